This is an optimization exercise on Yosys and OpenROAD, whose aim is small area, a short achievable clock period and few clock cycles per item, not a production implementation.
RTL that was checked went through simulation tests only; none was proved equivalent to the original.
The runs stand in the order in which they began. Some may have run side by side, so a run need not build on the results above it, and the first need not be the original design.
Not every run is shown, and edits may drop behaviour that the tests do not exercise.
Function not checked in runs 2, 3 and 6: the RTL went through the layout flow alone.

### flow/design.v
module ctl_rom (
    input  wire [1:0] sel,
    input  wire [7:0] addr,
    output reg  [7:0] data
);
    reg [7:0] hfwd, hrev, mfwd, mrev;
    always @(*) begin
        case (addr)
            8'h00: hfwd = 8'h40;
            8'h01: hfwd = 8'h01;
            8'h02: hfwd = 8'hce;
            8'h03: hfwd = 8'h4f;
            8'h04: hfwd = 8'h10;
            8'h05: hfwd = 8'hd3;
            8'h06: hfwd = 8'h54;
            8'h07: hfwd = 8'h15;
            8'h08: hfwd = 8'h83;
            8'h09: hfwd = 8'h02;
            8'h0a: hfwd = 8'hcd;
            8'h0b: hfwd = 8'h8c;
            8'h0c: hfwd = 8'h51;
            8'h0d: hfwd = 8'h52;
            8'h0e: hfwd = 8'h97;
            8'h0f: hfwd = 8'h16;
            8'h10: hfwd = 8'h04;
            8'h11: hfwd = 8'hc7;
            8'h12: hfwd = 8'h08;
            8'h13: hfwd = 8'hcb;
            8'h14: hfwd = 8'h9e;
            8'h15: hfwd = 8'h9d;
            8'h16: hfwd = 8'h58;
            8'h17: hfwd = 8'h19;
            8'h18: hfwd = 8'h45;
            8'h19: hfwd = 8'h46;
            8'h1a: hfwd = 8'h49;
            8'h1b: hfwd = 8'h4a;
            8'h1c: hfwd = 8'h1f;
            8'h1d: hfwd = 8'hdc;
            8'h1e: hfwd = 8'h9b;
            8'h1f: hfwd = 8'h1a;
            8'h20: hfwd = 8'hba;
            8'h21: hfwd = 8'hb9;
            8'h22: hfwd = 8'hb6;
            8'h23: hfwd = 8'hb5;
            8'h24: hfwd = 8'h20;
            8'h25: hfwd = 8'he3;
            8'h26: hfwd = 8'h64;
            8'h27: hfwd = 8'h25;
            8'h28: hfwd = 8'h3b;
            8'h29: hfwd = 8'hf8;
            8'h2a: hfwd = 8'h37;
            8'h2b: hfwd = 8'hf4;
            8'h2c: hfwd = 8'h61;
            8'h2d: hfwd = 8'h62;
            8'h2e: hfwd = 8'ha7;
            8'h2f: hfwd = 8'h26;
            8'h30: hfwd = 8'h7c;
            8'h31: hfwd = 8'h3d;
            8'h32: hfwd = 8'hf2;
            8'h33: hfwd = 8'h73;
            8'h34: hfwd = 8'hae;
            8'h35: hfwd = 8'had;
            8'h36: hfwd = 8'h68;
            8'h37: hfwd = 8'h29;
            8'h38: hfwd = 8'hbf;
            8'h39: hfwd = 8'h3e;
            8'h3a: hfwd = 8'hf1;
            8'h3b: hfwd = 8'hb0;
            8'h3c: hfwd = 8'h2f;
            8'h3d: hfwd = 8'hec;
            8'h3e: hfwd = 8'hab;
            8'h3f: hfwd = 8'h2a;
            8'h40: hfwd = 8'h00;
            8'h41: hfwd = 8'hc3;
            8'h42: hfwd = 8'h44;
            8'h43: hfwd = 8'h05;
            8'h44: hfwd = 8'hfa;
            8'h45: hfwd = 8'h7b;
            8'h46: hfwd = 8'h3c;
            8'h47: hfwd = 8'hff;
            8'h48: hfwd = 8'h41;
            8'h49: hfwd = 8'h42;
            8'h4a: hfwd = 8'h87;
            8'h4b: hfwd = 8'h06;
            8'h4c: hfwd = 8'hf9;
            8'h4d: hfwd = 8'hb8;
            8'h4e: hfwd = 8'h7d;
            8'h4f: hfwd = 8'h7e;
            8'h50: hfwd = 8'h8e;
            8'h51: hfwd = 8'h8d;
            8'h52: hfwd = 8'h48;
            8'h53: hfwd = 8'h09;
            8'h54: hfwd = 8'hf6;
            8'h55: hfwd = 8'h77;
            8'h56: hfwd = 8'hb2;
            8'h57: hfwd = 8'hb1;
            8'h58: hfwd = 8'h0f;
            8'h59: hfwd = 8'hcc;
            8'h5a: hfwd = 8'h8b;
            8'h5b: hfwd = 8'h0a;
            8'h5c: hfwd = 8'hf5;
            8'h5d: hfwd = 8'hb4;
            8'h5e: hfwd = 8'h33;
            8'h5f: hfwd = 8'hf0;
            8'h60: hfwd = 8'h50;
            8'h61: hfwd = 8'h11;
            8'h62: hfwd = 8'hde;
            8'h63: hfwd = 8'h5f;
            8'h64: hfwd = 8'h60;
            8'h65: hfwd = 8'h21;
            8'h66: hfwd = 8'hee;
            8'h67: hfwd = 8'h6f;
            8'h68: hfwd = 8'h93;
            8'h69: hfwd = 8'h12;
            8'h6a: hfwd = 8'hdd;
            8'h6b: hfwd = 8'h9c;
            8'h6c: hfwd = 8'ha3;
            8'h6d: hfwd = 8'h22;
            8'h6e: hfwd = 8'hed;
            8'h6f: hfwd = 8'hac;
            8'h70: hfwd = 8'h14;
            8'h71: hfwd = 8'hd7;
            8'h72: hfwd = 8'h18;
            8'h73: hfwd = 8'hdb;
            8'h74: hfwd = 8'h24;
            8'h75: hfwd = 8'he7;
            8'h76: hfwd = 8'h28;
            8'h77: hfwd = 8'heb;
            8'h78: hfwd = 8'h55;
            8'h79: hfwd = 8'h56;
            8'h7a: hfwd = 8'h59;
            8'h7b: hfwd = 8'h5a;
            8'h7c: hfwd = 8'h65;
            8'h7d: hfwd = 8'h66;
            8'h7e: hfwd = 8'h69;
            8'h7f: hfwd = 8'h6a;
            8'h80: hfwd = 8'haa;
            8'h81: hfwd = 8'ha9;
            8'h82: hfwd = 8'ha6;
            8'h83: hfwd = 8'ha5;
            8'h84: hfwd = 8'h9a;
            8'h85: hfwd = 8'h99;
            8'h86: hfwd = 8'h96;
            8'h87: hfwd = 8'h95;
            8'h88: hfwd = 8'h2b;
            8'h89: hfwd = 8'he8;
            8'h8a: hfwd = 8'h27;
            8'h8b: hfwd = 8'he4;
            8'h8c: hfwd = 8'h1b;
            8'h8d: hfwd = 8'hd8;
            8'h8e: hfwd = 8'h17;
            8'h8f: hfwd = 8'hd4;
            8'h90: hfwd = 8'h6c;
            8'h91: hfwd = 8'h2d;
            8'h92: hfwd = 8'he2;
            8'h93: hfwd = 8'h63;
            8'h94: hfwd = 8'h5c;
            8'h95: hfwd = 8'h1d;
            8'h96: hfwd = 8'hd2;
            8'h97: hfwd = 8'h53;
            8'h98: hfwd = 8'haf;
            8'h99: hfwd = 8'h2e;
            8'h9a: hfwd = 8'he1;
            8'h9b: hfwd = 8'ha0;
            8'h9c: hfwd = 8'h9f;
            8'h9d: hfwd = 8'h1e;
            8'h9e: hfwd = 8'hd1;
            8'h9f: hfwd = 8'h90;
            8'ha0: hfwd = 8'h30;
            8'ha1: hfwd = 8'hf3;
            8'ha2: hfwd = 8'h74;
            8'ha3: hfwd = 8'h35;
            8'ha4: hfwd = 8'hca;
            8'ha5: hfwd = 8'h4b;
            8'ha6: hfwd = 8'h0c;
            8'ha7: hfwd = 8'hcf;
            8'ha8: hfwd = 8'h71;
            8'ha9: hfwd = 8'h72;
            8'haa: hfwd = 8'hb7;
            8'hab: hfwd = 8'h36;
            8'hac: hfwd = 8'hc9;
            8'had: hfwd = 8'h88;
            8'hae: hfwd = 8'h4d;
            8'haf: hfwd = 8'h4e;
            8'hb0: hfwd = 8'hbe;
            8'hb1: hfwd = 8'hbd;
            8'hb2: hfwd = 8'h78;
            8'hb3: hfwd = 8'h39;
            8'hb4: hfwd = 8'hc6;
            8'hb5: hfwd = 8'h47;
            8'hb6: hfwd = 8'h82;
            8'hb7: hfwd = 8'h81;
            8'hb8: hfwd = 8'h3f;
            8'hb9: hfwd = 8'hfc;
            8'hba: hfwd = 8'hbb;
            8'hbb: hfwd = 8'h3a;
            8'hbc: hfwd = 8'hc5;
            8'hbd: hfwd = 8'h84;
            8'hbe: hfwd = 8'h03;
            8'hbf: hfwd = 8'hc0;
            8'hc0: hfwd = 8'hea;
            8'hc1: hfwd = 8'h6b;
            8'hc2: hfwd = 8'h2c;
            8'hc3: hfwd = 8'hef;
            8'hc4: hfwd = 8'h70;
            8'hc5: hfwd = 8'h31;
            8'hc6: hfwd = 8'hfe;
            8'hc7: hfwd = 8'h7f;
            8'hc8: hfwd = 8'he9;
            8'hc9: hfwd = 8'ha8;
            8'hca: hfwd = 8'h6d;
            8'hcb: hfwd = 8'h6e;
            8'hcc: hfwd = 8'hb3;
            8'hcd: hfwd = 8'h32;
            8'hce: hfwd = 8'hfd;
            8'hcf: hfwd = 8'hbc;
            8'hd0: hfwd = 8'he6;
            8'hd1: hfwd = 8'h67;
            8'hd2: hfwd = 8'ha2;
            8'hd3: hfwd = 8'ha1;
            8'hd4: hfwd = 8'h34;
            8'hd5: hfwd = 8'hf7;
            8'hd6: hfwd = 8'h38;
            8'hd7: hfwd = 8'hfb;
            8'hd8: hfwd = 8'he5;
            8'hd9: hfwd = 8'ha4;
            8'hda: hfwd = 8'h23;
            8'hdb: hfwd = 8'he0;
            8'hdc: hfwd = 8'h75;
            8'hdd: hfwd = 8'h76;
            8'hde: hfwd = 8'h79;
            8'hdf: hfwd = 8'h7a;
            8'he0: hfwd = 8'hda;
            8'he1: hfwd = 8'h5b;
            8'he2: hfwd = 8'h1c;
            8'he3: hfwd = 8'hdf;
            8'he4: hfwd = 8'h8a;
            8'he5: hfwd = 8'h89;
            8'he6: hfwd = 8'h86;
            8'he7: hfwd = 8'h85;
            8'he8: hfwd = 8'hd9;
            8'he9: hfwd = 8'h98;
            8'hea: hfwd = 8'h5d;
            8'heb: hfwd = 8'h5e;
            8'hec: hfwd = 8'h0b;
            8'hed: hfwd = 8'hc8;
            8'hee: hfwd = 8'h07;
            8'hef: hfwd = 8'hc4;
            8'hf0: hfwd = 8'hd6;
            8'hf1: hfwd = 8'h57;
            8'hf2: hfwd = 8'h92;
            8'hf3: hfwd = 8'h91;
            8'hf4: hfwd = 8'h4c;
            8'hf5: hfwd = 8'h0d;
            8'hf6: hfwd = 8'hc2;
            8'hf7: hfwd = 8'h43;
            8'hf8: hfwd = 8'hd5;
            8'hf9: hfwd = 8'h94;
            8'hfa: hfwd = 8'h13;
            8'hfb: hfwd = 8'hd0;
            8'hfc: hfwd = 8'h8f;
            8'hfd: hfwd = 8'h0e;
            8'hfe: hfwd = 8'hc1;
            8'hff: hfwd = 8'h80;
            default: hfwd = 8'h00;
        endcase
    end
    always @(*) begin
        case (addr)
            8'h00: hrev = 8'h40;
            8'h01: hrev = 8'h01;
            8'h02: hrev = 8'h09;
            8'h03: hrev = 8'h88;
            8'h04: hrev = 8'h10;
            8'h05: hrev = 8'h58;
            8'h06: hrev = 8'h59;
            8'h07: hrev = 8'hd1;
            8'h08: hrev = 8'h12;
            8'h09: hrev = 8'h5a;
            8'h0a: hrev = 8'h5b;
            8'h0b: hrev = 8'hd3;
            8'h0c: hrev = 8'h8b;
            8'h0d: hrev = 8'hca;
            8'h0e: hrev = 8'hc2;
            8'h0f: hrev = 8'h43;
            8'h10: hrev = 8'h04;
            8'h11: hrev = 8'h4c;
            8'h12: hrev = 8'h4d;
            8'h13: hrev = 8'hc5;
            8'h14: hrev = 8'h46;
            8'h15: hrev = 8'h07;
            8'h16: hrev = 8'h0f;
            8'h17: hrev = 8'h8e;
            8'h18: hrev = 8'h56;
            8'h19: hrev = 8'h17;
            8'h1a: hrev = 8'h1f;
            8'h1b: hrev = 8'h9e;
            8'h1c: hrev = 8'hdd;
            8'h1d: hrev = 8'h95;
            8'h1e: hrev = 8'h94;
            8'h1f: hrev = 8'h1c;
            8'h20: hrev = 8'h24;
            8'h21: hrev = 8'h6c;
            8'h22: hrev = 8'h6d;
            8'h23: hrev = 8'he5;
            8'h24: hrev = 8'h66;
            8'h25: hrev = 8'h27;
            8'h26: hrev = 8'h2f;
            8'h27: hrev = 8'hae;
            8'h28: hrev = 8'h76;
            8'h29: hrev = 8'h37;
            8'h2a: hrev = 8'h3f;
            8'h2b: hrev = 8'hbe;
            8'h2c: hrev = 8'hfd;
            8'h2d: hrev = 8'hb5;
            8'h2e: hrev = 8'hb4;
            8'h2f: hrev = 8'h3c;
            8'h30: hrev = 8'hbb;
            8'h31: hrev = 8'hfa;
            8'h32: hrev = 8'hf2;
            8'h33: hrev = 8'h73;
            8'h34: hrev = 8'heb;
            8'h35: hrev = 8'ha3;
            8'h36: hrev = 8'ha2;
            8'h37: hrev = 8'h2a;
            8'h38: hrev = 8'he9;
            8'h39: hrev = 8'ha1;
            8'h3a: hrev = 8'ha0;
            8'h3b: hrev = 8'h28;
            8'h3c: hrev = 8'h70;
            8'h3d: hrev = 8'h31;
            8'h3e: hrev = 8'h39;
            8'h3f: hrev = 8'hb8;
            8'h40: hrev = 8'h00;
            8'h41: hrev = 8'h48;
            8'h42: hrev = 8'h49;
            8'h43: hrev = 8'hc1;
            8'h44: hrev = 8'h42;
            8'h45: hrev = 8'h03;
            8'h46: hrev = 8'h0b;
            8'h47: hrev = 8'h8a;
            8'h48: hrev = 8'h52;
            8'h49: hrev = 8'h13;
            8'h4a: hrev = 8'h1b;
            8'h4b: hrev = 8'h9a;
            8'h4c: hrev = 8'hd9;
            8'h4d: hrev = 8'h91;
            8'h4e: hrev = 8'h90;
            8'h4f: hrev = 8'h18;
            8'h50: hrev = 8'h60;
            8'h51: hrev = 8'h21;
            8'h52: hrev = 8'h29;
            8'h53: hrev = 8'ha8;
            8'h54: hrev = 8'h30;
            8'h55: hrev = 8'h78;
            8'h56: hrev = 8'h79;
            8'h57: hrev = 8'hf1;
            8'h58: hrev = 8'h32;
            8'h59: hrev = 8'h7a;
            8'h5a: hrev = 8'h7b;
            8'h5b: hrev = 8'hf3;
            8'h5c: hrev = 8'hab;
            8'h5d: hrev = 8'hea;
            8'h5e: hrev = 8'he2;
            8'h5f: hrev = 8'h63;
            8'h60: hrev = 8'h64;
            8'h61: hrev = 8'h25;
            8'h62: hrev = 8'h2d;
            8'h63: hrev = 8'hac;
            8'h64: hrev = 8'h34;
            8'h65: hrev = 8'h7c;
            8'h66: hrev = 8'h7d;
            8'h67: hrev = 8'hf5;
            8'h68: hrev = 8'h36;
            8'h69: hrev = 8'h7e;
            8'h6a: hrev = 8'h7f;
            8'h6b: hrev = 8'hf7;
            8'h6c: hrev = 8'haf;
            8'h6d: hrev = 8'hee;
            8'h6e: hrev = 8'he6;
            8'h6f: hrev = 8'h67;
            8'h70: hrev = 8'hdf;
            8'h71: hrev = 8'h97;
            8'h72: hrev = 8'h96;
            8'h73: hrev = 8'h1e;
            8'h74: hrev = 8'h9d;
            8'h75: hrev = 8'hdc;
            8'h76: hrev = 8'hd4;
            8'h77: hrev = 8'h55;
            8'h78: hrev = 8'h8d;
            8'h79: hrev = 8'hcc;
            8'h7a: hrev = 8'hc4;
            8'h7b: hrev = 8'h45;
            8'h7c: hrev = 8'h06;
            8'h7d: hrev = 8'h4e;
            8'h7e: hrev = 8'h4f;
            8'h7f: hrev = 8'hc7;
            8'h80: hrev = 8'hff;
            8'h81: hrev = 8'hb7;
            8'h82: hrev = 8'hb6;
            8'h83: hrev = 8'h3e;
            8'h84: hrev = 8'hbd;
            8'h85: hrev = 8'hfc;
            8'h86: hrev = 8'hf4;
            8'h87: hrev = 8'h75;
            8'h88: hrev = 8'had;
            8'h89: hrev = 8'hec;
            8'h8a: hrev = 8'he4;
            8'h8b: hrev = 8'h65;
            8'h8c: hrev = 8'h26;
            8'h8d: hrev = 8'h6e;
            8'h8e: hrev = 8'h6f;
            8'h8f: hrev = 8'he7;
            8'h90: hrev = 8'h9f;
            8'h91: hrev = 8'hde;
            8'h92: hrev = 8'hd6;
            8'h93: hrev = 8'h57;
            8'h94: hrev = 8'hcf;
            8'h95: hrev = 8'h87;
            8'h96: hrev = 8'h86;
            8'h97: hrev = 8'h0e;
            8'h98: hrev = 8'hcd;
            8'h99: hrev = 8'h85;
            8'h9a: hrev = 8'h84;
            8'h9b: hrev = 8'h0c;
            8'h9c: hrev = 8'h54;
            8'h9d: hrev = 8'h15;
            8'h9e: hrev = 8'h1d;
            8'h9f: hrev = 8'h9c;
            8'ha0: hrev = 8'h9b;
            8'ha1: hrev = 8'hda;
            8'ha2: hrev = 8'hd2;
            8'ha3: hrev = 8'h53;
            8'ha4: hrev = 8'hcb;
            8'ha5: hrev = 8'h83;
            8'ha6: hrev = 8'h82;
            8'ha7: hrev = 8'h0a;
            8'ha8: hrev = 8'hc9;
            8'ha9: hrev = 8'h81;
            8'haa: hrev = 8'h80;
            8'hab: hrev = 8'h08;
            8'hac: hrev = 8'h50;
            8'had: hrev = 8'h11;
            8'hae: hrev = 8'h19;
            8'haf: hrev = 8'h98;
            8'hb0: hrev = 8'h20;
            8'hb1: hrev = 8'h68;
            8'hb2: hrev = 8'h69;
            8'hb3: hrev = 8'he1;
            8'hb4: hrev = 8'h62;
            8'hb5: hrev = 8'h23;
            8'hb6: hrev = 8'h2b;
            8'hb7: hrev = 8'haa;
            8'hb8: hrev = 8'h72;
            8'hb9: hrev = 8'h33;
            8'hba: hrev = 8'h3b;
            8'hbb: hrev = 8'hba;
            8'hbc: hrev = 8'hf9;
            8'hbd: hrev = 8'hb1;
            8'hbe: hrev = 8'hb0;
            8'hbf: hrev = 8'h38;
            8'hc0: hrev = 8'hbf;
            8'hc1: hrev = 8'hfe;
            8'hc2: hrev = 8'hf6;
            8'hc3: hrev = 8'h77;
            8'hc4: hrev = 8'hef;
            8'hc5: hrev = 8'ha7;
            8'hc6: hrev = 8'ha6;
            8'hc7: hrev = 8'h2e;
            8'hc8: hrev = 8'hed;
            8'hc9: hrev = 8'ha5;
            8'hca: hrev = 8'ha4;
            8'hcb: hrev = 8'h2c;
            8'hcc: hrev = 8'h74;
            8'hcd: hrev = 8'h35;
            8'hce: hrev = 8'h3d;
            8'hcf: hrev = 8'hbc;
            8'hd0: hrev = 8'hfb;
            8'hd1: hrev = 8'hb3;
            8'hd2: hrev = 8'hb2;
            8'hd3: hrev = 8'h3a;
            8'hd4: hrev = 8'hb9;
            8'hd5: hrev = 8'hf8;
            8'hd6: hrev = 8'hf0;
            8'hd7: hrev = 8'h71;
            8'hd8: hrev = 8'ha9;
            8'hd9: hrev = 8'he8;
            8'hda: hrev = 8'he0;
            8'hdb: hrev = 8'h61;
            8'hdc: hrev = 8'h22;
            8'hdd: hrev = 8'h6a;
            8'hde: hrev = 8'h6b;
            8'hdf: hrev = 8'he3;
            8'he0: hrev = 8'hdb;
            8'he1: hrev = 8'h93;
            8'he2: hrev = 8'h92;
            8'he3: hrev = 8'h1a;
            8'he4: hrev = 8'h99;
            8'he5: hrev = 8'hd8;
            8'he6: hrev = 8'hd0;
            8'he7: hrev = 8'h51;
            8'he8: hrev = 8'h89;
            8'he9: hrev = 8'hc8;
            8'hea: hrev = 8'hc0;
            8'heb: hrev = 8'h41;
            8'hec: hrev = 8'h02;
            8'hed: hrev = 8'h4a;
            8'hee: hrev = 8'h4b;
            8'hef: hrev = 8'hc3;
            8'hf0: hrev = 8'h44;
            8'hf1: hrev = 8'h05;
            8'hf2: hrev = 8'h0d;
            8'hf3: hrev = 8'h8c;
            8'hf4: hrev = 8'h14;
            8'hf5: hrev = 8'h5c;
            8'hf6: hrev = 8'h5d;
            8'hf7: hrev = 8'hd5;
            8'hf8: hrev = 8'h16;
            8'hf9: hrev = 8'h5e;
            8'hfa: hrev = 8'h5f;
            8'hfb: hrev = 8'hd7;
            8'hfc: hrev = 8'h8f;
            8'hfd: hrev = 8'hce;
            8'hfe: hrev = 8'hc6;
            8'hff: hrev = 8'h47;
            default: hrev = 8'h00;
        endcase
    end
    always @(*) begin
        case (addr)
            8'h00: mfwd = 8'h15;
            8'h01: mfwd = 8'h16;
            8'h02: mfwd = 8'h19;
            8'h03: mfwd = 8'h1a;
            8'h04: mfwd = 8'h25;
            8'h05: mfwd = 8'h26;
            8'h06: mfwd = 8'h29;
            8'h07: mfwd = 8'h2a;
            8'h08: mfwd = 8'h54;
            8'h09: mfwd = 8'h97;
            8'h0a: mfwd = 8'h58;
            8'h0b: mfwd = 8'h9b;
            8'h0c: mfwd = 8'h64;
            8'h0d: mfwd = 8'ha7;
            8'h0e: mfwd = 8'h68;
            8'h0f: mfwd = 8'hab;
            8'h10: mfwd = 8'hd3;
            8'h11: mfwd = 8'h52;
            8'h12: mfwd = 8'h9d;
            8'h13: mfwd = 8'hdc;
            8'h14: mfwd = 8'he3;
            8'h15: mfwd = 8'h62;
            8'h16: mfwd = 8'had;
            8'h17: mfwd = 8'hec;
            8'h18: mfwd = 8'h10;
            8'h19: mfwd = 8'h51;
            8'h1a: mfwd = 8'h9e;
            8'h1b: mfwd = 8'h1f;
            8'h1c: mfwd = 8'h20;
            8'h1d: mfwd = 8'h61;
            8'h1e: mfwd = 8'hae;
            8'h1f: mfwd = 8'h2f;
            8'h20: mfwd = 8'h4f;
            8'h21: mfwd = 8'h8c;
            8'h22: mfwd = 8'hcb;
            8'h23: mfwd = 8'h4a;
            8'h24: mfwd = 8'hb5;
            8'h25: mfwd = 8'hf4;
            8'h26: mfwd = 8'h73;
            8'h27: mfwd = 8'hb0;
            8'h28: mfwd = 8'hce;
            8'h29: mfwd = 8'hcd;
            8'h2a: mfwd = 8'h08;
            8'h2b: mfwd = 8'h49;
            8'h2c: mfwd = 8'hb6;
            8'h2d: mfwd = 8'h37;
            8'h2e: mfwd = 8'hf2;
            8'h2f: mfwd = 8'hf1;
            8'h30: mfwd = 8'h01;
            8'h31: mfwd = 8'h02;
            8'h32: mfwd = 8'hc7;
            8'h33: mfwd = 8'h46;
            8'h34: mfwd = 8'hb9;
            8'h35: mfwd = 8'hf8;
            8'h36: mfwd = 8'h3d;
            8'h37: mfwd = 8'h3e;
            8'h38: mfwd = 8'h40;
            8'h39: mfwd = 8'h83;
            8'h3a: mfwd = 8'h04;
            8'h3b: mfwd = 8'h45;
            8'h3c: mfwd = 8'hba;
            8'h3d: mfwd = 8'h3b;
            8'h3e: mfwd = 8'h7c;
            8'h3f: mfwd = 8'hbf;
            8'h40: mfwd = 8'hff;
            8'h41: mfwd = 8'h7e;
            8'h42: mfwd = 8'hb1;
            8'h43: mfwd = 8'hf0;
            8'h44: mfwd = 8'h6f;
            8'h45: mfwd = 8'hac;
            8'h46: mfwd = 8'heb;
            8'h47: mfwd = 8'h6a;
            8'h48: mfwd = 8'h3c;
            8'h49: mfwd = 8'h7d;
            8'h4a: mfwd = 8'hb2;
            8'h4b: mfwd = 8'h33;
            8'h4c: mfwd = 8'hee;
            8'h4d: mfwd = 8'hed;
            8'h4e: mfwd = 8'h28;
            8'h4f: mfwd = 8'h69;
            8'h50: mfwd = 8'h7b;
            8'h51: mfwd = 8'hb8;
            8'h52: mfwd = 8'h77;
            8'h53: mfwd = 8'hb4;
            8'h54: mfwd = 8'h21;
            8'h55: mfwd = 8'h22;
            8'h56: mfwd = 8'he7;
            8'h57: mfwd = 8'h66;
            8'h58: mfwd = 8'hfa;
            8'h59: mfwd = 8'hf9;
            8'h5a: mfwd = 8'hf6;
            8'h5b: mfwd = 8'hf5;
            8'h5c: mfwd = 8'h60;
            8'h5d: mfwd = 8'ha3;
            8'h5e: mfwd = 8'h24;
            8'h5f: mfwd = 8'h65;
            8'h60: mfwd = 8'h05;
            8'h61: mfwd = 8'h06;
            8'h62: mfwd = 8'h09;
            8'h63: mfwd = 8'h0a;
            8'h64: mfwd = 8'h5f;
            8'h65: mfwd = 8'h9c;
            8'h66: mfwd = 8'hdb;
            8'h67: mfwd = 8'h5a;
            8'h68: mfwd = 8'h44;
            8'h69: mfwd = 8'h87;
            8'h6a: mfwd = 8'h48;
            8'h6b: mfwd = 8'h8b;
            8'h6c: mfwd = 8'hde;
            8'h6d: mfwd = 8'hdd;
            8'h6e: mfwd = 8'h18;
            8'h6f: mfwd = 8'h59;
            8'h70: mfwd = 8'hc3;
            8'h71: mfwd = 8'h42;
            8'h72: mfwd = 8'h8d;
            8'h73: mfwd = 8'hcc;
            8'h74: mfwd = 8'h11;
            8'h75: mfwd = 8'h12;
            8'h76: mfwd = 8'hd7;
            8'h77: mfwd = 8'h56;
            8'h78: mfwd = 8'h00;
            8'h79: mfwd = 8'h41;
            8'h7a: mfwd = 8'h8e;
            8'h7b: mfwd = 8'h0f;
            8'h7c: mfwd = 8'h50;
            8'h7d: mfwd = 8'h93;
            8'h7e: mfwd = 8'h14;
            8'h7f: mfwd = 8'h55;
            8'h80: mfwd = 8'h95;
            8'h81: mfwd = 8'hd4;
            8'h82: mfwd = 8'h53;
            8'h83: mfwd = 8'h90;
            8'h84: mfwd = 8'hcf;
            8'h85: mfwd = 8'h4e;
            8'h86: mfwd = 8'h81;
            8'h87: mfwd = 8'hc0;
            8'h88: mfwd = 8'h96;
            8'h89: mfwd = 8'h17;
            8'h8a: mfwd = 8'hd2;
            8'h8b: mfwd = 8'hd1;
            8'h8c: mfwd = 8'h0c;
            8'h8d: mfwd = 8'h4d;
            8'h8e: mfwd = 8'h82;
            8'h8f: mfwd = 8'h03;
            8'h90: mfwd = 8'h99;
            8'h91: mfwd = 8'hd8;
            8'h92: mfwd = 8'h1d;
            8'h93: mfwd = 8'h1e;
            8'h94: mfwd = 8'h4b;
            8'h95: mfwd = 8'h88;
            8'h96: mfwd = 8'h47;
            8'h97: mfwd = 8'h84;
            8'h98: mfwd = 8'h9a;
            8'h99: mfwd = 8'h1b;
            8'h9a: mfwd = 8'h5c;
            8'h9b: mfwd = 8'h9f;
            8'h9c: mfwd = 8'hca;
            8'h9d: mfwd = 8'hc9;
            8'h9e: mfwd = 8'hc6;
            8'h9f: mfwd = 8'hc5;
            8'ha0: mfwd = 8'ha5;
            8'ha1: mfwd = 8'he4;
            8'ha2: mfwd = 8'h63;
            8'ha3: mfwd = 8'ha0;
            8'ha4: mfwd = 8'h35;
            8'ha5: mfwd = 8'h36;
            8'ha6: mfwd = 8'h39;
            8'ha7: mfwd = 8'h3a;
            8'ha8: mfwd = 8'ha6;
            8'ha9: mfwd = 8'h27;
            8'haa: mfwd = 8'he2;
            8'hab: mfwd = 8'he1;
            8'hac: mfwd = 8'h74;
            8'had: mfwd = 8'hb7;
            8'hae: mfwd = 8'h78;
            8'haf: mfwd = 8'hbb;
            8'hb0: mfwd = 8'ha9;
            8'hb1: mfwd = 8'he8;
            8'hb2: mfwd = 8'h2d;
            8'hb3: mfwd = 8'h2e;
            8'hb4: mfwd = 8'hf3;
            8'hb5: mfwd = 8'h72;
            8'hb6: mfwd = 8'hbd;
            8'hb7: mfwd = 8'hfc;
            8'hb8: mfwd = 8'haa;
            8'hb9: mfwd = 8'h2b;
            8'hba: mfwd = 8'h6c;
            8'hbb: mfwd = 8'haf;
            8'hbc: mfwd = 8'h30;
            8'hbd: mfwd = 8'h71;
            8'hbe: mfwd = 8'hbe;
            8'hbf: mfwd = 8'h3f;
            8'hc0: mfwd = 8'h7f;
            8'hc1: mfwd = 8'hbc;
            8'hc2: mfwd = 8'hfb;
            8'hc3: mfwd = 8'h7a;
            8'hc4: mfwd = 8'h85;
            8'hc5: mfwd = 8'hc4;
            8'hc6: mfwd = 8'h43;
            8'hc7: mfwd = 8'h80;
            8'hc8: mfwd = 8'hfe;
            8'hc9: mfwd = 8'hfd;
            8'hca: mfwd = 8'h38;
            8'hcb: mfwd = 8'h79;
            8'hcc: mfwd = 8'h86;
            8'hcd: mfwd = 8'h07;
            8'hce: mfwd = 8'hc2;
            8'hcf: mfwd = 8'hc1;
            8'hd0: mfwd = 8'h31;
            8'hd1: mfwd = 8'h32;
            8'hd2: mfwd = 8'hf7;
            8'hd3: mfwd = 8'h76;
            8'hd4: mfwd = 8'h89;
            8'hd5: mfwd = 8'hc8;
            8'hd6: mfwd = 8'h0d;
            8'hd7: mfwd = 8'h0e;
            8'hd8: mfwd = 8'h70;
            8'hd9: mfwd = 8'hb3;
            8'hda: mfwd = 8'h34;
            8'hdb: mfwd = 8'h75;
            8'hdc: mfwd = 8'h8a;
            8'hdd: mfwd = 8'h0b;
            8'hde: mfwd = 8'h4c;
            8'hdf: mfwd = 8'h8f;
            8'he0: mfwd = 8'hef;
            8'he1: mfwd = 8'h6e;
            8'he2: mfwd = 8'ha1;
            8'he3: mfwd = 8'he0;
            8'he4: mfwd = 8'hdf;
            8'he5: mfwd = 8'h5e;
            8'he6: mfwd = 8'h91;
            8'he7: mfwd = 8'hd0;
            8'he8: mfwd = 8'h2c;
            8'he9: mfwd = 8'h6d;
            8'hea: mfwd = 8'ha2;
            8'heb: mfwd = 8'h23;
            8'hec: mfwd = 8'h1c;
            8'hed: mfwd = 8'h5d;
            8'hee: mfwd = 8'h92;
            8'hef: mfwd = 8'h13;
            8'hf0: mfwd = 8'h6b;
            8'hf1: mfwd = 8'ha8;
            8'hf2: mfwd = 8'h67;
            8'hf3: mfwd = 8'ha4;
            8'hf4: mfwd = 8'h5b;
            8'hf5: mfwd = 8'h98;
            8'hf6: mfwd = 8'h57;
            8'hf7: mfwd = 8'h94;
            8'hf8: mfwd = 8'hea;
            8'hf9: mfwd = 8'he9;
            8'hfa: mfwd = 8'he6;
            8'hfb: mfwd = 8'he5;
            8'hfc: mfwd = 8'hda;
            8'hfd: mfwd = 8'hd9;
            8'hfe: mfwd = 8'hd6;
            8'hff: mfwd = 8'hd5;
            default: mfwd = 8'h00;
        endcase
    end
    always @(*) begin
        case (addr)
            8'h00: mrev = 8'h78;
            8'h01: mrev = 8'h30;
            8'h02: mrev = 8'h31;
            8'h03: mrev = 8'hb9;
            8'h04: mrev = 8'h3a;
            8'h05: mrev = 8'h7b;
            8'h06: mrev = 8'h73;
            8'h07: mrev = 8'hf2;
            8'h08: mrev = 8'h2a;
            8'h09: mrev = 8'h6b;
            8'h0a: mrev = 8'h63;
            8'h0b: mrev = 8'he2;
            8'h0c: mrev = 8'ha1;
            8'h0d: mrev = 8'he9;
            8'h0e: mrev = 8'he8;
            8'h0f: mrev = 8'h60;
            8'h10: mrev = 8'h18;
            8'h11: mrev = 8'h59;
            8'h12: mrev = 8'h51;
            8'h13: mrev = 8'hd0;
            8'h14: mrev = 8'h48;
            8'h15: mrev = 8'h00;
            8'h16: mrev = 8'h01;
            8'h17: mrev = 8'h89;
            8'h18: mrev = 8'h4a;
            8'h19: mrev = 8'h02;
            8'h1a: mrev = 8'h03;
            8'h1b: mrev = 8'h8b;
            8'h1c: mrev = 8'hd3;
            8'h1d: mrev = 8'h92;
            8'h1e: mrev = 8'h9a;
            8'h1f: mrev = 8'h1b;
            8'h20: mrev = 8'h1c;
            8'h21: mrev = 8'h5d;
            8'h22: mrev = 8'h55;
            8'h23: mrev = 8'hd4;
            8'h24: mrev = 8'h4c;
            8'h25: mrev = 8'h04;
            8'h26: mrev = 8'h05;
            8'h27: mrev = 8'h8d;
            8'h28: mrev = 8'h4e;
            8'h29: mrev = 8'h06;
            8'h2a: mrev = 8'h07;
            8'h2b: mrev = 8'h8f;
            8'h2c: mrev = 8'hd7;
            8'h2d: mrev = 8'h96;
            8'h2e: mrev = 8'h9e;
            8'h2f: mrev = 8'h1f;
            8'h30: mrev = 8'ha7;
            8'h31: mrev = 8'hef;
            8'h32: mrev = 8'hee;
            8'h33: mrev = 8'h66;
            8'h34: mrev = 8'he5;
            8'h35: mrev = 8'ha4;
            8'h36: mrev = 8'hac;
            8'h37: mrev = 8'h2d;
            8'h38: mrev = 8'hf5;
            8'h39: mrev = 8'hb4;
            8'h3a: mrev = 8'hbc;
            8'h3b: mrev = 8'h3d;
            8'h3c: mrev = 8'h7e;
            8'h3d: mrev = 8'h36;
            8'h3e: mrev = 8'h37;
            8'h3f: mrev = 8'hbf;
            8'h40: mrev = 8'h38;
            8'h41: mrev = 8'h79;
            8'h42: mrev = 8'h71;
            8'h43: mrev = 8'hf0;
            8'h44: mrev = 8'h68;
            8'h45: mrev = 8'h20;
            8'h46: mrev = 8'h21;
            8'h47: mrev = 8'ha9;
            8'h48: mrev = 8'h6a;
            8'h49: mrev = 8'h22;
            8'h4a: mrev = 8'h23;
            8'h4b: mrev = 8'hab;
            8'h4c: mrev = 8'hf3;
            8'h4d: mrev = 8'hb2;
            8'h4e: mrev = 8'hba;
            8'h4f: mrev = 8'h3b;
            8'h50: mrev = 8'h7c;
            8'h51: mrev = 8'h34;
            8'h52: mrev = 8'h35;
            8'h53: mrev = 8'hbd;
            8'h54: mrev = 8'h3e;
            8'h55: mrev = 8'h7f;
            8'h56: mrev = 8'h77;
            8'h57: mrev = 8'hf6;
            8'h58: mrev = 8'h2e;
            8'h59: mrev = 8'h6f;
            8'h5a: mrev = 8'h67;
            8'h5b: mrev = 8'he6;
            8'h5c: mrev = 8'ha5;
            8'h5d: mrev = 8'hed;
            8'h5e: mrev = 8'hec;
            8'h5f: mrev = 8'h64;
            8'h60: mrev = 8'h5c;
            8'h61: mrev = 8'h14;
            8'h62: mrev = 8'h15;
            8'h63: mrev = 8'h9d;
            8'h64: mrev = 8'h1e;
            8'h65: mrev = 8'h5f;
            8'h66: mrev = 8'h57;
            8'h67: mrev = 8'hd6;
            8'h68: mrev = 8'h0e;
            8'h69: mrev = 8'h4f;
            8'h6a: mrev = 8'h47;
            8'h6b: mrev = 8'hc6;
            8'h6c: mrev = 8'h85;
            8'h6d: mrev = 8'hcd;
            8'h6e: mrev = 8'hcc;
            8'h6f: mrev = 8'h44;
            8'h70: mrev = 8'hc3;
            8'h71: mrev = 8'h82;
            8'h72: mrev = 8'h8a;
            8'h73: mrev = 8'h0b;
            8'h74: mrev = 8'h93;
            8'h75: mrev = 8'hdb;
            8'h76: mrev = 8'hda;
            8'h77: mrev = 8'h52;
            8'h78: mrev = 8'h91;
            8'h79: mrev = 8'hd9;
            8'h7a: mrev = 8'hd8;
            8'h7b: mrev = 8'h50;
            8'h7c: mrev = 8'h08;
            8'h7d: mrev = 8'h49;
            8'h7e: mrev = 8'h41;
            8'h7f: mrev = 8'hc0;
            8'h80: mrev = 8'hc7;
            8'h81: mrev = 8'h86;
            8'h82: mrev = 8'h8e;
            8'h83: mrev = 8'h0f;
            8'h84: mrev = 8'h97;
            8'h85: mrev = 8'hdf;
            8'h86: mrev = 8'hde;
            8'h87: mrev = 8'h56;
            8'h88: mrev = 8'h95;
            8'h89: mrev = 8'hdd;
            8'h8a: mrev = 8'hdc;
            8'h8b: mrev = 8'h54;
            8'h8c: mrev = 8'h0c;
            8'h8d: mrev = 8'h4d;
            8'h8e: mrev = 8'h45;
            8'h8f: mrev = 8'hc4;
            8'h90: mrev = 8'h83;
            8'h91: mrev = 8'hcb;
            8'h92: mrev = 8'hca;
            8'h93: mrev = 8'h42;
            8'h94: mrev = 8'hc1;
            8'h95: mrev = 8'h80;
            8'h96: mrev = 8'h88;
            8'h97: mrev = 8'h09;
            8'h98: mrev = 8'hd1;
            8'h99: mrev = 8'h90;
            8'h9a: mrev = 8'h98;
            8'h9b: mrev = 8'h19;
            8'h9c: mrev = 8'h5a;
            8'h9d: mrev = 8'h12;
            8'h9e: mrev = 8'h13;
            8'h9f: mrev = 8'h9b;
            8'ha0: mrev = 8'ha3;
            8'ha1: mrev = 8'heb;
            8'ha2: mrev = 8'hea;
            8'ha3: mrev = 8'h62;
            8'ha4: mrev = 8'he1;
            8'ha5: mrev = 8'ha0;
            8'ha6: mrev = 8'ha8;
            8'ha7: mrev = 8'h29;
            8'ha8: mrev = 8'hf1;
            8'ha9: mrev = 8'hb0;
            8'haa: mrev = 8'hb8;
            8'hab: mrev = 8'h39;
            8'hac: mrev = 8'h7a;
            8'had: mrev = 8'h32;
            8'hae: mrev = 8'h33;
            8'haf: mrev = 8'hbb;
            8'hb0: mrev = 8'h3c;
            8'hb1: mrev = 8'h7d;
            8'hb2: mrev = 8'h75;
            8'hb3: mrev = 8'hf4;
            8'hb4: mrev = 8'h6c;
            8'hb5: mrev = 8'h24;
            8'hb6: mrev = 8'h25;
            8'hb7: mrev = 8'had;
            8'hb8: mrev = 8'h6e;
            8'hb9: mrev = 8'h26;
            8'hba: mrev = 8'h27;
            8'hbb: mrev = 8'haf;
            8'hbc: mrev = 8'hf7;
            8'hbd: mrev = 8'hb6;
            8'hbe: mrev = 8'hbe;
            8'hbf: mrev = 8'h3f;
            8'hc0: mrev = 8'h87;
            8'hc1: mrev = 8'hcf;
            8'hc2: mrev = 8'hce;
            8'hc3: mrev = 8'h46;
            8'hc4: mrev = 8'hc5;
            8'hc5: mrev = 8'h84;
            8'hc6: mrev = 8'h8c;
            8'hc7: mrev = 8'h0d;
            8'hc8: mrev = 8'hd5;
            8'hc9: mrev = 8'h94;
            8'hca: mrev = 8'h9c;
            8'hcb: mrev = 8'h1d;
            8'hcc: mrev = 8'h5e;
            8'hcd: mrev = 8'h16;
            8'hce: mrev = 8'h17;
            8'hcf: mrev = 8'h9f;
            8'hd0: mrev = 8'he7;
            8'hd1: mrev = 8'ha6;
            8'hd2: mrev = 8'hae;
            8'hd3: mrev = 8'h2f;
            8'hd4: mrev = 8'hb7;
            8'hd5: mrev = 8'hff;
            8'hd6: mrev = 8'hfe;
            8'hd7: mrev = 8'h76;
            8'hd8: mrev = 8'hb5;
            8'hd9: mrev = 8'hfd;
            8'hda: mrev = 8'hfc;
            8'hdb: mrev = 8'h74;
            8'hdc: mrev = 8'h2c;
            8'hdd: mrev = 8'h6d;
            8'hde: mrev = 8'h65;
            8'hdf: mrev = 8'he4;
            8'he0: mrev = 8'he3;
            8'he1: mrev = 8'ha2;
            8'he2: mrev = 8'haa;
            8'he3: mrev = 8'h2b;
            8'he4: mrev = 8'hb3;
            8'he5: mrev = 8'hfb;
            8'he6: mrev = 8'hfa;
            8'he7: mrev = 8'h72;
            8'he8: mrev = 8'hb1;
            8'he9: mrev = 8'hf9;
            8'hea: mrev = 8'hf8;
            8'heb: mrev = 8'h70;
            8'hec: mrev = 8'h28;
            8'hed: mrev = 8'h69;
            8'hee: mrev = 8'h61;
            8'hef: mrev = 8'he0;
            8'hf0: mrev = 8'h58;
            8'hf1: mrev = 8'h10;
            8'hf2: mrev = 8'h11;
            8'hf3: mrev = 8'h99;
            8'hf4: mrev = 8'h1a;
            8'hf5: mrev = 8'h5b;
            8'hf6: mrev = 8'h53;
            8'hf7: mrev = 8'hd2;
            8'hf8: mrev = 8'h0a;
            8'hf9: mrev = 8'h4b;
            8'hfa: mrev = 8'h43;
            8'hfb: mrev = 8'hc2;
            8'hfc: mrev = 8'h81;
            8'hfd: mrev = 8'hc9;
            8'hfe: mrev = 8'hc8;
            8'hff: mrev = 8'h40;
            default: mrev = 8'h00;
        endcase
    end
    always @(*) begin
        case (sel)
            2'd0:    data = hfwd;
            2'd1:    data = hrev;
            2'd2:    data = mfwd;
            default: data = mrev;
        endcase
    end
endmodule
module chunked_transition_lut_fsm (
    input  wire         clk,
    input  wire         rst,
    input  wire         start,
    input  wire [15:0]  cmd,
    input  wire [63:0]  xin,
    input  wire [63:0]  yin,
    input  wire [127:0] hin,
    output wire         busy,
    output wire         done,
    output wire         fault,
    output wire [1:0]   cause,
    output wire [127:0] hout,
    output wire [63:0]  xout,
    output wire [63:0]  yout
);
    localparam [1:0] PH_IDLE = 2'd0;
    localparam [1:0] PH_RUN  = 2'd1;
    localparam [1:0] PH_DONE = 2'd2;
    localparam [1:0] CAUSE_NONE        = 2'd0;
    localparam [1:0] CAUSE_ILLEGAL_CMD = 2'd1;
    localparam [1:0] CAUSE_ORDER_RANGE = 2'd2;
    reg [1:0]         phase;
    reg [15:0]        cmdr;
    reg               fault_r;
    reg [1:0]         cause_r;
    reg [63:0]        xr;
    reg [63:0]        yr;
    reg [127:0]       hr;
    reg [127:0]       acch;
    reg [63:0]        accx;
    reg [63:0]        accy;
    reg signed [7:0]  sh;
    reg [1:0]         st;
    reg               inv;
    assign busy  = (phase == PH_RUN);
    assign done  = (phase == PH_DONE);
    assign fault = fault_r;
    assign cause = cause_r;
    assign hout  = acch;
    assign xout  = accx;
    assign yout  = accy;
    function [7:0] bitlen64;
        input [63:0] v;
        integer i;
        begin
            bitlen64 = 8'd0;
            for (i = 0; i < 64; i = i + 1)
                if (v[i]) bitlen64 = i + 1;
        end
    endfunction
    function [7:0] bitlen128;
        input [127:0] v;
        integer i;
        begin
            bitlen128 = 8'd0;
            for (i = 0; i < 128; i = i + 1)
                if (v[i]) bitlen128 = i + 1;
        end
    endfunction
    wire       c_var   = cmd[12];
    wire       c_dir   = cmd[11];
    wire       c_auto  = cmd[10];
    wire [1:0] c_wsel  = cmd[9:8];
    wire [7:0] c_order = cmd[7:0];
    wire       c_p     = cmd[0];
    wire [7:0] w_bits = 8'd8 << c_wsel;
    reg [63:0]  cmask;
    reg [127:0] hmask;
    always @(*) begin
        case (c_wsel)
            2'd0: begin cmask = 64'h0000_0000_0000_00ff; hmask = {112'd0, 16'hffff}; end
            2'd1: begin cmask = 64'h0000_0000_0000_ffff; hmask = {96'd0, 32'hffff_ffff}; end
            2'd2: begin cmask = 64'h0000_0000_ffff_ffff; hmask = {64'd0, {64{1'b1}}}; end
            default: begin cmask = {64{1'b1}}; hmask = {128{1'b1}}; end
        endcase
    end
    wire [63:0]  x_m = xin & cmask;
    wire [63:0]  y_m = yin & cmask;
    wire [127:0] h_m = hin & hmask;
    wire illegal   = (cmd[15:13] != 3'd0) || (c_var && c_auto);
    wire order_bad = !c_auto && (c_order > w_bits);
    wire [7:0] clz_w   = w_bits - bitlen64(x_m | y_m);
    wire [7:0] clz_2w  = (w_bits << 1) - bitlen128(h_m);
    wire [7:0] n_henca = w_bits - (clz_w & 8'hfe) + {7'd0, c_p};
    wire [7:0] n_hdeca = w_bits - ((clz_2w >> 1) & 8'hfe) + {7'd0, c_p};
    wire [7:0] om1      = c_order - 8'd1;
    wire       m_top    = (c_order != 8'd0);
    wire       me_xb    = x_m[om1[5:0]];
    wire       me_yb    = y_m[om1[5:0]];
    wire [1:0] me_q     = {me_xb, me_xb ^ me_yb};
    wire [127:0] h_top  = h_m >> {om1[6:0], 1'b0};
    wire [1:0] md_q     = h_top[1:0];
    wire       md_xb    = md_q[1];
    wire       md_yb    = md_q[1] ^ md_q[0];
    reg [7:0]   l_neng;
    reg [1:0]   l_st;
    reg         l_inv;
    reg [127:0] l_acch;
    reg [63:0]  l_accx;
    reg [63:0]  l_accy;
    always @(*) begin
        l_neng = c_order;
        l_st   = 2'd0;
        l_inv  = 1'b0;
        l_acch = 128'd0;
        l_accx = 64'd0;
        l_accy = 64'd0;
        if (!c_var) begin
            if (c_auto)
                l_neng = c_dir ? n_hdeca : n_henca;
        end else if (m_top) begin
            l_neng = om1;
            if (!c_dir) begin
                l_st   = me_xb ? 2'd3 : 2'd0;
                l_acch = {126'd0, me_q} << {om1[6:0], 1'b0};
            end else begin
                l_inv  = md_q[1];
                l_accx = {63'd0, md_xb} << om1[5:0];
                l_accy = {63'd0, md_yb} << om1[5:0];
            end
        end
    end
    wire       r_dir  = cmdr[11];
    wire       sh_neg = sh[7];
    wire [7:0] nsh    = -sh;
    wire [63:0]  x_sh  = sh_neg ? (xr << nsh) : (xr >> sh);
    wire [63:0]  y_sh  = sh_neg ? (yr << nsh) : (yr >> sh);
    wire [127:0] h_sh  = sh_neg ? (hr << {nsh, 1'b0}) : (hr >> {sh, 1'b0});
    wire [2:0] x3 = x_sh[2:0];
    wire [2:0] y3 = y_sh[2:0];
    wire [5:0] h6 = h_sh[5:0];
    wire [7:0] rom_addr = r_dir ? {st, h6} : {st, x3, y3};
    wire [7:0] rom_data;
    ctl_rom u_rom (
        .sel  (cmdr[12:11]),
        .addr (rom_addr),
        .data (rom_data)
    );
    wire [5:0] e_h6 = rom_data[5:0];
    wire [2:0] e_x3 = rom_data[5:3] ^ {3{inv}};
    wire [2:0] e_y3 = rom_data[2:0] ^ {3{inv}};
    wire [127:0] h_ins = sh_neg ? ({122'd0, e_h6} >> {nsh, 1'b0})
                                : ({122'd0, e_h6} << {sh, 1'b0});
    wire [63:0]  x_ins = sh_neg ? ({61'd0, e_x3} >> nsh) : ({61'd0, e_x3} << sh);
    wire [63:0]  y_ins = sh_neg ? ({61'd0, e_y3} >> nsh) : ({61'd0, e_y3} << sh);
    wire last_chunk = sh_neg || (sh == 8'sd0);
    always @(posedge clk) begin
        if (rst) begin
            phase   <= PH_IDLE;
            fault_r <= 1'b0;
            cause_r <= CAUSE_NONE;
        end else if (phase == PH_RUN) begin
            st <= rom_data[7:6];
            if (r_dir) begin
                accx <= accx | x_ins;
                accy <= accy | y_ins;
            end else begin
                acch <= acch | h_ins;
            end
            if (last_chunk)
                phase <= PH_DONE;
            else
                sh <= sh - 8'sd3;
        end else if (start) begin
            cmdr <= cmd;
            if (illegal) begin
                fault_r <= 1'b1;
                cause_r <= CAUSE_ILLEGAL_CMD;
                phase   <= PH_DONE;
            end else if (order_bad) begin
                fault_r <= 1'b1;
                cause_r <= CAUSE_ORDER_RANGE;
                phase   <= PH_DONE;
            end else begin
                fault_r <= 1'b0;
                cause_r <= CAUSE_NONE;
                xr      <= x_m;
                yr      <= y_m;
                hr      <= h_m;
                st      <= l_st;
                inv     <= l_inv;
                sh      <= l_neng - 8'd3;
                if (c_dir) begin
                    accx <= l_accx;
                    accy <= l_accy;
                end else begin
                    acch <= l_acch;
                end
                phase <= (l_neng != 8'd0) ? PH_RUN : PH_DONE;
            end
        end
    end
endmodule
### flow/run.sh
#!/bin/bash
# synth_recipe.tcl (not shown) runs the flow's synth.tcl, then flattens the netlist and writes it again
# the make line also repeats each setting of config.mk as NAME=value (left out here)
make -C /OpenROAD-flow-scripts/flow DESIGN_CONFIG=/design/flow/config.mk WORK_HOME=/design/flow/orfs CLKGATE_MAP_FILE= SYNTH_SCRIPT=/design/flow/synth_recipe.tcl finish
### flow/config.mk
export PLATFORM = sky130hd
export DESIGN_NAME = chunked_transition_lut_fsm
export DESIGN_NICKNAME = chunked_transition_lut_fsm
export VERILOG_FILES = /design/flow/design.v
export SDC_FILE = /design/flow/constraint.sdc
export NUM_CORES = 4
export LEC_CHECK = 0
export CAP_MARGIN = 20
export CORE_MARGIN = 2
export CORE_UTILIZATION = 40
export SLEW_MARGIN = 20
### flow/constraint.sdc
create_clock -name core_clock -period 10.0 [get_ports {clk}]
set_input_delay 2.0000 -clock core_clock [delete_from_list [all_inputs] [get_ports {clk}]]
set_output_delay 2.0000 -clock core_clock [all_outputs]
set_load 0.01 [all_outputs]
==> reports/qor.yml, run 1 <==
status:
  status: "timing/DRC/antenna clean"
routing:
  firstDrtPassIters: 6
  drc_errors: 0
  top_layer: "met5"
  wl_met1_mm: 73.95
  first_iter_violations: 6502
  routed_via_density: 6.885
  vias: 40170
  wirelength_mm: 186.8
  met2_length_mm: 80.56
  post_drt_wl_per_cell_um: 32.03
  met3_length_mm: 21.07
  drtAntennaViolNets: 0
cts:
  cts_root_buf: "clkbuf_16"
  post_cts_buffers: 0
  htreeDepth: 2
  worstSkewPairLatency_ns: 0.70
  clk_pin_slew_ns: 0.06
  ctsHoldBuffers: 0
  cts_made_buffers: 60
  clockBufferDepth: 3
  post_cts_resized: 0
  cts_sinks: 530
  cts_tree: "done"
layout:
  final.fill_count: 9273
  final_util: 0.4916
  final_common_cell: "clkdlybuf4s50_1"
  layout-drive-gt1-share: 0.1014
  multiInputGateArea_um2: 22300
  final_nets: 4821
  mostFrequentLayoutCells: "clkdlybuf4s50_1 (532), edfxtp_1 (525), nor2_1 (431)"
  syn_to_final_growth_pct: 21.51
  seq_area_um2: 15870
grt:
  overflow: 0
  gr-usage-all-layers: 0.3507
  grt_pass1_vias: 37160
  grt_start_max_net_pins: 127
  grt_pass1_wl_mm: 267.4
  antenna_found_initial: 11
min_path:
  worst_hold_path.num_cells: 2
  hold_path.class: "reg2reg"
synth:
  synth_cell_types: 108
  async_flop_share: 0
  synthesis.area_um2: 39940
  synth_edf_count: 525
  yosysTopAreaCell: "edfxtp_1"
  ys.flop_type: "edfxtp_1"
  syn_nets: 4423
  syn_avg_cell_area_um2: 9.752
  yosys.area.top_type_share: 0.3948
  yosys_register_bits: 530
  seq_area_frac_synth: 0.3973
  yosys-top-cells-area: "edfxtp_1 (39%), mux4_2 (7.0%), mux2i_1 (5.3%)"
  synthesis.instances: 4095
  ys_warn_count: 2
timing:
  hold_viol_final: 0
  rsz0062_at_grt: "no"
  setup-tns-final_ns: 0
  finClkSkew_ns: 0.07740
  worst_pin_slew_ns: 1.212
  report.final.slew_viol_count: 0
  fmax_mhz: 123.3
  setup_ws_ns: 1.889
  max-slew-margin-rel: 0.1888
  period_share: 0.8111
  fin_crit_ns: 8.111
  setup_violations: 0
critical_path:
  worst-path-buf-inv: 1
  slowest_stage: "clkdlybuf4s50_1"
  cp.depth: 27
  cp.required_ns: 10.55
  reg2reg_depth: 18
  cp.arrival_ns: 8.66
  max_stage_delay_ns: 0.61
  worst-path-max-fanout: 6
  crit_top_cell: "a21oi_1"
  startpoint_type: "primary input"
  cpLargestDelayFamily: "compound AO/OA/AOI/OAI gates"
  path_class: "in2reg"
  critPathCaptureType: "register"
floorplanning:
  num_io_pins: 536
  die_h_um: 320.0
  dieArea_um2: 102400
  core_um2: 98710
  die_w_um: 320.0
  start_util: 0.4046
  rows: 115
place:
  port_buffers: 535
  post-place-ws_ns: 1.385
  place_congestion: 1.038
  hpwl_mm: 141.6
flow_run:
  maxCapViolCount: 0
## path summary, 6_finish.rpt
| kind | start | end | slack [ns] |
|---|---|---|---|
| setup reg to reg | sh[0]$_DFFE_PP_ | accx[7]$_DFFE_PP_ | 1.97 |
| setup / recovery | hin[28] | phase[0]$_SDFFE_PP0P_ | 1.89 |
| hold / removal | cause_r[1]$_SDFFE_PP0P_ | cause_r[1]$_SDFFE_PP0P_ | 0.51 |
| hold reg to reg | cause_r[1]$_SDFFE_PP0P_ | cause_r[1]$_SDFFE_PP0P_ | 0.51 |
## worst min-delay path, delay by kind of cell, from the launching register on
kind,cells,cell delay (ns)
flops,1,0.34
simple gates,1,0.07
compound gates,1,0.06
## cell type report
class / count / area share
Inverter: 102 / 0.008045
Tap cell: 1287 / 0.03318
Clock inverter: 42 / 0.009772
Antenna cell: 2 / 0.0001031
Sequential cell: 530 / 0.3269
Clock buffer: 72 / 0.03187
Multi-Input combinational cell: 3137 / 0.4595
Timing Repair Buffer: 662 / 0.1306
## cells by family after synthesis
logic type,count (synthesis),share of synthesized area
AO/OA/AOI/OAI,1238,0.2227
XOR/XNOR,61,0.01357
adder cells (fa/ha/maj),53,0.01661
buffers and inverters,428,0.04743
flip-flops,530,0.3973
multiplexers,366,0.1316
AND/OR/NAND/NOR,1419,0.1708
## synthesized netlist by cell type (21+ instances only)
| library cell | instances |
|---|---|
| and3_1 | 132 |
| buf_1 | 27 |
| o221ai_1 | 78 |
| buf_4 | 21 |
| xnor2_1 | 49 |
| a211oi_1 | 63 |
| nand4_1 | 23 |
| nor3_1 | 97 |
| inv_1 | 83 |
| nor4_1 | 62 |
| mux4_2 | 124 |
| o22ai_1 | 79 |
| buf_2 | 62 |
| a22oi_1 | 73 |
| a221o_1 | 103 |
| ha_1 | 53 |
| o31ai_1 | 29 |
| o21ai_0 | 233 |
| edfxtp_1 | 525 |
| nand2b_1 | 34 |
| o41ai_1 | 27 |
| nand3_1 | 71 |
| and2_1 | 114 |
| a221oi_1 | 23 |
| a31oi_1 | 42 |
| nor2b_1 | 26 |
| mux2_2 | 30 |
| a21oi_1 | 193 |
| nand2_1 | 348 |
| nor2_1 | 434 |
| o211ai_1 | 47 |
| mux2i_1 | 211 |
| clkbuf_1 | 199 |
## state kept, by name, summed over array words and instances, names as in the netlist
signal / flops
accx: 64
phase: 2
yr: 64
fault_r: 1
acch: 128
sh: 8
inv: 1
st: 2
cause_r: 2
accy: 64
hr: 128
cmdr: 2
xr: 64
## routing by layer
layer,GRT usage,vias up
met5,0,-
met4,0.1748,14
met3,0.07206,525
met2,0.5251,2966
met1,0.4816,19710
li1,-,16960
## metrics by stage
| stage | instance area [um^2] | hold WS, ns | instances |
|---|---|---|---|
| detailed placement | 46490 | 0.5105 | 5718 |
| global route | 48530 | 0.5460 | 5834 |
| global placement | 46490 | 0.4994 | 5718 |
| CTS | 48520 | 0.5196 | 5832 |
| floorplan | 39940 | 0.5150 | 4095 |
| finish | 48530 | 0.5073 | 5834 |
Testbench counts, summed over its fixed seeds: cycles 60,561, items 8,000.
Power of run 1 is not shown: the default activity estimate is doubtful for this run.
==> inputs of run 2 (changes only) <==
==> flow/design.v (replaced) <==
module chunked_transition_lut_fsm (
    input  wire         clk,
    input  wire         rst,
    input  wire         start,
    input  wire [15:0]  cmd,
    input  wire [63:0]  xin,
    input  wire [63:0]  yin,
    input  wire [127:0] hin,
    output wire         busy,
    output wire         done,
    output wire         fault,
    output wire [1:0]   cause,
    output wire [127:0] hout,
    output wire [63:0]  xout,
    output wire [63:0]  yout
);
    localparam integer K  = 16;            
    localparam integer LK = 4;             
    localparam integer NB = 64 / K;        
    localparam integer LB = 6 - LK;        
    wire       c_var   = cmd[12];
    wire       c_dir   = cmd[11];
    wire       c_auto  = cmd[10];
    wire [1:0] c_wsel  = cmd[9:8];
    wire [7:0] c_order = cmd[7:0];
    wire [7:0] w_bits    = 8'd8 << c_wsel;
    wire       illegal   = (cmd[15:13] != 3'd0) || (c_var && c_auto);
    wire       order_bad = !c_auto && (c_order > w_bits);
    wire       c_fault   = illegal | order_bad;
    wire [5:0] om1    = c_order[5:0] - 6'd1;
    wire [5:0] c_top  = c_auto ? (w_bits[6:0] - 7'd1) : om1;
    wire       c_none = !c_auto && (c_order[6:0] == 7'd0);
    wire [LB-1:0] c_b0 = c_top[5:LK];
    reg [127:0]   r;
    reg           busy_r, done_r;
    reg [1:0]     cause_r;
    reg [LB-1:0]  blk;
    reg           first;
    reg [LK-1:0]  tpos;
    reg           var_r, dir_r;
    reg           su, sv;
    assign busy  = busy_r;
    assign done  = done_r;
    assign cause = cause_r;
    assign fault = cause_r[0] | cause_r[1];
    assign hout  = r;
    genvar g;
    generate
        for (g = 0; g < 64; g = g + 1) begin : g_o
            assign xout[g] = r[2*g+1];
            assign yout[g] = r[2*g];
        end
    endgenerate
    wire [2*K-1:0] bin = r[2*K*blk +: 2*K];
    function [5:0] comp;    
        input [5:0] lo, hi;
        reg a00, a01, a10, a11, c00, c01, c10, c11;
        begin
            {a00, a01, a10, a11} = lo[5:2];
            {c00, c01, c10, c11} = hi[5:2];
            comp[5] = (a00 & c00) ^ (a01 & c10);
            comp[4] = (a00 & c01) ^ (a01 & c11);
            comp[3] = (a10 & c00) ^ (a11 & c10);
            comp[2] = (a10 & c01) ^ (a11 & c11);
            comp[1] = (a00 & hi[1]) ^ (a01 & hi[0]) ^ lo[1];
            comp[0] = (a10 & hi[1]) ^ (a11 & hi[0]) ^ lo[0];
        end
    endfunction
    reg  [K-1:0] la, lb;
    reg  [K-1:0] lpad;
    reg  [5:0]   lmap [0:K];      
    integer j;
    reg a, b, c, pad, top, low;
    always @(*) begin
        lmap[0] = {4'b0000, su, sv};
        for (j = K - 1; j >= 0; j = j - 1) begin
            pad = first && (j > tpos);
            top = first && (j == tpos) && var_r;
            low = var_r && !pad && !top;
            a = bin[2*j+1] ^ low;
            b = bin[2*j] ^ (low & dir_r);
            c = a ^ b;
            la[j] = a;
            lb[j] = b;
            lpad[j] = pad;
            if (pad)
                lmap[K-j] = 6'b100100;
            else if (top)
                lmap[K-j] = {4'b0000, a ^ dir_r, ~(a ^ dir_r)};
            else if (!dir_r)
                lmap[K-j] = {1'b1, c, ~c, 1'b1, c & a, ~c & ~a};
            else
                lmap[K-j] = {4'b1001, a & b, ~a & ~b};
        end
    end
    wire [5:0] pre [0:LK][0:K-1];
    genvar s2, e2;
    generate
        for (e2 = 0; e2 < K; e2 = e2 + 1) begin : g_p0
            assign pre[0][e2] = lmap[e2];
        end
        for (s2 = 0; s2 < LK; s2 = s2 + 1) begin : g_st
            for (e2 = 0; e2 < K; e2 = e2 + 1) begin : g_nd
                if ((e2 >> s2) & 1) begin : g_c
                    assign pre[s2+1][e2] = comp(pre[s2][e2], pre[s2][((e2 >> s2) << s2) - 1]);
                end else begin : g_t
                    assign pre[s2+1][e2] = pre[s2][e2];
                end
            end
        end
    endgenerate
    reg  [2*K-1:0] bout;
    reg            nu, nv;
    reg u, v, sw;
    always @(*) begin
        for (j = K - 1; j >= 0; j = j - 1) begin
            u = pre[LK][K-1-j][1];
            v = pre[LK][K-1-j][0];
            a = la[j];
            b = lb[j];
            c = a ^ b;
            sw = u ^ v;
            if (lpad[j])
                bout[2*j +: 2] = 2'b00;
            else if (!dir_r)
                bout[2*j +: 2] = {a ^ (c ? v : u), c};
            else
                bout[2*j +: 2] = {(sw ? c : a) ^ u, (sw ? a : c) ^ u};
        end
    end
    wire [5:0] lastm = lmap[K];
    wire [1:0] s_in0 = pre[LK][K-1][1:0];
    always @(*) begin
        nu = (lastm[5] & s_in0[1]) ^ (lastm[4] & s_in0[0]) ^ lastm[1];
        nv = (lastm[3] & s_in0[1]) ^ (lastm[2] & s_in0[0]) ^ lastm[0];
    end
    wire launch = start && !busy_r;
    wire [NB-1:0] keep;
    generate
        for (g = 0; g < NB; g = g + 1) begin : g_keep
            assign keep[g] = !c_none && (g <= c_b0);
        end
    endgenerate
    integer i;
    always @(posedge clk) begin
        if (rst) begin
            busy_r  <= 1'b0;
            done_r  <= 1'b0;
            cause_r <= 2'd0;
        end else if (launch) begin
            cause_r <= illegal ? 2'd1 : order_bad ? 2'd2 : 2'd0;
            busy_r  <= !c_fault && !c_none;
            done_r  <= c_fault || c_none;
        end else if (busy_r && blk == {LB{1'b0}}) begin
            busy_r  <= 1'b0;
            done_r  <= 1'b1;
        end
        if (launch) begin
            for (i = 0; i < 64; i = i + 1) begin
                r[2*i+1] <= keep[i/K] & (c_dir ? hin[2*i+1] : xin[i]);
                r[2*i]   <= keep[i/K] & (c_dir ? hin[2*i]   : yin[i]);
            end
            blk   <= c_b0;
            first <= 1'b1;
            tpos  <= c_top[LK-1:0];
            var_r <= c_var;
            dir_r <= c_dir;
            su    <= 1'b0;
            sv    <= c_auto & c_order[0];
        end else if (busy_r) begin
            r[2*K*blk +: 2*K] <= bout;
            blk   <= blk - 1'b1;
            first <= 1'b0;
            su    <= nu;
            sv    <= nv;
        end
    end
endmodule
--- a/flow/config.mk
+++ b/flow/config.mk
@@ -7,5 +7,6 @@
 export LEC_CHECK = 0
 export CAP_MARGIN = 20
 export CORE_MARGIN = 2
-export CORE_UTILIZATION = 40
+export CORE_UTILIZATION = 55
+export SETUP_SLACK_MARGIN = 5
 export SLEW_MARGIN = 20
==> run 2 against run 1 <==
Still clean on timing, DRC and antenna. Core utilization rose by 31 points. Area after synthesis is 55% lower. Flip-flop and latch count fell by 387. Clock skew shrank 0.057 ns. Synthesized cell count down 48%. Register-to-register slack better by 2.0 ns. Setup slack better by 2.1 ns. Sequential share of layout area fell by 16 points. Largest cell class unchanged.
==> reports/qor.yml, run 2 <==
synth:
  seq_area_frac_synth: 0.2357  # -0.1616
  synthesis.area_um2: 17960  # -55%
  synth_cell_types: 104  # -3.7%
  ys_warn_count: 3  # +1
  yosys.area.top_type_share: 0.2290  # -0.1658
  synth_common_cells: "nor2_1 (242), nand2_1 (198), mux2i_1 (153)"
  synth_edf_count: 137  # -74%
  ys.flop_type: "edfxtp_1"
  syn_nets: 2427  # -45%
  yosys_register_bits: 143  # -73%
  yosysTopAreaCell: "edfxtp_1"
  syn_avg_cell_area_um2: 8.383  # -14%
  synthesis.instances: 2143  # -48%
  async_flop_share: 0  # unchanged
  yosysMostFrequentCell: "nor2_1"
  yosys-top-cells-area: "edfxtp_1 (23%), mux2i_1 (8.5%), xnor2_1 (6.0%)"
floorplanning:
  num_io_pins: 536  # unchanged
  start_util: 0.5550  # +0.1504
  dieArea_um2: 34130  # -67%
  core_um2: 32370  # -67%
  rows: 66  # -43%
  die_w_um: 184.7  # -42%
  die_h_um: 184.7  # -42%
critical_path:
  cp.required_ns: 10.18  # -0.37 ns
  reg2reg_slack_ns: 4.01  # +2.04 ns
  cp_cell_sequence: "mux4_2 > buf_4 > xnor2_2 > o211ai_1 > a21oi_2 > nand2b_4 > a2111oi_4 > xnor3_2 > nor2_4 > xnor3_4 > buf_6 > buf_12 > a21o_1 > a211o_1 > a31oi_1 > a31oi_1 > xnor2_1 > nand2b_1 > o221ai_1"
  slowest_stage: "edfxtp_1"
  startpoint_type: "register"
  worst-path-max-fanout: 7  # +1
  reg2reg_depth: 19  # +1
  worstReg2RegEnd: "r[42]$_DFFE_PP_"
  path_class: "reg2reg"
  crit_top_cell: "a31oi_1"
  max_stage_delay_ns: 0.68  # +0.07 ns
  timing.rr.start: "r[126]$_DFFE_PP_"
  critPathCaptureType: "register"
  cp.arrival_ns: 6.17  # -2.49 ns
layout:
  finalInstanceArea_um2: 26070  # -46%
  final_common_cell: "clkdlybuf4s50_1"
  stdcell_count: 3069  # -47%
  syn_to_final_growth_pct: 45.12
  layout-drive-gt1-share: 0.2045  # +0.1031
  final_nets: 2882  # -40%
  reg_top3: "r: 128 flops, tpos: 4 flops"
  largest-register: "r"
  largest_register_ff_count: 128
  mostFrequentLayoutCells: "clkdlybuf4s50_1 (533), nor2_1 (223), nand2_1 (186)"
cts:
  cts_sinks: 143  # -73%
  ctsHoldBuffers: 0  # unchanged
  htreeDepth: 4  # +2
  worstSkewPairLatency_ns: 0.48  # -0.22 ns
  cts_tree: "done"
  clockBufferDepth: 2  # -1
  cts_made_buffers: 17  # -72%
  clk_pin_slew_ns: 0.07  # about the same
  cts_root_buf: "clkbuf_16"
timing:
  finClkSkew_ns: 0.02080  # -0.05660 ns
  rsz0062_at_grt: "yes"
  period_share: 0.5989  # -0.2122
  hold_viol_final: 0  # unchanged
  worst_pin_slew_ns: 1.275  # +0.06282 ns
  report.final.slew_viol_count: 0  # unchanged
  fin_crit_ns: 5.989  # -2.122 ns
  fmax_mhz: 167.0  # +35%
  max-slew-margin-rel: 0.1479  # -0.04091
  whs_ns: 0.5805  # +0.07323 ns
  setup_violations: 0  # unchanged
  setup-tns-final_ns: 0  # unchanged
routing:
  routed_via_density: 7.388  # +7.3%
  drc_errors: 0  # unchanged
  vias: 22680  # -44%
  first_iter_violations: 4777  # -27%
  wirelength_mm: 97.71  # -48%
  drtAntennaViolNets: 0  # unchanged
  post_drt_wl_per_cell_um: 31.84  # -0.60%
  firstDrtPassIters: 8  # +2
grt:
  gr-usage-all-layers: 0.5259  # +0.1752
  antenna_found_initial: 17  # +6
  grt_pass1_vias: 19860  # -47%
  grt_start_max_net_pins: 77  # -39%
  overflow: 0  # unchanged
  grt_pass1_wl_mm: 130.7  # -51%
status:
  status: "timing/DRC/antenna clean"
place:
  hpwl_mm: 66.79  # -53%
  place_congestion: 1.022  # -1.6%
  place_inst: 2886  # -50%
  port_buffers: 535  # unchanged
  dpl-instance-area_um2: 22780  # -51%
min_path:
  hold_end: "cause_r[1]$_SDFFE_PP0P_"
  worstHoldStart: "cause_r[1]$_SDFFE_PP0P_"
  worst_hold_path.num_cells: 2  # unchanged
  hold_path.class: "reg2reg"
flow_run:
  maxCapViolCount: 0  # unchanged
## run 2: per-stage QoR
step           setup slack (ns)    util
3_3_place_gp              3.197  0.7036
4_1_cts                   4.405  0.7638
2_1_floorplan             4.859       -
3_5_place_dp              2.971  0.7038
5_1_grt                   4.037  0.8050
6_report                  4.011  0.8053
## run 2: cells by family after synthesis
group | share of synthesized area
compound gates | 0.2200
mux | 0.1325
flops | 0.2357
xor+xnor | 0.1220
fa+ha+maj | 0.006268
buf+inv | 0.09291
simple gates | 0.1906
## run 2: area by class of cell
type	instances	area, um^2
antenna	16	40.04
clock buffer	17	425.4
clock inverter	15	156.4
fill	2018	6301
inverter	28	108.9
multi-input combinational	1708	13740
sequential	143	4234
tap	442	553.0
timing repair buffer	700	6814
## run 2: repair_timing
item	in CTS	in global routing
resized for setup	159	164
gates cloned	4	2
setup buffers	66	63
endpoints found under the setup margin	116	106
pin swaps	69	120
## run 2: metal layers
layer	wire length, um	track usage
met5	172	0.04444
met4	6992	0.2425
met3	18510	0.2654
met2	39120	0.7298
met1	32920	0.6740
## run 2: worst max-delay path by stage
stage                       startpoint              end  slack, ns  depth (start not counted)
floorplan             blk[0]$_DFFE_PP_  r[34]$_DFFE_PP_       4.86                         18
global placement       dir_r$_DFFE_PP_  r[64]$_DFFE_PP_       3.20                         18
detailed placement     dir_r$_DFFE_PP_  r[64]$_DFFE_PP_       2.97                         18
CTS                   blk[0]$_DFFE_PP_  r[37]$_DFFE_PP_       4.40                         19
global route        first$_SDFFE_PP1P_  r[69]$_DFFE_PP_       4.04                         19
finish                r[126]$_DFFE_PP_  r[42]$_DFFE_PP_       4.01                         19
## run 2: critical path: cells and delay by family (launching register included)
kind	cells	cell delay (ns)
buffers and inverters	3	0.49
and+or+nand+nor	3	0.59
DFF	1	0.68
muxes	1	0.65
xor gates and xnor gates	4	1.45
AOI/OAI and AO/OA	8	1.81
Power of run 2 is not shown: the default activity estimate is doubtful for this run.
==> inputs of run 3 (changes only) <==
--- a/flow/design.v
+++ b/flow/design.v
@@ -32,23 +32,26 @@
     wire       c_none = !c_auto && (c_order[6:0] == 7'd0);
     wire [LB-1:0] c_b0 = c_top[5:LK];
     reg [127:0]   r;
-    reg           busy_r, done_r;
+    reg           act_r, done_r;
     reg [1:0]     cause_r;
     reg [LB-1:0]  blk;
     reg           first;
     reg [LK-1:0]  tpos;
     reg           var_r, dir_r;
     reg           su, sv;
-    assign busy  = busy_r;
-    assign done  = done_r;
+    wire last = act_r && (blk == {LB{1'b0}});
+    wire [2*K-1:0] bout;
+    wire [127:0] res = {r[127:2*K], last ? bout : r[2*K-1:0]};
+    assign busy  = act_r && !last;
+    assign done  = done_r || last;
     assign cause = cause_r;
     assign fault = cause_r[0] | cause_r[1];
-    assign hout  = r;
+    assign hout  = res;
     genvar g;
     generate
         for (g = 0; g < 64; g = g + 1) begin : g_o
-            assign xout[g] = r[2*g+1];
-            assign yout[g] = r[2*g];
+            assign xout[g] = res[2*g+1];
+            assign yout[g] = res[2*g];
         end
     endgenerate
     wire [2*K-1:0] bin = r[2*K*blk +: 2*K];
@@ -93,23 +96,58 @@
                 lmap[K-j] = {4'b1001, a & b, ~a & ~b};
         end
     end
+    wire [5:0] e_m [0:K-1];
+    genvar e2;
+    generate
+        for (e2 = 0; e2 < K; e2 = e2 + 1) begin : g_e
+            assign e_m[e2] = lmap[e2];
+        end
+    endgenerate
+    wire [5:0] bk1 = comp(e_m[1], e_m[0]);
+    wire [5:0] bk2 = comp(e_m[3], e_m[2]);
+    wire [5:0] bk3 = comp(e_m[5], e_m[4]);
+    wire [5:0] bk4 = comp(e_m[7], e_m[6]);
+    wire [5:0] bk5 = comp(e_m[9], e_m[8]);
+    wire [5:0] bk6 = comp(e_m[11], e_m[10]);
+    wire [5:0] bk7 = comp(e_m[13], e_m[12]);
+    wire [5:0] bk8 = comp(e_m[15], e_m[14]);
+    wire [5:0] bk9 = comp(bk2, bk1);
+    wire [5:0] bk10 = comp(bk4, bk3);
+    wire [5:0] bk11 = comp(bk6, bk5);
+    wire [5:0] bk12 = comp(bk8, bk7);
+    wire [5:0] bk13 = comp(bk10, bk9);
+    wire [5:0] bk14 = comp(bk12, bk11);
+    wire [5:0] bk15 = comp(bk14, bk13);
+    wire [5:0] bk16 = comp(bk11, bk13);
+    wire [5:0] bk17 = comp(bk3, bk9);
+    wire [5:0] bk18 = comp(bk5, bk13);
+    wire [5:0] bk19 = comp(bk7, bk16);
+    wire [5:0] bk20 = comp(e_m[2], bk1);
+    wire [5:0] bk21 = comp(e_m[4], bk9);
+    wire [5:0] bk22 = comp(e_m[6], bk17);
+    wire [5:0] bk23 = comp(e_m[8], bk13);
+    wire [5:0] bk24 = comp(e_m[10], bk18);
+    wire [5:0] bk25 = comp(e_m[12], bk16);
+    wire [5:0] bk26 = comp(e_m[14], bk19);
     wire [5:0] pre [0:LK][0:K-1];
-    genvar s2, e2;
-    generate
-        for (e2 = 0; e2 < K; e2 = e2 + 1) begin : g_p0
-            assign pre[0][e2] = lmap[e2];
-        end
-        for (s2 = 0; s2 < LK; s2 = s2 + 1) begin : g_st
-            for (e2 = 0; e2 < K; e2 = e2 + 1) begin : g_nd
-                if ((e2 >> s2) & 1) begin : g_c
-                    assign pre[s2+1][e2] = comp(pre[s2][e2], pre[s2][((e2 >> s2) << s2) - 1]);
-                end else begin : g_t
-                    assign pre[s2+1][e2] = pre[s2][e2];
-                end
-            end
-        end
-    endgenerate
-    reg  [2*K-1:0] bout;
+    assign pre[LK][0] = e_m[0];
+    assign pre[LK][1] = bk1;
+    assign pre[LK][2] = bk20;
+    assign pre[LK][3] = bk9;
+    assign pre[LK][4] = bk21;
+    assign pre[LK][5] = bk17;
+    assign pre[LK][6] = bk22;
+    assign pre[LK][7] = bk13;
+    assign pre[LK][8] = bk23;
+    assign pre[LK][9] = bk18;
+    assign pre[LK][10] = bk24;
+    assign pre[LK][11] = bk16;
+    assign pre[LK][12] = bk25;
+    assign pre[LK][13] = bk19;
+    assign pre[LK][14] = bk26;
+    assign pre[LK][15] = bk15;
+    reg  [2*K-1:0] bo;
+    assign bout = bo;
     reg            nu, nv;
     reg u, v, sw;
     always @(*) begin
@@ -121,11 +159,11 @@
             c = a ^ b;
             sw = u ^ v;
             if (lpad[j])
-                bout[2*j +: 2] = 2'b00;
+                bo[2*j +: 2] = 2'b00;
             else if (!dir_r)
-                bout[2*j +: 2] = {a ^ (c ? v : u), c};
+                bo[2*j +: 2] = {a ^ (c ? v : u), c};
             else
-                bout[2*j +: 2] = {(sw ? c : a) ^ u, (sw ? a : c) ^ u};
+                bo[2*j +: 2] = {(sw ? c : a) ^ u, (sw ? a : c) ^ u};
         end
     end
     wire [5:0] lastm = lmap[K];
@@ -134,7 +172,7 @@
         nu = (lastm[5] & s_in0[1]) ^ (lastm[4] & s_in0[0]) ^ lastm[1];
         nv = (lastm[3] & s_in0[1]) ^ (lastm[2] & s_in0[0]) ^ lastm[0];
     end
-    wire launch = start && !busy_r;
+    wire launch = start && !busy;
     wire [NB-1:0] keep;
     generate
         for (g = 0; g < NB; g = g + 1) begin : g_keep
@@ -144,15 +182,15 @@
     integer i;
     always @(posedge clk) begin
         if (rst) begin
-            busy_r  <= 1'b0;
+            act_r   <= 1'b0;
             done_r  <= 1'b0;
             cause_r <= 2'd0;
         end else if (launch) begin
             cause_r <= illegal ? 2'd1 : order_bad ? 2'd2 : 2'd0;
-            busy_r  <= !c_fault && !c_none;
+            act_r   <= !c_fault && !c_none;
             done_r  <= c_fault || c_none;
-        end else if (busy_r && blk == {LB{1'b0}}) begin
-            busy_r  <= 1'b0;
+        end else if (last) begin
+            act_r   <= 1'b0;
             done_r  <= 1'b1;
         end
         if (launch) begin
@@ -167,7 +205,7 @@
             dir_r <= c_dir;
             su    <= 1'b0;
             sv    <= c_auto & c_order[0];
-        end else if (busy_r) begin
+        end else if (act_r) begin
             r[2*K*blk +: 2*K] <= bout;
             blk   <= blk - 1'b1;
             first <= 1'b0;
==> flow/flow/run.sh (new file) <==
#!/bin/bash
# Standard layout, with the port buffers made from the smallest buffer cell.
set -euo pipefail
export BUFFER_PORTS_ARGS="-buffer_cell sky130_fd_sc_hd__buf_1"
bash standard.sh > standard_flow.log 2>&1
==> flow/standard.sh (new file) <==
#!/bin/bash
# synth_recipe.tcl (not shown) runs the flow's synth.tcl, then flattens the netlist and writes it again
# the make line also repeats each setting of config.mk as NAME=value (left out here)
make -C /OpenROAD-flow-scripts/flow DESIGN_CONFIG=/design/flow/config.mk WORK_HOME=/design/flow/orfs CLKGATE_MAP_FILE= SYNTH_SCRIPT=/design/flow/synth_recipe.tcl "${@:-finish}"
--- a/flow/config.mk
+++ b/flow/config.mk
@@ -5,8 +5,9 @@
 export SDC_FILE = /design/flow/constraint.sdc
 export NUM_CORES = 4
 export LEC_CHECK = 0
+export ABC_AREA = 1
 export CAP_MARGIN = 20
 export CORE_MARGIN = 2
-export CORE_UTILIZATION = 55
-export SETUP_SLACK_MARGIN = 5
+export CORE_UTILIZATION = 45
+export SETUP_SLACK_MARGIN = 3
 export SLEW_MARGIN = 20
removed: flow/run.sh
==> run 3 against run 2 <==
Still clean on timing, DRC and antenna. Setup slack got worse by 1.2 ns. Clock skew decreased by 0.0076 ns. Global-route usage decreased by 16 points. Critical path depth increased by 10. Synthesized cell count increased by 33%. Design area decreased by 12%. Largest cell class unchanged.
==> reports/qor.yml, run 3 <==
layout:
  final_common_cell: "nand2_1"
  syn_to_final_growth_pct: 24.67
  multiInputGateArea_um2: 12870  # -6.3%
  final.fill_count: 4055  # +100%
  mostFrequentLayoutCells: "nand2_1 (727), buf_1 (514), o21ai_0 (214)"
  largest_register_ff_count: 128  # unchanged
  final_nets: 3511  # +22%
  seq_area_um2: 4238  # about the same
  largest-register: "r"
  layout-drive-gt1-share: 0.2160  # +0.01153
  reg_top3: "r: 128 flops, tpos: 4 flops"
grt:
  gr-max-usage-layer: "met2"
  use_met1: 0.5321  # -0.1420
  grtUsageMet3: 0.07537  # -0.1900
  grt_pass1_wl_mm: 117.6  # -10%
  antenna_found_initial: 4  # -13
  grt_pass1_vias: 19170  # -3.4%
  gr-usage-all-layers: 0.3673  # -0.1585
  grt_start_max_net_pins: 73  # -5.2%
  overflow: 0  # unchanged
  use_met2: 0.5470  # -0.1828
cts:
  cts_made_buffers: 17  # unchanged
  cts_sinks: 143  # unchanged
  ctsHoldBuffers: 0  # unchanged
  clockBufferDepth: 2  # unchanged
  cts_root_buf: "clkbuf_16"
  htreeDepth: 4  # unchanged
  cts_tree: "done"
  clk_pin_slew_ns: 0.07  # about the same
  worstSkewPairLatency_ns: 0.45  # -0.03 ns
critical_path:
  worst-path-buf-inv: 8  # +5
  worst-path-max-fanout: 18  # +11
  cp.required_ns: 8.00  # -2.18 ns
  startpoint_type: "register"
  max_stage_delay_ns: 0.81  # +0.13 ns
  cpLargestDelayFamily: "simple AND/OR/NAND/NOR gates"
  slowest_stage: "o21ai_0"
  critPathCaptureType: "output pin"
  path_class: "reg2out"
  crit_top_cell: "nand2_2"
  cp.arrival_ns: 5.15  # -1.02 ns
  reg2reg_slack_ns: 4.72  # +0.71 ns
routing:
  post_drt_wl_per_cell_um: 22.01  # -31%
  firstDrtPassIters: 6  # -2
  wirelength_mm: 83.12  # -15%
  first_iter_violations: 2657  # -44%
  drtAntennaViolNets: 0  # unchanged
  drc_errors: 0  # unchanged
  vias: 21900  # -3.4%
  routed_via_density: 5.801  # -21%
synth:
  synthesis.area_um2: 18410  # +2.5%
  ys.flop_type: "edfxtp_1"
  synth_edf_count: 137  # unchanged
  yosysMostFrequentCell: "nand2_1"
  yosys.area.top_type_share: 0.2235  # -0.005525
  syn_nets: 3132  # +29%
  seq_area_frac_synth: 0.2300  # -0.005687
  yosys-top-cells-area: "edfxtp_1 (22%), nand2_1 (18%), buf_4 (9.6%)"
  async_flop_share: 0  # unchanged
  yosysTopAreaCell: "edfxtp_1"
  synth_cell_types: 64  # -38%
  ys_warn_count: 3  # unchanged
  yosys_register_bits: 143  # unchanged
  synth_common_cells: "nand2_1 (865), o21ai_0 (250), buf_4 (236)"
  syn_avg_cell_area_um2: 6.464  # -23%
  synthesis.instances: 2848  # +33%
timing:
  fmax_mhz: 140.0  # -16%
  setup_violations: 0  # unchanged
  hold_viol_final: 0  # unchanged
  report.final.slew_viol_count: 0  # unchanged
  worst_pin_slew_ns: 1.081  # -0.1937 ns
  fin_crit_ns: 7.145  # +1.156 ns
  max-slew-margin-rel: 0.2783  # +0.1304
  period_share: 0.7145  # +0.1156
  finClkSkew_ns: 0.01317  # -0.007635 ns
  rsz0062_at_grt: "yes"
  setup-tns-final_ns: 0  # unchanged
flow_run:
  maxCapViolCount: 0  # unchanged
place:
  hpwl_mm: 60.19  # -9.9%
  place_congestion: 0.9757  # -4.5%
  port_buffers: 535  # unchanged
floorplanning:
  core_um2: 40650  # +26%
  die_h_um: 206.3  # +12%
  die_w_um: 206.3  # +12%
  num_io_pins: 536  # unchanged
  start_util: 0.4529  # -0.1021
  dieArea_um2: 42540  # +25%
  rows: 74  # +12%
min_path:
  hold_path.class: "reg2reg"
status:
  status: "timing/DRC/antenna clean"
run 3: changes by cell type after synthesis, sizes merged, moves of 47 or more:
| cell | delta |
|---|---|
| buf | +113 |
| inv | +193 |
| mux2i | -79 |
| nand2 | +713 |
| nand3 | +148 |
| o21ai | +208 |
| o221ai | -47 |
| xnor2 | -83 |
run 3: kinds of logic (layout without fill, tap and decap cells):
family                   after synthesis  in the layout  share of synthesized area
buffers and inverters                570            961                     0.1773
AO/OA/AOI/OAI                        529            529                     0.1643
XOR/XNOR                             113            113                    0.05906
flip-flops                           143            143                     0.2300
multiplexers                          74             74                    0.04024
other                                  0              4                          0
AND/OR/NAND/NOR                     1410           1411                     0.3229
adder cells (fa/ha/maj)                9              9                   0.006117
run 3: metrics by stage:
step	hold slack (ns)	area (um^2)	instances	setup WS, ns	utilization
2_1_floorplan	0.4613	18410	2848	3.650	-
3_3_place_gp	0.4909	18860	3586	1.923	0.4641
3_5_place_dp	0.5023	18860	3586	1.820	0.4641
4_1_cts	0.5204	21370	3723	2.964	0.5257
5_1_grt	0.5575	22950	3774	2.634	0.5645
6_report	0.5225	22950	3776	2.855	0.5646
run 3: layout make-up:
type | instances | area share
Antenna cell | 4 | 0.0004361
Clock buffer | 17 | 0.01854
Clock inverter | 15 | 0.006597
Inverter | 220 | 0.03963
Multi-Input combinational cell | 2136 | 0.5607
Sequential cell | 143 | 0.1846
Tap cell | 532 | 0.02900
Timing Repair Buffer | 705 | 0.1585
Timing Repair inverter | 4 | 0.001963
run 3: path summary, 6_finish.rpt:
check | startpoint | endpoint | depth (start not counted)
worst max-delay path | blk[1]$_DFFE_PP_ | xout[8] | 29
worst min-delay path | cause_r[1]$_SDFFE_PP0P_ | cause_r[1]$_SDFFE_PP0P_ | 2
worst max register to register | blk[0]$_DFFE_PP_ | r[38]$_DFFE_PP_ | 43
worst min register to register | cause_r[1]$_SDFFE_PP0P_ | cause_r[1]$_SDFFE_PP0P_ | 2
run 3: worst register-to-register path, delay by kind of cell, from the launching register on:
| kind | cells | cell delay (ns) |
|---|---|---|
| xor gates and xnor gates | 3 | 0.51 |
| DFF | 1 | 0.40 |
| and+or+nand+nor | 31 | 3.09 |
| AOI/OAI and AO/OA | 3 | 0.36 |
| buffers and inverters | 6 | 0.79 |
run 3: routing by layer:
layer,share of wire,wire [um]
met2,0.44,36240
met1,0.42,34840
met4,0.030,2477
met5,0.00016,13
met3,0.11,9552
run 3: what timing repair did:
action / CTS / global route
pin swaps: 73 / 144
endpoints found under the setup margin: 48 / 42
cloned: 7 / 1
gates resized for setup: 278 / 283
setup buffers: 98 / 47
Power of run 3 is not shown: the default activity estimate is doubtful for this run.
==> inputs of run 4 (changes only) <==
--- a/flow/design.v
+++ b/flow/design.v
@@ -14,8 +14,8 @@
     output wire [63:0]  xout,
     output wire [63:0]  yout
 );
-    localparam integer K  = 16;            
-    localparam integer LK = 4;             
+    localparam integer K  = 32;            
+    localparam integer LK = 5;             
     localparam integer NB = 64 / K;        
     localparam integer LB = 6 - LK;        
     wire       c_var   = cmd[12];
@@ -70,25 +70,20 @@
         end
     endfunction
     reg  [K-1:0] la, lb;
-    reg  [K-1:0] lpad;
     reg  [5:0]   lmap [0:K];      
     integer j;
-    reg a, b, c, pad, top, low;
+    reg a, b, c, top, low;
     always @(*) begin
         lmap[0] = {4'b0000, su, sv};
         for (j = K - 1; j >= 0; j = j - 1) begin
-            pad = first && (j > tpos);
             top = first && (j == tpos) && var_r;
-            low = var_r && !pad && !top;
+            low = var_r && !(first && (j >= tpos));
             a = bin[2*j+1] ^ low;
             b = bin[2*j] ^ (low & dir_r);
             c = a ^ b;
             la[j] = a;
             lb[j] = b;
-            lpad[j] = pad;
-            if (pad)
-                lmap[K-j] = 6'b100100;
-            else if (top)
+            if (top)
                 lmap[K-j] = {4'b0000, a ^ dir_r, ~(a ^ dir_r)};
             else if (!dir_r)
                 lmap[K-j] = {1'b1, c, ~c, 1'b1, c & a, ~c & ~a};
@@ -111,59 +106,104 @@
     wire [5:0] bk6 = comp(e_m[11], e_m[10]);
     wire [5:0] bk7 = comp(e_m[13], e_m[12]);
     wire [5:0] bk8 = comp(e_m[15], e_m[14]);
-    wire [5:0] bk9 = comp(bk2, bk1);
-    wire [5:0] bk10 = comp(bk4, bk3);
-    wire [5:0] bk11 = comp(bk6, bk5);
-    wire [5:0] bk12 = comp(bk8, bk7);
-    wire [5:0] bk13 = comp(bk10, bk9);
-    wire [5:0] bk14 = comp(bk12, bk11);
-    wire [5:0] bk15 = comp(bk14, bk13);
-    wire [5:0] bk16 = comp(bk11, bk13);
-    wire [5:0] bk17 = comp(bk3, bk9);
-    wire [5:0] bk18 = comp(bk5, bk13);
-    wire [5:0] bk19 = comp(bk7, bk16);
-    wire [5:0] bk20 = comp(e_m[2], bk1);
-    wire [5:0] bk21 = comp(e_m[4], bk9);
-    wire [5:0] bk22 = comp(e_m[6], bk17);
-    wire [5:0] bk23 = comp(e_m[8], bk13);
-    wire [5:0] bk24 = comp(e_m[10], bk18);
-    wire [5:0] bk25 = comp(e_m[12], bk16);
-    wire [5:0] bk26 = comp(e_m[14], bk19);
+    wire [5:0] bk9 = comp(e_m[17], e_m[16]);
+    wire [5:0] bk10 = comp(e_m[19], e_m[18]);
+    wire [5:0] bk11 = comp(e_m[21], e_m[20]);
+    wire [5:0] bk12 = comp(e_m[23], e_m[22]);
+    wire [5:0] bk13 = comp(e_m[25], e_m[24]);
+    wire [5:0] bk14 = comp(e_m[27], e_m[26]);
+    wire [5:0] bk15 = comp(e_m[29], e_m[28]);
+    wire [5:0] bk16 = comp(e_m[31], e_m[30]);
+    wire [5:0] bk17 = comp(bk2, bk1);
+    wire [5:0] bk18 = comp(bk4, bk3);
+    wire [5:0] bk19 = comp(bk6, bk5);
+    wire [5:0] bk20 = comp(bk8, bk7);
+    wire [5:0] bk21 = comp(bk10, bk9);
+    wire [5:0] bk22 = comp(bk12, bk11);
+    wire [5:0] bk23 = comp(bk14, bk13);
+    wire [5:0] bk24 = comp(bk16, bk15);
+    wire [5:0] bk25 = comp(bk18, bk17);
+    wire [5:0] bk26 = comp(bk20, bk19);
+    wire [5:0] bk27 = comp(bk22, bk21);
+    wire [5:0] bk28 = comp(bk24, bk23);
+    wire [5:0] bk29 = comp(bk26, bk25);
+    wire [5:0] bk30 = comp(bk28, bk27);
+    wire [5:0] bk31 = comp(bk30, bk29);
+    wire [5:0] bk32 = comp(bk27, bk29);
+    wire [5:0] bk33 = comp(bk19, bk25);
+    wire [5:0] bk34 = comp(bk21, bk29);
+    wire [5:0] bk35 = comp(bk23, bk32);
+    wire [5:0] bk36 = comp(bk3, bk17);
+    wire [5:0] bk37 = comp(bk5, bk25);
+    wire [5:0] bk38 = comp(bk7, bk33);
+    wire [5:0] bk39 = comp(bk9, bk29);
+    wire [5:0] bk40 = comp(bk11, bk34);
+    wire [5:0] bk41 = comp(bk13, bk32);
+    wire [5:0] bk42 = comp(bk15, bk35);
+    wire [5:0] bk43 = comp(e_m[2], bk1);
+    wire [5:0] bk44 = comp(e_m[4], bk17);
+    wire [5:0] bk45 = comp(e_m[6], bk36);
+    wire [5:0] bk46 = comp(e_m[8], bk25);
+    wire [5:0] bk47 = comp(e_m[10], bk37);
+    wire [5:0] bk48 = comp(e_m[12], bk33);
+    wire [5:0] bk49 = comp(e_m[14], bk38);
+    wire [5:0] bk50 = comp(e_m[16], bk29);
+    wire [5:0] bk51 = comp(e_m[18], bk39);
+    wire [5:0] bk52 = comp(e_m[20], bk34);
+    wire [5:0] bk53 = comp(e_m[22], bk40);
+    wire [5:0] bk54 = comp(e_m[24], bk32);
+    wire [5:0] bk55 = comp(e_m[26], bk41);
+    wire [5:0] bk56 = comp(e_m[28], bk35);
+    wire [5:0] bk57 = comp(e_m[30], bk42);
     wire [5:0] pre [0:LK][0:K-1];
     assign pre[LK][0] = e_m[0];
     assign pre[LK][1] = bk1;
-    assign pre[LK][2] = bk20;
-    assign pre[LK][3] = bk9;
-    assign pre[LK][4] = bk21;
-    assign pre[LK][5] = bk17;
-    assign pre[LK][6] = bk22;
-    assign pre[LK][7] = bk13;
-    assign pre[LK][8] = bk23;
-    assign pre[LK][9] = bk18;
-    assign pre[LK][10] = bk24;
-    assign pre[LK][11] = bk16;
-    assign pre[LK][12] = bk25;
-    assign pre[LK][13] = bk19;
-    assign pre[LK][14] = bk26;
-    assign pre[LK][15] = bk15;
+    assign pre[LK][2] = bk43;
+    assign pre[LK][3] = bk17;
+    assign pre[LK][4] = bk44;
+    assign pre[LK][5] = bk36;
+    assign pre[LK][6] = bk45;
+    assign pre[LK][7] = bk25;
+    assign pre[LK][8] = bk46;
+    assign pre[LK][9] = bk37;
+    assign pre[LK][10] = bk47;
+    assign pre[LK][11] = bk33;
+    assign pre[LK][12] = bk48;
+    assign pre[LK][13] = bk38;
+    assign pre[LK][14] = bk49;
+    assign pre[LK][15] = bk29;
+    assign pre[LK][16] = bk50;
+    assign pre[LK][17] = bk39;
+    assign pre[LK][18] = bk51;
+    assign pre[LK][19] = bk34;
+    assign pre[LK][20] = bk52;
+    assign pre[LK][21] = bk40;
+    assign pre[LK][22] = bk53;
+    assign pre[LK][23] = bk32;
+    assign pre[LK][24] = bk54;
+    assign pre[LK][25] = bk41;
+    assign pre[LK][26] = bk55;
+    assign pre[LK][27] = bk35;
+    assign pre[LK][28] = bk56;
+    assign pre[LK][29] = bk42;
+    assign pre[LK][30] = bk57;
+    assign pre[LK][31] = bk31;
     reg  [2*K-1:0] bo;
     assign bout = bo;
     reg            nu, nv;
-    reg u, v, sw;
+    reg u, v, sw, oa, oc;
+    integer k;
     always @(*) begin
-        for (j = K - 1; j >= 0; j = j - 1) begin
-            u = pre[LK][K-1-j][1];
-            v = pre[LK][K-1-j][0];
-            a = la[j];
-            b = lb[j];
-            c = a ^ b;
+        for (k = K - 1; k >= 0; k = k - 1) begin
+            u  = pre[LK][K-1-k][1];
+            v  = pre[LK][K-1-k][0];
+            oa = la[k];
+            oc = la[k] ^ lb[k];
             sw = u ^ v;
-            if (lpad[j])
-                bo[2*j +: 2] = 2'b00;
-            else if (!dir_r)
-                bo[2*j +: 2] = {a ^ (c ? v : u), c};
+            if (!dir_r)
+                bo[2*k +: 2] = {oa ^ (oc ? v : u), oc};
             else
-                bo[2*j +: 2] = {(sw ? c : a) ^ u, (sw ? a : c) ^ u};
+                bo[2*k +: 2] = {(sw ? oc : oa) ^ u, (sw ? oa : oc) ^ u};
         end
     end
     wire [5:0] lastm = lmap[K];
@@ -173,10 +213,18 @@
         nv = (lastm[3] & s_in0[1]) ^ (lastm[2] & s_in0[0]) ^ lastm[0];
     end
     wire launch = start && !busy;
-    wire [NB-1:0] keep;
-    generate
-        for (g = 0; g < NB; g = g + 1) begin : g_keep
-            assign keep[g] = !c_none && (g <= c_b0);
+    wire [7:0] th_lt, th_eq, tl_le;
+    generate
+        for (g = 0; g < 8; g = g + 1) begin : g_th
+            assign th_lt[g] = !c_none && (g < c_top[5:3]);
+            assign th_eq[g] = !c_none && (g == c_top[5:3]);
+            assign tl_le[g] = (g <= c_top[2:0]);
+        end
+    endgenerate
+    wire [63:0] keep;
+    generate
+        for (g = 0; g < 64; g = g + 1) begin : g_keep
+            assign keep[g] = th_lt[g/8] | (th_eq[g/8] & tl_le[g%8]);
         end
     endgenerate
     integer i;
@@ -195,8 +243,8 @@
         end
         if (launch) begin
             for (i = 0; i < 64; i = i + 1) begin
-                r[2*i+1] <= keep[i/K] & (c_dir ? hin[2*i+1] : xin[i]);
-                r[2*i]   <= keep[i/K] & (c_dir ? hin[2*i]   : yin[i]);
+                r[2*i+1] <= keep[i] & (c_dir ? hin[2*i+1] : xin[i]);
+                r[2*i]   <= keep[i] & (c_dir ? hin[2*i]   : yin[i]);
             end
             blk   <= c_b0;
             first <= 1'b1;
@@ -204,7 +252,7 @@
             var_r <= c_var;
             dir_r <= c_dir;
             su    <= 1'b0;
-            sv    <= c_auto & c_order[0];
+            sv    <= c_order[0];
         end else if (act_r) begin
             r[2*K*blk +: 2*K] <= bout;
             blk   <= blk - 1'b1;
==> run 4 against run 3 <==
Setup slack worse by 0.87 ns. Design area grew 34%. Final cell count increased by 33%. Routed wire length up 29%. Core utilization up 4.7 points. Clock skew up 0.0065 ns. Still clean on timing, DRC and antenna.
==> reports/qor.yml, run 4 <==
min_path:
  worstHoldStart: "cause_r[1]$_SDFFE_PP0P_"
  hold_path.class: "reg2reg"
critical_path:
  critPathCaptureType: "output pin"
  startpoint_type: "register"
  cp.depth: 45  # +55%
  reg2reg_depth: 40  # -7.0%
  timing.rr.start: "blk$_DFFE_PP_"
  worst-path-buf-inv: 10  # +2
  startpoint: "blk$_DFFE_PP_"
  cpLargestDelayFamily: "simple AND/OR/NAND/NOR gates"
  worst-path-max-fanout: 8  # -10
  slowest_stage: "edfxtp_1"
  crit_top_cell: "nand2_2"
  reg2reg_slack_ns: 4.24  # -0.48 ns
  cp.arrival_ns: 6.01  # +0.86 ns
  crit_end: "hout[18]"
  max_stage_delay_ns: 0.44  # -0.37 ns
  cp.required_ns: 8.00  # about the same
  path_class: "reg2out"
place:
  hpwl_mm: 79.03  # +31%
  place_congestion: 1.008  # +3.3%
  dpl-instance-area_um2: 23830  # +26%
  port_buffers: 535  # unchanged
  place_inst: 4718  # +32%
layout:
  final.fill_count: 4881  # +20%
  syn_to_final_growth_pct: 34.45
  stdcell_count: 5025  # +33%
  final_util: 0.6120  # +0.04731
  final_nets: 4620  # +32%
  layout-drive-gt1-share: 0.2724  # +0.05636
  mostFrequentLayoutCells: "nand2_1 (1008), buf_1 (455), inv_1 (335)"
  final_common_cell: "nand2_1"
  finalInstanceArea_um2: 30640  # +34%
cts:
  clockBufferDepth: 2  # unchanged
  cts_sinks: 143  # unchanged
  cts_made_buffers: 17  # unchanged
  cts_root_buf: "clkbuf_16"
  clk_pin_slew_ns: 0.06  # about the same
  cts_tree: "done"
  worstSkewPairLatency_ns: 0.48  # +0.03 ns
  htreeDepth: 4  # unchanged
synth:
  seq_area_frac_synth: 0.1858  # -0.04420
  synthesis.instances: 3794  # +33%
  synthesis.area_um2: 22790  # +24%
  yosys.area.top_type_share: 0.2049  # -0.01857
  yosys_register_bits: 143  # unchanged
  syn_avg_cell_area_um2: 6.006  # -7.1%
  synth_common_cells: "nand2_1 (1244), inv_1 (361), nor2_1 (348)"
  ys_warn_count: 2  # -1
  yosysTopAreaCell: "nand2_1"
  yosys-top-cells-area: "nand2_1 (20%), edfxtp_1 (18%), nand3_1 (7.2%)"
  syn_nets: 4077  # +30%
  ys.flop_type: "edfxtp_1"
  yosysMostFrequentCell: "nand2_1"
  synth_cell_types: 66  # +3.1%
  synth_edf_count: 137  # unchanged
  async_flop_share: 0  # unchanged
timing:
  worst_pin_slew_ns: 1.248  # +0.1664 ns
  setup_violations: 0  # unchanged
  fmax_mhz: 124.8  # -11%
  finClkSkew_ns: 0.01965  # +0.006481 ns
  setup-tns-final_ns: 0  # unchanged
  fin_crit_ns: 8.014  # +0.8689 ns
  report.final.slew_viol_count: 0  # unchanged
  rsz0062_at_grt: "yes"
  hold_viol_final: 0  # unchanged
  period_share: 0.8014  # +0.08689
  max-slew-margin-rel: 0.1650  # -0.1132
routing:
  firstDrtPassIters: 6  # unchanged
  first_iter_violations: 3157  # +19%
  wirelength_mm: 107.3  # +29%
  drtAntennaViolNets: 0  # unchanged
  post_drt_wl_per_cell_um: 21.36  # -3.0%
  routed_via_density: 5.745  # -0.96%
  vias: 28870  # +32%
  drc_errors: 0  # unchanged
floorplanning:
  core_um2: 50070  # +23%
  num_io_pins: 536  # unchanged
  die_w_um: 229.0  # +11%
  dieArea_um2: 52460  # +23%
  rows: 82  # +11%
  die_h_um: 229.0  # +11%
  start_util: 0.4551  # +0.002240
grt:
  grt_pass1_wl_mm: 154.8  # +32%
  grt_start_max_net_pins: 79  # +8.2%
  grt_pass1_vias: 25570  # +33%
  overflow: 0  # unchanged
  antenna_found_initial: 8  # +4
  gr-usage-all-layers: 0.3848  # +0.01747
flow_run:
  maxCapViolCount: 0  # unchanged
status:
  status: "timing/DRC/antenna clean"
[run 4: changes by cell type in the layout (fill, tap and decap cells not counted), sizes merged, moves of 30 or more]
cell / before / now
xnor2: 49 / 79
inv: 226 / 418
o21ai: 284 / 236
nand3: 197 / 338
o32ai: 10 / 84
nand2: 912 / 1300
xor2: 64 / 130
nor2: 232 / 368
buf: 700 / 817
[run 4: final cells by class]
| class | instances | area, um^2 | area share |
|---|---|---|---|
| Multi-Input combinational cell | 2924 | 18370 | 0.5997 |
| Tap cell | 672 | 840.8 | 0.02744 |
| Inverter | 421 | 1660 | 0.05419 |
| Timing Repair Buffer | 830 | 4892 | 0.1597 |
| Antenna cell | 3 | 7.507 | 0.0002450 |
| Clock buffer | 21 | 440.4 | 0.01437 |
| Sequential cell | 143 | 4238 | 0.1383 |
| Clock inverter | 11 | 186.4 | 0.006085 |
[run 4: timing repair]
| action | in CTS | in global routing |
|---|---|---|
| hold endpoints to repair | 0 | 0 |
| pin swaps | 142 | 207 |
| endpoints found under the setup margin | 112 | 110 |
| resized for setup | 590 | 457 |
| hold buffers | 0 | 0 |
| setup buffers | 169 | 91 |
| gates cloned | 11 | 1 |
[run 4: cells by family after synthesis]
logic type,count (synthesis),synth area share
xor+xnor,209,0.08280
compound gates,522,0.1434
buf+inv,730,0.1596
fa+ha+maj,8,0.004393
simple gates,2109,0.3920
mux,73,0.03206
flops,143,0.1858
[run 4: worst min path at each step]
stage                                    to  slack, ns  cells past startpoint
finish              cause_r[1]$_SDFFE_PP0P_       0.50                      2
global route        cause_r[1]$_SDFFE_PP0P_       0.52                      2
CTS                     done_r$_SDFFE_PP0P_       0.51                      2
detailed placement      done_r$_SDFFE_PP0P_       0.50                      2
global placement        done_r$_SDFFE_PP0P_       0.48                      2
floorplan                first$_SDFFE_PP1P_       0.43                      1
[run 4: routing by layer]
metal | vias to the layer above | part of all wire | track usage
met3 | 290 | 0.12 | 0.08055
met1 | 13600 | 0.40 | 0.5196
met4 | 6 | 0.051 | 0.1668
li1 | 13330 | - | -
met5 | - | 0.00035 | 0
met2 | 1639 | 0.44 | 0.5931
[run 4: per-stage QoR]
stage / hold WS [ns] / worst slack, ns
after floorplan: 0.4334 / 3.234
after global placement: 0.4811 / 1.518
after detailed placement: 0.4982 / 1.440
after CTS: 0.5105 / 2.103
after global routing: 0.5221 / 1.663
final: 0.4998 / 1.986
[run 4: tightest hold or removal path: cells and delay by family (launching register included)]
kind,cells,cell delay [ns]
AO/OA/AOI/OAI,1,0.06
AND/OR/NAND/NOR,1,0.06
flip-flops,1,0.32
Testbench counts for the RTL of run 4, summed over its fixed seeds: cycles 9,326, items 8,000.
Power of run 4 is left out: the tool's default activity adds up to more than one toggle a clock period on the data nets, which glitch-free logic cannot reach.
==> inputs of run 5 (changes only) <==
--- a/flow/design.v
+++ b/flow/design.v
@@ -34,16 +34,14 @@
     reg [127:0]   r;
     reg           act_r, done_r;
     reg [1:0]     cause_r;
-    reg [LB-1:0]  blk;
     reg           first;
     reg [LK-1:0]  tpos;
     reg           var_r, dir_r;
     reg           su, sv;
-    wire last = act_r && (blk == {LB{1'b0}});
     wire [2*K-1:0] bout;
-    wire [127:0] res = {r[127:2*K], last ? bout : r[2*K-1:0]};
-    assign busy  = act_r && !last;
-    assign done  = done_r || last;
+    wire [127:0] res = {r[127:2*K], bout};
+    assign busy  = act_r;
+    assign done  = done_r;
     assign cause = cause_r;
     assign fault = cause_r[0] | cause_r[1];
     assign hout  = res;
@@ -54,7 +52,7 @@
             assign yout[g] = res[2*g];
         end
     endgenerate
-    wire [2*K-1:0] bin = r[2*K*blk +: 2*K];
+    wire [2*K-1:0] bin = act_r ? r[4*K-1:2*K] : r[2*K-1:0];
     function [5:0] comp;    
         input [5:0] lo, hi;
         reg a00, a01, a10, a11, c00, c01, c10, c11;
@@ -212,7 +210,6 @@
         nu = (lastm[5] & s_in0[1]) ^ (lastm[4] & s_in0[0]) ^ lastm[1];
         nv = (lastm[3] & s_in0[1]) ^ (lastm[2] & s_in0[0]) ^ lastm[0];
     end
-    wire launch = start && !busy;
     wire [7:0] th_lt, th_eq, tl_le;
     generate
         for (g = 0; g < 8; g = g + 1) begin : g_th
@@ -227,6 +224,7 @@
             assign keep[g] = th_lt[g/8] | (th_eq[g/8] & tl_le[g%8]);
         end
     endgenerate
+    wire launch = start && !act_r;
     integer i;
     always @(posedge clk) begin
         if (rst) begin
@@ -235,9 +233,9 @@
             cause_r <= 2'd0;
         end else if (launch) begin
             cause_r <= illegal ? 2'd1 : order_bad ? 2'd2 : 2'd0;
-            act_r   <= !c_fault && !c_none;
-            done_r  <= c_fault || c_none;
-        end else if (last) begin
+            act_r   <= !c_fault && !c_none && c_b0[0];
+            done_r  <= c_fault || c_none || !c_b0[0];
+        end else if (act_r) begin
             act_r   <= 1'b0;
             done_r  <= 1'b1;
         end
@@ -246,16 +244,14 @@
                 r[2*i+1] <= keep[i] & (c_dir ? hin[2*i+1] : xin[i]);
                 r[2*i]   <= keep[i] & (c_dir ? hin[2*i]   : yin[i]);
             end
-            blk   <= c_b0;
             first <= 1'b1;
             tpos  <= c_top[LK-1:0];
-            var_r <= c_var;
+            var_r <= c_var && !c_none;
             dir_r <= c_dir;
             su    <= 1'b0;
             sv    <= c_order[0];
         end else if (act_r) begin
-            r[2*K*blk +: 2*K] <= bout;
-            blk   <= blk - 1'b1;
+            r[4*K-1:2*K] <= bout;
             first <= 1'b0;
             su    <= nu;
             sv    <= nv;
--- a/flow/config.mk
+++ b/flow/config.mk
@@ -9,5 +9,5 @@
 export CAP_MARGIN = 20
 export CORE_MARGIN = 2
 export CORE_UTILIZATION = 45
-export SETUP_SLACK_MARGIN = 3
+export SETUP_SLACK_MARGIN = 2
 export SLEW_MARGIN = 20
==> run 5 against run 4 <==
Still clean. Routed wire length shrank 12%. First-iteration DRC count shrank 9.9%. Clock skew decreased by 0.0090 ns. Flip-flop and latch count down 1. Critical endpoint is now yout[5]. Highest routed layer is now met4.
==> reports/qor.yml, run 5 <==
critical_path:
  timing.rr.start: "tpos[4]$_DFFE_PP_"
  critPathCaptureType: "output pin"
  cp.arrival_ns: 5.96  # -0.05 ns
  slowest_stage: "edfxtp_1"
  startpoint_type: "register"
  worstReg2RegEnd: "r[66]$_DFFE_PP_"
  reg2reg_depth: 49  # +23%
  cp.required_ns: 8.00  # about the same
  startpoint: "tpos[4]$_DFFE_PP_"
  max_stage_delay_ns: 0.49  # +0.05 ns
  worst-path-max-fanout: 6  # -2
  path_class: "reg2out"
  crit_end: "yout[5]"
  reg2reg_slack_ns: 4.22  # -0.02 ns
  crit_top_cell: "nand2_1"
min_path:
  hold_path.class: "reg2reg"
synth:
  syn_nets: 3835  # -5.9%
  synth_common_cells: "nand2_1 (1183), inv_1 (332), nand3_1 (303)"
  yosysMostFrequentCell: "nand2_1"
  synthesis.area_um2: 21470  # -5.8%
  yosys-top-cells-area: "nand2_1 (21%), edfxtp_1 (19%), nand3_1 (7.1%)"
  seq_area_frac_synth: 0.1958  # +0.01004
  ys.flop_type: "edfxtp_1"
  async_flop_share: 0  # unchanged
  synth_cell_types: 60  # -9.1%
  synthesis.instances: 3552  # -6.4%
  yosysTopAreaCell: "nand2_1"
  syn_avg_cell_area_um2: 6.044  # +0.62%
  yosys_register_bits: 142  # -0.70%
  ys_warn_count: 2  # unchanged
  yosys.area.top_type_share: 0.2069  # +0.001946
  synth_edf_count: 136  # -0.73%
routing:
  drc_errors: 0  # unchanged
  drtAntennaViolNets: 0  # unchanged
  vias: 25400  # -12%
  routed_via_density: 5.528  # -3.8%
  firstDrtPassIters: 6  # unchanged
  first_iter_violations: 2843  # -9.9%
  post_drt_wl_per_cell_um: 20.59  # -3.6%
  wirelength_mm: 94.60  # -12%
layout:
  mostFrequentLayoutCells: "nand2_1 (1054), buf_1 (518), inv_1 (322)"
  final_common_cell: "nand2_1"
  largest-register: "r"
  syn_to_final_growth_pct: 21.88
  stdcell_count: 4595  # -8.6%
  largest_register_ff_count: 128
  reg_top3: "r: 128 flops, tpos: 5 flops, cause_r: 2 flops"
  layout-drive-gt1-share: 0.1787  # -0.09373
  final_nets: 4249  # -8.0%
timing:
  worst_pin_slew_ns: 1.186  # -0.06162 ns
  setup-tns-final_ns: 0  # unchanged
  report.final.slew_viol_count: 0  # unchanged
  rsz0062_at_grt: "yes"
  finClkSkew_ns: 0.01070  # -0.008955 ns
  max-slew-margin-rel: 0.2024  # +0.03740
  setup_ws_ns: 2.039  # +0.05326 ns
  hold_viol_final: 0  # unchanged
  fin_crit_ns: 7.961  # -0.05326 ns
  period_share: 0.7961  # -0.005326
  fmax_mhz: 125.6  # +0.67%
  whs_ns: 0.4972  # -0.002547 ns
  setup_violations: 0  # unchanged
cts:
  cts_tree: "done"
  worstSkewPairLatency_ns: 0.44  # -0.04 ns
  ctsHoldBuffers: 0  # unchanged
  clockBufferDepth: 2  # unchanged
  htreeDepth: 4  # unchanged
  cts_sinks: 142  # -0.70%
  clk_pin_slew_ns: 0.06  # about the same
  cts_root_buf: "clkbuf_16"
  cts_made_buffers: 17  # unchanged
grt:
  use_met1: 0.5204  # +0.0008020
  use_met2: 0.5209  # -0.07221
  grtUsageMet3: 0.07326  # -0.007292
  overflow: 0  # unchanged
  antenna_found_initial: 2  # -6
  grt_start_max_net_pins: 82  # +3.8%
  gr-max-usage-layer: "met2"
  gr-usage-all-layers: 0.3545  # -0.03033
  grt_pass1_vias: 21450  # -16%
  grt_pass1_wl_mm: 132.3  # -15%
place:
  port_buffers: 535  # unchanged
  post-place-ws_ns: 1.826  # +0.3862 ns
  hpwl_mm: 73.80  # -6.6%
  place_inst: 4439  # -5.9%
  place_congestion: 1.017  # +0.89%
floorplanning:
  num_io_pins: 536  # unchanged
  core_um2: 47450  # -5.2%
  start_util: 0.4525  # -0.002690
  die_h_um: 222.4  # -2.9%
  rows: 80  # -2.4%
  dieArea_um2: 49470  # -5.7%
  die_w_um: 222.4  # -2.9%
flow_run:
  maxCapViolCount: 0  # unchanged
status:
  status: "timing/DRC/antenna clean"
-- run 5: changes by cell type in the layout (fill, tap and decap cells not counted), moves of 19 or more --
cell	previous run	this run
o22ai_1	26	4
buf_6	41	13
buf_2	50	2
o21ai_2	51	19
nand2_1	1008	1054
nand2_4	76	29
xnor2_2	38	19
buf_4	257	116
buf_1	455	518
o32ai_1	80	5
o21ai_0	126	168
a21oi_1	65	122
nand2_2	212	148
nor2_1	293	251
-- run 5: per-layer routing --
layer,up-vias,share of wire
li1,12140,-
met1,11720,0.43
met2,1392,0.43
met3,150,0.11
met4,0,0.033
met5,-,0
-- run 5: how the worst min path moves through the flow --
stage | from | to | slack, ns | depth (start not counted)
floorplan | su$_SDFFE_PP0P_ | su$_SDFFE_PP0P_ | 0.47 | 2
global placement | cause_r[1]$_SDFFE_PP0P_ | cause_r[1]$_SDFFE_PP0P_ | 0.48 | 2
detailed placement | cause_r[1]$_SDFFE_PP0P_ | cause_r[1]$_SDFFE_PP0P_ | 0.48 | 2
CTS | cause_r[1]$_SDFFE_PP0P_ | cause_r[1]$_SDFFE_PP0P_ | 0.49 | 2
global route | cause_r[1]$_SDFFE_PP0P_ | cause_r[1]$_SDFFE_PP0P_ | 0.51 | 2
finish | cause_r[1]$_SDFFE_PP0P_ | cause_r[1]$_SDFFE_PP0P_ | 0.50 | 2
-- run 5: final cells by class --
type                    count  area [um^2]
diodes                      1        2.502
clock buffers              26        489.2
clock inverters             6        60.06
fillers                  4936        21280
inverters                 393         1545
multi-input cells        2740        15800
flip-flops and latches    142         4212
well taps                 615        769.5
repair buffers            671         3282
repair inverters            1        8.758
-- run 5: metrics by stage --
stage / util / cell area (um^2)
floorplan: - / 21470
global placement: 0.4743 / 22500
detailed placement: 0.4743 / 22500
CTS: 0.4976 / 23610
global route: 0.5515 / 26160
finish: 0.5515 / 26160
-- run 5: cell families (layout without fill, tap and decap cells) --
group	count (synthesis)	after routing	synth area share
compound gates	472	472	0.1284
xor+xnor	207	207	0.09005
fa+ha+maj	8	8	0.004663
buf+inv	671	1097	0.1567
flops	142	142	0.1958
mux	68	68	0.03188
other cells	0	1	0
simple gates	1984	1985	0.3924
-- run 5: worst max-delay path: cells and delay by family (launching register included) --
family | cells | cell delay [ns]
AO/OA/AOI/OAI | 2 | 0.58
AND/OR/NAND/NOR | 28 | 2.82
buffers and inverters | 10 | 1.11
XOR/XNOR | 2 | 0.52
flip-flops | 1 | 0.49
-- run 5: what timing repair did --
item                                    CTS  global route
endpoints found under the setup margin   66            74
pin swaps                                11            89
resized for setup                        43           451
hold endpoints to repair                  0             0
setup buffers                            32            85
cloned                                    3             3
Testbench counts for the RTL of run 5, summed over its fixed seeds: cycles 9,326, items 8,000.
Power of run 5 is not shown: the default activity estimate is doubtful for this run.
==> inputs of run 6 (changes only) <==
--- a/flow/design.v
+++ b/flow/design.v
@@ -34,8 +34,9 @@
     reg [127:0]   r;
     reg           act_r, done_r;
     reg [1:0]     cause_r;
-    reg           first;
-    reg [LK-1:0]  tpos;
+    reg           mtop;           
+    reg [3:0]     tq1;            
+    reg [7:0]     tq0;            
     reg           var_r, dir_r;
     reg           su, sv;
     wire [2*K-1:0] bout;
@@ -74,8 +75,8 @@
     always @(*) begin
         lmap[0] = {4'b0000, su, sv};
         for (j = K - 1; j >= 0; j = j - 1) begin
-            top = first && (j == tpos) && var_r;
-            low = var_r && !(first && (j >= tpos));
+            top = mtop && tq1[j/8] && tq0[j%8];
+            low = var_r && !top;
             a = bin[2*j+1] ^ low;
             b = bin[2*j] ^ (low & dir_r);
             c = a ^ b;
@@ -225,6 +226,7 @@
         end
     endgenerate
     wire launch = start && !act_r;
+    wire [NB-1:0] padb = {c_b0[0] & !c_none, !c_none};
     integer i;
     always @(posedge clk) begin
         if (rst) begin
@@ -241,18 +243,21 @@
         end
         if (launch) begin
             for (i = 0; i < 64; i = i + 1) begin
-                r[2*i+1] <= keep[i] & (c_dir ? hin[2*i+1] : xin[i]);
-                r[2*i]   <= keep[i] & (c_dir ? hin[2*i]   : yin[i]);
+                r[2*i+1] <= keep[i] ? (c_dir ? hin[2*i+1] : xin[i]) : padb[i/K] & c_var;
+                r[2*i]   <= keep[i] ? (c_dir ? hin[2*i]   : yin[i]) : padb[i/K] & c_var & c_dir;
             end
-            first <= 1'b1;
-            tpos  <= c_top[LK-1:0];
+            mtop  <= c_var && !c_none;
+            for (i = 0; i < 4; i = i + 1)
+                tq1[i] <= (c_top[4:3] == i);
+            for (i = 0; i < 8; i = i + 1)
+                tq0[i] <= (c_top[2:0] == i);
             var_r <= c_var && !c_none;
             dir_r <= c_dir;
             su    <= 1'b0;
             sv    <= c_order[0];
         end else if (act_r) begin
             r[4*K-1:2*K] <= bout;
-            first <= 1'b0;
+            mtop  <= 1'b0;
             su    <= nu;
             sv    <= nv;
         end
==> run 6 against run 5 <==
Highest routed layer is now met5. Still clean on timing, DRC and antenna. Setup slack improved by 0.22 ns. Register-to-register slack improved by 0.32 ns. Non-clock buffer count decreased by 10. Design area increased by 0.23%. Critical endpoint is now xout[3].
==> reports/qor.yml, run 6 <==
status:
  status: "timing/DRC/antenna clean"
cts:
  htreeDepth: 4  # unchanged
  cts_made_buffers: 17  # unchanged
  cts_sinks: 149  # +4.9%
  cts_root_buf: "clkbuf_16"
  clk_pin_slew_ns: 0.07  # about the same
  ctsHoldBuffers: 0  # unchanged
  clockBufferDepth: 2  # unchanged
  cts_tree: "done"
  worstSkewPairLatency_ns: 0.46  # +0.02 ns
synth:
  yosysMostFrequentCell: "nand2_1"
  synth_common_cells: "nand2_1 (1274), nor2_1 (375), inv_1 (293)"
  synthesis.area_um2: 22060  # +2.8%
  ys.flop_type: "edfxtp_1"
  syn_avg_cell_area_um2: 5.926  # -1.9%
  ys_warn_count: 2  # unchanged
  synth_edf_count: 144  # +5.9%
  yosys.area.top_type_share: 0.2168  # +0.009898
  async_flop_share: 0  # unchanged
  synth_cell_types: 59  # -1.7%
  yosys_register_bits: 149  # +4.9%
  seq_area_frac_synth: 0.2005  # +0.004695
  synthesis.instances: 3723  # +4.8%
  yosys-top-cells-area: "nand2_1 (22%), edfxtp_1 (20%), buf_4 (6.7%)"
  yosysTopAreaCell: "nand2_1"
  syn_nets: 4006  # +4.5%
routing:
  drtAntennaViolNets: 0  # unchanged
  vias: 25870  # +1.9%
  met2_length_mm: 39.38  # -2.1%
  drc_errors: 0  # unchanged
  post_drt_wl_per_cell_um: 18.94  # -8.0%
  wirelength_mm: 89.67  # -5.2%
  top_layer: "met5"
  first_iter_violations: 2270  # -20%
  met3_length_mm: 8.409  # -17%
  routed_via_density: 5.464  # -1.2%
  wl_met1_mm: 39.38  # -4.3%
  firstDrtPassIters: 5  # -1
timing:
  report.final.slew_viol_count: 0  # unchanged
  fin_crit_ns: 7.743  # -0.2176 ns
  finClkSkew_ns: 0.01520  # +0.004506 ns
  setup_violations: 0  # unchanged
  worst_pin_slew_ns: 1.091  # -0.09534 ns
  hold_viol_final: 0  # unchanged
  fmax_mhz: 129.1  # +2.8%
  rsz0062_at_grt: "yes"
  whs_ns: 0.5171  # +0.01986 ns
  period_share: 0.7743  # -0.02176
  max-slew-margin-rel: 0.2701  # +0.06763
  setup-tns-final_ns: 0  # unchanged
floorplanning:
  core_um2: 48650  # +2.5%
  die_h_um: 225.4  # +1.4%
  num_io_pins: 536  # unchanged
  dieArea_um2: 50810  # +2.7%
  die_w_um: 225.4  # +1.4%
  start_util: 0.4535  # +0.001071
  rows: 81  # +1.3%
critical_path:
  worstReg2RegEnd: "r[71]$_DFFE_PP_"
  cp.arrival_ns: 5.74  # -0.22 ns
  worst-path-max-fanout: 9  # +3
  critPathCaptureType: "output pin"
  path_class: "reg2out"
  crit_top_cell: "nand2_1"
  crit_end: "xout[3]"
  timing.rr.start: "act_r$_SDFF_PP0_"
  slowest_stage: "dfxtp_4"
  startpoint_type: "register"
  max_stage_delay_ns: 0.39  # -0.10 ns
  cp.required_ns: 8.00  # about the same
  startpoint: "act_r$_SDFF_PP0_"
  reg2reg_slack_ns: 4.54  # +0.32 ns
  reg2reg_depth: 42  # -14%
place:
  place_inst: 4594  # +3.5%
  place_congestion: 0.9578  # -5.8%
  port_buffers: 535  # unchanged
  hpwl_mm: 67.63  # -8.4%
grt:
  grt_start_max_net_pins: 142  # +73%
  overflow: 0  # unchanged
  grt_pass1_wl_mm: 126.8  # -4.2%
  grt_pass1_vias: 21960  # +2.4%
  gr-usage-all-layers: 0.3255  # -0.02892
  antenna_found_initial: 6  # +4
layout:
  layout-drive-gt1-share: 0.1626  # -0.01612
  mostFrequentLayoutCells: "nand2_1 (1148), buf_1 (522), nor2_1 (346)"
  largest-register: "r"
  seq_area_um2: 4428  # +5.1%
  final.fill_count: 5102  # +3.4%
  multiInputGateArea_um2: 15550  # -1.5%
  syn_to_final_growth_pct: 18.86
  largest_register_ff_count: 128  # unchanged
  final_common_cell: "nand2_1"
  stdcell_count: 4735  # +3.0%
  reg_top3: "r: 128 flops, tq0: 8 flops, tq1: 4 flops"
  final_nets: 4379  # +3.1%
flow_run:
  maxCapViolCount: 0  # unchanged
min_path:
  hold_path.class: "reg2reg"
==> run 6: area by class of cell <==
type	instances	share of cell area
diodes	4	0.0003817
clock buffers	18	0.01637
clock inverters	14	0.004819
inverters	400	0.05916
multi-input cells	2865	0.5932
flip-flops and latches	149	0.1689
well taps	622	0.02968
repair buffers	661	0.1267
repair inverters	2	0.0008588
==> run 6: what timing repair did <==
item                                    CTS  global route
gates resized for setup                  10           383
pin swaps                                 0           101
endpoints found under the setup margin   69            72
setup buffers                             5            91
gates cloned                              0             9
==> run 6: worst min-delay path by stage <==
stage / start / cells after the start / endpoint / slack [ns]
finish: done_r$_SDFFE_PP0P_ / 2 / done_r$_SDFFE_PP0P_ / 0.52
global route: done_r$_SDFFE_PP0P_ / 2 / done_r$_SDFFE_PP0P_ / 0.53
CTS: done_r$_SDFFE_PP0P_ / 2 / done_r$_SDFFE_PP0P_ / 0.51
detailed placement: done_r$_SDFFE_PP0P_ / 2 / done_r$_SDFFE_PP0P_ / 0.49
global placement: done_r$_SDFFE_PP0P_ / 2 / done_r$_SDFFE_PP0P_ / 0.50
floorplan: su$_SDFFE_PP0P_ / 2 / su$_SDFFE_PP0P_ / 0.48
==> run 6: cell families after synthesis <==
family | share of synthesized area
compound gates | 0.1493
xor+xnor | 0.08961
fa+ha+maj | 0.004537
buf+inv | 0.1590
flops | 0.2005
mux | 0.005898
simple gates | 0.3912
==> run 6: stage by stage <==
step                      utilization  instance area [um^2]  setup slack [ns]
after floorplan                     -                 22060             3.466
after global placement         0.4750                 23110             1.871
after detailed placement       0.4750                 23110             1.785
after CTS                      0.4885                 23760             2.001
after global routing           0.5390                 26220             1.864
final                          0.5391                 26220             2.257
==> run 6: critical path, delay by kind of cell (launching register included) <==
kind                      cells  cell delay (ns)
and+or+nand+nor              26             2.82
xor gates and xnor gates      4             0.98
buffers and inverters         8             0.79
DFF                           1             0.39
AOI/OAI and AO/OA             3             0.27
==> run 6: routing by layer <==
metal,global-route usage,vias up
met5,0,-
met4,0.09442,4
met3,0.05319,124
met2,0.4930,1238
met1,0.4732,11900
li1,-,12600
Power of run 6 is not shown: the default activity estimate is doubtful for this run.
==> inputs of run 7 (changes only) <==
--- a/flow/design.v
+++ b/flow/design.v
@@ -30,7 +30,9 @@
     wire [5:0] om1    = c_order[5:0] - 6'd1;
     wire [5:0] c_top  = c_auto ? (w_bits[6:0] - 7'd1) : om1;
     wire       c_none = !c_auto && (c_order[6:0] == 7'd0);
-    wire [LB-1:0] c_b0 = c_top[5:LK];
+    wire       c_upz  = c_dir ? (hin[127:64] == 64'd0)
+                              : ((xin[63:32] | yin[63:32]) == 32'd0);
+    wire [LB-1:0] c_b0 = c_top[5:LK] & ~(c_auto & c_upz);
     reg [127:0]   r;
     reg           act_r, done_r;
     reg [1:0]     cause_r;
==> run 7 against run 6 <==
Still clean. Final cell count grew 2.6%. Setup slack lost 0.025 ns. Critical path depth grew 1. Via count is 2.4% higher. Critical path type unchanged. Highest routed layer unchanged.
==> reports/qor.yml, run 7 <==
critical_path:
  reg2reg_slack_ns: 4.47  # -0.07 ns
  worst-path-max-fanout: 8  # -1
  path_class: "reg2out"
  max_stage_delay_ns: 0.59  # +0.20 ns
  crit_top_cell: "nand2_2"
  timing.rr.start: "mtop$_SDFFCE_PN0P_"
  critPathCaptureType: "output pin"
  slowest_stage: "o31ai_1"
  worstReg2RegEnd: "r[85]$_DFFE_PP_"
  cp.arrival_ns: 5.77  # +0.03 ns
  reg2reg_depth: 37  # -12%
  startpoint_type: "register"
  cp.required_ns: 8.00  # about the same
routing:
  drtAntennaViolNets: 0  # unchanged
  vias: 26490  # +2.4%
  drc_errors: 0  # unchanged
  met2_length_mm: 42.16  # +7.1%
  wirelength_mm: 95.58  # +6.6%
  first_iter_violations: 2574  # +13%
  top_layer: "met5"
  wl_met1_mm: 41.45  # +5.2%
  met3_length_mm: 8.562  # +1.8%
  post_drt_wl_per_cell_um: 19.68  # +3.9%
  routed_via_density: 5.455  # -0.16%
  firstDrtPassIters: 6  # +1
timing:
  fin_crit_ns: 7.768  # +0.02506 ns
  hold_viol_final: 0  # unchanged
  rsz0062_at_grt: "yes"
  period_share: 0.7768  # +0.002506
  setup_violations: 0  # unchanged
  max-slew-margin-rel: 0.2959  # +0.02580
  finClkSkew_ns: 0.01123  # -0.003971 ns
  report.final.slew_viol_count: 0  # unchanged
  fmax_mhz: 128.7  # -0.32%
  setup-tns-final_ns: 0  # unchanged
  worst_pin_slew_ns: 1.047  # -0.04362 ns
synth:
  synth_cell_types: 61  # +3.4%
  ys_warn_count: 2  # unchanged
  synthesis.area_um2: 22660  # +2.7%
  async_flop_share: 0  # unchanged
  yosys-top-cells-area: "nand2_1 (21%), edfxtp_1 (19%), buf_4 (6.7%)"
  synth_edf_count: 144  # unchanged
  yosys.area.top_type_share: 0.2123  # -0.004407
  ys.flop_type: "edfxtp_1"
  yosysTopAreaCell: "nand2_1"
  yosys_register_bits: 149  # unchanged
  synth_common_cells: "nand2_1 (1282), nor2_1 (346), inv_1 (324)"
  syn_nets: 4066  # +1.5%
  syn_avg_cell_area_um2: 5.990  # +1.1%
  seq_area_frac_synth: 0.1952  # -0.005303
  yosysMostFrequentCell: "nand2_1"
  synthesis.instances: 3783  # +1.6%
floorplanning:
  rows: 82  # +1.2%
  num_io_pins: 536  # unchanged
  core_um2: 49970  # +2.7%
  start_util: 0.4535  # about the same
  die_h_um: 228.4  # +1.3%
  die_w_um: 228.4  # +1.3%
  dieArea_um2: 52170  # +2.7%
cts:
  cts_tree: "done"
  clk_pin_slew_ns: 0.07  # about the same
  cts_root_buf: "clkbuf_16"
  cts_made_buffers: 17  # unchanged
  ctsHoldBuffers: 0  # unchanged
  worstSkewPairLatency_ns: 0.46  # about the same
  cts_sinks: 149  # unchanged
  htreeDepth: 4  # unchanged
  clockBufferDepth: 2  # unchanged
status:
  status: "timing/DRC/antenna clean"
place:
  port_buffers: 535  # unchanged
  place_congestion: 0.9472  # -1.1%
  place_inst: 4704  # +2.4%
  hpwl_mm: 73.14  # +8.1%
min_path:
  worstHoldStart: "done_r$_SDFFE_PP0P_"
  worst_hold_path.num_cells: 2  # unchanged
  hold_path.class: "reg2reg"
  hold_end: "done_r$_SDFFE_PP0P_"
grt:
  antenna_found_initial: 13  # +7
  grt_pass1_vias: 22720  # +3.5%
  overflow: 0  # unchanged
  grt_pass1_wl_mm: 138.3  # +9.1%
  gr-usage-all-layers: 0.3452  # +0.01970
  grt_start_max_net_pins: 136  # -4.2%
layout:
  stdcell_count: 4857  # +2.6%
  final_common_cell: "nand2_1"
  layout-drive-gt1-share: 0.1498  # -0.01274
  syn_to_final_growth_pct: 17.44
  reg_top3: "r: 128 flops, tq0: 8 flops, tq1: 4 flops"
  mostFrequentLayoutCells: "nand2_1 (1196), buf_1 (520), nor2_1 (322)"
  largest-register: "r"
  final.fill_count: 5261  # +3.1%
  largest_register_ff_count: 128  # unchanged
  final_nets: 4448  # +1.6%
flow_run:
  maxCapViolCount: 0  # unchanged
==> run 7: cell count changes after synthesis, moves of 19 or more <==
cell	delta
nand2_2	+20
nor4_1	+32
inv_2	-35
nor2_1	-29
inv_1	+31
o21ai_1	-19
==> run 7: logic make-up after synthesis <==
family          synth area share
compound gates            0.1442
xor+xnor                 0.08922
simple gates              0.4025
mux                     0.009276
fa+ha+maj               0.004417
flops                     0.1952
buf+inv                   0.1551
==> run 7: layout make-up <==
cell class	count	area, um^2	area share
antenna	7	17.52	0.0006582
inverter	395	1520	0.05712
multi-input combinational	2933	15840	0.5953
timing repair inverter	1	11.26	0.0004231
tap	672	840.8	0.03159
clock buffer	17	425.4	0.01598
timing repair buffer	668	3346	0.1257
sequential	149	4428	0.1664
clock inverter	15	181.4	0.006817
==> run 7: what timing repair did <==
action | in CTS | in global routing
gates cloned | 4 | 3
setup buffers | 19 | 87
pin swaps | 0 | 92
resized for setup | 18 | 292
endpoints found under the setup margin | 72 | 64
==> run 7: metal layers <==
metal,vias up,GRT usage
met5,-,0
met4,12,0.1127
met3,158,0.05077
met2,1272,0.5382
met1,12150,0.4887
li1,12900,-
==> run 7: worst max path at each step <==
stage / startpoint / end / depth (start not counted)
3_3_place_gp: act_r$_SDFF_PP0_ / hout[4] / 42
3_5_place_dp: act_r$_SDFF_PP0_ / hout[3] / 48
4_1_cts: mtop$_SDFFCE_PN0P_ / hout[3] / 46
2_1_floorplan: act_r$_SDFF_PP0_ / yout[0] / 28
6_report: mtop$_SDFFCE_PN0P_ / hout[4] / 42
5_1_grt: mtop$_SDFFCE_PN0P_ / hout[11] / 45
==> run 7: critical path: cells and delay by family, from the launching register on <==
| family | cells | cell delay, ns |
|---|---|---|
| AO/OA/AOI/OAI | 2 | 0.82 |
| XOR/XNOR | 1 | 0.22 |
| buffers and inverters | 7 | 0.83 |
| flip-flops | 1 | 0.44 |
| AND/OR/NAND/NOR | 32 | 2.98 |
==> run 7: stage by stage <==
stage	utilization	worst slack [ns]	hold WS (ns)	instance area, um^2
floorplan	-	3.395	0.4839	22660
global placement	0.4742	1.785	0.5114	23690
detailed placement	0.4742	1.699	0.5044	23690
CTS	0.4951	2.008	0.5162	24740
global route	0.5325	1.810	0.5617	26610
finish	0.5327	2.232	0.5165	26610
Testbench counts for the RTL of run 7, summed over its fixed seeds: cycles 9,256, items 8,000.
Power of run 7 is not shown: the default activity estimate is doubtful for this run.
==> inputs of run 8 (changes only) <==
--- a/flow/config.mk
+++ b/flow/config.mk
@@ -8,6 +8,7 @@
 export ABC_AREA = 1
 export CAP_MARGIN = 20
 export CORE_MARGIN = 2
-export CORE_UTILIZATION = 45
+export CORE_UTILIZATION = 60
+export PLACE_DENSITY = 0.75
 export SETUP_SLACK_MARGIN = 2
 export SLEW_MARGIN = 20
==> run 8 against run 7 <==
Via count rose by 2.1%. Die area fell by 25%. Routed wire length down 5.9%. Design area shrank 1.5%. Final cell count is 3.7% lower. Global-route usage grew 8.0 points. Count of clock-buffer cells in the layout stayed put. Synthesized cell count unchanged. Critical path type unchanged.
==> reports/qor.yml, run 8 <==
cts:
  clockBufferDepth: 2  # unchanged
  cts_root_buf: "clkbuf_16"
  htreeDepth: 4  # unchanged
  cts_sinks: 149  # unchanged
  cts_made_buffers: 17  # unchanged
  worstSkewPairLatency_ns: 0.46  # about the same
  clk_pin_slew_ns: 0.07  # about the same
  ctsHoldBuffers: 0  # unchanged
  cts_tree: "done"
place:
  place_congestion: 1.031  # +8.9%
  post-place-ws_ns: 1.878  # +0.1789 ns
  place_inst: 4540  # -3.5%
  port_buffers: 535  # unchanged
  hpwl_mm: 66.43  # -9.2%
grt:
  antenna_found_initial: 7  # -6
  grt_pass1_vias: 22820  # +0.42%
  gr-usage-all-layers: 0.4250  # +0.07979
  grt_start_max_net_pins: 136  # unchanged
  grt_pass1_wl_mm: 127.2  # -8.0%
  overflow: 0  # unchanged
timing:
  period_share: 0.7795  # +0.002663
  hold_viol_final: 0  # unchanged
  setup-tns-final_ns: 0  # unchanged
  max-slew-margin-rel: 0.2270  # -0.06886
  rsz0062_at_grt: "yes"
  fin_crit_ns: 7.795  # +0.02663 ns
  setup_violations: 0  # unchanged
  report.final.slew_viol_count: 0  # unchanged
  fmax_mhz: 128.3  # -0.34%
  worst_pin_slew_ns: 1.147  # +0.1001 ns
  whs_ns: 0.4952  # -0.02137 ns
  finClkSkew_ns: 0.01246  # +0.001234 ns
  setup_ws_ns: 2.205  # -0.02663 ns
synth:
  synthesis.area_um2: 22660  # unchanged
  synth_edf_count: 144  # unchanged
  yosys_register_bits: 149  # unchanged
  syn_avg_cell_area_um2: 5.990  # unchanged
  synthMuxAreaShare: 0.009276  # unchanged
  yosysMostFrequentCell: "nand2_1"
  seq_area_frac_synth: 0.1952  # unchanged
  synthAdderAreaFrac: 0.004417  # unchanged
  yosys.area.top_type_share: 0.2123  # unchanged
  synth_common_cells: "nand2_1 (1282), nor2_1 (346), inv_1 (324)"
  synth_cell_types: 61  # unchanged
  yosysTopAreaCell: "nand2_1"
  ys.flop_type: "edfxtp_1"
  synth_compound_area_frac: 0.1442  # unchanged
  ys_warn_count: 2  # unchanged
  synthSimpleGateAreaFrac: 0.4025  # unchanged
  synthesis.instances: 3783  # unchanged
  synth_comb_area_leader: "simple AND/OR/NAND/NOR gates"
  yosys-top-cells-area: "nand2_1 (21%), edfxtp_1 (19%), buf_4 (6.7%)"
  async_flop_share: 0  # unchanged
  synth_xor_area_frac: 0.08922  # unchanged
  syn_nets: 4066  # unchanged
floorplanning:
  num_io_pins: 536  # unchanged
  core_um2: 37400  # -25%
  die_w_um: 198.3  # -13%
  rows: 71  # -13%
  start_util: 0.6059  # +0.1524
  dieArea_um2: 39340  # -25%
  die_h_um: 198.3  # -13%
layout:
  mostFrequentLayoutCells: "nand2_1 (1199), buf_1 (525), nor2_1 (327)"
  layout-drive-gt1-share: 0.1398  # -0.01003
  final_nets: 4433  # -0.34%
  final_common_cell: "nand2_1"
  largest-register: "r"
  syn_to_final_growth_pct: 15.65
  reg_top3: "r: 128 flops, tq0: 8 flops, tq1: 4 flops"
  stdcell_count: 4677  # -3.7%
  largest_register_ff_count: 128  # unchanged
critical_path:
  slowest_stage: "dfxtp_4"
  worstReg2RegEnd: "r[65]$_DFFE_PP_"
  cp.required_ns: 8.00  # about the same
  path_class: "reg2out"
  cp.arrival_ns: 5.79  # +0.02 ns
  timing.rr.start: "mtop$_SDFFCE_PN0P_"
  critPathCaptureType: "output pin"
  reg2reg_slack_ns: 4.50  # +0.03 ns
  startpoint_type: "register"
  worst-path-max-fanout: 15  # +7
  crit_top_cell: "nand2_1"
  max_stage_delay_ns: 0.42  # -0.17 ns
  reg2reg_depth: 33  # -11%
routing:
  top_layer: "met5"
  first_iter_violations: 2806  # +9.0%
  vias: 27040  # +2.1%
  wirelength_mm: 89.91  # -5.9%
  met3_length_mm: 11.29  # +32%
  wl_met1_mm: 34.42  # -17%
  routed_via_density: 5.781  # +6.0%
  drc_errors: 0  # unchanged
  firstDrtPassIters: 7  # +1
  post_drt_wl_per_cell_um: 19.22  # -2.3%
  drtAntennaViolNets: 0  # unchanged
  met2_length_mm: 38.63  # -8.4%
flow_run:
  maxCapViolCount: 0  # unchanged
status:
  status: "timing/DRC/antenna clean"
min_path:
  worst_hold_path.num_cells: 2  # unchanged
  worstHoldStart: "cause_r[1]$_SDFFE_PP0P_"
  hold_end: "cause_r[1]$_SDFFE_PP0P_"
  hold_path.class: "reg2reg"
==> run 8: cell types whose count changed in the layout (fill, tap and decap cells not counted), sizes merged <==
cell    before   now
inv        400   397
nand2     1352  1353
diode        7     3
buf        653   637
bufbuf       3     2
clkinv       8    12
==> run 8: repair_timing <==
| item | in CTS | in global routing |
|---|---|---|
| cloned | 2 | 7 |
| setup endpoints to repair | 56 | 58 |
| gates resized for setup | 16 | 274 |
| pin swaps | 0 | 56 |
| setup buffers | 11 | 82 |
==> run 8: worst max path at each step <==
stage	startpoint	endpoint	slack [ns]	depth (start not counted)
finish	act_r$_SDFF_PP0_	hout[2]	2.21	44
CTS	mtop$_SDFFCE_PN0P_	hout[3]	2.00	41
global placement	act_r$_SDFF_PP0_	hout[4]	1.97	42
global route	act_r$_SDFF_PP0_	yout[1]	1.76	44
detailed placement	act_r$_SDFF_PP0_	hout[4]	1.88	40
floorplan	act_r$_SDFF_PP0_	yout[0]	3.40	28
==> run 8: cells by family (layout without fill, tap and decap cells) <==
family / count (synthesis) / in the layout
flops: 149 / 149
buf+inv: 701 / 1080
xor+xnor: 212 / 212
other cells: 0 / 3
simple gates: 2129 / 2130
compound gates: 563 / 563
mux: 21 / 21
fa+ha+maj: 8 / 8
==> run 8: layout make-up <==
class,instances,area (um^2)
antenna,3,7.507
clock buffer,17,425.4
clock inverter,15,168.9
fill,3507,11190
inverter,395,1539
multi-input combinational,2934,15820
sequential,149,4428
tap,511,639.4
timing repair buffer,651,3147
timing repair inverter,2,31.28
==> run 8: metrics by stage <==
| stage | area [um^2] | util |
|---|---|---|
| 2_1_floorplan | 22660 | - |
| 3_3_place_gp | 23470 | 0.6275 |
| 3_5_place_dp | 23470 | 0.6275 |
| 4_1_cts | 24290 | 0.6495 |
| 5_1_grt | 26210 | 0.7007 |
| 6_report | 26210 | 0.7007 |
==> run 8: routing by layer <==
metal	track usage	vias to the layer above
li1	-	12860
met3	0.1128	308
met5	0	-
met4	0.2261	8
met1	0.5536	12240
met2	0.6429	1631
==> run 8: critical path, delay by kind of cell, from the launching register on <==
family          cells  cell delay (ns)
compound gates      1             0.10
xor+xnor            2             0.36
flops               1             0.42
buf+inv             8             0.85
simple gates       33             3.56
Power of run 8 is not shown: the default activity estimate is doubtful for this run.
==> inputs of run 9 (changes only) <==
--- a/flow/design.v
+++ b/flow/design.v
@@ -36,7 +36,6 @@
     reg [127:0]   r;
     reg           act_r, done_r;
     reg [1:0]     cause_r;
-    reg           mtop;           
     reg [3:0]     tq1;            
     reg [7:0]     tq0;            
     reg           var_r, dir_r;
@@ -77,7 +76,7 @@
     always @(*) begin
         lmap[0] = {4'b0000, su, sv};
         for (j = K - 1; j >= 0; j = j - 1) begin
-            top = mtop && tq1[j/8] && tq0[j%8];
+            top = tq1[j/8] && tq0[j%8];
             low = var_r && !top;
             a = bin[2*j+1] ^ low;
             b = bin[2*j] ^ (low & dir_r);
@@ -248,9 +247,8 @@
                 r[2*i+1] <= keep[i] ? (c_dir ? hin[2*i+1] : xin[i]) : padb[i/K] & c_var;
                 r[2*i]   <= keep[i] ? (c_dir ? hin[2*i]   : yin[i]) : padb[i/K] & c_var & c_dir;
             end
-            mtop  <= c_var && !c_none;
             for (i = 0; i < 4; i = i + 1)
-                tq1[i] <= (c_top[4:3] == i);
+                tq1[i] <= c_var && !c_none && (c_top[4:3] == i);
             for (i = 0; i < 8; i = i + 1)
                 tq0[i] <= (c_top[2:0] == i);
             var_r <= c_var && !c_none;
@@ -259,7 +257,7 @@
             sv    <= c_order[0];
         end else if (act_r) begin
             r[4*K-1:2*K] <= bout;
-            mtop  <= 1'b0;
+            tq1   <= 4'd0;
             su    <= nu;
             sv    <= nv;
         end
--- a/flow/config.mk
+++ b/flow/config.mk
@@ -8,7 +8,6 @@
 export ABC_AREA = 1
 export CAP_MARGIN = 20
 export CORE_MARGIN = 2
-export CORE_UTILIZATION = 60
-export PLACE_DENSITY = 0.75
+export CORE_UTILIZATION = 45
 export SETUP_SLACK_MARGIN = 2
 export SLEW_MARGIN = 20
==> run 9 against run 8 <==
Critical endpoint is now yout[5]. Flip-flop and latch count is 1 lower. Sequential share of layout area is 0.41 points lower. Synthesized cell count is 2.4% lower. Non-clock buffer count is 28 higher. Routed wire length is 5.5% higher.
==> reports/qor.yml, run 9 <==
synth:
  synthesis.area_um2: 22050  # -2.7%
  synth_edf_count: 143  # -0.69%
  yosysTopAreaCell: "nand2_1"
  yosys.area.top_type_share: 0.2160  # +0.003630
  yosys_register_bits: 148  # -0.67%
  seq_area_frac_synth: 0.1992  # +0.004010
  yosysMostFrequentCell: "nand2_1"
  ys_warn_count: 2  # unchanged
  yosys-top-cells-area: "nand2_1 (22%), edfxtp_1 (19%), buf_4 (7.0%)"
  synthesis.instances: 3692  # -2.4%
  syn_avg_cell_area_um2: 5.974  # -0.28%
  ys.flop_type: "edfxtp_1"
  syn_nets: 3975  # -2.2%
  synth_cell_types: 61  # unchanged
  synth_common_cells: "nand2_1 (1269), nor2_1 (406), inv_1 (273)"
  async_flop_share: 0  # unchanged
timing:
  max-slew-margin-rel: 0.1880  # -0.03900
  fmax_mhz: 128.9  # +0.44%
  finClkSkew_ns: 0.01094  # -0.001526 ns
  report.final.slew_viol_count: 0  # unchanged
  setup_violations: 0  # unchanged
  period_share: 0.7761  # -0.003412
  worst_pin_slew_ns: 1.208  # +0.06030 ns
  rsz0062_at_grt: "yes"
  hold_viol_final: 0  # unchanged
  fin_crit_ns: 7.761  # -0.03412 ns
  setup-tns-final_ns: 0  # unchanged
routing:
  post_drt_wl_per_cell_um: 20.05  # +4.3%
  vias: 26120  # -3.4%
  drtAntennaViolNets: 0  # unchanged
  drc_errors: 0  # unchanged
  routed_via_density: 5.522  # -4.5%
  first_iter_violations: 3025  # +7.8%
  firstDrtPassIters: 8  # +1
  wirelength_mm: 94.82  # +5.5%
layout:
  largest_register_ff_count: 128  # unchanged
  syn_to_final_growth_pct: 20.97
  reg_top3: "r: 128 flops, tq0: 8 flops, tq1: 4 flops"
  mostFrequentLayoutCells: "nand2_1 (1128), buf_1 (524), nor2_1 (372)"
  final_nets: 4366  # -1.5%
  largest-register: "r"
  layout-drive-gt1-share: 0.1636  # +0.02377
  final_common_cell: "nand2_1"
floorplanning:
  core_um2: 48650  # +30%
  rows: 81  # +14%
  dieArea_um2: 50800  # +29%
  die_h_um: 225.4  # +14%
  start_util: 0.4534  # -0.1526
  die_w_um: 225.4  # +14%
  num_io_pins: 536  # unchanged
place:
  place_congestion: 1.021  # -0.96%
  port_buffers: 535  # unchanged
  hpwl_mm: 72.27  # +8.8%
critical_path:
  cp.arrival_ns: 5.76  # -0.03 ns
  slowest_stage: "dfxtp_4"
  worst-path-buf-inv: 3  # -5
  critPathCaptureType: "output pin"
  startpoint_type: "register"
  crit_top_cell: "nand2_1"
  path_class: "reg2out"
  worst-path-max-fanout: 18  # +3
  cpLargestDelayFamily: "simple AND/OR/NAND/NOR gates"
  max_stage_delay_ns: 0.49  # +0.07 ns
  cp.required_ns: 8.00  # about the same
status:
  status: "timing/DRC/antenna clean"
grt:
  overflow: 0  # unchanged
  grt_pass1_wl_mm: 133.2  # +4.7%
  gr-usage-all-layers: 0.3463  # -0.07872
  antenna_found_initial: 14  # +7
  grt_pass1_vias: 22040  # -3.4%
  grt_start_max_net_pins: 88  # -35%
cts:
  clk_pin_slew_ns: 0.07  # about the same
  cts_sinks: 148  # -0.67%
  htreeDepth: 4  # unchanged
  cts_tree: "done"
  worstSkewPairLatency_ns: 0.45  # about the same
  cts_root_buf: "clkbuf_16"
  clockBufferDepth: 2  # unchanged
  cts_made_buffers: 17  # unchanged
min_path:
  hold_path.class: "reg2reg"
flow_run:
  maxCapViolCount: 0  # unchanged
==> run 9: changes by cell type after synthesis, moves of 9 or more <==
| cell | delta |
|---|---|
| o211ai_1 | +10 |
| nand3_1 | -64 |
| nand3_2 | -11 |
| nand2_2 | -18 |
| nor2_1 | +60 |
| nand2_1 | -13 |
| xor2_1 | +22 |
| mux2i_1 | -19 |
| xnor2_1 | +9 |
| o21ai_0 | +29 |
| inv_1 | -51 |
| a21oi_1 | -36 |
==> run 9: final timing paths <==
check,startpoint,end,slack [ns],cells past startpoint
setup / recovery,act_r$_SDFF_PP0_,yout[5],2.24,32
hold / removal,cause_r[1]$_SDFFE_PP0P_,cause_r[1]$_SDFFE_PP0P_,0.50,2
setup reg to reg,act_r$_SDFF_PP0_,r[86]$_DFFE_PP_,4.24,35
hold reg to reg,cause_r[1]$_SDFFE_PP0P_,cause_r[1]$_SDFFE_PP0P_,0.50,2
==> run 9: metrics by stage <==
stage | utilization | std cells | setup slack, ns | hold slack, ns | instance area (um^2)
after floorplan | - | 3692 | 3.412 | 0.4897 | 22050
after global placement | 0.4735 | 4563 | 1.822 | 0.4915 | 23030
after detailed placement | 0.4735 | 4563 | 1.779 | 0.4949 | 23030
after CTS | 0.4932 | 4618 | 2.000 | 0.5044 | 23990
after global routing | 0.5484 | 4728 | 1.841 | 0.5256 | 26680
final | 0.5485 | 4729 | 2.239 | 0.5038 | 26680
==> run 9: cell type report <==
class	instances	area [um^2]
clock buffer	20	436.7
timing repair inverter	4	40.04
antenna	11	27.53
clock inverter	12	178.9
tap	622	778.2
inverter	344	1338
timing repair buffer	679	3481
fill	5060	21970
sequential	148	4398
multi-input combinational	2889	16000
==> run 9: worst min-delay path: cells and delay by family, from the launching register on <==
family / cells / cell delay [ns]
flops: 1 / 0.33
simple gates: 1 / 0.07
compound gates: 1 / 0.05
==> run 9: cell families (layout without fill, tap and decap cells) <==
family	after synthesis	in the layout	share of synthesized area
adder cells (fa/ha/maj)	8	8	0.004539
AO/OA/AOI/OAI	566	566	0.1490
other	0	11	0
XOR/XNOR	245	245	0.1055
AND/OR/NAND/NOR	2068	2068	0.3896
buffers and inverters	655	1059	0.1512
multiplexers	2	2	0.0009077
flip-flops	148	148	0.1992
==> run 9: timing repair <==
| action | CTS | global route |
|---|---|---|
| gates resized for setup | 31 | 415 |
| setup buffers | 22 | 90 |
| pin swaps | 3 | 116 |
| hold buffers | 0 | 0 |
| cloned | 1 | 10 |
| hold endpoints to repair | 0 | 0 |
| setup endpoints to repair | 64 | 70 |
==> run 9: layer usage <==
metal | part of all wire | wire length (um) | up-vias | track usage
met1 | 0.44 | 41460 | 12110 | 0.5112
met5 | 0.00013 | 12 | - | 0
met4 | 0.031 | 2976 | 2 | 0.1081
met2 | 0.44 | 41670 | 1277 | 0.5177
li1 | - | - | 12590 | -
met3 | 0.092 | 8708 | 142 | 0.04863
Testbench counts for the RTL of run 9, summed over its fixed seeds: cycles 9,256, items 8,000.
Power of run 9 is not shown: the default activity estimate is doubtful for this run.
==> inputs of run 10 (changes only) <==
--- a/flow/config.mk
+++ b/flow/config.mk
@@ -9,5 +9,5 @@
 export CAP_MARGIN = 20
 export CORE_MARGIN = 2
 export CORE_UTILIZATION = 45
-export SETUP_SLACK_MARGIN = 2
+export SETUP_SLACK_MARGIN = 2.5
 export SLEW_MARGIN = 20
==> run 10 against run 9 <==
Final cell count rose by 2.2%. Via count rose by 3.3%. Routed wire length rose by 4.7%. First-iteration DRC count rose by 4.3%. Die area did not move. Synthesized cell count did not move. Flip-flop and latch count did not move. Register-to-register slack barely moved.
==> reports/qor.yml, run 10 <==
synth:
  ys.flop_type: "edfxtp_1"
  synth_common_cells: "nand2_1 (1269), nor2_1 (406), inv_1 (273)"
  syn_nets: 3975  # unchanged
  async_flop_share: 0  # unchanged
  ys_warn_count: 2  # unchanged
  yosys-top-cells-area: "nand2_1 (22%), edfxtp_1 (19%), buf_4 (7.0%)"
  syn_avg_cell_area_um2: 5.974  # unchanged
  synth_cell_types: 61  # unchanged
  synthesis.area_um2: 22050  # unchanged
  yosysMostFrequentCell: "nand2_1"
  seq_area_frac_synth: 0.1992  # unchanged
  yosys_register_bits: 148  # unchanged
  synthesis.instances: 3692  # unchanged
  yosysTopAreaCell: "nand2_1"
  synth_edf_count: 143  # unchanged
  yosys.area.top_type_share: 0.2160  # unchanged
critical_path:
  timing.rr.start: "tq1[2]$_SDFFCE_PN0P_"
  cp.arrival_ns: 5.76  # about the same
  reg2reg_depth: 37  # +5.7%
  critPathCaptureType: "output pin"
  path_class: "reg2out"
  cp.required_ns: 8.00  # about the same
  startpoint_type: "register"
  max_stage_delay_ns: 0.41  # -0.08 ns
  reg2reg_slack_ns: 4.23  # about the same
  crit_top_cell: "nand2_2"
  slowest_stage: "edfxtp_1"
  worstReg2RegEnd: "r[87]$_DFFE_PP_"
  worst-path-max-fanout: 7  # -11
grt:
  gr-usage-all-layers: 0.3602  # +0.01386
  grt_start_max_net_pins: 88  # unchanged
  grt_pass1_vias: 22870  # +3.8%
  overflow: 0  # unchanged
  antenna_found_initial: 13  # -1
  grt_pass1_wl_mm: 138.1  # +3.6%
timing:
  fmax_mhz: 128.9  # about the same
  max-slew-margin-rel: 0.2087  # +0.02072
  period_share: 0.7758  # about the same
  worst_pin_slew_ns: 1.177  # -0.03081 ns
  setup_violations: 0  # unchanged
  finClkSkew_ns: 0.01141  # +0.0004691 ns
  setup-tns-final_ns: 0  # unchanged
  rsz0062_at_grt: "yes"
  report.final.slew_viol_count: 0  # unchanged
  fin_crit_ns: 7.758  # -0.002260 ns
  hold_viol_final: 0  # unchanged
status:
  status: "timing/DRC/antenna clean"
cts:
  clk_pin_slew_ns: 0.07  # about the same
  cts_made_buffers: 17  # unchanged
  cts_sinks: 148  # unchanged
  cts_root_buf: "clkbuf_16"
  htreeDepth: 4  # unchanged
  clockBufferDepth: 2  # unchanged
  cts_tree: "done"
  worstSkewPairLatency_ns: 0.46  # about the same
  ctsHoldBuffers: 0  # unchanged
routing:
  post_drt_wl_per_cell_um: 20.53  # +2.4%
  routed_via_density: 5.582  # +1.1%
  vias: 26990  # +3.3%
  drtAntennaViolNets: 0  # unchanged
  wirelength_mm: 99.24  # +4.7%
  drc_errors: 0  # unchanged
  first_iter_violations: 3154  # +4.3%
  firstDrtPassIters: 6  # -2
floorplanning:
  die_w_um: 225.4  # unchanged
  start_util: 0.4534  # unchanged
  num_io_pins: 536  # unchanged
  rows: 81  # unchanged
  die_h_um: 225.4  # unchanged
  dieArea_um2: 50800  # unchanged
  core_um2: 48650  # unchanged
place:
  place_congestion: 1.021  # unchanged
  port_buffers: 535  # unchanged
  hpwl_mm: 72.27  # unchanged
layout:
  mostFrequentLayoutCells: "nand2_1 (1026), buf_1 (499), nor2_1 (354)"
  final_common_cell: "nand2_1"
  reg_top3: "r: 128 flops, tq0: 8 flops, tq1: 4 flops"
  syn_to_final_growth_pct: 31.28
  final_nets: 4475  # +2.5%
  largest_register_ff_count: 128  # unchanged
  layout-drive-gt1-share: 0.2423  # +0.07876
  largest-register: "r"
min_path:
  worst_hold_path.num_cells: 2  # unchanged
  hold_path.class: "reg2reg"
  worstHoldStart: "cause_r[1]$_SDFFE_PP0P_"
  hold_end: "cause_r[1]$_SDFFE_PP0P_"
flow_run:
  maxCapViolCount: 0  # unchanged
-- run 10: worst max path at each step --
stage               slack, ns       end  depth (start not counted)                  from
floorplan                3.41   yout[3]                         34      act_r$_SDFF_PP0_
finish                   2.24  hout[10]                         31  tq1[2]$_SDFFCE_PN0P_
CTS                      2.49   xout[1]                         46       var_r$_DFFE_PP_
detailed placement       1.78   yout[1]                         47       var_r$_DFFE_PP_
global route             1.95  hout[11]                         37      act_r$_SDFF_PP0_
global placement         1.82  hout[22]                         34       var_r$_DFFE_PP_
-- run 10: worst max-delay path: cells and delay by family (launching register included) --
family,cells,cell delay [ns]
XOR/XNOR,6,1.31
AND/OR/NAND/NOR,19,2.41
flip-flops,1,0.41
AO/OA/AOI/OAI,2,0.46
buffers and inverters,4,0.68
-- run 10: repair_timing --
item,4_1_cts,5_1_grt
endpoints found under the hold margin,0,0
setup buffers,104,113
pin swaps,79,176
cloned,8,7
endpoints found under the setup margin,88,75
resized for setup,267,553
-- run 10: kinds of logic after synthesis --
group / share of synthesized area
AND/OR/NAND/NOR: 0.3896
buffers and inverters: 0.1512
AO/OA/AOI/OAI: 0.1490
XOR/XNOR: 0.1055
flip-flops: 0.1992
adder cells (fa/ha/maj): 0.004539
multiplexers: 0.0009077
-- run 10: cell type report --
| cell class | instances | area [um^2] |
|---|---|---|
| diodes | 8 | 20.02 |
| clock buffers | 20 | 436.7 |
| clock inverters | 12 | 178.9 |
| fillers | 4782 | 19690 |
| inverters | 344 | 1333 |
| multi-input cells | 2889 | 17170 |
| flip-flops and latches | 148 | 4398 |
| well taps | 622 | 778.2 |
| repair buffers | 788 | 4601 |
| repair inverters | 4 | 37.54 |
-- run 10: layer usage --
layer  GRT usage  vias to the layer above  routed length (um)
li1            -                    12800                   -
met1      0.5205                    12620               42000
met2      0.5493                     1385               44410
met3     0.05463                      185                9382
met4      0.1126                        4                3421
met5           0                        -                  30
-- run 10: through the flow --
| step | util | std cells | area, um^2 | setup WS, ns | hold slack, ns |
|---|---|---|---|---|---|
| floorplan | - | 3692 | 22050 | 3.412 | 0.4897 |
| finish | 0.5952 | 4835 | 28950 | 2.242 | 0.5110 |
| detailed placement | 0.4735 | 4563 | 23030 | 1.779 | 0.4949 |
| global placement | 0.4735 | 4563 | 23030 | 1.822 | 0.4915 |
| global route | 0.5952 | 4835 | 28950 | 1.948 | 0.5256 |
| CTS | 0.5296 | 4707 | 25760 | 2.487 | 0.5044 |
Power of run 10 is not shown: the default activity estimate is doubtful for this run.

-- separate check: timing with driven ports --
Ports are ideal in the flow. The routed layouts listed here were re-timed in OpenROAD.
Step 1: set_driving_cell puts a clkbuf_16 on clk and a buf_2 on each other input, an assumption about the parent block.
Step 2 times the ports against the registers' clock, not the clock port: input delays grow and output delays shrink by t, the midpoint of the rising clock arrivals with the driver on.
Three values: no drivers, after step 1, after step 2; two values: the first two.
| run | t, ns | slack for setup (ns) | worst setup path at the end | slew at the worst register clock pin (ns) |
|---|---|---|---|---|
| run 1 | 0.741 | 1.889 / 1.946 / 1.205 | input to register | 0.07 / 0.07 |
| run 2 | 0.530 | 4.011 / 4.011 / 4.011 | register to register | 0.08 / 0.08 |
| run 3 | 0.498 | 2.855 / 2.800 / 3.298 | register to output | 0.07 / 0.07 |
| run 4 | 0.535 | 1.986 / 1.921 / 2.456 | register to output | 0.08 / 0.08 |
| run 5 | 0.490 | 2.039 / 1.984 / 2.474 | register to output | 0.06 / 0.06 |
| run 6 | 0.508 | 2.257 / 2.200 / 2.709 | register to output | 0.07 / 0.07 |
| run 7 | 0.508 | 2.232 / 2.174 / 2.682 | register to output | 0.08 / 0.08 |
| run 8 | 0.504 | 2.205 / 2.152 / 2.656 | register to output | 0.08 / 0.08 |
| run 9 | 0.506 | 2.239 / 2.182 / 2.688 | register to output | 0.07 / 0.07 |
| run 10 | 0.512 | 2.242 / 2.183 / 2.694 | register to output | 0.07 / 0.07 |
After both steps setup and hold are still met in every run listed. For run 1, which loses most, drivers alone change the setup slack by +0.057 ns; drivers and shift together by -0.684 ns.
